This design comes from an exercise in tuning for small area, a short achievable clock period and few clock cycles per item on the open sky130 flow, not from production work.
RTL that was checked went through simulation tests only; none was proved equivalent to the original.
Order is by start time. A run may have started before the one above it ended, and the first run may already hold edits.
The series may have gaps, and a smaller design here may also do less where the tests do not look.
For run 7, only the layout was checked, not whether the RTL still works.
No activity file was given, so power comes from the tool's default toggle rates.

==> design/flow/design.v <==
module gp_mul (
    input  wire         clk,
    input  wire         rst,
    input  wire         start,
    input  wire [63:0]  a,
    input  wire [63:0]  b,
    output reg          busy,
    output wire         done,
    output wire [127:0] product
);
    reg  [63:0]  mcand;      
    reg  [63:0]  mplier;     
    reg  [127:0] acc;        
    reg          neg;        
    reg  [6:0]   count;
    wire [63:0] mag_a = a[63] ? (~a + 64'd1) : a;
    wire [63:0] mag_b = b[63] ? (~b + 64'd1) : b;
    wire [64:0] upper = {1'b0, acc[127:64]} + (mplier[0] ? {1'b0, mcand} : 65'd0);
    assign done    = busy && (count == 7'd64);
    assign product = neg ? (~acc + 128'd1) : acc;
    always @(posedge clk) begin
        if (rst) begin
            busy  <= 1'b0;
            count <= 7'd0;
        end else if (start) begin
            busy   <= 1'b1;
            count  <= 7'd0;
            mcand  <= mag_a;
            mplier <= mag_b;
            acc    <= 128'd0;
            neg    <= a[63] ^ b[63];
        end else if (busy) begin
            if (count == 7'd64) begin
                busy <= 1'b0;
            end else begin
                acc    <= {upper, acc[63:1]};
                mplier <= {1'b0, mplier[63:1]};
                count  <= count + 7'd1;
            end
        end
    end
endmodule
module gp_div (
    input  wire        clk,
    input  wire        rst,
    input  wire        start,
    input  wire [63:0] a,
    input  wire [63:0] b,
    output reg         busy,
    output wire        done,
    output wire [63:0] quotient,
    output wire [63:0] remainder
);
    reg  [63:0] divisor;     
    reg  [63:0] quo;         
    reg  [63:0] rem;         
    reg         neg_q;
    reg         neg_r;
    reg  [6:0]  count;
    wire [63:0] mag_a = a[63] ? (~a + 64'd1) : a;
    wire [63:0] mag_b = b[63] ? (~b + 64'd1) : b;
    wire [64:0] shifted = {rem, quo[63]};
    wire [64:0] diff    = shifted - {1'b0, divisor};
    wire        fits    = !diff[64];
    assign done      = busy && (count == 7'd64);
    assign quotient  = neg_q ? (~quo + 64'd1) : quo;
    assign remainder = neg_r ? (~rem + 64'd1) : rem;
    always @(posedge clk) begin
        if (rst) begin
            busy  <= 1'b0;
            count <= 7'd0;
        end else if (start) begin
            busy    <= 1'b1;
            count   <= 7'd0;
            divisor <= mag_b;
            quo     <= mag_a;
            rem     <= 64'd0;
            neg_q   <= a[63] ^ b[63];
            neg_r   <= a[63];
        end else if (busy) begin
            if (count == 7'd64) begin
                busy <= 1'b0;
            end else begin
                rem   <= fits ? diff[63:0] : shifted[63:0];
                quo   <= {quo[62:0], fits};
                count <= count + 7'd1;
            end
        end
    end
endmodule
module gp_core (
    input  wire        clk,
    input  wire        rst,           
    input  wire        cmd_valid,
    output wire        cmd_ready,
    input  wire [31:0] cmd,
    input  wire [63:0] d,
    input  wire        alias_b_last,  
    output reg         rsp_valid,
    output reg  [63:0] q,
    output reg  [2:0]  err
);
    localparam [2:0] E_NONE  = 3'd0, E_FIELD = 3'd1, E_DIV0 = 3'd2,
                     E_OVFL  = 3'd3, E_UNFL  = 3'd4, E_ILLEGAL = 3'd5;
    localparam [7:0] OP_ADD  = 8'h10, OP_SUB  = 8'h11, OP_AND  = 8'h12,
                     OP_OR   = 8'h13, OP_XOR  = 8'h14, OP_CMP  = 8'h15,
                     OP_SHL  = 8'h16, OP_SHR  = 8'h17, OP_SAR  = 8'h18,
                     OP_MULS = 8'h19, OP_DIVS = 8'h1A, OP_SEXT = 8'h1B,
                     OP_SWRD = 8'h30, OP_RFRD = 8'h50, OP_RFWR = 8'h51,
                     OP_RESET = 8'h52;
    localparam signed [5:0] STK_TOP = 6'sd15;
    localparam [1:0] S_IDLE = 2'd0, S_MUL = 2'd1, S_DIV = 2'd2;
    reg [63:0] x [0:3];           
    reg [31:0] sw;                
    reg [31:0] ptr0, ptr1, cnt0, cnt1, pc, sb;
    reg [15:0] ofs0, ofs1, ix0, ix1, ixs0, ixs1, cnts0, cnts1, sp;
    reg [7:0]  stk_mem [0:15];    
    reg signed [5:0] stk_ptr;     
    wire sw_c = sw[31];
    wire [1:0] sw_os = sw[19:18];
    wire [7:0] op = cmd[31:24];
    wire [1:0] ra = cmd[23:22];
    wire [1:0] rb = cmd[21:20];
    wire [1:0] ci = cmd[19:18];
    wire [1:0] wf = cmd[17:16];
    wire [7:0] f  = cmd[15:8];
    reg known, use_ra, use_rb, use_ci, use_w, use_f;
    always @(*) begin
        known = 1'b1; use_ra = 1'b0; use_rb = 1'b0;
        use_ci = 1'b0; use_w = 1'b0; use_f = 1'b0;
        if (op == OP_ADD || op == OP_SUB) begin
            use_ra = 1'b1; use_rb = 1'b1; use_ci = 1'b1;
        end else if ((op >= OP_AND && op <= OP_CMP) || op == OP_MULS || op == OP_DIVS) begin
            use_ra = 1'b1; use_rb = 1'b1;
        end else if (op >= OP_SHL && op <= OP_SAR) begin
            use_ra = 1'b1;
        end else if (op == OP_SEXT) begin
            use_ra = 1'b1; use_w = 1'b1;
        end else if (op >= 8'h20 && op <= 8'h2F) begin
            use_ra = 1'b1;
        end else if (op >= 8'h30 && op <= 8'h4F) begin
        end else if (op == OP_RFRD || op == OP_RFWR) begin
            use_f = 1'b1;
        end else if (op == OP_RESET) begin
        end else if (op >= 8'h60 && op <= 8'h67) begin
        end else begin
            known = 1'b0;
        end
    end
    wire illegal = !known
                 || (cmd[7:0] != 8'd0)
                 || (!use_ra && ra != 2'd0)
                 || (!use_rb && rb != 2'd0)
                 || (!use_ci && ci != 2'd0)
                 || (!use_w  && wf != 2'd0)
                 || (!use_f  && f  != 8'd0)
                 || (use_ci && ci == 2'd3)
                 || (use_f  && f > 8'd14);
    function [63:0] sext;
        input [63:0] v;
        input [1:0]  sz;
        begin
            case (sz)
                2'd0: sext = {{56{v[7]}},  v[7:0]};
                2'd1: sext = {{48{v[15]}}, v[15:0]};
                2'd2: sext = {{32{v[31]}}, v[31:0]};
                default: sext = v;
            endcase
        end
    endfunction
    function [63:0] zext;
        input [63:0] v;
        input [1:0]  sz;
        begin
            case (sz)
                2'd0: zext = {56'd0, v[7:0]};
                2'd1: zext = {48'd0, v[15:0]};
                2'd2: zext = {32'd0, v[31:0]};
                default: zext = v;
            endcase
        end
    endfunction
    wire [63:0] a = x[ra];
    wire [63:0] b = x[rb];
    wire cin = (ci == 2'd0) ? 1'b0 : (ci == 2'd1) ? 1'b1 : sw_c;
    wire [63:0] add_raw = a + b + {63'd0, cin};
    wire [63:0] sub_raw = a - b - {63'd0, cin};
    wire [63:0] add_r   = sext(add_raw, sw_os);
    wire [63:0] sub_r   = sext(sub_raw, sw_os);
    wire        big_shift = |d[63:6];
    wire [5:0]  shamt     = d[5:0];
    wire [63:0] shl_r = sext(big_shift ? 64'd0 : (a << shamt), sw_os);
    wire [63:0] shr_r = sext(big_shift ? 64'd0 : (zext(a, sw_os) >> shamt), sw_os);
    wire [63:0] sar_r = $signed(a) >>> (big_shift ? 6'd63 : shamt);
    wire [3:0]  st_sz = op[1:0] == 2'd0 ? 4'd1 : op[1:0] == 2'd1 ? 4'd2 :
                        op[1:0] == 2'd2 ? 4'd4 : 4'd8;      
    wire signed [5:0] st_n     = $signed({2'd0, st_sz});
    wire signed [5:0] push_ptr = stk_ptr - st_n;    
    wire signed [5:0] pop_ptr  = stk_ptr + st_n;    
    wire        push_ovf = push_ptr < -6'sd1;
    wire        pop_unf  = pop_ptr > 6'sd15;
    reg [63:0] pop_val;
    integer k;
    always @(*) begin
        pop_val = 64'd0;
        for (k = 0; k < 8; k = k + 1)
            if (k < {28'd0, st_sz})
                pop_val[8*k +: 8] = stk_mem[stk_ptr[3:0] + 4'd1 + k[3:0]];
    end
    reg [31:0] spr_rd;
    always @(*) begin
        case (f[3:0])
            4'd0:  spr_rd = ptr0;
            4'd1:  spr_rd = ptr1;
            4'd2:  spr_rd = {16'd0, ofs0};
            4'd3:  spr_rd = {16'd0, ofs1};
            4'd4:  spr_rd = {16'd0, ix0};
            4'd5:  spr_rd = {16'd0, ix1};
            4'd6:  spr_rd = {16'd0, ixs0};
            4'd7:  spr_rd = {16'd0, ixs1};
            4'd8:  spr_rd = cnt0;
            4'd9:  spr_rd = cnt1;
            4'd10: spr_rd = {16'd0, cnts0};
            4'd11: spr_rd = {16'd0, cnts1};
            4'd12: spr_rd = pc;
            4'd13: spr_rd = sb;
            default: spr_rd = {16'd0, sp};
        endcase
    end
    reg        wr_a;              
    reg [63:0] res_a;
    reg [31:0] sw_n;
    reg [63:0] q_n;
    reg [2:0]  err_n;
    reg        do_reset;
    reg        do_rfwr;
    reg        do_push, do_pop;
    reg        start_mul, start_div;
    always @(*) begin
        wr_a = 1'b0; res_a = 64'd0; sw_n = sw; q_n = 64'd0; err_n = E_NONE;
        do_reset = 1'b0; do_rfwr = 1'b0; do_push = 1'b0; do_pop = 1'b0;
        start_mul = 1'b0; start_div = 1'b0;
        if (illegal) begin
            err_n = E_ILLEGAL;
        end else begin
            case (op)
                OP_ADD: begin
                    wr_a = 1'b1; res_a = add_r;
                    sw_n[31] = add_raw < a;
                    sw_n[30] = (a[63] == b[63]) && (add_r[63] != a[63]);
                    sw_n[29] = add_r == 64'd0;
                    sw_n[28] = add_r[63];
                end
                OP_SUB: begin
                    wr_a = 1'b1; res_a = sub_r;
                    sw_n[31] = !(sub_raw > a);
                    sw_n[30] = (a[63] != b[63]) && (sub_r[63] != a[63]);
                    sw_n[29] = sub_r == 64'd0;
                    sw_n[28] = sub_r[63];
                end
                OP_AND, OP_OR, OP_XOR, OP_SHL, OP_SHR, OP_SAR: begin
                    wr_a = 1'b1;
                    case (op)
                        OP_AND:  res_a = sext(a & b, sw_os);
                        OP_OR:   res_a = sext(a | b, sw_os);
                        OP_XOR:  res_a = sext(a ^ b, sw_os);
                        OP_SHL:  res_a = shl_r;
                        OP_SHR:  res_a = shr_r;
                        default: res_a = sar_r;
                    endcase
                    sw_n[29] = res_a == 64'd0;
                    sw_n[28] = res_a[63];
                end
                OP_CMP: begin
                    sw_n[31] = a >= b;
                    sw_n[30] = (!a[63] && b[63]) || ((a[63] == b[63]) && (a >= b));
                    sw_n[29] = a == b;
                end
                OP_MULS: start_mul = 1'b1;
                OP_DIVS: begin
                    if (b == 64'd0) err_n = E_DIV0;
                    else            start_div = 1'b1;
                end
                OP_SEXT: begin
                    wr_a = 1'b1; res_a = sext(a, wf);
                end
                8'h20, 8'h21, 8'h22, 8'h23, 8'h24, 8'h25, 8'h26, 8'h27: begin
                    wr_a = 1'b1; res_a = sext(d, op[1:0]);
                end
                8'h28, 8'h29, 8'h2A, 8'h2B: q_n = zext(a, op[1:0]);
                8'h2C, 8'h2D, 8'h2E, 8'h2F: q_n = sext(a, op[1:0]);
                OP_SWRD: q_n = {32'd0, sw};
                8'h31: sw_n[31] = 1'b1;
                8'h32: sw_n[31] = 1'b0;
                8'h33: q_n = {63'd0, sw[31]};
                8'h34: sw_n[30] = 1'b1;
                8'h35: sw_n[30] = 1'b0;
                8'h36: q_n = {63'd0, sw[30]};
                8'h37: sw_n[29] = 1'b1;
                8'h38: sw_n[29] = 1'b0;
                8'h39: q_n = {63'd0, sw[29]};
                8'h3A: sw_n[28] = 1'b1;
                8'h3B: sw_n[28] = 1'b0;
                8'h3C: q_n = {63'd0, sw[28]};
                8'h3D: sw_n[24] = 1'b1;
                8'h3E: sw_n[24] = 1'b0;
                8'h3F: q_n = {63'd0, sw[24]};
                8'h40: if (d > 64'd7) err_n = E_FIELD; else sw_n[27:25] = d[2:0];
                8'h41: q_n = {61'd0, sw[27:25]};
                8'h42: if (d > 64'd3) err_n = E_FIELD; else sw_n[23:22] = d[1:0];
                8'h43: q_n = {62'd0, sw[23:22]};
                8'h44: if (d > 64'd1) err_n = E_FIELD; else sw_n[21] = d[0];
                8'h45: q_n = {63'd0, sw[21]};
                8'h46: if (d > 64'd1) err_n = E_FIELD; else sw_n[20] = d[0];
                8'h47: q_n = {63'd0, sw[20]};
                8'h48: if (d > 64'd3) err_n = E_FIELD; else sw_n[19:18] = d[1:0];
                8'h49: q_n = {62'd0, sw[19:18]};
                8'h4A: if (d > 64'd3) err_n = E_FIELD; else sw_n[17:16] = d[1:0];
                8'h4B: q_n = {62'd0, sw[17:16]};
                8'h4C: sw_n[15:8] = d[7:0];
                8'h4D: q_n = {56'd0, sw[15:8]};
                8'h4E: sw_n[7:0] = d[7:0];
                8'h4F: q_n = {56'd0, sw[7:0]};
                OP_RFRD: q_n = {32'd0, spr_rd};
                OP_RFWR: do_rfwr = 1'b1;
                OP_RESET: do_reset = 1'b1;
                8'h60, 8'h61, 8'h62, 8'h63: begin
                    if (push_ovf) err_n = E_OVFL;
                    else          do_push = 1'b1;
                end
                default: begin  
                    if (pop_unf) err_n = E_UNFL;
                    else begin
                        do_pop = 1'b1;
                        q_n = pop_val;
                    end
                end
            endcase
        end
    end
    reg  [1:0]  state;
    reg  [1:0]  op_ra, op_rb;     
    reg         op_alias_b;
    reg         op_w64;
    assign cmd_ready = (state == S_IDLE);
    wire accept = cmd_valid && cmd_ready;
    wire         mul_busy, mul_done, div_busy, div_done;
    wire [127:0] mul_p;
    wire [63:0]  div_q, div_r;
    gp_mul u_mul (
        .clk(clk), .rst(rst), .start(accept && start_mul),
        .a(a), .b(b), .busy(mul_busy), .done(mul_done), .product(mul_p)
    );
    gp_div u_div (
        .clk(clk), .rst(rst), .start(accept && start_div),
        .a(a), .b(b), .busy(div_busy), .done(div_done),
        .quotient(div_q), .remainder(div_r)
    );
    integer i;
    always @(posedge clk) begin
        if (rst) begin
            state     <= S_IDLE;
            rsp_valid <= 1'b0;
            q         <= 64'd0;
            err       <= E_NONE;
            for (i = 0; i < 4; i = i + 1) x[i] <= 64'd0;
            sw    <= 32'd0;
            ptr0  <= 32'd0; ptr1 <= 32'd0; cnt0 <= 32'd0; cnt1 <= 32'd0;
            pc    <= 32'd0; sb   <= 32'hFFFE0000;
            ofs0  <= 16'd0; ofs1 <= 16'd0; ix0 <= 16'd0; ix1 <= 16'd0;
            ixs0  <= 16'd0; ixs1 <= 16'd0; cnts0 <= 16'd0; cnts1 <= 16'd0;
            sp    <= 16'hFFFF;
            stk_ptr <= STK_TOP;
        end else begin
            rsp_valid <= 1'b0;
            case (state)
                S_IDLE: if (accept) begin
                    if (start_mul || start_div) begin
                        state      <= start_mul ? S_MUL : S_DIV;
                        op_ra      <= ra;
                        op_rb      <= rb;
                        op_alias_b <= alias_b_last;
                        op_w64     <= (sw_os == 2'd3);
                    end else begin
                        rsp_valid <= 1'b1;
                        q         <= q_n;
                        err       <= err_n;
                        if (do_reset) begin
                            for (i = 0; i < 4; i = i + 1) x[i] <= 64'd0;
                            sw    <= 32'd0;
                            ptr0  <= 32'd0; ptr1 <= 32'd0; cnt0 <= 32'd0; cnt1 <= 32'd0;
                            pc    <= 32'd0; sb   <= 32'hFFFE0000;
                            ofs0  <= 16'd0; ofs1 <= 16'd0; ix0 <= 16'd0; ix1 <= 16'd0;
                            ixs0  <= 16'd0; ixs1 <= 16'd0; cnts0 <= 16'd0; cnts1 <= 16'd0;
                            sp    <= 16'hFFFF;
                        end else begin
                            sw <= sw_n;
                            if (wr_a) x[ra] <= res_a;
                        end
                        if (do_rfwr) begin
                            case (f[3:0])
                                4'd0:  ptr0  <= d[31:0];
                                4'd1:  ptr1  <= d[31:0];
                                4'd2:  ofs0  <= d[15:0];
                                4'd3:  ofs1  <= d[15:0];
                                4'd4:  ix0   <= d[15:0];
                                4'd5:  ix1   <= d[15:0];
                                4'd6:  ixs0  <= d[15:0];
                                4'd7:  ixs1  <= d[15:0];
                                4'd8:  cnt0  <= d[31:0];
                                4'd9:  cnt1  <= d[31:0];
                                4'd10: cnts0 <= d[15:0];
                                4'd11: cnts1 <= d[15:0];
                                4'd12: pc    <= d[31:0];
                                4'd13: sb    <= d[31:0];
                                default: sp  <= d[15:0];
                            endcase
                        end
                        if (do_push) begin
                            for (i = 0; i < 8; i = i + 1)
                                if (i < {28'd0, st_sz})
                                    stk_mem[push_ptr[3:0] + 4'd1 + i[3:0]] <= d[8*i +: 8];
                            stk_ptr <= push_ptr;
                        end
                        if (do_pop)
                            stk_ptr <= pop_ptr;
                    end
                end
                S_MUL: if (mul_done) begin
                    state     <= S_IDLE;
                    rsp_valid <= 1'b1;
                    q         <= 64'd0;
                    err       <= E_NONE;
                    if (op_w64) begin
                        if (op_ra == op_rb)
                            x[op_ra] <= op_alias_b ? mul_p[127:64] : mul_p[63:0];
                        else begin
                            x[op_ra] <= mul_p[63:0];
                            x[op_rb] <= mul_p[127:64];
                        end
                        sw[29] <= mul_p == 128'd0;
                        sw[28] <= mul_p[127];
                    end else begin
                        x[op_ra] <= mul_p[63:0];
                        sw[29]   <= mul_p[63:0] == 64'd0;
                        sw[28]   <= mul_p[63];
                    end
                end
                S_DIV: if (div_done) begin
                    state     <= S_IDLE;
                    rsp_valid <= 1'b1;
                    q         <= 64'd0;
                    err       <= E_NONE;
                    if (op_ra == op_rb)
                        x[op_ra] <= op_alias_b ? div_r : div_q;
                    else begin
                        x[op_ra] <= div_q;
                        x[op_rb] <= div_r;
                    end
                    sw[29] <= div_q == 64'd0;
                    sw[28] <= div_q[63];
                    sw[30] <= div_r[63];
                end
                default: state <= S_IDLE;
            endcase
        end
    end
endmodule
==> design/flow/run.sh <==
#!/bin/bash
# synth_recipe.tcl (not shown) runs the flow's synth.tcl, then flattens the netlist and writes it again
# the make line also repeats each setting of config.mk as NAME=value (left out here)
make -C /OpenROAD-flow-scripts/flow DESIGN_CONFIG=/design/flow/config.mk WORK_HOME=/design/flow/orfs CLKGATE_MAP_FILE= SYNTH_SCRIPT=/design/flow/synth_recipe.tcl finish
==> design/flow/config.mk <==
export PLATFORM = sky130hd
export DESIGN_NAME = gp_core
export DESIGN_NICKNAME = gp_core
export VERILOG_FILES = /design/flow/design.v
export SDC_FILE = /design/flow/constraint.sdc
export NUM_CORES = 8
export LEC_CHECK = 0
export CAP_MARGIN = 20
export CORE_MARGIN = 2
export CORE_UTILIZATION = 30
export SLEW_MARGIN = 20
==> design/flow/constraint.sdc <==
create_clock -name core_clock -period 11.0 [get_ports {clk}]
set_input_delay 2.2000 -clock core_clock [delete_from_list [all_inputs] [get_ports {clk}]]
set_output_delay 2.2000 -clock core_clock [all_outputs]
set_load 0.01 [all_outputs]
==> results of run 1 <==
-- kinds of logic (layout without fill, tap and decap cells) --
kind of cell             after synthesis  in the layout  synth area share, %
AND/OR/NAND/NOR                     5320           5320                 19.6
AO/OA/AOI/OAI                       4945           4945                 25.1
buffers and inverters               1735           1842                 5.38
flip-flops                          1301           1301                 27.5
multiplexers                        1039           1039                 11.6
XOR/XNOR                             653            653                 4.57
adder cells (fa/ha/maj)              621            621                 6.26
other                                  0             88                    0
-- layout by cell type (no fill, tap or decap), types with 61 or more instances in the layout --
cell | synthesis | routed
a22o_1 | 98 | 98
nor4_1 | 122 | 107
nand3_1 | 695 | 688
and3_1 | 93 | 92
o22ai_1 | 427 | 427
o211ai_1 | 145 | 145
a211oi_1 | 131 | 127
a21o_1 | 194 | 194
a221oi_1 | 161 | 160
ha_1 | 613 | 612
clkdlybuf4s50_1 | 0 | 141
nor3_1 | 310 | 291
diode_2 | 0 | 88
nand2b_1 | 111 | 110
mux2_2 | 177 | 177
or4_1 | 66 | 66
o21bai_1 | 62 | 62
edfxtp_1 | 841 | 841
a21oi_1 | 1437 | 1429
xnor2_1 | 403 | 397
o21a_1 | 61 | 61
a31oi_1 | 140 | 136
nand4_1 | 165 | 165
nor2_1 | 1258 | 1234
mux2i_1 | 555 | 551
xor2_1 | 250 | 248
or3_1 | 84 | 83
nand2_1 | 1916 | 1903
inv_1 | 445 | 441
a221o_1 | 67 | 67
dfxtp_1 | 460 | 457
clkbuf_16 | 0 | 166
a22oi_1 | 269 | 269
nor2b_1 | 113 | 113
and2_1 | 192 | 189
mux4_2 | 307 | 307
o31ai_1 | 118 | 118
o221ai_1 | 146 | 144
o21ai_0 | 1078 | 1057
buf_4 | 21 | 897
-- power by group through the flow --
| stage | sequential [mW] | clock, mW | combinational [mW] |
|---|---|---|---|
| after floorplan | 5.35 | 0 | 2.51 |
| after global placement | 5.38 | 0 | 5.03 |
| after detailed placement | 5.38 | 0 | 4.95 |
| after CTS | 5.28 | 5.67 | 4.98 |
| after global routing | 5.28 | 5.83 | 5.32 |
| final | 5.28 | 5.64 | 5.29 |
-- final timing paths --
check	cells after the start	startpoint	slack (ns)	end
max	36	cmd[22]	1.28	sw[31]
min	2	q[23]	0.45	q[23]
max reg2reg	33	x[0][4]	2.41	sw[31]
min reg2reg	2	q[23]	0.45	q[23]
-- per-stage QoR --
stage / setup WS, ns / util [%]
global route: 0.797 / 34.2
CTS: 1.43 / 34.1
floorplan: 0.115 / -
finish: 1.28 / 34.2
detailed placement: 0.463 / 32.8
global placement: 0.129 / 32.8
-- flip-flops by register name (all words and copies together), names as in the netlist, 64 cells and up --
name	cells
stk_mem	128
u_mul.mplier	64
u_div.quo	64
u_mul.mcand	64
u_div.divisor	64
q	64
u_div.rem	64
x	256
u_mul.acc	128
-- worst reg2reg max path, delay by kind of cell, from the launching register on --
| family | cells | cell delay (ns) |
|---|---|---|
| AO/OA/AOI/OAI | 20 | 4.51 |
| AND/OR/NAND/NOR | 6 | 1.47 |
| adder cells (fa/ha/maj) | 3 | 0.84 |
| multiplexers | 1 | 0.59 |
| flip-flops | 1 | 0.51 |
| buffers and inverters | 2 | 0.39 |
| XOR/XNOR | 1 | 0.30 |
-- cell type report --
type	count	area share, %
multi-input cells	12600	59.6
repair buffers	1092	6.21
well taps	5497	4.83
inverters	460	1.22
clock buffers	211	3.12
diodes	88	0.155
flip-flops and latches	1301	24.2
clock inverters	79	0.636
-- per-layer routing --
layer	up-vias	GRT usage, %
met5	-	0.181
met1	70100	47.4
met2	11500	55.5
li1	58500	-
met4	54	32.4
met3	2788	13.4
==> run_results.csv, run 1 <==
group,metric,value,unit
outcome,status,"timing/DRC/antenna clean",
cts,clk_pin_slew,0.06,ns
logic_synthesis,async_flop_share,0,%
placed_design,dpl.cell_count,20900,
routing,top_layer_used,"met5",
timing,slew_violations,0,
logic_synthesis,yosysMostFrequentCell,"nand2_1",
power,power,16.2,mW
routing,dr.pass1.iters,12,
power,p_leak,52.2,nW
power,ir_drop,0.120,mV
timing,post-route-min-period,9.72,ns
worst_setup_path,required,11.91,ns
timing,finalSetupViolCount,0,
logic_synthesis,synth-seq-cells,1301,
global_routing,grt_util_all_layers,39.1,%
worst_hold_path,hp-class,"flop to flop",
global_routing,grt_overflow,0,
timing,grt_setup_unrepaired,"no",
routing,ant_nets,0,
worst_setup_path,crit_arrival,10.63,ns
timing,clock.fmax,103,MHz
final_layout,nets,16300,
power,intPower,9.93,mW
final_layout,multi_input_area,0.0849,mm2
power,seqPwrFrac,32.6,%
cts,post_cts_buffers,0,
final_layout,regArea,0.0345,mm2
final_layout,final_cells,21300,
global_routing,grt_max_degree,171,
final_layout,drive_gt1_share,12.3,%
worst_setup_path,path_buf_inv,6,
cts,cts_tree,"built",
routing,wirelength,866000,um
cts,postCtsHoldBufs,0,
logic_synthesis,synth_flop_cell,"edfxtp_1",
floorplan,core_area,0.416,mm2
floorplan,io_pins,169,
logic_synthesis,avgSynthCellArea,8.02,um2
power,power_switching,6.29,mW
logic_synthesis,synthTopCellsByArea,"edfxtp_1 (20%), dfxtp_1 (7.4%), ha_1 (6.1%)",
placed_design,dpl_cell_area,0.137,mm2
worst_setup_path,critPathMaxFanout,33,
routing,wl_met1,319000,um
timing,clock_skew,0.103,ns
global_routing,grt_pass1_vias,129000,
cts,root_buffer,"clkbuf_16",
floorplan,die_w,650,um
logic_synthesis,synthTopCellsByCount,"nand2_1 (1916), a21oi_1 (1437), nor2_1 (1258), o21ai_0 (1078), clkbuf_1 (1054)",
timing,tightest_slew,1.42,ns
floorplan,dieHeight,650,um
cts,cts_resized,0,
timing,final_hold_viol_count,0,
routing,viasPerCell,6.71,
logic_synthesis,netlist_area,0.125,mm2
routing,wl_met3,108000,um
routing,drc,0,
routing,wl_per_cell,40.6,um
cts,htreeDepth,4,
logic_synthesis,ys_seq_area_share,27.5,%
routing,drt-initial-drc-count,25000,
cts,cts_buffers,163,
final_layout,final_design_area_no_fill,0.142,mm2
placed_design,port-buffer-count,168,
timing,finalSetupTns,0,ns
worst_setup_path,critical-path-top-delay-family,"compound AO/OA/AOI/OAI gates",
job,maxCapViolCount,0,
routing,num_vias,143000,
cts,cts_sinks,1301,
worst_setup_path,crit_slowest_cell,"o22ai_1",
power,combPwrFrac,32.6,%
routing,route.met2.wl,350000,um
power,power.share.clock,34.8,%
global_routing,grt_pass1_wl,1150000,um
power,switching_share,38.8,%
cts,clockBufferDepth,4,
worst_setup_path,endpoint_kind,"flop",
timing,finalCritPeriodShare,88.4,%
logic_synthesis,synth_top_area_share,20.2,%
logic_synthesis,yosys_warnings,3,
placed_design,dpl.hpwl,669000,um
placed_design,gp_congestion,1.10,
final_layout,fillers,43900,
worst_setup_path,start_kind,"input port",
floorplan,fp-row-count,237,
worst_setup_path,cpMostUsedCell,"a21oi_1",
timing,slew_headroom,5.39,%
worst_setup_path,critical-path-max-stage-delay,0.57,ns
logic_synthesis,yosys.area.top_type,"edfxtp_1",
global_routing,antenna_found_initial,107,
final_layout,syn_to_final_growth,13.8,%
logic_synthesis,synth-edff-count,841,
logic_synthesis,synth_cells,15600,
power,p_per_area,114,mW/mm2
cts,clk_latency,0.99,ns
floorplan,dieArea,0.422,mm2
timing,timing.hold.ws,0.452,ns
logic_synthesis,ys_types,106,
worst_setup_path,crit_type,"input port to flop",
floorplan,initial_utilization,30.1,%
Testbench counts, summed over its fixed seeds: cycles 133,398, items 16,000.
==> run 2, diff against run 1 <==
==> design/flow/design.v (replaced) <==
module gp_md (
    input  wire        clk,
    input  wire        rst,
    input  wire        load,        
    input  wire        start,       
    input  wire        is_div,
    input  wire [63:0] a,
    input  wire [63:0] b,
    input  wire        w64,
    input  wire [1:0]  ra,
    input  wire [1:0]  rb,
    input  wire        alias_b,
    output wire        busy,
    output wire        busy_n,      
    output wire        wr,          
    output wire [1:0]  wr_idx,
    output wire [63:0] wr_val,
    output wire        fl_wr,       
    output wire        fl_z,
    output wire        fl_n,
    output wire        fl_v_wr,
    output wire        fl_v,
    output wire        sh_act,
    output wire [63:0] sh_in,
    output wire [5:0]  sh_amt,
    output wire        sh_zero,     
    input  wire [63:0] sh_out
);
    localparam [2:0] S_IDLE = 3'd0, S_NORM = 3'd1, S_STEP = 3'd2,
                     S_WB1 = 3'd3, S_WB2 = 3'd4, S_CORR = 3'd5;
    reg [2:0]  st;
    reg [64:0] R;                  
    reg [63:0] M, X;
    reg [1:0]  C;
    reg [6:0]  msh;                
    reg [7:0]  dsh;                
    reg        a_small, modd;
    reg [5:0]  cnt;
    reg        div, sgnq, sgna, wide, al, same, wr1, need2;
    reg [1:0]  r_a, r_b;
    assign busy = (st != S_IDLE);
    wire [63:0] mag_a = a[63] ? (~a + 64'd1) : a;
    wire [63:0] mag_b = b[63] ? (~b + 64'd1) : b;
    wire [6:0]  lzs_a, lzs_b;
    gp_lzc u_lza (.v(a ^ {64{a[63]}}), .n(lzs_a));
    gp_lzc u_lzb (.v(b ^ {64{b[63]}}), .n(lzs_b));
    wire        p2_a  = a[63] && ((a[62:0] & ~a[63:1]) == 63'd0);
    wire        p2_b  = b[63] && ((b[62:0] & ~b[63:1]) == 63'd0);
    wire [6:0]  lz_a  = lzs_a - {6'd0, p2_a};
    wire [6:0]  lz_b  = lzs_b - {6'd0, p2_b};
    wire        s_asm = (lz_a >= lz_b);                 
    wire [6:0]  msh_a = {lz_a[6:1] + {5'd0, lz_a[0]}, 1'b0};
    wire [6:0]  msh_b = {lz_b[6:1] + {5'd0, lz_b[0]}, 1'b0};
    wire [7:0]  s_dsh = {1'b0, lz_b} - {1'b0, lz_a};
    wire        s_same  = (ra == rb);
    wire        s_keepr = is_div ? alias_b : !alias_b;
    wire        s_two   = is_div | w64;
    wire       mnone   = msh[6];                        
    assign sh_act = (st == S_NORM);
    assign sh_in  = (!div && a_small) ? R[63:0] : M;
    assign sh_amt = div ? dsh[5:0] : msh[5:0];
    assign sh_zero = sh_act && !div && mnone;
    wire [1:0]  dig = X[63:62];
    wire        rneg = R[64];
    wire [65:0] op1 = div ? {R[64], R} : {2'b00, R[61:0], 2'b00};
    wire [65:0] op2 = div ? (rneg ? {2'b00, M} : {2'b11, ~M}) : (dig[1] ? {1'b0, M, 1'b0} : 66'd0);
    wire [65:0] op3 = (!div && dig[0]) ? {2'b00, M} : 66'd0;
    wire [65:0] t   = op1 + op2 + op3 + {65'd0, div & !rneg};
    wire [63:0] xm  = {X[61:0], R[63:62]} + {60'd0, C, 2'b00};
    wire        r_zero  = (R[63:0] == 64'd0);
    wire        rl_zero = (R[62:0] == 63'd0);
    wire        x_zero  = (X == 64'd0);
    wire        in_wb1  = (st == S_WB1);
    wire [63:0] wv      = in_wb1 ? R[63:0] : X;
    wire        wneg    = (in_wb1 && div) ? sgna : sgnq;
    wire        wcin    = in_wb1 | div | r_zero;
    reg  [63:0] pre_or;
    integer k;
    always @(*) begin
        pre_or[0] = 1'b0;
        for (k = 1; k < 64; k = k + 1) pre_or[k] = pre_or[k-1] | wv[k-1];
    end
    assign wr_val = wv ^ ({64{wneg}} & (pre_or | {64{!wcin}}));
    assign wr     = (in_wb1 && wr1) || (st == S_WB2);
    assign wr_idx = (in_wb1 ^ div) ? r_a : r_b;
    assign fl_wr  = in_wb1;
    assign fl_z   = div ? x_zero : (!wide && r_zero);
    assign fl_n   = div ? (sgnq ? !x_zero : X[63])
                        : (wide ? sgnq : (sgnq ? (R[63] ? rl_zero : !r_zero) : R[63]));
    assign fl_v_wr = in_wb1 && div;
    assign fl_v   = sgna && !r_zero;
    assign busy_n = !rst && ((st == S_IDLE) ? start :
                             in_wb1 ? need2 : (st != S_WB2));
    always @(posedge clk) begin
        if (rst) begin
            st <= S_IDLE;
        end else begin
            case (st)
                S_IDLE: begin
                    r_a  <= ra;
                    r_b  <= rb;
                    if (load) begin
                        R       <= {1'b0, mag_a};
                        M       <= mag_b;
                        X       <= 64'd0;
                        C       <= 2'd0;
                        a_small <= s_asm;
                        modd    <= s_asm ? lz_a[0] : lz_b[0];
                        msh     <= s_asm ? msh_a : msh_b;
                        dsh     <= s_dsh;
                        cnt     <= s_dsh[5:0];
                        div     <= is_div;
                        sgna    <= a[63];
                        wide    <= w64;
                        wr1     <= !(s_two && s_same && !s_keepr);
                        need2   <= s_two && !(s_same && s_keepr);
                    end
                    sgnq <= (a[63] ^ b[63]) & start;
                    if (start) st <= !is_div ? S_NORM : s_dsh[7] ? S_WB1 :
                                      (s_dsh == 8'd0) ? S_STEP : S_NORM;
                end
                S_NORM: begin
                    if (div) begin
                        st  <= S_STEP;
                        M   <= sh_out;
                    end else begin
                        st  <= mnone ? S_WB1 : S_STEP;
                        X   <= sh_out;
                        M   <= a_small ? M : R[63:0];
                        R   <= {1'b0, modd ? (a_small ? M : R[63:0]) : 64'd0};
                        cnt <= 6'd31 - {1'b0, msh[5:1]};
                    end
                end
                S_STEP: begin
                    if (div) begin
                        R <= t[64:0];
                        X <= {X[62:0], !t[64]};
                        if (cnt != 6'd0) M <= {1'b0, M[63:1]};
                    end else begin
                        R <= {1'b0, t[63:0]};
                        X <= xm;
                        C <= t[65:64];
                    end
                    cnt <= cnt - 6'd1;
                    if (cnt == 6'd0) st <= (div && t[64]) ? S_CORR : S_WB1;
                end
                S_CORR: begin
                    R  <= t[64:0];
                    st <= S_WB1;
                end
                S_WB1: begin
                    st <= need2 ? S_WB2 : S_IDLE;
                    X  <= X + {62'd0, C};
                end
                default: st <= S_IDLE;
            endcase
        end
    end
endmodule
module gp_lzc (
    input  wire [63:0] v,
    output wire [6:0]  n
);
    wire [31:0] z1; wire [31:0] c1;
    wire [15:0] z2; wire [31:0] c2;
    wire [7:0]  z3; wire [23:0] c3;
    wire [3:0]  z4; wire [15:0] c4;
    wire [1:0]  z5; wire [9:0]  c5;
    genvar g;
    generate
        for (g = 0; g < 32; g = g + 1) begin : l1
            assign z1[g] = ~(v[2*g+1] | v[2*g]);
            assign c1[g] = ~v[2*g+1];
        end
        for (g = 0; g < 16; g = g + 1) begin : l2
            assign z2[g] = z1[2*g+1] & z1[2*g];
            assign c2[2*g+1:2*g] = z1[2*g+1] ? {1'b1, c1[2*g]} : {1'b0, c1[2*g+1]};
        end
        for (g = 0; g < 8; g = g + 1) begin : l3
            assign z3[g] = z2[2*g+1] & z2[2*g];
            assign c3[3*g+2:3*g] = z2[2*g+1] ? {1'b1, c2[4*g+1:4*g]} : {1'b0, c2[4*g+3:4*g+2]};
        end
        for (g = 0; g < 4; g = g + 1) begin : l4
            assign z4[g] = z3[2*g+1] & z3[2*g];
            assign c4[4*g+3:4*g] = z3[2*g+1] ? {1'b1, c3[6*g+2:6*g]} : {1'b0, c3[6*g+5:6*g+3]};
        end
        for (g = 0; g < 2; g = g + 1) begin : l5
            assign z5[g] = z4[2*g+1] & z4[2*g];
            assign c5[5*g+4:5*g] = z4[2*g+1] ? {1'b1, c4[8*g+3:8*g]} : {1'b0, c4[8*g+7:8*g+4]};
        end
    endgenerate
    wire zall = z5[1] & z5[0];
    assign n = zall ? 7'd64 : {1'b0, z5[1] ? {1'b1, c5[4:0]} : {1'b0, c5[9:5]}};
endmodule
module gp_core (
    input  wire        clk,
    input  wire        rst,           
    input  wire        cmd_valid,
    output wire        cmd_ready,
    input  wire [31:0] cmd,
    input  wire [63:0] d,
    input  wire        alias_b_last,  
    output reg         rsp_valid,
    output reg  [63:0] q,
    output reg  [2:0]  err
);
    localparam [2:0] E_NONE  = 3'd0, E_FIELD = 3'd1, E_DIV0 = 3'd2,
                     E_OVFL  = 3'd3, E_UNFL  = 3'd4, E_ILLEGAL = 3'd5;
    reg [63:0] x0, x1, x2, x3;    
    reg [31:0] sw;                
    reg        zn_pend;           
    reg [1:0]  zn_idx;
    reg [31:0] ptr0, ptr1, cnt0, cnt1, pc, sb;
    reg [15:0] ofs0, ofs1, ix0, ix1, ixs0, ixs1, cnts0, cnts1, sp;
    reg [7:0]  mem0, mem1, mem2, mem3, mem4, mem5, mem6, mem7,
               mem8, mem9, mem10, mem11, mem12, mem13, mem14, mem15;
    reg [4:0]  sfree;             
    wire [1:0] sw_os = sw[19:18];
    reg        rdy;
    reg        s1_v;
    reg [7:0]  s1_op;
    reg [1:0]  s1_ra, s1_rb, s1_ci, s1_wf;
    reg [3:0]  s1_f;
    reg [63:0] s1_d;              
    reg        s1_al;
    reg        s1_ill;
    reg        s1_big;            
    reg        s1_gt1, s1_gt3, s1_gt7;
    reg [63:0] a_op;              
    reg [63:0] bx_op;             
    reg        s1_subm;
    reg [3:0]  s1_n;              
    reg        k_add, k_sub, k_logic, k_and, k_or, k_cmp, k_shl, k_shr, k_sar,
               k_mul, k_div, k_sext, k_set, k_getu, k_geti, k_sw, k_rfrd,
               k_rfwr, k_rst, k_push, k_pop;
    wire [7:0] c_op = cmd[31:24];
    wire [1:0] c_ra = cmd[23:22];
    wire [1:0] c_rb = cmd[21:20];
    wire [1:0] c_ci = cmd[19:18];
    wire [1:0] c_wf = cmd[17:16];
    wire [7:0] c_f  = cmd[15:8];
    wire c_alu  = (c_op[7:4] == 4'h1) && (c_op[3:0] <= 4'hB);
    wire c_rr   = (c_op[7:4] == 4'h1) && ((c_op[3:0] <= 4'h5) || c_op[3:0] == 4'h9 || c_op[3:0] == 4'hA);
    wire c_adsb = (c_op[7:1] == 7'h08);
    wire c_sext = (c_op == 8'h1B);
    wire c_reg  = (c_op[7:4] == 4'h2);
    wire c_swc  = (c_op[7:4] == 4'h3) || (c_op[7:4] == 4'h4);
    wire c_rf   = (c_op == 8'h50) || (c_op == 8'h51);
    wire c_rst  = (c_op == 8'h52);
    wire c_stk  = (c_op[7:3] == 5'b01100);
    wire c_known = c_alu || c_sext || c_reg || c_swc || c_rf || c_rst || c_stk;
    wire c_ill = !c_known
               || (cmd[7:0] != 8'd0)
               || (!(c_alu || c_sext || c_reg) && c_ra != 2'd0)
               || (!c_rr && c_rb != 2'd0)
               || (!c_adsb && c_ci != 2'd0)
               || (!c_sext && c_wf != 2'd0)
               || (!c_rf && c_f != 8'd0)
               || (c_adsb && c_ci == 2'd3)
               || (c_rf && c_f > 8'd14);
    wire c_ok = !c_ill;
    wire c_set = (c_op[7:3] == 5'b00100);
    function [63:0] sext;
        input [63:0] v;
        input [1:0]  sz;
        begin
            case (sz)
                2'd0: sext = {{56{v[7]}},  v[7:0]};
                2'd1: sext = {{48{v[15]}}, v[15:0]};
                2'd2: sext = {{32{v[31]}}, v[31:0]};
                default: sext = v;
            endcase
        end
    endfunction
    function [63:0] zext;
        input [63:0] v;
        input [1:0]  sz;
        begin
            case (sz)
                2'd0: zext = {56'd0, v[7:0]};
                2'd1: zext = {48'd0, v[15:0]};
                2'd2: zext = {32'd0, v[31:0]};
                default: zext = v;
            endcase
        end
    endfunction
    assign cmd_ready = rdy;
    wire accept = cmd_valid && rdy;
    wire [7:0] op = s1_op;
    wire [1:0] ra = s1_ra;
    wire [1:0] rb = s1_rb;
    wire md_busy, md_busy_nx;
    wire fire = s1_v && !md_busy;
    wire [63:0] a  = a_op;
    wire [63:0] bx = bx_op;
    wire        cin_sel = (s1_ci == 2'd0) ? 1'b0 : (s1_ci == 2'd1) ? 1'b1 : sw[31];
    wire        cin     = (k_add | k_sub) & cin_sel;
    wire [65:0] sum2    = {1'b0, a, 1'b1} + {1'b0, bx, s1_subm ^ cin};
    wire [63:0] raw     = sum2[64:1];
    wire        co      = sum2[65];
    wire        b_ones  = (bx == 64'd0);
    wire        c_add   = co & !((&bx) & cin);        
    wire        c_sub   = co | (b_ones & cin);        
    wire [63:0] lg = ({64{k_and}} & (a & bx)) | ({64{k_or}} & (a | bx)) |
                     ({64{!k_and && !k_or}} & (a ^ bx));
    wire        md_sh, md_shz;
    wire [63:0] md_shin;
    wire [5:0]  md_shamt;
    reg  [63:0] a_rev, md_rev;
    integer i;
    always @(*) begin
        for (i = 0; i < 64; i = i + 1) begin
            a_rev[i]  = a[63 - i];
            md_rev[i] = md_shin[63 - i];
        end
    end
    wire        fill  = k_sar & a[63] & !md_sh;
    wire [63:0] sh_in = md_sh ? md_rev :
                        (({64{k_shl}} & a_rev) | ({64{k_shr}} & zext(a, sw_os)) | ({64{!k_shl && !k_shr}} & a));
    wire [5:0]  shn   = md_sh ? md_shamt : s1_d[5:0];
    wire [64:0] sh_e  = $signed({fill, sh_in}) >>> shn;
    wire [63:0] sh_y  = ((s1_big & !md_sh) | md_shz) ? {64{fill}} : sh_e[63:0];
    reg  [63:0] sh_l;             
    always @(*) begin
        for (i = 0; i < 64; i = i + 1) sh_l[i] = sh_y[63 - i];
    end
    wire a_zero = (a == 64'd0);
    wire b_zero = (bx == 64'd0);                      
    wire mul_z  = k_mul & (a_zero | b_zero);
    wire w64    = (sw_os == 2'd3);
    wire        md_wr, md_fl, md_flz, md_fln, md_flv_wr, md_flv;
    wire [1:0]  md_idx;
    wire [63:0] md_val;
    gp_md u_md (
        .clk(clk), .rst(rst),
        .load(fire & (k_mul | k_div)),
        .start(fire & ((k_mul & !mul_z) | (k_div & !b_zero))),
        .is_div(k_div), .a(a), .b(bx), .w64(w64),
        .ra(ra), .rb(rb), .alias_b(s1_al),
        .busy(md_busy), .busy_n(md_busy_nx),
        .wr(md_wr), .wr_idx(md_idx), .wr_val(md_val),
        .fl_wr(md_fl), .fl_z(md_flz), .fl_n(md_fln),
        .fl_v_wr(md_flv_wr), .fl_v(md_flv),
        .sh_act(md_sh), .sh_in(md_shin), .sh_amt(md_shamt), .sh_zero(md_shz), .sh_out(sh_l)
    );
    wire        ex = !md_wr;
    wire        g_os = ex & (k_add | k_sub | k_logic | k_shl | k_shr);
    wire [63:0] pre_os = ({64{k_add | k_sub}} & raw) | ({64{k_logic}} & lg) |
                         ({64{k_shl}} & sh_l) | ({64{k_shr}} & sh_y);
    wire [1:0]  wsel = (k_sext ? s1_wf : 2'd0) | ((k_getu | k_geti) ? op[1:0] : 2'd0) |
                       ((k_sext | k_getu | k_geti) ? 2'd0 : 2'd3);
    wire [63:0] ext_a = k_getu ? zext(a, wsel) : sext(a, wsel);
    wire [63:0] rf_val = ({64{g_os}} & sext(pre_os, sw_os)) |
                         ({64{ex & k_sar}} & sh_y) |
                         ({64{ex & k_sext}} & ext_a) |
                         ({64{ex & k_set}} & s1_d) |
                         ({64{md_wr}} & md_val);
    wire        wr_a = k_add | k_sub | k_logic | k_shl | k_shr | k_sar | k_sext | k_set | mul_z;
    wire        zn_lazy = k_add | k_sub | k_logic | k_shl | k_shr | k_sar;
    wire zx0 = (x0 == 64'd0), zx1 = (x1 == 64'd0), zx2 = (x2 == 64'd0), zx3 = (x3 == 64'd0);
    wire z_pend = (zn_idx == 2'd0) ? zx0 : (zn_idx == 2'd1) ? zx1 : (zn_idx == 2'd2) ? zx2 : zx3;
    wire n_pend = (zn_idx == 2'd0) ? x0[63] : (zn_idx == 2'd1) ? x1[63] : (zn_idx == 2'd2) ? x2[63] : x3[63];
    wire z_eff  = zn_pend ? z_pend : sw[29];
    wire n_eff  = zn_pend ? n_pend : sw[28];
    wire [31:0] sw_eff = {sw[31:30], z_eff, n_eff, sw[27:0]};
    wire r_msb = (sw_os == 2'd0) ? raw[7] : (sw_os == 2'd1) ? raw[15] :
                 (sw_os == 2'd2) ? raw[31] : raw[63];
    wire [7:0] sop = op;
    wire s3 = k_sw && !sop[6];
    wire [3:0] sl = sop[3:0];
    wire f_set = s3 && (sl == 4'h1 || sl == 4'h4 || sl == 4'h7 || sl == 4'hA || sl == 4'hD);
    wire f_clr = s3 && (sl == 4'h2 || sl == 4'h5 || sl == 4'h8 || sl == 4'hB || sl == 4'hE);
    wire f_get = s3 && (sl == 4'h3 || sl == 4'h6 || sl == 4'h9 || sl == 4'hC || sl == 4'hF);
    wire [2:0] f_which = (sl <= 4'h3) ? 3'd0 : (sl <= 4'h6) ? 3'd1 : (sl <= 4'h9) ? 3'd2 :
                         (sl <= 4'hC) ? 3'd3 : 3'd4;       
    wire sel_even = k_sw && sop[7:4] == 4'h4 && sop[3:0] <= 4'hB && !sop[0];
    wire sel_get  = k_sw && sop[7:4] == 4'h4 && sop[3:0] <= 4'hB && sop[0];
    wire [2:0] sel_fld = sop[3:1];                           
    wire sel_bad = sel_even && ((sel_fld == 3'd0) ? s1_gt7 :
                                (sel_fld == 3'd2 || sel_fld == 3'd3) ? s1_gt1 : s1_gt3);
    wire set_sys = k_sw && sop == 8'h4C;
    wire set_usr = k_sw && sop == 8'h4E;
    reg [31:0] sw_n;
    always @(*) begin
        sw_n = sw;
        sw_n[29] = z_eff;
        sw_n[28] = n_eff;
        if (k_add) begin
            sw_n[31] = c_add;
            sw_n[30] = (a[63] == bx[63]) && (r_msb != a[63]);
        end
        if (k_sub) begin
            sw_n[31] = c_sub;
            sw_n[30] = (a[63] == bx[63]) && (r_msb != a[63]);
        end
        if (k_cmp) begin
            sw_n[31] = co;
            sw_n[30] = (a[63] != bx[63]) ? co : !bx[63];
            sw_n[29] = ((a ^ bx) == {64{1'b1}});
        end
        if (mul_z) begin
            sw_n[29] = 1'b1;
            sw_n[28] = 1'b0;
        end
        if (f_set | f_clr) begin
            case (f_which)
                3'd0: sw_n[31] = f_set;
                3'd1: sw_n[30] = f_set;
                3'd2: sw_n[29] = f_set;
                3'd3: sw_n[28] = f_set;
                default: sw_n[24] = f_set;
            endcase
        end
        if (sel_even && !sel_bad) begin
            case (sel_fld)
                3'd0: sw_n[27:25] = s1_d[2:0];
                3'd1: sw_n[23:22] = s1_d[1:0];
                3'd2: sw_n[21]    = s1_d[0];
                3'd3: sw_n[20]    = s1_d[0];
                3'd4: sw_n[19:18] = s1_d[1:0];
                default: sw_n[17:16] = s1_d[1:0];
            endcase
        end
        if (set_sys) sw_n[15:8] = s1_d[7:0];
        if (set_usr) sw_n[7:0]  = s1_d[7:0];
    end
    wire [4:0] base1 = sfree - 5'd1, base2 = sfree - 5'd2, base4 = sfree - 5'd4, base8 = sfree - 5'd8;
    wire [4:0] push_base = ({5{s1_n[0]}} & base1) | ({5{s1_n[1]}} & base2) |
                           ({5{s1_n[2]}} & base4) | ({5{s1_n[3]}} & base8);
    wire       push_ok   = (s1_n[0] & (sfree >= 5'd1)) | (s1_n[1] & (sfree >= 5'd2)) |
                           (s1_n[2] & (sfree >= 5'd4)) | (s1_n[3] & (sfree >= 5'd8));
    wire [4:0] pop_end   = ({5{s1_n[0]}} & (sfree + 5'd1)) | ({5{s1_n[1]}} & (sfree + 5'd2)) |
                           ({5{s1_n[2]}} & (sfree + 5'd4)) | ({5{s1_n[3]}} & (sfree + 5'd8));
    wire       pop_ok    = (s1_n[0] & (sfree <= 5'd15)) | (s1_n[1] & (sfree <= 5'd14)) |
                           (s1_n[2] & (sfree <= 5'd12)) | (s1_n[3] & (sfree <= 5'd8));
    wire [63:0] mem_lo = {mem7, mem6, mem5, mem4, mem3, mem2, mem1, mem0};
    wire [63:0] mem_hi = {mem15, mem14, mem13, mem12, mem11, mem10, mem9, mem8};
    reg  [63:0] lanes;
    integer L;
    always @(*) begin
        for (L = 0; L < 8; L = L + 1) begin
            if ((sfree[4:3] == 2'd0 && L < sfree[2:0]) || (sfree[4:3] == 2'd1 && L >= sfree[2:0]))
                lanes[8*L +: 8] = mem_hi[8*L +: 8];
            else
                lanes[8*L +: 8] = mem_lo[8*L +: 8];
        end
    end
    wire [63:0] rot_in  = k_push ? s1_d : lanes;
    wire [2:0]  rot_amt = k_push ? (3'd0 - push_base[2:0]) : sfree[2:0];    
    wire [63:0] rot1 = rot_amt[0] ? {rot_in[7:0], rot_in[63:8]} : rot_in;
    wire [63:0] rot2 = rot_amt[1] ? {rot1[15:0],  rot1[63:16]}  : rot1;
    wire [63:0] rot  = rot_amt[2] ? {rot2[31:0],  rot2[63:32]}  : rot2;
    wire [63:0] pop_val = {{32{s1_n[3]}}, {16{s1_n[3] | s1_n[2]}}, {8{!s1_n[0]}}, 8'hFF} & rot;
    wire        do_push = fire & k_push & push_ok;
    wire        do_pop  = fire & k_pop & pop_ok;
    wire [15:0] mwe;
    genvar gi;
    generate
        for (gi = 0; gi < 16; gi = gi + 1) begin : g_mwe
            assign mwe[gi] = do_push && (gi < sfree) &&
                             ((s1_n[0] & (gi >= base1)) | (s1_n[1] & (gi >= base2)) |
                              (s1_n[2] & (gi >= base4)) | (s1_n[3] & (gi >= base8)));
        end
    endgenerate
    reg [31:0] spr_rd;
    always @(*) begin
        case (s1_f)
            4'd0:  spr_rd = ptr0;
            4'd1:  spr_rd = ptr1;
            4'd2:  spr_rd = {16'd0, ofs0};
            4'd3:  spr_rd = {16'd0, ofs1};
            4'd4:  spr_rd = {16'd0, ix0};
            4'd5:  spr_rd = {16'd0, ix1};
            4'd6:  spr_rd = {16'd0, ixs0};
            4'd7:  spr_rd = {16'd0, ixs1};
            4'd8:  spr_rd = cnt0;
            4'd9:  spr_rd = cnt1;
            4'd10: spr_rd = {16'd0, cnts0};
            4'd11: spr_rd = {16'd0, cnts1};
            4'd12: spr_rd = pc;
            4'd13: spr_rd = sb;
            default: spr_rd = {16'd0, sp};
        endcase
    end
    reg [31:0] q_sw;               
    always @(*) begin
        q_sw = 32'd0;
        if (sop == 8'h30) q_sw = sw_eff;
        if (f_get) begin
            case (f_which)
                3'd0: q_sw[0] = sw[31];
                3'd1: q_sw[0] = sw[30];
                3'd2: q_sw[0] = z_eff;
                3'd3: q_sw[0] = n_eff;
                default: q_sw[0] = sw[24];
            endcase
        end
        if (sel_get) begin
            case (sel_fld)
                3'd0: q_sw[2:0] = sw[27:25];
                3'd1: q_sw[1:0] = sw[23:22];
                3'd2: q_sw[0]   = sw[21];
                3'd3: q_sw[0]   = sw[20];
                3'd4: q_sw[1:0] = sw[19:18];
                default: q_sw[1:0] = sw[17:16];
            endcase
        end
        if (sop == 8'h4D) q_sw[7:0] = sw[15:8];
        if (sop == 8'h4F) q_sw[7:0] = sw[7:0];
    end
    wire [63:0] q_n = ({64{k_getu | k_geti}} & ext_a) |
                      ({64{k_sw}} & {32'd0, q_sw}) |
                      ({64{k_rfrd}} & {32'd0, spr_rd}) |
                      ({64{k_pop & pop_ok}} & pop_val);
    wire [2:0]  err_n = s1_ill ? E_ILLEGAL :
                        sel_bad ? E_FIELD :
                        (k_div & b_zero) ? E_DIV0 :
                        (k_push & !push_ok) ? E_OVFL :
                        (k_pop & !pop_ok) ? E_UNFL : E_NONE;
    wire        clear  = rst | (fire & k_rst);        
    wire        rf_we  = md_wr | (fire & wr_a);
    wire [1:0]  rf_idx = md_wr ? md_idx : ra;
    wire        rf_we2 = fire & mul_z & w64;
    wire [3:0]  rf_en;
    assign rf_en[0] = clear || (rf_we && rf_idx == 2'd0) || (rf_we2 && rb == 2'd0);
    assign rf_en[1] = clear || (rf_we && rf_idx == 2'd1) || (rf_we2 && rb == 2'd1);
    assign rf_en[2] = clear || (rf_we && rf_idx == 2'd2) || (rf_we2 && rb == 2'd2);
    assign rf_en[3] = clear || (rf_we && rf_idx == 2'd3) || (rf_we2 && rb == 2'd3);
    wire        s1_v_n = accept | (s1_v & !fire);
    wire [63:0] rf_d   = {64{!clear}} & rf_val;
    wire        s1_hold = s1_v & !fire;
    wire        c_subm = (c_op == 8'h11) || (c_op == 8'h15);
    wire [1:0]  sel_ra = s1_hold ? s1_ra : c_ra;
    wire [1:0]  sel_rb = s1_hold ? s1_rb : c_rb;
    wire        subm_n = s1_hold ? s1_subm : c_subm;
    reg  [63:0] xr_a, xr_b;
    always @(*) begin
        case (sel_ra)
            2'd0: xr_a = x0; 2'd1: xr_a = x1; 2'd2: xr_a = x2; default: xr_a = x3;
        endcase
        case (sel_rb)
            2'd0: xr_b = x0; 2'd1: xr_b = x1; 2'd2: xr_b = x2; default: xr_b = x3;
        endcase
    end
    always @(posedge clk) begin
        if (rst) begin
            rdy       <= 1'b1;
            s1_v      <= 1'b0;
            rsp_valid <= 1'b0;
            sfree     <= 5'd16;
        end else begin
            s1_v      <= s1_v_n;
            rsp_valid <= fire;
            if (do_push) sfree <= push_base;
            if (do_pop)  sfree <= pop_end;
            rdy <= !s1_v_n || !md_busy_nx;
        end
        q   <= q_n;
        err <= err_n;
        a_op  <= rf_en[sel_ra] ? rf_d : xr_a;
        bx_op <= (rf_en[sel_rb] ? rf_d : xr_b) ^ {64{subm_n}};
        if (accept) begin
            s1_subm <= c_subm;
            s1_n    <= {c_op[1:0] == 2'd3, c_op[1:0] == 2'd2, c_op[1:0] == 2'd1, c_op[1:0] == 2'd0};
            s1_op   <= c_op;
            s1_ra   <= c_ra;
            s1_rb   <= c_rb;
            s1_ci   <= c_ci;
            s1_wf   <= c_wf;
            s1_f    <= c_f[3:0];
            s1_d    <= c_set ? sext(d, c_op[1:0]) : d;
            s1_al   <= alias_b_last;
            s1_ill  <= c_ill;
            s1_big  <= |d[63:6];
            s1_gt1  <= |d[63:1];
            s1_gt3  <= |d[63:2];
            s1_gt7  <= |d[63:3];
            k_add   <= c_ok && c_op == 8'h10;
            k_sub   <= c_ok && c_op == 8'h11;
            k_and   <= c_ok && c_op == 8'h12;
            k_or    <= c_ok && c_op == 8'h13;
            k_logic <= c_ok && (c_op == 8'h12 || c_op == 8'h13 || c_op == 8'h14);
            k_cmp   <= c_ok && c_op == 8'h15;
            k_shl   <= c_ok && c_op == 8'h16;
            k_shr   <= c_ok && c_op == 8'h17;
            k_sar   <= c_ok && c_op == 8'h18;
            k_mul   <= c_ok && c_op == 8'h19;
            k_div   <= c_ok && c_op == 8'h1A;
            k_sext  <= c_ok && c_op == 8'h1B;
            k_set   <= c_ok && c_set;
            k_getu  <= c_ok && c_op[7:2] == 6'b001010;
            k_geti  <= c_ok && c_op[7:2] == 6'b001011;
            k_sw    <= c_ok && c_swc;
            k_rfrd  <= c_ok && c_op == 8'h50;
            k_rfwr  <= c_ok && c_op == 8'h51;
            k_rst   <= c_ok && c_rst;
            k_push  <= c_ok && c_op[7:2] == 6'b011000;
            k_pop   <= c_ok && c_op[7:2] == 6'b011001;
        end
    end
    always @(posedge clk) begin
        if (rf_en[0]) x0 <= rf_d;
        if (rf_en[1]) x1 <= rf_d;
        if (rf_en[2]) x2 <= rf_d;
        if (rf_en[3]) x3 <= rf_d;
    end
    always @(posedge clk) begin
        if (clear) begin
            sw      <= 32'd0;
            zn_pend <= 1'b0;
        end else if (md_fl) begin
            sw[29]  <= md_flz;
            sw[28]  <= md_fln;
            if (md_flv_wr) sw[30] <= md_flv;
            zn_pend <= 1'b0;
        end else if (fire) begin
            sw      <= sw_n;
            zn_pend <= zn_lazy;
            zn_idx  <= ra;
        end else if (zn_pend) begin
            sw[29]  <= z_pend;
            sw[28]  <= n_pend;
            zn_pend <= 1'b0;
        end
    end
    wire        spw  = fire & k_rfwr;
    wire [31:0] spd  = {32{!clear}} & s1_d[31:0];
    wire [31:0] sbd  = {s1_d[31:17] | {15{clear}}, spd[16:0]};
    wire [15:0] spd1 = s1_d[15:0] | {16{clear}};
    always @(posedge clk) begin
        if (clear || (spw && s1_f == 4'd0))  ptr0  <= spd;
        if (clear || (spw && s1_f == 4'd1))  ptr1  <= spd;
        if (clear || (spw && s1_f == 4'd2))  ofs0  <= spd[15:0];
        if (clear || (spw && s1_f == 4'd3))  ofs1  <= spd[15:0];
        if (clear || (spw && s1_f == 4'd4))  ix0   <= spd[15:0];
        if (clear || (spw && s1_f == 4'd5))  ix1   <= spd[15:0];
        if (clear || (spw && s1_f == 4'd6))  ixs0  <= spd[15:0];
        if (clear || (spw && s1_f == 4'd7))  ixs1  <= spd[15:0];
        if (clear || (spw && s1_f == 4'd8))  cnt0  <= spd;
        if (clear || (spw && s1_f == 4'd9))  cnt1  <= spd;
        if (clear || (spw && s1_f == 4'd10)) cnts0 <= spd[15:0];
        if (clear || (spw && s1_f == 4'd11)) cnts1 <= spd[15:0];
        if (clear || (spw && s1_f == 4'd12)) pc    <= spd;
        if (clear || (spw && s1_f == 4'd13)) sb    <= sbd;
        if (clear || (spw && s1_f == 4'd14)) sp    <= spd1;
    end
    always @(posedge clk) begin
        if (mwe[0])  mem0  <= rot[7:0];
        if (mwe[1])  mem1  <= rot[15:8];
        if (mwe[2])  mem2  <= rot[23:16];
        if (mwe[3])  mem3  <= rot[31:24];
        if (mwe[4])  mem4  <= rot[39:32];
        if (mwe[5])  mem5  <= rot[47:40];
        if (mwe[6])  mem6  <= rot[55:48];
        if (mwe[7])  mem7  <= rot[63:56];
        if (mwe[8])  mem8  <= rot[7:0];
        if (mwe[9])  mem9  <= rot[15:8];
        if (mwe[10]) mem10 <= rot[23:16];
        if (mwe[11]) mem11 <= rot[31:24];
        if (mwe[12]) mem12 <= rot[39:32];
        if (mwe[13]) mem13 <= rot[47:40];
        if (mwe[14]) mem14 <= rot[55:48];
        if (mwe[15]) mem15 <= rot[63:56];
    end
endmodule
==> design/flow/flow/run.sh (new file) <==
#!/bin/bash
# Own layout flow: the standard synthesis, then the standard ORFS steps with a
# larger setup margin for timing repair (the SDC and clock period are unchanged).
set -euo pipefail
W="$(pwd)"
MARGIN="$(cat flow/margin.txt)"
bash standard.sh synth > "$W/synth.log" 2>&1
# the same make command and knobs as standard.sh, with SETUP_SLACK_MARGIN raised
KNOBS=$(grep '^make ' standard.sh | sed -e 's/^.*CLKGATE_MAP_FILE= //' -e 's/ "\${@:-finish}"$//' -e 's/SETUP_SLACK_MARGIN=[^ ]*//')
eval make -C "$FLOW_HOME" DESIGN_CONFIG="$W/config.mk" WORK_HOME="$W/orfs" CLKGATE_MAP_FILE= \
    $KNOBS SETUP_SLACK_MARGIN="$MARGIN" finish > "$W/layout.log" 2>&1
R="$W/orfs/results/$FLOW_PLATFORM/gp_core/base"
: # left out here: write the final layout as DEF
==> design/flow/flow/margin.txt (new file) <==
6.0
==> design/flow/standard.sh (new file) <==
#!/bin/bash
# synth_recipe.tcl (not shown) runs the flow's synth.tcl, then flattens the netlist and writes it again
# the make line also repeats each setting of config.mk as NAME=value (left out here)
make -C /OpenROAD-flow-scripts/flow DESIGN_CONFIG=/design/flow/config.mk WORK_HOME=/design/flow/orfs CLKGATE_MAP_FILE= SYNTH_SCRIPT=/design/flow/synth_recipe.tcl "${@:-finish}"
--- a/design/flow/config.mk
+++ b/design/flow/config.mk
@@ -7,5 +7,5 @@
 export LEC_CHECK = 0
-export CAP_MARGIN = 20
+export CAP_MARGIN = 30
 export CORE_MARGIN = 2
-export CORE_UTILIZATION = 30
+export CORE_UTILIZATION = 40
 export SLEW_MARGIN = 20
removed: design/flow/run.sh
==> run_results.csv, run 2 <==
group,metric,value,unit
timing,tightest_slew,1.26,ns
logic_synthesis,synth-edff-count,1063,
worst_setup_path,critPathMaxFanout,9,
cts,postCtsHoldBufs,0,
logic_synthesis,yosysMostFrequentCell,"nand2_1",
floorplan,dieHeight,502,um
global_routing,grt_max_degree,111,
global_routing,grt_overflow,0,
cts,clk_latency,0.91,ns
placed_design,dpl.hpwl,511000,um
outcome,status,"timing/DRC/antenna clean",
routing,num_vias,110000,
routing,drc,0,
placed_design,port-buffer-count,168,
timing,post-route-min-period,5.40,ns
timing,worst_slack,5.60,ns
global_routing,grt_pass1_vias,97900,
logic_synthesis,synth-seq-cells,1302,
cts,root_buffer,"clkbuf_16",
cts,cts_sinks,1302,
timing,final_hold_viol_count,0,
timing,grt_setup_unrepaired,"yes",
final_layout,final_common_cell,"nand2_1",
global_routing,grt_pass1_wl,905000,um
power,seqPwrFrac,24.5,%
timing,clock.fmax,185,MHz
timing,slew_headroom,15.9,%
global_routing,antenna_found_initial,88,
routing,dr.pass1.iters,16,
final_layout,largest_reg_flops,65,
timing,finalSetupTns,0,ns
logic_synthesis,yosys_warnings,2,
logic_synthesis,ys_types,121,
final_layout,final_util,49.9,%
cts,cts_tree,"built",
logic_synthesis,avgSynthCellArea,9.08,um2
floorplan,die_w,502,um
routing,wl_per_cell,47.3,um
worst_hold_path,hp-class,"flop to flop",
routing,ant_nets,0,
worst_setup_path,crit_type,"flop to flop",
power,ir_drop,0.177,mV
routing,drt-initial-drc-count,21200,
power,power_switching,16.1,mW
power,power.share.clock,16.9,%
floorplan,dieArea,0.252,mm2
logic_synthesis,synthTopCellsByCount,"nand2_1 (1141), edfxtp_1 (1063), a21oi_1 (728), nor2_1 (718), clkbuf_1 (709)",
logic_synthesis,netlist_area,0.0993,mm2
floorplan,core_area,0.246,mm2
timing,clock_skew,0.0981,ns
power,intPower,15.2,mW
logic_synthesis,async_flop_share,0,%
timing,finalCritPeriodShare,49.1,%
final_layout,nets,11700,
logic_synthesis,ys_seq_area_share,37.0,%
final_layout,drive_gt1_share,21.9,%
worst_setup_path,endpoint_kind,"flop",
floorplan,io_pins,169,
power,combPwrFrac,58.6,%
worst_setup_path,crit_slowest_cell,"nor3_1",
placed_design,dp_slack,3.33,ns
cts,clockBufferDepth,3,
worst_setup_path,required,11.79,ns
cts,clk_pin_slew,0.07,ns
power,switching_share,51.4,%
timing,slew_violations,0,
logic_synthesis,synth_cells,10900,
final_layout,syn_to_final_growth,23.9,%
worst_setup_path,start_kind,"flop",
timing,timing.hold.ws,0.481,ns
logic_synthesis,synthTopCellsByArea,"edfxtp_1 (32%), mux2i_1 (5.4%), dfxtp_1 (4.8%)",
floorplan,initial_utilization,40.3,%
power,power,31.3,mW
final_layout,regMostFlops,"u_md.R",
placed_design,gp_congestion,1.18,
logic_synthesis,synth_top_area_share,32.1,%
routing,viasPerCell,7.42,
logic_synthesis,synth_flop_cell,"edfxtp_1",
cts,cts_buffers,151,
power,p_per_area,255,mW/mm2
worst_setup_path,path_buf_inv,2,
global_routing,grt_util_all_layers,53.0,%
timing,finalSetupViolCount,0,
final_layout,final_cell_mix,"nand2_1 (1112), edfxtp_1 (1063), buf_4 (732), a21oi_1 (661), nor2_1 (648)",
routing,wirelength,702000,um
worst_setup_path,crit_arrival,6.19,ns
power,p_leak,45.4,nW
worst_setup_path,crit_chain,"buf_4 > inv_1 > ha_1 > and3_1 > and3_1 > nand4_1 > or4_1 > nor3_1 > a21oi_1 > nor3_1 > o21ai_0 > a21oi_1",
worst_setup_path,critical-path-max-stage-delay,0.84,ns
floorplan,fp-row-count,182,
logic_synthesis,yosys.area.top_type,"edfxtp_1",
worst_setup_path,critical-path-top-delay-family,"simple AND/OR/NAND/NOR gates",
job,maxCapViolCount,0,
cts,htreeDepth,4,
-- run 2: kinds of logic (layout without fill, tap and decap cells) --
| logic type | count (synthesis) | after routing | share of synthesized area, % |
|---|---|---|---|
| AOI/OAI and AO/OA | 3398 | 3401 | 23.5 |
| and+or+nand+nor | 3358 | 3360 | 16.3 |
| DFF | 1302 | 1302 | 37.0 |
| buffers and inverters | 1264 | 1781 | 5.09 |
| muxes | 802 | 804 | 9.35 |
| xor gates and xnor gates | 490 | 490 | 4.32 |
| adders and majority gates | 316 | 316 | 4.50 |
| other | 0 | 79 | 0 |
-- run 2: path summary, 6_finish.rpt --
path         cells after the start      to  slack (ns)     start
max                             12  sw[29]        5.60  a_op[43]
min                              2  sw[25]        0.48    sw[25]
max reg2reg                     12  sw[29]        5.60  a_op[43]
min reg2reg                      2  sw[25]        0.48    sw[25]
-- run 2: cell type report --
cell class | instances | area, um2
repair buffers | 1153 | 11700
clock inverters | 78 | 971
diodes | 79 | 198
inverters | 341 | 1380
repair inverters | 3 | 36.3
well taps | 3312 | 4140
multi-input cells | 8371 | 63700
flip-flops and latches | 1302 | 36800
fillers | 22800 | 123000
clock buffers | 206 | 4150
-- run 2: tightest hold or removal path: stages, from the launching register on --
cell and delay (ns):
dfxtp_1 0.33, nand2_1 0.06, a21oi_1 0.05
-- run 2: per-layer routing --
metal,track usage [%],vias to the layer above,routed length [um]
met1,63.5,54500,247000
met5,2.10,-,1730
met2,69.9,10400,265000
met4,42.2,62,73800
li1,-,42600,-
met3,27.5,2786,115000
-- run 2: power groups by stage --
stage	Combinational [mW]	Clock, mW	Sequential, mW
finish	18.4	5.28	7.68
global route	18.1	5.46	7.66
CTS	15.8	5.27	7.54
detailed placement	14.4	0	7.63
global placement	14.3	0	7.61
floorplan	7.74	0	7.02
-- run 2: timing repair --
item,in CTS,in global routing
endpoints found under the setup margin,844,529
setup buffers,227,164
resized for setup,808,477
pin swaps,136,170
gates cloned,35,17
-- run 2: through the flow --
stage | area, um2 | std cells
after floorplan | 99800 | 10900
after global placement | 106000 | 13900
after detailed placement | 107000 | 14000
after CTS | 119000 | 14600
after global routing | 123000 | 14800
final | 123000 | 14800
Testbench counts for the RTL of run 2, summed over its fixed seeds: cycles 23,787, items 16,000.
==> run 3, diff against run 2 <==
==> design/flow/run.sh (new file) <==
#!/bin/bash
# synth_recipe.tcl (not shown) runs the flow's synth.tcl, then flattens the netlist and writes it again
# the make line also repeats each setting of config.mk as NAME=value (left out here)
make -C /OpenROAD-flow-scripts/flow DESIGN_CONFIG=/design/flow/config.mk WORK_HOME=/design/flow/orfs CLKGATE_MAP_FILE= SYNTH_SCRIPT=/design/flow/synth_recipe.tcl finish
--- a/design/flow/config.mk
+++ b/design/flow/config.mk
@@ -9,3 +9,4 @@
 export CORE_MARGIN = 2
-export CORE_UTILIZATION = 40
+export CORE_UTILIZATION = 35
+export SETUP_SLACK_MARGIN = 5
 export SLEW_MARGIN = 20
removed: design/flow/flow/run.sh
removed: design/flow/flow/margin.txt
removed: design/flow/standard.sh
==> run_results.csv, run 3 <==
group,metric,value,unit
worst_setup_path,reg2reg_slack,4.59,ns
timing,tightest_slew,1.30,ns
floorplan,fp-row-count,195,
power,intPower,14.3,mW
worst_setup_path,critPathMaxFanout,60,
cts,cts_buffers,158,
logic_synthesis,synthTopCellsByArea,"edfxtp_1 (32%), mux2i_1 (5.4%), dfxtp_1 (4.8%)",
cts,cts_sinks,1302,
placed_design,dpl.hpwl,533000,um
global_routing,grt_pass1_wl,911000,um
timing,slew_headroom,12.6,%
routing,drc,0,
job,maxCapViolCount,0,
timing,grt_setup_unrepaired,"yes",
final_layout,regMostFlops,"u_md.R",
power,power.share.clock,18.6,%
floorplan,core_area,0.282,mm2
power,combPwrFrac,55.5,%
cts,clockBufferDepth,4,
timing,worst_slack,4.59,ns
global_routing,grt_pass1_vias,96200,
power,ir_drop,0.170,mV
logic_synthesis,synthTopCellsByCount,"nand2_1 (1141), edfxtp_1 (1063), a21oi_1 (728), nor2_1 (718), clkbuf_1 (709)",
logic_synthesis,synth-seq-cells,1302,
power,switching_share,51.7,%
logic_synthesis,async_flop_share,0,%
cts,htreeDepth,4,
worst_setup_path,required,11.59,ns
final_layout,largest_reg_flops,65,
power,p_leak,42.4,nW
timing,finalCritPeriodShare,58.2,%
logic_synthesis,netlist_area,0.0993,mm2
global_routing,grt_overflow,0,
global_routing,grt_max_degree,138,
timing,post-route-min-period,6.41,ns
logic_synthesis,synth_cells,10900,
global_routing,antenna_found_initial,102,
worst_setup_path,crit_arrival,6.99,ns
worst_hold_path,holdPathEnd,"sw[16]",
cts,clk_pin_slew,0.07,ns
cts,root_buffer,"clkbuf_16",
logic_synthesis,synth_flop_cell,"edfxtp_1",
final_layout,drive_gt1_share,15.2,%
timing,finalSetupTns,0,ns
routing,ant_nets,0,
floorplan,io_pins,169,
final_layout,final_design_area_no_fill,0.115,mm2
routing,num_vias,107000,
cts,cts_tree,"built",
final_layout,final_cell_mix,"nand2_1 (1128), edfxtp_1 (1063), a21oi_1 (708), nor2_1 (679), o21ai_0 (586)",
worst_setup_path,reg2reg_from,"k_shr",
routing,wirelength,700000,um
logic_synthesis,yosysMostFrequentCell,"nand2_1",
global_routing,grt_util_all_layers,46.8,%
final_layout,final_common_cell,"nand2_1",
routing,dr.pass1.iters,10,
routing,wl_per_cell,46.8,um
cts,clk_latency,0.91,ns
logic_synthesis,avgSynthCellArea,9.08,um2
timing,final_hold_viol_count,0,
placed_design,port-buffer-count,168,
power,power_switching,15.3,mW
final_layout,nets,11400,
placed_design,gp_congestion,1.20,
placed_design,dpl_cell_area,0.108,mm2
worst_hold_path,worstHoldPathCells,2,
worst_setup_path,endpoint_kind,"flop",
floorplan,die_w,537,um
placed_design,dpl.cell_count,14500,
power,p_per_area,257,mW/mm2
logic_synthesis,synth_top_area_share,32.1,%
timing,clock.fmax,156,MHz
final_layout,final_cells,14900,
outcome,status,"timing/DRC/antenna clean",
worst_setup_path,rr_worst_depth,13,
placed_design,dp_slack,3.29,ns
floorplan,dieHeight,537,um
routing,viasPerCell,7.19,
logic_synthesis,yosys.area.top_type,"edfxtp_1",
timing,clock_skew,0.0863,ns
logic_synthesis,ys_types,121,
timing,slew_violations,0,
worst_setup_path,start_kind,"flop",
routing,drt-initial-drc-count,19800,
logic_synthesis,yosys_warnings,2,
worst_hold_path,hold_start,"sw[16]",
logic_synthesis,synth-edff-count,1063,
timing,finalSetupViolCount,0,
worst_setup_path,crit_type,"flop to flop",
floorplan,dieArea,0.288,mm2
logic_synthesis,ys_seq_area_share,37.0,%
final_layout,syn_to_final_growth,15.9,%
power,seqPwrFrac,25.9,%
worst_hold_path,hp-class,"flop to flop",
worst_setup_path,reg2reg_to,"x3[50]",
floorplan,initial_utilization,35.2,%
run 3: cell count changes in the layout (fill, tap and decap cells not counted), moves of 37 or more:
cell,change
mux2i_1,+56
buf_4,-180
a21oi_1,+47
ha_1,+38
o21ai_0,+37
buf_12,-57
run 3: critical path: stages (launching register included):
cell and delay [ns]:
edfxtp_1 0.56, buf_12 0.29, and2_2 0.38, o21ai_1 0.92
a31oi_1 0.39, mux4_2 0.55, a211oi_2 0.53, a211oi_1 0.15
a31oi_1 0.48, a22oi_2 0.37, buf_8 0.28, a221oi_2 0.48
o21ai_0 0.34, and2_1 0.30
run 3: what timing repair did:
action / CTS / global route
endpoints found under the setup margin: 471 / 258
hold buffers: 0 / 0
setup buffers: 33 / 22
cloned: 2 / 2
resized for setup: 162 / 116
pin swaps: 16 / 16
run 3: logic make-up (layout without fill, tap and decap cells):
family / after synthesis / count (layout) / share of synthesized area [%]
compound gates: 3398 / 3398 / 23.5
flops: 1302 / 1302 / 37.0
mux: 802 / 802 / 9.35
fa+ha+maj: 316 / 316 / 4.50
xor+xnor: 490 / 490 / 4.32
other cells: 0 / 69 / 0
buf+inv: 1264 / 1457 / 5.09
simple gates: 3358 / 3360 / 16.3
run 3: final cells by class:
type                       instances  area (um2)
antenna                           69         173
clock buffer                     194        4220
clock inverter                    94        1060
fill                           27800      167000
inverter                         341        1320
multi-input combinational       8366       59600
sequential                      1302       36700
tap                             3743        4680
timing repair buffer             828        7250
run 3: routing by layer:
metal | share of wire, % | track usage, %
met5 | 0.20 | 1.94
met4 | 10 | 36.8
met3 | 15 | 21.3
met2 | 38 | 62.9
met1 | 37 | 57.1
run 3: worst max-delay path by stage:
stage	startpoint	endpoint	slack, ns	cells after the start
2_1_floorplan	u_md.st[2]	a_op[33]	5.01	21
3_3_place_gp	bx_op[38]	a_op[55]	3.34	15
3_5_place_dp	bx_op[36]	a_op[55]	3.29	15
4_1_cts	s1_d[0]	x1[14]	4.91	16
5_1_grt	bx_op[63]	u_md.st[1]	4.92	24
6_report	k_shr	x3[50]	4.59	13
run 3: metrics by stage:
step | utilization [%] | hold WS (ns) | total power, mW
floorplan | - | 0.421 | 14.7
global placement | 37.8 | 0.457 | 22.2
detailed placement | 38.1 | 0.465 | 22.3
CTS | 40.3 | 0.475 | 28.0
global route | 40.7 | 0.516 | 29.7
finish | 40.8 | 0.478 | 29.6
run 3: power by group through the flow:
| stage | Clock [mW] | Combinational [mW] | Sequential, mW |
|---|---|---|---|
| 6_report | 5.51 | 16.4 | 7.66 |
| 5_1_grt | 5.70 | 16.3 | 7.65 |
| 4_1_cts | 5.52 | 14.9 | 7.57 |
| 3_5_place_dp | 0 | 14.6 | 7.66 |
| 3_3_place_gp | 0 | 14.5 | 7.65 |
| 2_1_floorplan | 0 | 7.66 | 7.03 |
==> run 4, diff against run 3 <==
--- a/design/flow/design.v
+++ b/design/flow/design.v
@@ -48,8 +48,8 @@
     wire        p2_b  = b[63] && ((b[62:0] & ~b[63:1]) == 63'd0);
-    wire [6:0]  lz_a  = lzs_a - {6'd0, p2_a};
-    wire [6:0]  lz_b  = lzs_b - {6'd0, p2_b};
-    wire        s_asm = (lz_a >= lz_b);                 
-    wire [6:0]  msh_a = {lz_a[6:1] + {5'd0, lz_a[0]}, 1'b0};
-    wire [6:0]  msh_b = {lz_b[6:1] + {5'd0, lz_b[0]}, 1'b0};
-    wire [7:0]  s_dsh = {1'b0, lz_b} - {1'b0, lz_a};
+    wire        s_asm = (lzs_a >= lzs_b);               
+    wire        q_neg  = (lzs_b < lzs_a) && !p2_a;
+    wire        q_zero = (lzs_b == lzs_a) && !p2_a && !p2_b;
+    wire [6:0]  msh_a = {lzs_a[6:1] + {5'd0, lzs_a[0] & !p2_a}, 1'b0};
+    wire [6:0]  msh_b = {lzs_b[6:1] + {5'd0, lzs_b[0] & !p2_b}, 1'b0};
+    wire [7:0]  s_dsh = {1'b0, lzs_b} - {1'b0, lzs_a} + {7'd0, p2_a} - {7'd0, p2_b};
     wire        s_same  = (ra == rb);
@@ -107,3 +107,3 @@
                         a_small <= s_asm;
-                        modd    <= s_asm ? lz_a[0] : lz_b[0];
+                        modd    <= s_asm ? (lzs_a[0] ^ p2_a) : (lzs_b[0] ^ p2_b);
                         msh     <= s_asm ? msh_a : msh_b;
@@ -118,4 +118,4 @@
                     sgnq <= (a[63] ^ b[63]) & start;
-                    if (start) st <= !is_div ? S_NORM : s_dsh[7] ? S_WB1 :
-                                      (s_dsh == 8'd0) ? S_STEP : S_NORM;
+                    if (start) st <= !is_div ? S_NORM : q_neg ? S_WB1 :
+                                      q_zero ? S_STEP : S_NORM;
                 end
@@ -123,3 +123,3 @@
                     if (div) begin
-                        st  <= S_STEP;
+                        st  <= dsh[7] ? S_WB1 : S_STEP;
                         M   <= sh_out;
@@ -316,5 +316,9 @@
     end
+    wire [1:0]  wsel = (k_sext ? s1_wf : 2'd0) | ((k_getu | k_geti) ? op[1:0] : 2'd0) |
+                       (k_shr ? sw_os : 2'd0) |
+                       ((k_sext | k_getu | k_geti | k_shr) ? 2'd0 : 2'd3);
+    wire [63:0] ext_a = (k_getu | k_shr) ? zext(a, wsel) : sext(a, wsel);
     wire        fill  = k_sar & a[63] & !md_sh;
     wire [63:0] sh_in = md_sh ? md_rev :
-                        (({64{k_shl}} & a_rev) | ({64{k_shr}} & zext(a, sw_os)) | ({64{!k_shl && !k_shr}} & a));
+                        (({64{k_shl}} & a_rev) | ({64{k_shr}} & ext_a) | ({64{!k_shl && !k_shr}} & a));
     wire [5:0]  shn   = md_sh ? md_shamt : s1_d[5:0];
@@ -349,5 +353,2 @@
                          ({64{k_shl}} & sh_l) | ({64{k_shr}} & sh_y);
-    wire [1:0]  wsel = (k_sext ? s1_wf : 2'd0) | ((k_getu | k_geti) ? op[1:0] : 2'd0) |
-                       ((k_sext | k_getu | k_geti) ? 2'd0 : 2'd3);
-    wire [63:0] ext_a = k_getu ? zext(a, wsel) : sext(a, wsel);
     wire [63:0] rf_val = ({64{g_os}} & sext(pre_os, sw_os)) |
==> design/flow/flow/run.sh (new file) <==
#!/bin/bash
# Own layout flow: the standard synthesis, then the standard ORFS steps with
# different repair settings (the SDC and clock period are unchanged): a larger
# setup margin for timing repair and the extra ORFS variables in flow/knobs.txt.
set -euo pipefail
W="$(pwd)"
MARGIN="$(cat flow/margin.txt)"
EXTRA="$(cat flow/knobs.txt 2>/dev/null || true)"
bash standard.sh synth > "$W/synth.log" 2>&1
# the same make command and knobs as standard.sh, with SETUP_SLACK_MARGIN raised
KNOBS=$(grep '^make ' standard.sh | sed -e 's/^.*CLKGATE_MAP_FILE= //' -e 's/ "\${@:-finish}"$//' -e 's/SETUP_SLACK_MARGIN=[^ ]*//')
eval make -C "$FLOW_HOME" DESIGN_CONFIG="$W/config.mk" WORK_HOME="$W/orfs" CLKGATE_MAP_FILE= \
    $KNOBS SETUP_SLACK_MARGIN="$MARGIN" $EXTRA finish > "$W/layout.log" 2>&1
R="$W/orfs/results/$FLOW_PLATFORM/gp_core/base"
: # left out here: write the final layout as DEF
==> design/flow/flow/margin.txt (new file) <==
6.0
==> design/flow/standard.sh (new file) <==
#!/bin/bash
# synth_recipe.tcl (not shown) runs the flow's synth.tcl, then flattens the netlist and writes it again
# the make line also repeats each setting of config.mk as NAME=value (left out here)
make -C /OpenROAD-flow-scripts/flow DESIGN_CONFIG=/design/flow/config.mk WORK_HOME=/design/flow/orfs CLKGATE_MAP_FILE= SYNTH_SCRIPT=/design/flow/synth_recipe.tcl "${@:-finish}"
--- a/design/flow/config.mk
+++ b/design/flow/config.mk
@@ -9,4 +9,3 @@
 export CORE_MARGIN = 2
-export CORE_UTILIZATION = 35
-export SETUP_SLACK_MARGIN = 5
+export CORE_UTILIZATION = 40
 export SLEW_MARGIN = 20
removed: design/flow/run.sh
==> run_results.csv, run 4 <==
group,metric,value,unit
final_layout,final_util,51.0,%
placed_design,gp_congestion,1.21,
routing,ant_nets,0,
cts,clockBufferDepth,3,
floorplan,initial_utilization,40.2,%
timing,finalCritPeriodShare,50.8,%
logic_synthesis,synth-edff-count,1064,
power,intPower,19.2,mW
worst_hold_path,hp-class,"flop to flop",
timing,tightest_slew,1.37,ns
routing,dr.pass1.iters,13,
worst_setup_path,reg2reg_to,"a_op[58]",
routing,wirelength,699000,um
power,p_per_area,350,mW/mm2
worst_hold_path,holdPathEnd,"sw[4]",
power,power.share.clock,13.0,%
worst_hold_path,worstHoldPathCells,2,
timing,clock.fmax,179,MHz
cts,htreeDepth,4,
logic_synthesis,synth_top_area_share,33.1,%
floorplan,io_pins,169,
final_layout,final_cell_mix,"edfxtp_1 (1064), nand2_1 (1048), buf_4 (760), o21ai_0 (664), a21oi_1 (623)",
final_layout,largest_reg_flops,65,
final_layout,drive_gt1_share,24.6,%
worst_setup_path,critPathMaxFanout,6,
logic_synthesis,yosys_warnings,2,
placed_design,dpl.hpwl,507000,um
logic_synthesis,yosysMostFrequentCell,"nand2_1",
cts,clk_latency,0.92,ns
final_layout,syn_to_final_growth,26.9,%
global_routing,grt_pass1_wl,902000,um
logic_synthesis,yosys.area.top_type,"edfxtp_1",
logic_synthesis,synth-seq-cells,1303,
worst_setup_path,rr_worst_depth,23,
global_routing,grt_max_degree,136,
power,p_leak,44.8,nW
logic_synthesis,ys_seq_area_share,38.1,%
global_routing,grt_overflow,0,
floorplan,die_w,495,um
timing,finalSetupViolCount,0,
routing,drt-initial-drc-count,21800,
cts,root_buffer,"clkbuf_16",
worst_setup_path,crit_arrival,6.33,ns
routing,num_vias,108000,
worst_setup_path,crit_type,"flop to flop",
power,combPwrFrac,67.0,%
floorplan,core_area,0.240,mm2
worst_setup_path,reg2reg_slack,5.42,ns
final_layout,final_common_cell,"edfxtp_1",
cts,cts_tree,"built",
cts,clk_pin_slew,0.06,ns
floorplan,dieArea,0.245,mm2
placed_design,port-buffer-count,168,
worst_setup_path,endpoint_kind,"flop",
timing,slew_violations,0,
floorplan,dieHeight,495,um
worst_setup_path,start_kind,"flop",
worst_setup_path,reg2reg_from,"u_md.div",
global_routing,grt_pass1_vias,95700,
final_layout,nets,11400,
logic_synthesis,avgSynthCellArea,9.21,um2
routing,drc,0,
outcome,status,"timing/DRC/antenna clean",
logic_synthesis,synthTopCellsByArea,"edfxtp_1 (33%), dfxtp_1 (5.0%), mux2i_1 (4.4%)",
timing,clock_skew,0.132,ns
worst_setup_path,required,11.75,ns
job,maxCapViolCount,0,
power,seqPwrFrac,20.0,%
logic_synthesis,netlist_area,0.0965,mm2
power,power_switching,23.6,mW
global_routing,antenna_found_initial,95,
timing,slew_headroom,8.92,%
timing,post-route-min-period,5.58,ns
logic_synthesis,synth_flop_cell,"edfxtp_1",
timing,final_hold_viol_count,0,
logic_synthesis,synth_cells,10500,
final_layout,regMostFlops,"u_md.R",
logic_synthesis,synthTopCellsByCount,"nand2_1 (1102), edfxtp_1 (1064), o21ai_0 (807), a21oi_1 (738), nor2_1 (712)",
worst_hold_path,hold_start,"sw[4]",
cts,cts_buffers,152,
logic_synthesis,ys_types,98,
power,ir_drop,0.205,mV
routing,wl_per_cell,48.5,um
cts,cts_sinks,1303,
timing,finalSetupTns,0,ns
routing,viasPerCell,7.50,
floorplan,fp-row-count,180,
global_routing,grt_util_all_layers,54.9,%
timing,grt_setup_unrepaired,"yes",
logic_synthesis,async_flop_share,0,%
power,switching_share,55.2,%
==> run 4: changes by cell type after synthesis, moves of 32 or more <==
cell	before	now
a211oi_1	163	107
a31o_2	57	11
a31oi_1	150	93
and3_1	81	48
buf_2	72	40
inv_1	334	254
mux2_2	170	218
mux2i_1	539	426
mux4_2	78	134
nand2_1	1141	1102
nand3_1	284	252
nor4_1	156	188
o21ai_0	631	807
xor2_1	143	180
==> run 4: timing repair <==
item,in CTS,in global routing
gates resized for setup,1028,499
pin swaps,204,172
endpoints found under the setup margin,869,552
setup buffers,338,145
hold buffers,0,0
gates cloned,33,6
==> run 4: worst max path at each step <==
stage | depth (start not counted) | end | slack [ns] | start
after floorplan | 26 | u_md.R[62] | 5.79 | u_md.div
after global placement | 17 | u_md.st[1] | 2.83 | a_op[63]
after detailed placement | 16 | a_op[3] | 2.82 | a_op[1]
after CTS | 24 | u_md.st[1] | 5.48 | u_md.div
after global routing | 22 | u_md.R[62] | 5.45 | u_md.div
final | 23 | a_op[58] | 5.42 | u_md.div
==> run 4: layout make-up <==
| class | instances | area, um2 |
|---|---|---|
| Inverter | 266 | 1180 |
| Antenna cell | 98 | 245 |
| Sequential cell | 1303 | 36800 |
| Timing Repair Buffer | 1215 | 12100 |
| Multi-Input combinational cell | 8058 | 62700 |
| Timing Repair inverter | 3 | 26.3 |
| Clock buffer | 189 | 4080 |
| Tap cell | 3185 | 3990 |
| Fill cell | 21900 | 118000 |
| Clock inverter | 96 | 1340 |
==> run 4: kinds of logic after synthesis <==
group                      share of synthesized area [%]
xor gates and xnor gates                            4.57
adders and majority gates                           4.83
DFF                                                 38.1
and+or+nand+nor                                     15.6
AOI/OAI and AO/OA                                   22.4
muxes                                               10.1
buffers and inverters                               4.43
==> run 4: worst max-delay path, cell delays in order, from the launching register on <==
cell and delay, ns:
edfxtp_1 0.46, buf_12 0.19, buf_4 0.16, buf_12 0.15
buf_12 0.13, nor2b_4 0.16, buf_12 0.15, buf_12 0.15
mux2_4 0.34, a21oi_2 0.14, a211o_1 0.20, nand4b_1 0.21
buf_4 0.22, a31oi_1 0.29, o2111ai_2 0.36, nor4b_4 0.30
a31o_2 0.31, or3_4 0.48, buf_6 0.16, and2_4 0.20
buf_4 0.15, a21oi_4 0.15, nor2_4 0.08, mux2_4 0.29
==> run 4: power groups by stage <==
| stage | logic, mW | registers [mW] | clock network (mW) |
|---|---|---|---|
| floorplan | 11.2 | 7.75 | 0 |
| global placement | 21.4 | 8.55 | 0 |
| detailed placement | 21.6 | 8.60 | 0 |
| CTS | 24.5 | 8.39 | 5.54 |
| global route | 28.1 | 8.52 | 5.72 |
| finish | 28.7 | 8.55 | 5.56 |
==> run 4: routing by layer <==
metal / part of all wire [%] / wire length, um / global-route usage, %
met4: 10 / 73300 / 44.5
met3: 17 / 120000 / 32.9
met5: 0.35 / 2460 / 10.2
met1: 35 / 244000 / 63.8
met2: 37 / 260000 / 70.3
==> run 4: stage by stage <==
stage	instance area, um2	instances	hold WS [ns]	worst slack [ns]	power [mW]
after floorplan	97400	10500	0.424	5.79	18.9
after global placement	104000	13400	0.470	2.83	29.9
after detailed placement	104000	13500	0.490	2.82	30.2
after CTS	118000	14100	0.502	5.48	38.4
after global routing	122000	14300	0.534	5.45	42.4
final	122000	14400	0.509	5.42	42.8
Testbench counts for the RTL of run 4, summed over its fixed seeds: cycles 23,831, items 16,000.
==> run 5, diff against run 4 <==
==> design/flow/flow/knobs.txt (new file) <==
BUFFER_PORTS_ARGS="-buffer_cell sky130_fd_sc_hd__buf_2"
--- a/design/flow/config.mk
+++ b/design/flow/config.mk
@@ -10,2 +10,3 @@
 export CORE_UTILIZATION = 40
+export PLACE_DENSITY = 0.7
 export SLEW_MARGIN = 20
==> run_results.csv, run 5 <==
group,metric,value,unit
routing,route.met2.wl,251000,um
routing,drt-initial-drc-count,22800,
floorplan,io_pins,169,
power,power_switching,23.5,mW
power,combPwrFrac,67.9,%
logic_synthesis,yosys.area.top_type,"edfxtp_1",
final_layout,final_cells,14500,
job,maxCapViolCount,0,
final_layout,largest_reg_flops,65,
cts,root_buffer,"clkbuf_16",
timing,grt_setup_unrepaired,"yes",
cts,clockBufferDepth,3,
logic_synthesis,ys_types,98,
timing,slew_violations,0,
timing,finalSetupTns,0,ns
routing,num_vias,110000,
routing,wl_met1,230000,um
routing,wirelength,685000,um
worst_setup_path,endpoint_kind,"flop",
final_layout,final_util,51.6,%
cts,cts_tree,"built",
routing,viasPerCell,7.56,
timing,tightest_slew,1.42,ns
cts,cts_sinks,1303,
logic_synthesis,synth_flop_cell,"edfxtp_1",
timing,clock_skew,0.141,ns
routing,drc,0,
global_routing,grt_util_all_layers,53.6,%
power,ir_drop,0.249,mV
global_routing,antenna_found_initial,103,
routing,wl_met3,121000,um
floorplan,fp-row-count,180,
final_layout,final_cell_mix,"edfxtp_1 (1064), nand2_1 (1043), buf_4 (797), o21ai_0 (648), a21oi_1 (612)",
cts,htreeDepth,4,
timing,post-route-min-period,5.56,ns
logic_synthesis,async_flop_share,0,%
routing,dr.pass1.iters,14,
power,power.share.clock,12.0,%
worst_setup_path,required,11.76,ns
worst_setup_path,crit_arrival,6.33,ns
routing,wl_per_cell,47.1,um
worst_hold_path,hp-class,"flop to flop",
logic_synthesis,synth-seq-cells,1303,
power,p_leak,45.8,nW
logic_synthesis,yosys_warnings,2,
floorplan,dieHeight,495,um
global_routing,grt_pass1_wl,890000,um
global_routing,grt_overflow,0,
global_routing,grt_max_degree,135,
power,p_per_area,346,mW/mm2
placed_design,dpl.hpwl,495000,um
timing,finalSetupViolCount,0,
routing,ant_nets,0,
final_layout,multi_input_area,0.0634,mm2
floorplan,core_area,0.240,mm2
logic_synthesis,netlist_area,0.0965,mm2
placed_design,dpl.cell_count,13500,
final_layout,syn_to_final_growth,28.4,%
final_layout,regMostFlops,"u_md.R",
logic_synthesis,synth_cells,10500,
timing,final_hold_viol_count,0,
cts,clk_latency,0.92,ns
placed_design,port-buffer-count,168,
routing,top_layer_used,"met5",
worst_setup_path,start_kind,"flop",
power,switching_share,54.8,%
worst_setup_path,critPathMaxFanout,15,
floorplan,die_w,495,um
timing,finalCritPeriodShare,50.6,%
logic_synthesis,synthTopCellsByArea,"edfxtp_1 (33%), dfxtp_1 (5.0%), mux2i_1 (4.4%)",
cts,cts_buffers,145,
final_layout,fillers,21600,
outcome,status,"timing/DRC/antenna clean",
logic_synthesis,avgSynthCellArea,9.21,um2
final_layout,final_common_cell,"edfxtp_1",
placed_design,gp_congestion,1.23,
logic_synthesis,synth-edff-count,1064,
final_layout,nets,11600,
timing,clock.fmax,180,MHz
power,seqPwrFrac,20.2,%
final_layout,drive_gt1_share,27.8,%
timing,slew_headroom,4.56,%
logic_synthesis,synthTopCellsByCount,"nand2_1 (1102), edfxtp_1 (1064), o21ai_0 (807), a21oi_1 (738), nor2_1 (712)",
power,intPower,19.4,mW
logic_synthesis,ys_seq_area_share,38.1,%
floorplan,initial_utilization,40.2,%
logic_synthesis,synth_top_area_share,33.1,%
logic_synthesis,yosysMostFrequentCell,"nand2_1",
final_layout,regArea,0.0368,mm2
floorplan,dieArea,0.245,mm2
cts,clk_pin_slew,0.07,ns
worst_setup_path,crit_type,"flop to flop",
global_routing,grt_pass1_vias,97200,
-- run 5: cell counts after synthesis --
Identical to the previous run, type by type.
-- run 5: layer usage --
layer	vias up	global-route usage (%)
li1	41300	-
met1	53700	61.0
met2	11400	68.9
met3	3437	33.5
met4	96	43.5
met5	-	12.6
-- run 5: repair_timing --
action,CTS,global route
endpoints found under the setup margin,870,507
gates cloned,55,6
pin swaps,224,222
gates resized for setup,1250,577
hold buffers,0,0
setup buffers,419,172
-- run 5: through the flow --
stage	setup WS (ns)	area, um2	power [mW]	hold WS, ns
after global placement	2.35	103000	29.3	0.475
after detailed placement	3.36	103000	29.6	0.481
final	5.44	124000	42.9	0.503
after CTS	5.49	119000	38.0	0.495
after global routing	5.38	124000	42.4	0.521
after floorplan	5.79	97400	18.9	0.424
-- run 5: cell families after synthesis --
family                   after synthesis  share of synthesized area, %
flip-flops                          1303                          38.1
buffers and inverters               1116                          4.43
AND/OR/NAND/NOR                     3188                          15.6
multiplexers                         779                          10.1
adder cells (fa/ha/maj)              329                          4.83
XOR/XNOR                             503                          4.57
AO/OA/AOI/OAI                       3255                          22.4
-- run 5: cell type report --
cell class,instances,area share [%]
multi-input cells,8059,51.2
flip-flops and latches,1303,29.7
repair buffers,1345,10.7
well taps,3185,3.22
clock buffers,183,3.14
inverters,266,0.950
clock inverters,84,0.886
diodes,101,0.204
repair inverters,4,0.0283
-- run 5: power groups by stage --
stage          clock (mW)  sequential [mW]  combinational [mW]
2_1_floorplan           0             7.75                11.2
3_3_place_gp            0             8.49                20.8
3_5_place_dp            0             8.55                21.1
4_1_cts              5.11             8.47                24.4
5_1_grt              5.31             8.60                28.5
6_report             5.14             8.65                29.1
-- run 5: worst paths after layout --
| path | startpoint | endpoint | slack [ns] | depth (start not counted) |
|---|---|---|---|---|
| worst min register to register | sw[4] | sw[4] | 0.50 | 2 |
| worst max-delay path | u_md.div | a_op[20] | 5.44 | 26 |
| worst max register to register | u_md.div | a_op[20] | 5.44 | 26 |
| worst min-delay path | sw[4] | sw[4] | 0.50 | 2 |
-- run 5: critical path, cell delays in order, from the launching register on --
cell      delay, ns
edfxtp_1       0.43
buf_12         0.17
buf_12         0.12
buf_4          0.13
buf_12         0.13
buf_4          0.13
buf_6          0.14
nand2_4        0.20
mux2i_4        0.12
buf_6          0.15
buf_12         0.16
mux2i_4        0.21
a22oi_1        0.19
nand4_1        0.30
mux2_4         0.40
buf_6          0.13
a2111o_1       0.36
o211ai_1       0.28
o21ai_2        0.09
buf_6          0.14
buf_6          0.12
or2_4          0.32
o21ai_4        0.27
o211ai_1       0.14
buf_4          0.21
and2_4         0.18
mux2_2         0.27
==> run 6, diff against run 5 <==
--- a/design/flow/design.v
+++ b/design/flow/design.v
@@ -33,3 +33,4 @@
     reg [63:0] M, X;
-    reg [1:0]  C;
+    reg [65:0] M3;                 
+    reg [5:0]  C;
     reg [6:0]  msh;                
@@ -51,4 +52,6 @@
     wire        q_zero = (lzs_b == lzs_a) && !p2_a && !p2_b;
-    wire [6:0]  msh_a = {lzs_a[6:1] + {5'd0, lzs_a[0] & !p2_a}, 1'b0};
-    wire [6:0]  msh_b = {lzs_b[6:1] + {5'd0, lzs_b[0] & !p2_b}, 1'b0};
+    wire [6:0]  msh_a = {lzs_a[6:2] + {4'd0, !p2_a & (lzs_a[1:0] == 2'd3)}, 2'b00};
+    wire [6:0]  msh_b = {lzs_b[6:2] + {4'd0, !p2_b & (lzs_b[1:0] == 2'd3)}, 2'b00};
+    wire        ab_a  = p2_a ? (lzs_a[1:0] == 2'd0) : (lzs_a[1:0] == 2'd3);
+    wire        ab_b  = p2_b ? (lzs_b[1:0] == 2'd0) : (lzs_b[1:0] == 2'd3);
     wire [7:0]  s_dsh = {1'b0, lzs_b} - {1'b0, lzs_a} + {7'd0, p2_a} - {7'd0, p2_b};
@@ -62,9 +65,17 @@
     assign sh_zero = sh_act && !div && mnone;
-    wire [1:0]  dig = X[63:62];
+    wire [1:0]  dh = X[63:62];
+    wire [1:0]  dl = X[61:60];
     wire        rneg = R[64];
-    wire [65:0] op1 = div ? {R[64], R} : {2'b00, R[61:0], 2'b00};
-    wire [65:0] op2 = div ? (rneg ? {2'b00, M} : {2'b11, ~M}) : (dig[1] ? {1'b0, M, 1'b0} : 66'd0);
-    wire [65:0] op3 = (!div && dig[0]) ? {2'b00, M} : 66'd0;
-    wire [65:0] t   = op1 + op2 + op3 + {65'd0, div & !rneg};
-    wire [63:0] xm  = {X[61:0], R[63:62]} + {60'd0, C, 2'b00};
+    wire        in_norm = (st == S_NORM);
+    wire [63:0] mcand = a_small ? M : R[63:0];
+    wire [65:0] mh = (dh == 2'd0) ? 66'd0 : (dh == 2'd1) ? {2'b00, M} :
+                     (dh == 2'd2) ? {1'b0, M, 1'b0} : M3;
+    wire [65:0] ml = (dl == 2'd0) ? 66'd0 : (dl == 2'd1) ? {2'b00, M} :
+                     (dl == 2'd2) ? {1'b0, M, 1'b0} : M3;
+    wire [69:0] op1 = div ? {{5{R[64]}}, R} : in_norm ? 70'd0 : {6'd0, R[59:0], 4'b0000};
+    wire [69:0] op2 = div ? (rneg ? {6'd0, M} : {6'h3F, ~M}) :
+                      in_norm ? {5'd0, mcand, 1'b0} : {2'b00, mh, 2'b00};
+    wire [69:0] op3 = div ? 70'd0 : in_norm ? {6'd0, mcand} : {4'd0, ml};
+    wire [69:0] t   = op1 + op2 + op3 + {69'd0, div & !rneg};
+    wire [63:0] xm  = {X[59:0], R[63:60]} + {54'd0, C, 4'b0000};
     wire        r_zero  = (R[63:0] == 64'd0);
@@ -107,3 +118,3 @@
                         a_small <= s_asm;
-                        modd    <= s_asm ? (lzs_a[0] ^ p2_a) : (lzs_b[0] ^ p2_b);
+                        modd    <= s_asm ? ab_a : ab_b;
                         msh     <= s_asm ? msh_a : msh_b;
@@ -128,5 +139,6 @@
                         X   <= sh_out;
-                        M   <= a_small ? M : R[63:0];
-                        R   <= {1'b0, modd ? (a_small ? M : R[63:0]) : 64'd0};
-                        cnt <= 6'd31 - {1'b0, msh[5:1]};
+                        M   <= mcand;
+                        M3  <= t[65:0];
+                        R   <= {1'b0, modd ? mcand : 64'd0};
+                        cnt <= 6'd15 - {2'b00, msh[5:2]};
                     end
@@ -141,3 +153,3 @@
                         X <= xm;
-                        C <= t[65:64];
+                        C <= t[69:64];
                     end
@@ -152,3 +164,3 @@
                     st <= need2 ? S_WB2 : S_IDLE;
-                    X  <= X + {62'd0, C};
+                    X  <= X + {58'd0, C};
                 end
--- a/design/flow/config.mk
+++ b/design/flow/config.mk
@@ -10,3 +10,2 @@
 export CORE_UTILIZATION = 40
-export PLACE_DENSITY = 0.7
 export SLEW_MARGIN = 20
removed: design/flow/flow/knobs.txt
==> run_results.csv, run 6 <==
group,metric,value,unit
final_layout,largest_reg_flops,66,
routing,viasPerCell,7.64,
job,maxCapViolCount,0,
timing,worst_slack,5.31,ns
logic_synthesis,synth_compound_area_share,23.6,%
logic_synthesis,synth-edff-count,1133,
placed_design,gp_congestion,1.21,
logic_synthesis,synth_top_area_share,33.0,%
timing,final_hold_viol_count,0,
placed_design,dp_slack,3.78,ns
cts,root_buffer,"clkbuf_16",
timing,post-route-min-period,5.69,ns
logic_synthesis,synthAdderAreaFrac,4.65,%
routing,num_vias,118000,
final_layout,drive_gt1_share,26.6,%
routing,dr.pass1.iters,14,
logic_synthesis,synth_flop_cell,"edfxtp_1",
cts,postCtsHoldBufs,0,
routing,drt-initial-drc-count,24500,
power,intPower,22.9,mW
floorplan,fp-row-count,186,
worst_setup_path,crit_arrival,6.30,ns
logic_synthesis,ys_types,110,
global_routing,antenna_found_initial,132,
global_routing,grt_max_degree,103,
worst_setup_path,crit_chain,"buf_4 > inv_2 > nor2_1 > a211oi_1 > buf_4 > a211oi_4 > nor2_1 > mux4_2 > a211oi_4 > a2111oi_2 > a21o_1 > nor2b_1 > or4_4 > a211oi_4 > nor2_1",
worst_setup_path,crit_type,"flop to flop",
logic_synthesis,async_flop_share,0,%
logic_synthesis,netlist_area,0.103,mm2
worst_setup_path,crit_slowest_cell,"or4_4",
power,power,50.4,mW
logic_synthesis,synth-seq-cells,1372,
cts,cts_sinks,1372,
timing,clock_skew,0.0789,ns
outcome,status,"timing/DRC/antenna clean",
final_layout,syn_to_final_growth,28.4,%
logic_synthesis,synth_cells,11200,
logic_synthesis,avgSynthCellArea,9.16,um2
logic_synthesis,ys_seq_area_share,37.7,%
timing,finalSetupViolCount,0,
logic_synthesis,synthTopCellsByArea,"edfxtp_1 (33%), dfxtp_1 (4.6%), nand2_1 (4.3%)",
global_routing,grt_pass1_vias,103000,
logic_synthesis,synthMuxAreaShare,9.35,%
power,p_leak,49.0,nW
cts,clockBufferDepth,4,
logic_synthesis,yosysMostFrequentCell,"nand2_1",
timing,slew_violations,0,
power,combPwrFrac,68.8,%
floorplan,dieArea,0.262,mm2
logic_synthesis,synth_comb_area_leader,"compound AO/OA/AOI/OAI gates",
routing,wl_per_cell,48.0,um
global_routing,grt_util_all_layers,53.8,%
final_layout,regMostFlops,"u_md.M3",
final_layout,final_common_cell,"edfxtp_1",
logic_synthesis,yosys_warnings,2,
final_layout,nets,12300,
logic_synthesis,yosys.area_share.simple,15.5,%
power,power.share.clock,11.7,%
worst_setup_path,endpoint_kind,"flop",
timing,finalSetupTns,0,ns
timing,slew_headroom,16.9,%
worst_setup_path,critPathMaxFanout,18,
cts,clk_pin_slew,0.07,ns
floorplan,initial_utilization,40.2,%
power,ir_drop,0.256,mV
worst_setup_path,critical-path-max-stage-delay,0.64,ns
floorplan,io_pins,169,
global_routing,grt_overflow,0,
power,seqPwrFrac,19.5,%
routing,ant_nets,0,
worst_setup_path,start_kind,"flop",
cts,cts_buffers,169,
cts,htreeDepth,4,
placed_design,port-buffer-count,168,
final_layout,fillers,23100,
placed_design,dpl.hpwl,516000,um
floorplan,dieHeight,512,um
global_routing,grt_pass1_wl,955000,um
cts,clk_latency,0.94,ns
logic_synthesis,synthXorXnorAreaFrac,4.07,%
worst_setup_path,required,11.61,ns
final_layout,final_cell_mix,"edfxtp_1 (1133), nand2_1 (1083), buf_4 (827), a21oi_1 (660), nor2_1 (652)",
timing,finalCritPeriodShare,51.7,%
power,switching_share,54.5,%
routing,drc,0,
power,power_switching,27.5,mW
timing,clock.fmax,176,MHz
floorplan,die_w,512,um
worst_setup_path,path_buf_inv,3,
logic_synthesis,synthTopCellsByCount,"nand2_1 (1175), edfxtp_1 (1133), a21oi_1 (776), clkbuf_1 (775), nor2_1 (767)",
power,p_per_area,381,mW/mm2
worst_hold_path,hp-class,"flop to flop",
floorplan,core_area,0.256,mm2
cts,cts_tree,"built",
logic_synthesis,yosys.area.top_type,"edfxtp_1",
worst_setup_path,critical-path-top-delay-family,"simple AND/OR/NAND/NOR gates",
timing,grt_setup_unrepaired,"yes",
timing,tightest_slew,1.25,ns
routing,wirelength,744000,um
[run 6: changes by cell type after synthesis, sizes merged, moves of 71 or more]
| cell | delta |
|---|---|
| o21ai | -104 |
| xor2 | -81 |
| nand2 | +76 |
| inv | +126 |
| mux2i | -74 |
| and3 | +78 |
| clkbuf | +71 |
| a211oi | +74 |
| a221o | +116 |
[run 6: path summary, 6_finish.rpt]
kind	start	endpoint	slack, ns	cells after the start
worst max-delay path	k_shl	x3[63]	5.31	15
worst min register to register	s1_ill	err[1]	0.50	1
worst min-delay path	s1_ill	err[1]	0.50	1
worst max register to register	k_shl	x3[63]	5.31	15
[run 6: per-layer routing]
metal | up-vias | GRT usage (%) | part of all wire (%)
li1 | 44200 | - | -
met1 | 57700 | 62.5 | 34
met2 | 12600 | 68.1 | 36
met3 | 3701 | 33.6 | 18
met4 | 68 | 42.6 | 11
met5 | - | 10.7 | 0.44
[run 6: final cells by class]
cell class / count / area [um2] / share of cell area [%]
Inverter: 395 / 1670 / 1.26
Clock inverter: 102 / 1210 / 0.916
Sequential cell: 1372 / 38900 / 29.4
Timing Repair Buffer: 1393 / 15000 / 11.3
Clock buffer: 202 / 4450 / 3.37
Multi-Input combinational cell: 8517 / 66500 / 50.3
Timing Repair inverter: 2 / 17.5 / 0.0132
Tap cell: 3384 / 4230 / 3.20
Antenna cell: 112 / 280 / 0.212
[run 6: what timing repair did]
action,CTS,global route
cloned,51,45
pin swaps,189,228
resized for setup,1050,799
setup buffers,356,215
endpoints found under the hold margin,0,0
endpoints found under the setup margin,986,508
[run 6: power groups by stage]
stage               Clock, mW  Combinational (mW)  Sequential [mW]
floorplan                   0                14.4             8.50
finish                   5.91                34.7             9.81
detailed placement          0                25.3             9.63
CTS                      5.87                28.8             9.53
global placement            0                25.1             9.58
global route             6.07                34.3             9.71
[run 6: cell families (layout without fill, tap and decap cells)]
family,after synthesis,in the layout
buffers and inverters,1369,2094
flip-flops,1372,1372
XOR/XNOR,479,479
AND/OR/NAND/NOR,3398,3404
multiplexers,752,754
other,0,112
AO/OA/AOI/OAI,3537,3540
adder cells (fa/ha/maj),340,340
[run 6: stage by stage]
step / hold WS (ns) / instances / cell area, um2 / utilization (%)
after global placement: 0.477 / 14300 / 110000 / 42.9
final: 0.504 / 15500 / 132000 / 51.6
after CTS: 0.498 / 15100 / 125000 / 48.8
after global routing: 0.521 / 15400 / 132000 / 51.5
after detailed placement: 0.479 / 14400 / 111000 / 43.2
after floorplan: 0.424 / 11200 / 104000 / -
Testbench counts for the RTL of run 6, summed over its fixed seeds: cycles 22,308, items 16,000.
==> run 7, diff against run 6 <==
--- a/design/flow/design.v
+++ b/design/flow/design.v
@@ -33,4 +33,3 @@
     reg [63:0] M, X;
-    reg [65:0] M3;                 
-    reg [5:0]  C;
+    reg [1:0]  C;
     reg [6:0]  msh;                
@@ -39,3 +38,5 @@
     reg [5:0]  cnt;
-    reg        div, sgnq, sgna, wide, al, same, wr1, need2;
+    reg        div, sgnq, sgna, wide, wr1, need2;
+    reg        opdiv;              
+    reg        wneg1;              
     reg [1:0]  r_a, r_b;
@@ -52,6 +53,4 @@
     wire        q_zero = (lzs_b == lzs_a) && !p2_a && !p2_b;
-    wire [6:0]  msh_a = {lzs_a[6:2] + {4'd0, !p2_a & (lzs_a[1:0] == 2'd3)}, 2'b00};
-    wire [6:0]  msh_b = {lzs_b[6:2] + {4'd0, !p2_b & (lzs_b[1:0] == 2'd3)}, 2'b00};
-    wire        ab_a  = p2_a ? (lzs_a[1:0] == 2'd0) : (lzs_a[1:0] == 2'd3);
-    wire        ab_b  = p2_b ? (lzs_b[1:0] == 2'd0) : (lzs_b[1:0] == 2'd3);
+    wire [6:0]  msh_a = {lzs_a[6:1] + {5'd0, lzs_a[0] & !p2_a}, 1'b0};
+    wire [6:0]  msh_b = {lzs_b[6:1] + {5'd0, lzs_b[0] & !p2_b}, 1'b0};
     wire [7:0]  s_dsh = {1'b0, lzs_b} - {1'b0, lzs_a} + {7'd0, p2_a} - {7'd0, p2_b};
@@ -65,17 +64,9 @@
     assign sh_zero = sh_act && !div && mnone;
-    wire [1:0]  dh = X[63:62];
-    wire [1:0]  dl = X[61:60];
+    wire [1:0]  dig = X[63:62];
     wire        rneg = R[64];
-    wire        in_norm = (st == S_NORM);
-    wire [63:0] mcand = a_small ? M : R[63:0];
-    wire [65:0] mh = (dh == 2'd0) ? 66'd0 : (dh == 2'd1) ? {2'b00, M} :
-                     (dh == 2'd2) ? {1'b0, M, 1'b0} : M3;
-    wire [65:0] ml = (dl == 2'd0) ? 66'd0 : (dl == 2'd1) ? {2'b00, M} :
-                     (dl == 2'd2) ? {1'b0, M, 1'b0} : M3;
-    wire [69:0] op1 = div ? {{5{R[64]}}, R} : in_norm ? 70'd0 : {6'd0, R[59:0], 4'b0000};
-    wire [69:0] op2 = div ? (rneg ? {6'd0, M} : {6'h3F, ~M}) :
-                      in_norm ? {5'd0, mcand, 1'b0} : {2'b00, mh, 2'b00};
-    wire [69:0] op3 = div ? 70'd0 : in_norm ? {6'd0, mcand} : {4'd0, ml};
-    wire [69:0] t   = op1 + op2 + op3 + {69'd0, div & !rneg};
-    wire [63:0] xm  = {X[59:0], R[63:60]} + {54'd0, C, 4'b0000};
+    wire [65:0] op1 = opdiv ? {R[64], R} : {2'b00, R[61:0], 2'b00};
+    wire [65:0] op2 = opdiv ? (rneg ? {2'b00, M} : {2'b11, ~M}) : (dig[1] ? {1'b0, M, 1'b0} : 66'd0);
+    wire [65:0] op3 = (!opdiv && dig[0]) ? {2'b00, M} : 66'd0;
+    wire [65:0] t   = op1 + op2 + op3 + {65'd0, opdiv & !rneg};
+    wire [63:0] xm  = {X[61:0], R[63:62]} + {60'd0, C, 2'b00};
     wire        r_zero  = (R[63:0] == 64'd0);
@@ -84,5 +75,2 @@
     wire        in_wb1  = (st == S_WB1);
-    wire [63:0] wv      = in_wb1 ? R[63:0] : X;
-    wire        wneg    = (in_wb1 && div) ? sgna : sgnq;
-    wire        wcin    = in_wb1 | div | r_zero;
     reg  [63:0] pre_or;
@@ -91,5 +79,8 @@
         pre_or[0] = 1'b0;
-        for (k = 1; k < 64; k = k + 1) pre_or[k] = pre_or[k-1] | wv[k-1];
+        for (k = 1; k < 64; k = k + 1) pre_or[k] = pre_or[k-1] | R[k-1];
     end
-    assign wr_val = wv ^ ({64{wneg}} & (pre_or | {64{!wcin}}));
+    wire [63:0] fix_r = R[63:0] ^ ({64{wneg1}} & pre_or);
+    wire [63:0] xc    = X + {62'd0, C};
+    wire [63:0] fix_x = sgnq ? (~xc + {63'd0, div | r_zero}) : xc;
+    assign wr_val = in_wb1 ? fix_r : X;
     assign wr     = (in_wb1 && wr1) || (st == S_WB2);
@@ -118,3 +109,3 @@
                         a_small <= s_asm;
-                        modd    <= s_asm ? ab_a : ab_b;
+                        modd    <= s_asm ? (lzs_a[0] ^ p2_a) : (lzs_b[0] ^ p2_b);
                         msh     <= s_asm ? msh_a : msh_b;
@@ -123,2 +114,4 @@
                         div     <= is_div;
+                        opdiv   <= is_div;
+                        wneg1   <= is_div ? a[63] : (a[63] ^ b[63]);
                         sgna    <= a[63];
@@ -139,6 +132,5 @@
                         X   <= sh_out;
-                        M   <= mcand;
-                        M3  <= t[65:0];
-                        R   <= {1'b0, modd ? mcand : 64'd0};
-                        cnt <= 6'd15 - {2'b00, msh[5:2]};
+                        M   <= a_small ? M : R[63:0];
+                        R   <= {1'b0, modd ? (a_small ? M : R[63:0]) : 64'd0};
+                        cnt <= 6'd31 - {1'b0, msh[5:1]};
                     end
@@ -153,3 +145,3 @@
                         X <= xm;
-                        C <= t[69:64];
+                        C <= t[65:64];
                     end
@@ -164,3 +156,8 @@
                     st <= need2 ? S_WB2 : S_IDLE;
-                    X  <= X + {58'd0, C};
+                    X  <= fix_x;
+                    if (!need2) opdiv <= 1'b0;
+                end
+                S_WB2: begin
+                    st    <= S_IDLE;
+                    opdiv <= 1'b0;
                 end
==> design/flow/flow/margin.txt (replaced) <==
5.5
==> run_results.csv, run 7 <==
group,metric,value,unit
outcome,status,"timing/DRC/antenna clean",
cts,htreeDepth,4,
logic_synthesis,yosys.area.top_type,"edfxtp_1",
floorplan,io_pins,169,
power,power.share.clock,13.2,%
logic_synthesis,yosys_warnings,2,
routing,num_vias,110000,
routing,viasPerCell,7.58,
timing,finalCritPeriodShare,57.2,%
logic_synthesis,async_flop_share,0,%
timing,slew_headroom,5.99,%
power,switching_share,56.1,%
cts,root_buffer,"clkbuf_16",
timing,clock.fmax,159,MHz
timing,grt_setup_unrepaired,"yes",
floorplan,dieArea,0.253,mm2
power,p_per_area,332,mW/mm2
worst_setup_path,critPathMaxFanout,6,
worst_setup_path,crit_path_end,"u_md.X[57]",
power,intPower,17.2,mW
routing,ant_nets,0,
cts,cts_sinks,1305,
timing,tightest_slew,1.40,ns
final_layout,largest_reg_flops,65,
placed_design,gp_congestion,1.24,
cts,clk_latency,0.92,ns
final_layout,regMostFlops,"u_md.R",
timing,clock_skew,0.107,ns
placed_design,dpl.hpwl,537000,um
global_routing,grt_pass1_wl,921000,um
routing,dr.pass1.iters,17,
logic_synthesis,avgSynthCellArea,9.25,um2
final_layout,final_common_cell,"edfxtp_1",
logic_synthesis,synth_cells,10800,
logic_synthesis,ys_types,112,
timing,finalSetupViolCount,0,
global_routing,grt_max_degree,102,
logic_synthesis,ys_seq_area_share,37.0,%
power,seqPwrFrac,22.1,%
floorplan,die_w,503,um
routing,drc,0,
worst_hold_path,hp-class,"flop to flop",
logic_synthesis,synthTopCellsByCount,"edfxtp_1 (1066), nand2_1 (1034), o21ai_0 (730), clkbuf_1 (713), a21oi_1 (675)",
timing,final_hold_viol_count,0,
logic_synthesis,synth-edff-count,1066,
logic_synthesis,synth_top_area_share,32.2,%
power,ir_drop,0.179,mV
worst_setup_path,rr_worst_depth,21,
placed_design,dpl.cell_count,13800,
logic_synthesis,synth_flop_cell,"edfxtp_1",
worst_setup_path,reg2reg_from,"u_md.R[20]",
logic_synthesis,synthTopCellsByArea,"edfxtp_1 (32%), dfxtp_1 (4.8%), nand2_1 (3.9%)",
timing,post-route-min-period,6.29,ns
power,p_leak,42.3,nW
cts,cts_buffers,150,
timing,finalSetupTns,0,ns
power,combPwrFrac,64.7,%
final_layout,final_design_area_no_fill,0.118,mm2
global_routing,grt_pass1_vias,97100,
worst_setup_path,start_kind,"flop",
routing,wirelength,712000,um
worst_setup_path,crit_type,"flop to flop",
final_layout,final_util,47.7,%
global_routing,grt_overflow,0,
cts,clk_pin_slew,0.06,ns
worst_setup_path,reg2reg_slack,4.71,ns
power,power_switching,22.0,mW
final_layout,nets,11400,
worst_setup_path,crit_arrival,6.86,ns
final_layout,syn_to_final_growth,18.9,%
placed_design,port-buffer-count,168,
timing,timing.hold.ws,0.496,ns
final_layout,final_cells,14500,
global_routing,antenna_found_initial,129,
logic_synthesis,synth-seq-cells,1305,
final_layout,final_cell_mix,"edfxtp_1 (1066), nand2_1 (1003), o21ai_0 (651), a21oi_1 (622), nor2_1 (619)",
job,maxCapViolCount,0,
floorplan,core_area,0.248,mm2
final_layout,drive_gt1_share,18.9,%
timing,slew_violations,0,
worst_setup_path,crit_start,"u_md.R[20]",
floorplan,initial_utilization,40.1,%
placed_design,dpl_cell_area,0.107,mm2
floorplan,dieHeight,503,um
cts,cts_tree,"built",
logic_synthesis,yosysMostFrequentCell,"edfxtp_1",
logic_synthesis,netlist_area,0.0995,mm2
worst_setup_path,endpoint_kind,"flop",
worst_setup_path,reg2reg_to,"u_md.X[57]",
floorplan,fp-row-count,183,
routing,drt-initial-drc-count,21800,
routing,wl_per_cell,49.1,um
global_routing,grt_util_all_layers,54.4,%
worst_setup_path,required,11.57,ns
cts,clockBufferDepth,3,
==> run 7: timing repair <==
action,4_1_cts,5_1_grt
gates cloned,11,4
hold buffers,0,0
setup buffers,100,89
setup endpoints to repair,604,476
pin swaps,64,79
resized for setup,456,296
==> run 7: final cells by class <==
cell class / instances / area [um2]
Timing Repair Buffer: 936 / 8760
Tap cell: 3330 / 4170
Clock inverter: 77 / 916
Fill cell: 23300 / 130000
Inverter: 266 / 1090
Antenna cell: 104 / 260
Sequential cell: 1305 / 36800
Clock buffer: 205 / 4120
Multi-Input combinational cell: 8270 / 62100
==> run 7: metrics by stage <==
stage                     total power, mW  worst slack, ns
after floorplan                      19.1             5.10
after global placement               29.7             3.08
after detailed placement             30.0             3.25
after CTS                            36.0             4.79
after global routing                 39.0             4.69
final                                39.2             4.71
==> run 7: power by group through the flow <==
stage | Combinational, mW | Sequential [mW] | Clock [mW]
floorplan | 11.4 | 7.64 | 0
global placement | 21.2 | 8.58 | 0
detailed placement | 21.4 | 8.63 | 0
CTS | 22.3 | 8.50 | 5.16
global route | 25.0 | 8.62 | 5.34
finish | 25.4 | 8.68 | 5.17
==> run 7: per-layer routing <==
| metal | wire length (um) | GRT usage (%) |
|---|---|---|
| met5 | 1830 | 5.92 |
| met4 | 77100 | 45.0 |
| met3 | 119000 | 31.5 |
| met2 | 268000 | 70.6 |
| met1 | 247000 | 63.1 |
==> run 7: cell families after synthesis <==
group                    share of synthesized area (%)
adder cells (fa/ha/maj)                           4.68
flip-flops                                        37.0
AND/OR/NAND/NOR                                   15.7
XOR/XNOR                                          4.85
multiplexers                                      9.49
AO/OA/AOI/OAI                                     23.6
buffers and inverters                             4.73
==> run 7: worst min-delay path by stage <==
stage	start	to	slack, ns	cells past startpoint
after CTS	sw[26]	sw[26]	0.48	2
after detailed placement	sw[26]	sw[26]	0.48	2
final	sw[25]	sw[25]	0.50	2
after floorplan	s1_rb[1]	u_md.r_b[1]	0.42	0
after global routing	sw[26]	sw[26]	0.51	2
after global placement	sw[26]	sw[26]	0.46	2
==> run 7: critical path, cell delays in order (launching register included) <==
cell	delay, ns
edfxtp_1	0.67
or4_1	0.61
or4_4	0.59
nor4_4	0.24
nand3_4	0.21
nor4_4	0.18
buf_4	0.19
nand2b_4	0.07
nand2_4	0.08
ha_4	0.16
nand3_4	0.06
nand4b_1	0.24
or2_4	0.28
or3_4	0.35
nand4b_1	0.28
or3_4	0.46
or4_4	0.54
or2_4	0.30
buf_6	0.14
o21ai_4	0.12
xnor2_1	0.14
o221ai_1	0.12
==> run 8, diff against run 7 <==
--- a/design/flow/design.v
+++ b/design/flow/design.v
@@ -83,3 +83,4 @@
     wire [63:0] xc    = X + {62'd0, C};
-    wire [63:0] fix_x = sgnq ? (~xc + {63'd0, div | r_zero}) : xc;
+    wire [63:0] xneg  = ~xc + 64'd1;
+    wire [63:0] fix_x = !sgnq ? xc : (div | r_zero) ? xneg : ~xc;
     assign wr_val = in_wb1 ? fix_r : X;
==> design/flow/flow/knobs.txt (new file) <==
BUFFER_PORTS_ARGS="-buffer_cell sky130_fd_sc_hd__buf_2"
==> design/flow/flow/margin.txt (replaced) <==
6.0
==> run_results.csv, run 8 <==
group,metric,value,unit
placed_design,gp_congestion,1.22,
floorplan,dieArea,0.257,mm2
timing,worst_slack,5.51,ns
outcome,status,"finished with violations",
worst_setup_path,endpoint_kind,"flop",
timing,final_hold_viol_count,0,
logic_synthesis,synth-edff-count,1066,
cts,clk_pin_slew,0.06,ns
routing,viasPerCell,7.49,
worst_setup_path,crit_type,"flop to flop",
global_routing,grt_util_all_layers,54.6,%
logic_synthesis,synth-seq-cells,1305,
logic_synthesis,synth_flop_cell,"edfxtp_1",
cts,cts_tree,"built",
routing,wirelength,737000,um
floorplan,fp-row-count,184,
cts,clockBufferDepth,3,
power,p_per_area,286,mW/mm2
floorplan,io_pins,169,
global_routing,grt_overflow,0,
logic_synthesis,yosys_warnings,2,
routing,wl_per_cell,47.5,um
final_layout,drive_gt1_share,25.2,%
placed_design,dp_slack,3.32,ns
timing,finalCritPeriodShare,49.9,%
timing,tightest_slew,1.51,ns
logic_synthesis,yosys.area.top_type,"edfxtp_1",
worst_hold_path,hp-class,"flop to flop",
timing,grt_setup_unrepaired,"yes",
cts,clk_latency,0.91,ns
routing,drc,0,
cts,htreeDepth,4,
cts,cts_buffers,150,
global_routing,grt_pass1_wl,951000,um
timing,clock.fmax,182,MHz
placed_design,port-buffer-count,168,
timing,clock_skew,0.0690,ns
logic_synthesis,ys_types,127,
logic_synthesis,async_flop_share,0,%
timing,post-route-min-period,5.49,ns
logic_synthesis,avgSynthCellArea,8.85,um2
cts,root_buffer,"clkbuf_16",
logic_synthesis,synthTopCellsByCount,"nand2_1 (1298), edfxtp_1 (1066), a21oi_1 (831), clkbuf_1 (747), o21ai_0 (744)",
routing,ant_nets,0,
final_layout,regMostFlops,"u_md.R",
worst_setup_path,required,11.72,ns
logic_synthesis,yosysMostFrequentCell,"nand2_1",
logic_synthesis,netlist_area,0.101,mm2
final_layout,final_common_cell,"nand2_1",
timing,finalSetupTns,0,ns
routing,num_vias,116000,
worst_setup_path,start_kind,"flop",
final_layout,final_cell_mix,"nand2_1 (1247), edfxtp_1 (1066), buf_4 (879), a21oi_1 (737), nor2_1 (621)",
final_layout,syn_to_final_growth,25.5,%
power,power,36.2,mW
final_layout,nets,12400,
logic_synthesis,ys_seq_area_share,36.4,%
global_routing,grt_max_degree,129,
floorplan,die_w,507,um
final_layout,largest_reg_flops,65,
routing,dr.pass1.iters,13,
routing,drt-initial-drc-count,21800,
global_routing,grt_pass1_vias,103000,
floorplan,initial_utilization,40.2,%
logic_synthesis,synthTopCellsByArea,"edfxtp_1 (32%), nand2_1 (4.8%), dfxtp_1 (4.7%)",
power,p_leak,47.0,nW
global_routing,antenna_found_initial,102,
final_layout,final_util,50.5,%
floorplan,dieHeight,507,um
timing,slew_violations,3,
worst_setup_path,critPathMaxFanout,4,
worst_setup_path,crit_arrival,6.21,ns
power,ir_drop,0.196,mV
timing,finalSetupViolCount,0,
logic_synthesis,synth_cells,11400,
logic_synthesis,synth_top_area_share,31.7,%
cts,cts_sinks,1305,
placed_design,dpl.hpwl,532000,um
outcome,violatedChecks,"max-capacitance violations",
floorplan,core_area,0.251,mm2
timing,slew_headroom,-1.34,%
job,maxCapViolCount,1,
-- run 8: cell count changes after synthesis, sizes merged, moves of 37 or more --
cell,before,now
a21oi,678,832
a211oi,120,224
inv,252,396
mux2,206,169
o211ai,97,134
a31oi,137,204
a22o,97,25
nand2,1035,1300
a31o,12,67
mux4,149,72
mux2i,376,418
-- run 8: area by class of cell --
cell class                      instances  area, um2
Inverter                              405       1670
Clock inverter                         91       1050
Antenna cell                           80        200
Multi-Input combinational cell       8737      65700
Clock buffer                          188       4070
Timing Repair Buffer                 1357      13000
Tap cell                             3348       4190
Sequential cell                      1305      36900
Fill cell                           23400     124000
-- run 8: report_power, final --
part	leakage, nW	internal [mW]	switching [mW]	total [mW]
clock	2.47	2.94	2.39	5.32
combinational	32.0	7.35	15.6	22.9
sequential	12.5	6.69	1.32	8.00
total	47.0	17.0	19.3	36.2
-- run 8: worst paths after layout --
path,slack (ns),to,from,cells after the start
worst min register to register,0.51,sw[2],sw[2],2
worst min-delay path,0.51,sw[2],sw[2],2
worst max register to register,5.51,u_md.C[1],u_md.X[62],24
worst max-delay path,5.51,u_md.C[1],u_md.X[62],24
-- run 8: kinds of logic (layout without fill, tap and decap cells) --
| family | Yosys count | in the layout | share of synthesized area, % |
|---|---|---|---|
| simple gates | 3488 | 3491 | 16.4 |
| other cells | 0 | 80 | 0 |
| compound gates | 3719 | 3724 | 24.9 |
| buf+inv | 1380 | 2041 | 5.40 |
| mux | 659 | 660 | 7.63 |
| fa+ha+maj | 328 | 328 | 4.59 |
| xor+xnor | 534 | 534 | 4.63 |
| flops | 1305 | 1305 | 36.4 |
-- run 8: worst max-delay path: stages, from the launching register on --
cell	delay, ns
edfxtp_1	0.47
inv_2	0.12
nor2_4	0.16
buf_12	0.13
buf_6	0.09
nand2_2	0.05
fa_1	0.47
inv_1	0.04
ha_2	0.19
a21o_1	0.19
a21o_1	0.17
a2111o_1	0.47
a2111oi_4	0.31
buf_4	0.19
o21ai_4	0.11
nand4_1	0.12
buf_6	0.16
a31oi_4	0.12
o211ai_1	0.25
buf_4	0.19
a21boi_4	0.09
o31ai_4	0.47
a21boi_2	0.11
or3_4	0.42
a21oi_4	0.17
-- run 8: layer usage --
metal | global-route usage [%] | part of all wire (%)
met2 | 72.4 | 38
met5 | 3.19 | 0.27
met3 | 28.2 | 16
met4 | 45.8 | 11
met1 | 64.1 | 35
-- run 8: timing repair --
item | in CTS | in global routing
endpoints found under the hold margin | 0 | 0
gates cloned | 43 | 20
setup buffers | 312 | 250
setup endpoints to repair | 847 | 673
pin swaps | 182 | 216
resized for setup | 1041 | 567
hold buffers | 0 | 0
-- run 8: stage by stage --
step / instances / instance area [um2] / hold WS (ns)
after global routing: 15500 / 127000 / 0.533
after detailed placement: 14500 / 107000 / 0.489
after CTS: 15100 / 121000 / 0.504
after global placement: 14400 / 107000 / 0.473
final: 15500 / 127000 / 0.510
after floorplan: 11400 / 101000 / 0.424
Testbench counts for the RTL of run 8, summed over its fixed seeds: cycles 23,831, items 16,000.
==> run 9, diff against run 8 <==
--- a/design/flow/design.v
+++ b/design/flow/design.v
@@ -38,5 +38,3 @@
     reg [5:0]  cnt;
-    reg        div, sgnq, sgna, wide, wr1, need2;
-    reg        opdiv;              
-    reg        wneg1;              
+    reg        div, sgnq, sgna, wide, al, same, wr1, need2;
     reg [1:0]  r_a, r_b;
@@ -66,6 +64,6 @@
     wire        rneg = R[64];
-    wire [65:0] op1 = opdiv ? {R[64], R} : {2'b00, R[61:0], 2'b00};
-    wire [65:0] op2 = opdiv ? (rneg ? {2'b00, M} : {2'b11, ~M}) : (dig[1] ? {1'b0, M, 1'b0} : 66'd0);
-    wire [65:0] op3 = (!opdiv && dig[0]) ? {2'b00, M} : 66'd0;
-    wire [65:0] t   = op1 + op2 + op3 + {65'd0, opdiv & !rneg};
+    wire [65:0] op1 = div ? {R[64], R} : {2'b00, R[61:0], 2'b00};
+    wire [65:0] op2 = div ? (rneg ? {2'b00, M} : {2'b11, ~M}) : (dig[1] ? {1'b0, M, 1'b0} : 66'd0);
+    wire [65:0] op3 = (!div && dig[0]) ? {2'b00, M} : 66'd0;
+    wire [65:0] t   = op1 + op2 + op3 + {65'd0, div & !rneg};
     wire [63:0] xm  = {X[61:0], R[63:62]} + {60'd0, C, 2'b00};
@@ -75,2 +73,5 @@
     wire        in_wb1  = (st == S_WB1);
+    wire [63:0] wv      = in_wb1 ? R[63:0] : X;
+    wire        wneg    = (in_wb1 && div) ? sgna : sgnq;
+    wire        wcin    = in_wb1 | div | r_zero;
     reg  [63:0] pre_or;
@@ -79,9 +80,5 @@
         pre_or[0] = 1'b0;
-        for (k = 1; k < 64; k = k + 1) pre_or[k] = pre_or[k-1] | R[k-1];
+        for (k = 1; k < 64; k = k + 1) pre_or[k] = pre_or[k-1] | wv[k-1];
     end
-    wire [63:0] fix_r = R[63:0] ^ ({64{wneg1}} & pre_or);
-    wire [63:0] xc    = X + {62'd0, C};
-    wire [63:0] xneg  = ~xc + 64'd1;
-    wire [63:0] fix_x = !sgnq ? xc : (div | r_zero) ? xneg : ~xc;
-    assign wr_val = in_wb1 ? fix_r : X;
+    assign wr_val = wv ^ ({64{wneg}} & (pre_or | {64{!wcin}}));
     assign wr     = (in_wb1 && wr1) || (st == S_WB2);
@@ -115,4 +112,2 @@
                         div     <= is_div;
-                        opdiv   <= is_div;
-                        wneg1   <= is_div ? a[63] : (a[63] ^ b[63]);
                         sgna    <= a[63];
@@ -157,8 +152,3 @@
                     st <= need2 ? S_WB2 : S_IDLE;
-                    X  <= fix_x;
-                    if (!need2) opdiv <= 1'b0;
-                end
-                S_WB2: begin
-                    st    <= S_IDLE;
-                    opdiv <= 1'b0;
+                    X  <= X + {62'd0, C};
                 end
==> run_results.csv, run 9 <==
group,metric,value,unit
outcome,status,"timing/DRC/antenna clean",
power,intPower,19.5,mW
final_layout,final_cell_mix,"edfxtp_1 (1064), nand2_1 (1040), buf_4 (846), o21ai_0 (640), a21oi_1 (610)",
logic_synthesis,avgSynthCellArea,9.21,um2
logic_synthesis,ys_types,98,
routing,ant_nets,0,
worst_setup_path,cpMostUsedCell,"buf_12",
worst_setup_path,crit_chain,"buf_12 > buf_12 > buf_16 > nand2b_4 > fa_1 > inv_2 > ha_4 > fa_2 > a211oi_2 > o21a_1 > o21ai_4 > a2111oi_4 > o211ai_1 > a21oi_2 > buf_6 > nor3_4 > o21ai_2 > nand2_2 > a21oi_4 > o221ai_4 > o41a_4 > xor2_4 > o21ai_1",
timing,finalCritPeriodShare,50.5,%
final_layout,drive_gt1_share,28.3,%
logic_synthesis,synth-edff-count,1064,
worst_hold_path,hp-class,"flop to flop",
logic_synthesis,ys_seq_area_share,38.1,%
worst_setup_path,crit_slowest_cell,"fa_1",
worst_hold_path,holdPathEnd,"sw[26]",
timing,clock.fmax,180,MHz
global_routing,grt_pass1_wl,896000,um
cts,cts_buffers,150,
power,ir_drop,0.216,mV
routing,wl_per_cell,47.9,um
cts,clockBufferDepth,3,
routing,viasPerCell,7.41,
routing,drt-initial-drc-count,21100,
logic_synthesis,synth_flop_cell,"edfxtp_1",
global_routing,grt_util_all_layers,54.4,%
worst_setup_path,cp_num_cells,23,
logic_synthesis,synthTopCellsByArea,"edfxtp_1 (33%), dfxtp_1 (5.0%), mux2i_1 (4.4%)",
cts,cts_sinks,1303,
power,switching_share,54.7,%
placed_design,port-buffer-count,168,
timing,clock_skew,0.108,ns
worst_setup_path,critical-path-max-stage-delay,0.54,ns
routing,top_layer_used,"met5",
logic_synthesis,netlist_area,0.0965,mm2
timing,slew_headroom,7.55,%
floorplan,initial_utilization,40.2,%
final_layout,largest_reg_flops,65,
logic_synthesis,synthXorXnorAreaFrac,4.57,%
floorplan,fp-row-count,180,
logic_synthesis,synth_cells,10500,
power,power.share.clock,12.6,%
floorplan,dieArea,0.245,mm2
floorplan,dieHeight,495,um
placed_design,dpl.hpwl,517000,um
worst_setup_path,rr_worst_depth,23,
global_routing,grt_overflow,0,
global_routing,grt_max_degree,128,
routing,drc,0,
worst_setup_path,critPathMaxFanout,15,
cts,clk_pin_slew,0.06,ns
worst_setup_path,start_kind,"flop",
global_routing,grt_pass1_vias,95500,
timing,finalSetupTns,0,ns
routing,num_vias,108000,
cts,cts_tree,"built",
timing,finalSetupViolCount,0,
logic_synthesis,synth-seq-cells,1303,
timing,post-route-min-period,5.56,ns
worst_setup_path,critical-path-top-delay-family,"compound AO/OA/AOI/OAI gates",
final_layout,nets,11600,
final_layout,syn_to_final_growth,28.7,%
cts,clk_latency,0.90,ns
timing,grt_setup_unrepaired,"yes",
worst_setup_path,crit_arrival,6.14,ns
routing,wirelength,697000,um
worst_setup_path,path_buf_inv,5,
timing,tightest_slew,1.35,ns
power,p_leak,45.9,nW
worst_setup_path,required,11.59,ns
logic_synthesis,async_flop_share,0,%
power,p_per_area,346,mW/mm2
final_layout,final_common_cell,"edfxtp_1",
cts,root_buffer,"clkbuf_16",
final_layout,fillers,21800,
cts,postCtsHoldBufs,0,
worst_setup_path,crit_type,"flop to flop",
floorplan,die_w,495,um
logic_synthesis,yosysMostFrequentCell,"nand2_1",
logic_synthesis,synthAdderAreaFrac,4.83,%
logic_synthesis,yosys.area.top_type,"edfxtp_1",
floorplan,io_pins,169,
routing,dr.pass1.iters,13,
routing,route.met2.wl,261000,um
power,combPwrFrac,67.7,%
logic_synthesis,synth_compound_area_share,22.4,%
timing,final_hold_viol_count,0,
final_layout,regMostFlops,"u_md.R",
logic_synthesis,synth_comb_area_leader,"compound AO/OA/AOI/OAI gates",
logic_synthesis,synthMuxAreaShare,10.1,%
worst_setup_path,reg2reg_from,"u_md.div",
worst_setup_path,reg2reg_slack,5.44,ns
worst_setup_path,reg2reg_to,"u_md.X[0]",
power,power,43.0,mW
job,maxCapViolCount,0,
worst_setup_path,endpoint_kind,"flop",
global_routing,antenna_found_initial,108,
logic_synthesis,yosys.area_share.simple,15.6,%
routing,wl_met3,116000,um
floorplan,core_area,0.240,mm2
final_layout,multi_input_area,0.0638,mm2
power,power_switching,23.5,mW
logic_synthesis,yosys_warnings,2,
routing,wl_met1,245000,um
worst_hold_path,hold_start,"sw[26]",
final_layout,regArea,0.0368,mm2
cts,htreeDepth,4,
logic_synthesis,synthTopCellsByCount,"nand2_1 (1102), edfxtp_1 (1064), o21ai_0 (807), a21oi_1 (738), nor2_1 (712)",
placed_design,gp_congestion,1.17,
worst_hold_path,worstHoldPathCells,2,
power,seqPwrFrac,19.7,%
timing,slew_violations,0,
logic_synthesis,synth_top_area_share,33.1,%
==> run 9: repair_timing <==
action | in CTS | in global routing
cloned | 33 | 11
setup buffers | 385 | 200
resized for setup | 1088 | 717
endpoints found under the setup margin | 845 | 528
pin swaps | 168 | 256
==> run 9: cell type report <==
class / count / share of cell area (%)
sequential: 1303 / 29.7
clock buffer: 189 / 3.22
antenna: 86 / 0.173
inverter: 266 / 0.965
timing repair inverter: 2 / 0.0141
timing repair buffer: 1366 / 10.3
multi-input combinational: 8065 / 51.4
tap: 3185 / 3.21
clock inverter: 92 / 1.07
==> run 9: metal layers <==
layer / vias to the layer above / track usage, %
met3: 2707 / 30.6
met4: 52 / 43.8
li1: 41300 / -
met1: 53600 / 64.1
met2: 10200 / 71.1
met5: - / 2.02
==> run 9: cells by family after synthesis <==
family                     after synthesis
DFF                                   1303
adders and majority gates              329
AOI/OAI and AO/OA                     3255
xor gates and xnor gates               503
and+or+nand+nor                       3188
muxes                                  779
buffers and inverters                 1116
==> run 9: stage by stage <==
stage | setup slack, ns | cells | cell area (um2) | utilization, % | hold WS, ns
final | 5.44 | 14600 | 124000 | 51.7 | 0.477
after global routing | 5.35 | 14500 | 124000 | 51.6 | 0.504
after CTS | 5.53 | 14200 | 118000 | 49.3 | 0.475
after detailed placement | 3.12 | 13500 | 104000 | 43.3 | 0.467
after global placement | 2.53 | 13500 | 103000 | 43.0 | 0.463
after floorplan | 5.79 | 10500 | 97400 | - | 0.424
==> run 9: worst max path at each step <==
stage	startpoint	endpoint	slack [ns]
6_report	u_md.div	u_md.X[0]	5.44
3_3_place_gp	u_md.a_small	a_op[44]	2.53
3_5_place_dp	u_md.a_small	a_op[12]	3.12
2_1_floorplan	u_md.div	u_md.R[62]	5.79
4_1_cts	u_md.div	u_md.X[0]	5.53
5_1_grt	u_md.div	u_md.R[62]	5.35
==> run 9: worst reg2reg max path, cell delays in order, from the launching register on <==
cell and delay [ns]:
edfxtp_1 0.40, buf_12 0.18, buf_12 0.19, buf_16 0.18
nand2b_4 0.14, fa_1 0.54, inv_2 0.05, ha_4 0.16
fa_2 0.40, a211oi_2 0.18, o21a_1 0.22, o21ai_4 0.10
a2111oi_4 0.40, o211ai_1 0.23, a21oi_2 0.22, buf_6 0.14
nor3_4 0.05, o21ai_2 0.14, nand2_2 0.10, a21oi_4 0.21
o221ai_4 0.14, o41a_4 0.51, xor2_4 0.30, o21ai_1 0.11
==> run 9: power groups by stage <==
stage / registers (mW) / logic (mW) / clock network (mW)
after floorplan: 7.75 / 11.2 / 0
after global placement: 8.41 / 21.5 / 0
after detailed placement: 8.47 / 21.7 / 0
after CTS: 8.30 / 24.7 / 5.41
after global routing: 8.45 / 28.7 / 5.60
final: 8.45 / 29.1 / 5.43
Testbench counts for the RTL of run 9, summed over its fixed seeds: cycles 23,831, items 16,000.
==> run 10, diff against run 9 <==
--- a/design/flow/config.mk
+++ b/design/flow/config.mk
@@ -11 +11,2 @@
 export SLEW_MARGIN = 20
+export SYNTH_HIERARCHICAL = 1
==> run_results.csv, run 10 <==
group,metric,value,unit
worst_setup_path,crit_arrival,6.27,ns
worst_setup_path,start_kind,"flop",
timing,clock_skew,0.0921,ns
logic_synthesis,synth-seq-cells,1303,
floorplan,fp-row-count,183,
logic_synthesis,yosys_warnings,8,
timing,worst_slack,5.51,ns
logic_synthesis,avgSynthCellArea,9.41,um2
logic_synthesis,synth-edff-count,1064,
cts,clk_pin_slew,0.06,ns
final_layout,final_design_area_no_fill,0.124,mm2
worst_hold_path,worstHoldPathCells,2,
final_layout,syn_to_final_growth,24.5,%
job,maxCapViolCount,0,
timing,post-route-min-period,5.49,ns
timing,timing.hold.ws,0.503,ns
routing,ant_nets,0,
final_layout,regMostFlops,"u_md.R",
routing,wirelength,714000,um
floorplan,dieHeight,503,um
cts,cts_sinks,1303,
final_layout,final_cell_mix,"edfxtp_1 (1064), nand2_1 (831), buf_4 (765), nor2_1 (687), o21ai_0 (587)",
worst_setup_path,crit_type,"flop to flop",
worst_setup_path,path_buf_inv,6,
power,p_per_area,310,mW/mm2
timing,clock.fmax,182,MHz
final_layout,largest_reg_flops,65,
power,ir_drop,0.184,mV
worst_setup_path,reg2reg_slack,5.51,ns
logic_synthesis,netlist_area,0.0995,mm2
routing,num_vias,109000,
floorplan,die_w,503,um
cts,cts_buffers,151,
timing,slew_violations,0,
power,power,38.4,mW
global_routing,grt_pass1_wl,919000,um
worst_setup_path,rr_worst_depth,16,
worst_setup_path,critPathMaxFanout,19,
cts,postCtsHoldBufs,0,
timing,finalSetupTns,0,ns
worst_hold_path,hold_start,"sw[1]",
global_routing,antenna_found_initial,109,
floorplan,core_area,0.248,mm2
floorplan,dieArea,0.253,mm2
timing,final_hold_viol_count,0,
timing,slew_headroom,8.99,%
timing,grt_setup_unrepaired,"yes",
placed_design,dpl_cell_area,0.107,mm2
logic_synthesis,async_flop_share,0,%
routing,viasPerCell,7.42,
timing,tightest_slew,1.37,ns
routing,dr.pass1.iters,12,
placed_design,port-buffer-count,168,
logic_synthesis,ys_types,127,
logic_synthesis,yosys.area.top_type,"edfxtp_1",
final_layout,drive_gt1_share,26.7,%
logic_synthesis,synth_flop_cell,"edfxtp_1",
logic_synthesis,synth_top_area_share,32.1,%
worst_hold_path,holdPathEnd,"sw[1]",
placed_design,dpl.hpwl,517000,um
outcome,status,"timing/DRC/antenna clean",
worst_setup_path,required,11.78,ns
cts,root_buffer,"clkbuf_16",
routing,drc,0,
worst_setup_path,crit_slowest_cell,"a222oi_1",
worst_setup_path,endpoint_kind,"flop",
cts,cts_tree,"built",
cts,clockBufferDepth,3,
floorplan,io_pins,169,
global_routing,grt_pass1_vias,97000,
timing,finalSetupViolCount,0,
worst_hold_path,hp-class,"flop to flop",
floorplan,initial_utilization,40.1,%
final_layout,final_common_cell,"edfxtp_1",
global_routing,grt_util_all_layers,54.2,%
power,p_leak,46.1,nW
global_routing,grt_overflow,0,
final_layout,nets,11600,
global_routing,grt_max_degree,93,
logic_synthesis,synthTopCellsByCount,"edfxtp_1 (1064), nand2_1 (867), nor2_1 (768), o21ai_0 (672), a21oi_1 (632)",
worst_setup_path,critical-path-top-delay-family,"compound AO/OA/AOI/OAI gates",
worst_setup_path,reg2reg_to,"a_op[4]",
worst_setup_path,reg2reg_from,"u_md.div",
routing,drt-initial-drc-count,20500,
logic_synthesis,synth_cells,10600,
placed_design,dp_slack,2.61,ns
placed_design,gp_congestion,1.17,
logic_synthesis,yosysMostFrequentCell,"edfxtp_1",
logic_synthesis,synthTopCellsByArea,"edfxtp_1 (32%), dfxtp_1 (4.8%), mux2i_1 (4.3%)",
worst_setup_path,critical-path-max-stage-delay,1.14,ns
cts,htreeDepth,4,
logic_synthesis,ys_seq_area_share,36.9,%
worst_setup_path,crit_chain,"buf_4 > buf_12 > mux2_4 > mux2i_4 > buf_8 > nand2_1 > nor2_2 > buf_4 > a21oi_2 > buf_12 > a222oi_1 > o221ai_1 > a31oi_2 > buf_6 > nor2_2 > mux2_2",
cts,clk_latency,0.90,ns
timing,finalCritPeriodShare,49.9,%
routing,wl_per_cell,48.7,um
## run 10: changes by cell type in the layout (fill, tap and decap cells not counted), moves of 53 or more
cell	change
nand2_1	-209
xor2_1	+188
a22oi_1	+100
inv_1	+89
mux2_2	+87
nor2_1	+83
buf_4	-81
a21oi_1	-74
buf_6	-67
a31o_2	+60
o211ai_1	-58
xnor2_1	-55
o21ai_0	-53
## run 10: area by class of cell
class	instances	area [um2]
Inverter	329	1330
Fill cell	22800	124000
Tap cell	3330	4170
Antenna cell	90	225
Timing Repair inverter	4	35.0
Clock inverter	81	1230
Sequential cell	1303	36800
Timing Repair Buffer	1176	11000
Multi-Input combinational cell	8159	65100
Clock buffer	199	4090
## run 10: worst max-delay path by stage
stage                     from        end  slack [ns]  cells past startpoint
floorplan             u_md.div  u_md.C[1]        6.01                     17
global placement    u_md.st[0]     x0[31]        1.83                     17
detailed placement  u_md.st[0]   a_op[16]        2.61                     18
CTS                   u_md.div   a_op[28]        5.88                     18
global route          u_md.div  u_md.C[1]        5.72                     23
finish                u_md.div    a_op[4]        5.51                     16
## run 10: cells by family (layout without fill, tap and decap cells)
kind of cell,after synthesis,in the layout,synth area share (%)
compound gates,3241,3242,22.4
simple gates,3113,3114,15.4
flops,1303,1303,36.9
buf+inv,1128,1789,4.53
mux,844,852,10.7
xor+xnor,618,618,5.44
fa+ha+maj,329,329,4.66
other cells,1,94,0.00377
## run 10: repair_timing
action	CTS	global route
cloned	40	15
pin swaps	138	179
setup buffers	192	169
resized for setup	851	581
endpoints found under the setup margin	701	458
## run 10: power by group
group / leakage [nW] / internal, mW / switching (mW)
Sequential: 12.5 / 6.82 / 1.23
Clock: 2.56 / 3.10 / 2.39
Combinational: 31.0 / 7.71 / 17.1
Total: 46.1 / 17.6 / 20.8
## run 10: metal layers
layer	global-route usage [%]	routed length, um	up-vias
met2	72.6	276000	10200
li1	-	-	41700
met5	1.12	750	-
met4	50.0	84300	61
met3	26.4	109000	3053
met1	62.7	245000	53800
## run 10: Yosys stat by module (local to each module, per instance)
module	flip-flops and latches	area, um2
gp_md	229	29300
gp_lzc	0	742
gp_core	1074	68800
## run 10: worst min-delay path: stages, from the launching register on
cell and delay, ns:
dfxtp_1 0.33, a21oi_1 0.07, nor2_1 0.07
## run 10: per-stage QoR
step / utilization, % / instances
floorplan: - / 10600
global placement: 42.8 / 13800
detailed placement: 43.1 / 13900
CTS: 48.0 / 14400
global route: 49.9 / 14600
finish: 50.0 / 14700
==> run 11, diff against run 10 <==
--- a/design/flow/config.mk
+++ b/design/flow/config.mk
@@ -7,3 +7,3 @@
 export LEC_CHECK = 0
-export CAP_MARGIN = 30
+export CAP_MARGIN = 40
 export CORE_MARGIN = 2
==> run_results.csv, run 11 <==
group,metric,value,unit
outcome,status,"timing/DRC/antenna clean",
routing,wl_per_cell,48.1,um
power,power.share.clock,13.9,%
final_layout,final_common_cell,"edfxtp_1",
global_routing,antenna_found_initial,88,
logic_synthesis,yosysMostFrequentCell,"edfxtp_1",
placed_design,dpl.cell_count,14000,
timing,finalSetupTns,0,ns
cts,clk_pin_slew,0.06,ns
final_layout,syn_to_final_growth,26.5,%
final_layout,regMostFlops,"u_md.R",
floorplan,dieArea,0.253,mm2
worst_hold_path,hp-class,"flop to flop",
floorplan,io_pins,169,
cts,cts_tree,"built",
power,power_switching,20.9,mW
worst_setup_path,start_kind,"flop",
worst_setup_path,reg2reg_slack,5.63,ns
logic_synthesis,async_flop_share,0,%
logic_synthesis,yosys.area.top_type,"edfxtp_1",
routing,num_vias,109000,
timing,tightest_slew,1.28,ns
global_routing,grt_pass1_vias,97000,
worst_setup_path,crit_type,"flop to flop",
cts,postCtsHoldBufs,0,
timing,finalSetupViolCount,0,
logic_synthesis,ys_types,127,
logic_synthesis,synth_cells,10600,
power,ir_drop,0.194,mV
logic_synthesis,synth_top_area_share,32.1,%
worst_setup_path,endpoint_kind,"flop",
timing,slew_violations,0,
global_routing,grt_util_all_layers,53.7,%
timing,clock_skew,0.106,ns
timing,grt_setup_unrepaired,"yes",
logic_synthesis,synthTopCellsByCount,"edfxtp_1 (1064), nand2_1 (867), nor2_1 (768), o21ai_0 (672), a21oi_1 (632)",
power,seqPwrFrac,20.5,%
logic_synthesis,netlist_area,0.0995,mm2
routing,wirelength,713000,um
logic_synthesis,yosys_warnings,8,
logic_synthesis,synthTopCellsByArea,"edfxtp_1 (32%), dfxtp_1 (4.8%), mux2i_1 (4.3%)",
final_layout,final_cell_mix,"edfxtp_1 (1064), buf_4 (849), nand2_1 (831), nor2_1 (666), o21ai_0 (594)",
routing,dr.pass1.iters,11,
timing,final_hold_viol_count,0,
final_layout,fillers,22700,
power,power,38.9,mW
power,intPower,18.0,mW
logic_synthesis,ys_seq_area_share,36.9,%
worst_hold_path,worstHoldPathCells,2,
cts,root_buffer,"clkbuf_16",
cts,cts_sinks,1303,
placed_design,port-buffer-count,168,
global_routing,grt_pass1_wl,914000,um
worst_setup_path,crit_arrival,6.12,ns
worst_setup_path,critPathMaxFanout,6,
final_layout,nets,11700,
timing,clock.fmax,186,MHz
logic_synthesis,synth-seq-cells,1303,
placed_design,dpl.hpwl,519000,um
logic_synthesis,avgSynthCellArea,9.41,um2
timing,finalCritPeriodShare,48.8,%
global_routing,grt_overflow,0,
power,combPwrFrac,65.6,%
routing,ant_nets,0,
global_routing,grt_max_degree,93,
cts,clk_latency,0.92,ns
floorplan,initial_utilization,40.1,%
cts,htreeDepth,4,
worst_setup_path,required,11.75,ns
floorplan,dieHeight,503,um
routing,viasPerCell,7.37,
worst_setup_path,rr_worst_depth,22,
final_layout,largest_reg_flops,65,
routing,drc,0,
timing,slew_headroom,14.5,%
power,p_per_area,309,mW/mm2
floorplan,die_w,503,um
power,switching_share,53.7,%
cts,clockBufferDepth,3,
final_layout,final_cells,14800,
floorplan,core_area,0.248,mm2
floorplan,fp-row-count,183,
logic_synthesis,synth_flop_cell,"edfxtp_1",
routing,drt-initial-drc-count,21500,
logic_synthesis,synth-edff-count,1064,
timing,post-route-min-period,5.37,ns
cts,cts_buffers,153,
placed_design,gp_congestion,1.17,
power,p_leak,47.1,nW
job,maxCapViolCount,0,
final_layout,drive_gt1_share,28.3,%
[run 11: critical path, stage by stage, from the launching register on]
cell and delay (ns):
edfxtp_1 0.42, buf_6 0.16, buf_12 0.12, buf_16 0.14, buf_6 0.14, buf_4 0.13
mux2_4 0.40, mux2_4 0.27, buf_6 0.13, buf_16 0.13, buf_12 0.15, nand2_1 0.12
buf_12 0.19, o32ai_4 0.33, or2_4 0.21, o21ai_1 0.18, buf_4 0.29, a222oi_1 0.69
o211a_1 0.24, o211ai_1 0.10, buf_4 0.21, and2_4 0.19, mux2_2 0.25
[run 11: power by group through the flow]
stage	Sequential [mW]	Clock [mW]	Combinational (mW)
2_1_floorplan	7.73	0	10.2
3_3_place_gp	8.04	0	19.5
3_5_place_dp	7.99	0	20.0
4_1_cts	7.88	5.37	21.7
5_1_grt	7.97	5.57	25.3
6_report	7.99	5.41	25.5
[run 11: layout make-up]
type / instances / area [um2] / share of cell area [%]
tap: 3330 / 4170 / 3.31
antenna: 66 / 165 / 0.131
clock buffer: 208 / 4260 / 3.38
inverter: 329 / 1330 / 1.06
timing repair buffer: 1358 / 12700 / 10.1
clock inverter: 80 / 1020 / 0.808
sequential: 1303 / 36800 / 29.2
multi-input combinational: 8159 / 65400 / 52.0
timing repair inverter: 3 / 28.8 / 0.0229
[run 11: path summary, 6_finish.rpt]
| kind | startpoint | endpoint |
|---|---|---|
| max | u_md.div | a_op[8] |
| min | sw[6] | sw[6] |
| max reg2reg | u_md.div | a_op[8] |
| min reg2reg | sw[6] | sw[6] |
[run 11: logic make-up after synthesis]
logic type                 count (synthesis)  synth area share [%]
buffers and inverters                   1128                  4.53
other                                      1               0.00377
DFF                                     1303                  36.9
muxes                                    844                  10.7
and+or+nand+nor                         3113                  15.4
AOI/OAI and AO/OA                       3241                  22.4
xor gates and xnor gates                 618                  5.44
adders and majority gates                329                  4.66
[run 11: per-layer routing]
metal  part of all wire, %  up-vias  track usage [%]
met3                    15     2964             23.8
met4                    12       40             50.5
met2                    38    10300             72.0
met5                  0.13        -             1.08
met1                    34    54000             63.2
li1                      -    42100                -
[run 11: per-module statistics from Yosys (local to each module, per instance)]
module,cell area (um2),times used
gp_core,68800,1
gp_md,29300,1
gp_lzc,742,2
[run 11: what timing repair did]
action                     CTS  global route
pin swaps                  149           258
gates cloned                35            21
setup endpoints to repair  681           456
setup buffers              182           264
resized for setup          797           758
[run 11: stage by stage]
step	instance area (um2)	utilization, %	setup slack (ns)	hold slack, ns
6_report	126000	50.8	5.63	0.506
5_1_grt	126000	50.7	5.60	0.523
4_1_cts	119000	48.1	5.81	0.502
3_5_place_dp	108000	43.4	3.42	0.488
3_3_place_gp	106000	42.8	1.83	0.478
2_1_floorplan	99700	-	6.01	0.437
==> run 12, diff against run 11 <==
==> design/flow/design.v: back to that of run 6 <==
==> run_results.csv, run 12 <==
group,metric,value,unit
outcome,status,"finished with violations",
outcome,violatedChecks,"antenna violations",
timing,slew_headroom,17.2,%
power,switching_share,53.7,%
floorplan,core_area,0.263,mm2
logic_synthesis,yosys_warnings,8,
routing,wl_per_cell,47.1,um
routing,drc,0,
logic_synthesis,yosysMostFrequentCell,"edfxtp_1",
cts,clockBufferDepth,4,
power,ir_drop,0.331,mV
logic_synthesis,synth-edff-count,1133,
worst_setup_path,crit_start,"u_md.X[61]",
final_layout,regMostFlops,"u_md.M3",
floorplan,dieArea,0.269,mm2
timing,grt_setup_unrepaired,"yes",
job,maxCapViolCount,0,
worst_setup_path,reg2reg_from,"u_md.X[61]",
floorplan,io_pins,169,
routing,num_vias,117000,
routing,viasPerCell,7.54,
worst_setup_path,crit_type,"flop to flop",
worst_setup_path,required,11.71,ns
final_layout,regArea,0.0389,mm2
final_layout,final_common_cell,"edfxtp_1",
final_layout,syn_to_final_growth,21.8,%
timing,final_hold_viol_count,0,
timing,tightest_slew,1.24,ns
timing,finalSetupTns,0,ns
routing,ant_nets,1,
routing,dr.pass1.iters,13,
cts,clk_pin_slew,0.06,ns
final_layout,final_cells,15500,
logic_synthesis,ys_types,132,
worst_hold_path,hold_start,"sw[2]",
worst_setup_path,critical-path-max-stage-delay,0.54,ns
placed_design,dpl.hpwl,519000,um
logic_synthesis,synth_flop_cell,"edfxtp_1",
timing,slew_violations,0,
worst_hold_path,hp-class,"flop to flop",
worst_setup_path,critPathMaxFanout,8,
global_routing,grt_pass1_wl,951000,um
final_layout,multi_input_area,0.0668,mm2
final_layout,largest_reg_flops,66,
worst_setup_path,start_kind,"flop",
timing,finalSetupViolCount,0,
cts,postCtsHoldBufs,0,
worst_setup_path,crit_chain,"buf_12 > buf_6 > nor2b_4 > buf_6 > buf_12 > clkbuf_16 > a221oi_2 > or3_4 > fa_1 > inv_2 > ha_4 > or4_4 > o221a_4 > a21oi_2 > buf_6 > o21ai_4 > a41oi_4 > o211ai_1 > buf_4 > a211o_4 > a31o_4 > o21ai_2",
power,power_switching,22.7,mW
placed_design,port-buffer-count,168,
cts,cts_sinks,1372,
cts,root_buffer,"clkbuf_16",
final_layout,final_util,49.1,%
power,power.share.clock,13.1,%
power,power,42.2,mW
final_layout,drive_gt1_share,24.3,%
power,seqPwrFrac,21.2,%
logic_synthesis,avgSynthCellArea,9.31,um2
timing,post-route-min-period,5.28,ns
logic_synthesis,synthTopCellsByArea,"edfxtp_1 (32%), dfxtp_1 (4.5%), mux2i_1 (4.0%)",
floorplan,fp-row-count,188,
timing,clock.fmax,189,MHz
cts,clk_latency,0.92,ns
cts,htreeDepth,4,
logic_synthesis,synth-seq-cells,1372,
floorplan,initial_utilization,40.3,%
worst_setup_path,cpMostUsedCell,"buf_6",
timing,clock_skew,0.111,ns
final_layout,fillers,24400,
logic_synthesis,netlist_area,0.106,mm2
global_routing,grt_pass1_vias,103000,
routing,drt-initial-drc-count,21800,
routing,wirelength,730000,um
global_routing,grt_max_degree,72,
placed_design,dpl.cell_count,14700,
global_routing,grt_util_all_layers,51.7,%
power,intPower,19.5,mW
logic_synthesis,synth_cells,11400,
cts,cts_tree,"built",
worst_setup_path,crit_arrival,5.99,ns
floorplan,dieHeight,518,um
floorplan,die_w,518,um
global_routing,grt_overflow,0,
final_layout,nets,12200,
worst_setup_path,endpoint_kind,"flop",
logic_synthesis,async_flop_share,0,%
final_layout,final_cell_mix,"edfxtp_1 (1133), nand2_1 (851), nor2_1 (752), a21oi_1 (747), buf_4 (700)",
power,combPwrFrac,65.7,%
power,p_per_area,328,mW/mm2
logic_synthesis,synth_top_area_share,32.1,%
global_routing,antenna_found_initial,128,
cts,cts_buffers,167,
logic_synthesis,yosys.area.top_type,"edfxtp_1",
placed_design,gp_congestion,1.19,
logic_synthesis,synthTopCellsByCount,"edfxtp_1 (1133), nand2_1 (875), a21oi_1 (833), nor2_1 (823), clkbuf_1 (745)",
power,p_leak,48.3,nW
worst_setup_path,crit_slowest_cell,"or4_4",
logic_synthesis,ys_seq_area_share,36.7,%
timing,finalCritPeriodShare,48.0,%
run 12: kinds of logic after synthesis:
kind of cell / synth area share (%)
adder cells (fa/ha/maj): 4.52
buffers and inverters: 5.39
multiplexers: 10.5
other: 0.00354
AND/OR/NAND/NOR: 14.8
AO/OA/AOI/OAI: 22.8
XOR/XNOR: 5.34
flip-flops: 36.7
run 12: area by class of cell:
class	instances	area share, %
flip-flops and latches	1372	30.1
diodes	106	0.206
multi-input cells	8592	51.9
inverters	437	1.40
well taps	3515	3.41
clock inverters	77	0.518
repair inverters	7	0.0650
clock buffers	215	3.57
repair buffers	1164	8.83
run 12: per-layer routing:
layer / up-vias / routed length (um) / track usage, %
met5: - / 999 / 0.427
met4: 80 / 80100 / 43.6
met3: 3414 / 115000 / 25.1
met2: 11700 / 283000 / 69.7
met1: 57200 / 251000 / 60.9
li1: 44300 / - / -
run 12: per-stage QoR:
step           hold WS (ns)  setup slack [ns]  instance area [um2]
2_1_floorplan         0.428              5.95               106000
3_3_place_gp          0.445              2.74               112000
3_5_place_dp          0.449              3.45               113000
4_1_cts               0.457              5.93               124000
5_1_grt               0.479              5.68               129000
6_report              0.459              5.72               129000
run 12: per-module statistics from Yosys, one instance, submodules excluded:
module	cells inside	copies in the design
gp_lzc	123	2
gp_core	6808	1
gp_md	4314	1
run 12: final timing paths:
kind                             endpoint  slack [ns]  depth (start not counted)
worst max-delay path            u_md.X[0]        5.72                         22
worst min-delay path                sw[2]        0.46                          2
worst max register to register  u_md.X[0]        5.72                         22
worst min register to register      sw[2]        0.46                          2
run 12: critical path: cells and delay by family (launching register included):
family	cells	cell delay, ns
AO/OA/AOI/OAI	9	1.77
buffers and inverters	8	1.15
AND/OR/NAND/NOR	3	1.08
adder cells (fa/ha/maj)	2	0.70
flip-flops	1	0.40
run 12: timing repair:
item	4_1_cts	5_1_grt
setup endpoints to repair	822	464
setup buffers	187	144
pin swaps	112	138
resized for setup	716	492
cloned	50	19
run 12: power by group through the flow:
stage	Sequential, mW	Combinational (mW)	Clock, mW
6_report	8.95	27.8	5.53
5_1_grt	8.90	27.8	5.69
3_5_place_dp	8.91	21.9	0
3_3_place_gp	8.88	21.6	0
4_1_cts	8.77	24.0	5.51
2_1_floorplan	8.24	12.4	0
Testbench counts for the RTL of run 12, summed over its fixed seeds: cycles 22,308, items 16,000.
==> run 13, diff against run 12 <==
==> design/flow/design.v: back to that of run 4 <==
--- a/design/flow/config.mk
+++ b/design/flow/config.mk
@@ -9,3 +9,3 @@
 export CORE_MARGIN = 2
-export CORE_UTILIZATION = 40
+export CORE_UTILIZATION = 35
 export SLEW_MARGIN = 20
==> run_results.csv, run 13 <==
group,metric,value,unit
outcome,status,"finished with violations",
outcome,violatedChecks,"antenna violations",
global_routing,grt_util_all_layers,48.4,%
cts,clockBufferDepth,4,
routing,ant_nets,1,
worst_setup_path,crit_path_end,"sw[29]",
routing,dr.pass1.iters,7,
worst_setup_path,reg2reg_to,"sw[29]",
timing,clock.fmax,190,MHz
worst_setup_path,crit_start,"a_op[52]",
timing,timing.hold.ws,0.486,ns
placed_design,gp_congestion,1.12,
cts,cts_buffers,158,
floorplan,die_w,537,um
cts,clk_pin_slew,0.06,ns
timing,final_hold_viol_count,0,
worst_setup_path,start_kind,"flop",
final_layout,final_cells,15100,
placed_design,dpl.cell_count,14300,
worst_setup_path,reg2reg_from,"a_op[52]",
global_routing,grt_pass1_vias,96600,
final_layout,syn_to_final_growth,23.7,%
timing,finalCritPeriodShare,47.9,%
floorplan,io_pins,169,
worst_hold_path,hp-class,"flop to flop",
floorplan,core_area,0.283,mm2
floorplan,dieArea,0.289,mm2
cts,cts_sinks,1303,
global_routing,grt_pass1_wl,936000,um
cts,cts_tree,"built",
final_layout,final_cell_mix,"edfxtp_1 (1064), nand2_1 (837), nor2_1 (707), buf_4 (676), o21ai_0 (613)",
routing,viasPerCell,7.21,
routing,drc,0,
floorplan,dieHeight,537,um
logic_synthesis,ys_types,127,
power,ir_drop,0.173,mV
final_layout,regMostFlops,"u_md.R",
logic_synthesis,synth_flop_cell,"edfxtp_1",
power,power,37.6,mW
final_layout,largest_reg_flops,65,
worst_setup_path,rr_worst_depth,12,
worst_setup_path,crit_arrival,6.06,ns
timing,clock_skew,0.0705,ns
logic_synthesis,yosys.area.top_type,"edfxtp_1",
logic_synthesis,synthTopCellsByCount,"edfxtp_1 (1064), nand2_1 (867), nor2_1 (768), o21ai_0 (672), a21oi_1 (632)",
power,p_leak,45.9,nW
logic_synthesis,yosysMostFrequentCell,"edfxtp_1",
power,p_per_area,306,mW/mm2
timing,slew_violations,0,
global_routing,grt_max_degree,117,
worst_setup_path,required,11.80,ns
logic_synthesis,yosys_warnings,8,
routing,drt-initial-drc-count,19500,
global_routing,grt_overflow,0,
logic_synthesis,synthTopCellsByArea,"edfxtp_1 (32%), dfxtp_1 (4.8%), mux2i_1 (4.3%)",
timing,finalSetupViolCount,0,
logic_synthesis,ys_seq_area_share,36.9,%
placed_design,port-buffer-count,168,
routing,num_vias,109000,
floorplan,fp-row-count,195,
worst_setup_path,reg2reg_slack,5.74,ns
worst_setup_path,crit_type,"flop to flop",
logic_synthesis,synth-seq-cells,1303,
timing,post-route-min-period,5.26,ns
job,maxCapViolCount,0,
cts,root_buffer,"clkbuf_16",
final_layout,nets,11500,
logic_synthesis,synth_top_area_share,32.1,%
timing,slew_headroom,25.4,%
worst_setup_path,endpoint_kind,"flop",
routing,wirelength,726000,um
floorplan,initial_utilization,35.2,%
final_layout,final_common_cell,"edfxtp_1",
final_layout,drive_gt1_share,24.8,%
logic_synthesis,async_flop_share,0,%
timing,grt_setup_unrepaired,"yes",
placed_design,dpl.hpwl,529000,um
cts,htreeDepth,4,
routing,wl_per_cell,48.2,um
logic_synthesis,avgSynthCellArea,9.41,um2
logic_synthesis,netlist_area,0.0995,mm2
global_routing,antenna_found_initial,129,
worst_setup_path,critPathMaxFanout,8,
timing,finalSetupTns,0,ns
logic_synthesis,synth-edff-count,1064,
logic_synthesis,synth_cells,10600,
cts,clk_latency,0.90,ns
timing,tightest_slew,1.12,ns
-- run 13: what timing repair did --
item,CTS,global route
endpoints found under the setup margin,588,424
hold buffers,0,0
pin swaps,121,104
resized for setup,736,433
setup buffers,174,96
cloned,39,12
-- run 13: power breakdown --
| part | internal [mW] | switching [mW] | total, mW |
|---|---|---|---|
| Clock | 3.14 | 2.37 | 5.51 |
| Combinational | 7.51 | 16.5 | 24.0 |
| Sequential | 6.81 | 1.26 | 8.07 |
| Total | 17.5 | 20.2 | 37.6 |
-- run 13: per-layer routing --
layer  routed length (um)  global-route usage (%)
met1               264000                    59.9
met2               285000                    65.6
met3               102000                    19.2
met4                74100                    40.0
met5                  454                       0
-- run 13: worst min path at each step --
stage                 from      to  slack [ns]  cells past startpoint
finish              sw[21]  sw[21]        0.49                      2
global route        sw[21]  sw[21]        0.51                      2
detailed placement  sw[21]  sw[21]        0.47                      2
CTS                 sw[21]  sw[21]        0.48                      2
global placement    sw[21]  sw[21]        0.46                      2
floorplan           s1_ill  err[2]        0.44                      1
-- run 13: Yosys stat by module, one instance, submodules excluded --
module,cell area (um2),times used
gp_core,68800,1
gp_md,29300,1
gp_lzc,742,2
-- run 13: through the flow --
step | setup slack (ns) | util (%) | cell area, um2
floorplan | 6.01 | - | 99700
global placement | 3.02 | 37.8 | 107000
detailed placement | 3.48 | 38.3 | 108000
CTS | 5.87 | 42.3 | 120000
global route | 5.83 | 43.5 | 123000
finish | 5.74 | 43.6 | 123000
-- run 13: cell families (layout without fill, tap and decap cells) --
group	Yosys count	after routing	share of synthesized area, %
buffers and inverters	1128	1758	4.53
other	1	114	0.00377
AND/OR/NAND/NOR	3113	3117	15.4
adder cells (fa/ha/maj)	329	329	4.66
XOR/XNOR	618	618	5.44
multiplexers	844	852	10.7
flip-flops	1303	1303	36.9
AO/OA/AOI/OAI	3241	3241	22.4
-- run 13: final cells by class --
type,instances,area [um2]
repair inverters,4,42.5
well taps,3743,4680
diodes,110,275
clock buffers,205,4340
repair buffers,1142,11000
fillers,27300,159000
flip-flops and latches,1303,36800
inverters,329,1350
multi-input cells,8161,63800
clock inverters,78,908
-- run 13: critical path, cell delays in order (launching register included) --
cell and delay [ns]:
dfxtp_1 0.31, buf_4 0.42, inv_1 0.62, ha_1 0.69, nand4_1 0.22, or2_2 0.39, nor4_1 0.36, nand4_1 0.70
a32oi_1 0.41, o21ai_0 0.10, o21ai_0 0.32, mux2i_1 0.38, nor2_1 0.20
Testbench counts for the RTL of run 13, summed over its fixed seeds: cycles 23,831, items 16,000.
==> run 14, diff against run 13 <==
==> design/flow/design.v: back to that of run 6 <==
==> run_results.csv, run 14 <==
group,metric,value,unit
routing,wirelength,688000,um
floorplan,fp-row-count,201,
global_routing,antenna_found_initial,108,
final_layout,syn_to_final_growth,20.7,%
timing,timing.hold.ws,0.454,ns
timing,clock_skew,0.116,ns
placed_design,dpl.cell_count,15000,
power,p_per_area,325,mW/mm2
timing,tightest_slew,1.11,ns
routing,drt-initial-drc-count,21400,
placed_design,dp_slack,3.66,ns
worst_setup_path,crit_chain,"buf_12 > or2_4 > o22ai_1 > a31oi_2 > a211oi_4 > a2bb2oi_4 > o21bai_1 > o21ba_2 > a221oi_1 > and3_1 > buf_16 > a221o_1 > a21oi_2 > nor2_1",
global_routing,grt_max_degree,82,
global_routing,grt_overflow,0,
cts,clk_latency,0.99,ns
logic_synthesis,synthTopCellsByArea,"edfxtp_1 (32%), dfxtp_1 (4.5%), mux2i_1 (4.0%)",
final_layout,regMostFlops,"u_md.M3",
logic_synthesis,netlist_area,0.106,mm2
routing,dr.pass1.iters,10,
logic_synthesis,synth_flop_cell,"edfxtp_1",
timing,finalSetupTns,0,ns
worst_setup_path,required,11.77,ns
worst_setup_path,critPathMaxFanout,44,
placed_design,port-buffer-count,168,
routing,ant_nets,0,
logic_synthesis,async_flop_share,0,%
worst_setup_path,reg2reg_to,"x0[10]",
logic_synthesis,yosysMostFrequentCell,"edfxtp_1",
cts,postCtsHoldBufs,0,
routing,drc,0,
logic_synthesis,ys_seq_area_share,36.7,%
worst_setup_path,rr_worst_depth,14,
logic_synthesis,yosys.area.top_type,"edfxtp_1",
floorplan,dieArea,0.307,mm2
floorplan,die_w,554,um
worst_setup_path,critical-path-top-delay-family,"compound AO/OA/AOI/OAI gates",
worst_setup_path,path_buf_inv,2,
routing,wl_per_cell,43.5,um
timing,post-route-min-period,5.26,ns
floorplan,initial_utilization,35.3,%
global_routing,grt_pass1_wl,899000,um
cts,cts_buffers,165,
timing,finalCritPeriodShare,47.8,%
worst_hold_path,worstHoldPathCells,2,
worst_setup_path,crit_slowest_cell,"o22ai_1",
timing,finalSetupViolCount,0,
global_routing,grt_pass1_vias,99600,
timing,final_hold_viol_count,0,
timing,slew_violations,0,
logic_synthesis,synthTopCellsByCount,"edfxtp_1 (1133), nand2_1 (875), a21oi_1 (833), nor2_1 (823), clkbuf_1 (745)",
floorplan,dieHeight,554,um
final_layout,final_cell_mix,"edfxtp_1 (1133), nand2_1 (852), nor2_1 (763), a21oi_1 (737), buf_4 (612)",
final_layout,nets,12100,
global_routing,grt_util_all_layers,42.6,%
final_layout,final_common_cell,"edfxtp_1",
worst_setup_path,reg2reg_from,"k_shr",
worst_hold_path,hp-class,"flop to flop",
power,ir_drop,0.204,mV
logic_synthesis,synth_top_area_share,32.1,%
final_layout,final_cells,15800,
outcome,status,"timing/DRC/antenna clean",
cts,cts_tree,"built",
final_layout,drive_gt1_share,23.3,%
worst_setup_path,crit_path_end,"x0[10]",
cts,clk_pin_slew,0.07,ns
placed_design,gp_congestion,1.16,
cts,cts_sinks,1372,
cts,root_buffer,"clkbuf_16",
job,maxCapViolCount,0,
logic_synthesis,synth_cells,11400,
timing,slew_headroom,25.6,%
final_layout,largest_reg_flops,66,
final_layout,final_design_area_no_fill,0.128,mm2
cts,clockBufferDepth,4,
logic_synthesis,synth-seq-cells,1372,
routing,viasPerCell,7.21,
cts,htreeDepth,4,
routing,num_vias,114000,
worst_setup_path,cp_num_cells,14,
placed_design,dpl.hpwl,479000,um
floorplan,core_area,0.300,mm2
worst_setup_path,crit_start,"k_shr",
worst_setup_path,endpoint_kind,"flop",
floorplan,io_pins,169,
worst_setup_path,reg2reg_slack,5.74,ns
worst_setup_path,crit_arrival,6.03,ns
worst_setup_path,start_kind,"flop",
placed_design,dpl_cell_area,0.113,mm2
logic_synthesis,synth-edff-count,1133,
timing,clock.fmax,190,MHz
logic_synthesis,avgSynthCellArea,9.31,um2
logic_synthesis,ys_types,132,
worst_setup_path,crit_type,"flop to flop",
power,p_leak,47.5,nW
logic_synthesis,yosys_warnings,8,
timing,grt_setup_unrepaired,"yes",
worst_setup_path,critical-path-max-stage-delay,0.58,ns
timing,worst_slack,5.74,ns
-- run 14: changes by cell type after synthesis, sizes merged, moves of 52 or more --
cell    change
a21oi     +212
a221o      +70
a221oi     +71
and2       -66
and3       +86
clkbuf    +158
edfxtp     +69
inv       +111
mux2       +68
nor2       +56
o21ai      -65
xnor2      +52
-- run 14: modules after synthesis, one instance, submodules excluded --
module / area (um2) / flip-flops and latches / cells inside / copies in the design
gp_lzc: 742 / 0 / 123 / 2
gp_md: 36200 / 298 / 4314 / 1
gp_core: 68200 / 1074 / 6808 / 1
-- run 14: area by class of cell --
type / instances / area (um2)
flip-flops and latches: 1372 / 38900
repair buffers: 1044 / 10200
clock buffers: 213 / 4520
multi-input cells: 8589 / 66300
well taps: 3958 / 4950
fillers: 29300 / 173000
diodes: 129 / 323
inverters: 437 / 1740
repair inverters: 4 / 40.0
clock inverters: 89 / 871
-- run 14: metrics by stage --
stage	power (mW)	util (%)
after detailed placement	30.2	37.6
final	41.5	42.5
after floorplan	20.7	-
after CTS	37.6	41.1
after global placement	30.0	37.2
after global routing	41.7	42.5
-- run 14: where the power goes --
part | internal [mW] | switching [mW] | leakage (nW)
clock | 3.20 | 2.47 | 2.63
sequential | 7.42 | 1.59 | 13.1
combinational | 8.76 | 18.0 | 31.8
-- run 14: how the worst min path moves through the flow --
stage / endpoint / from / slack (ns)
2_1_floorplan: err[2] / s1_ill / 0.43
3_3_place_gp: sw[6] / sw[6] / 0.44
3_5_place_dp: sw[3] / sw[3] / 0.44
4_1_cts: sw[3] / sw[3] / 0.45
5_1_grt: sw[4] / sw[4] / 0.48
6_report: sw[1] / sw[1] / 0.45
-- run 14: routing by layer --
| metal | global-route usage [%] | routed length (um) |
|---|---|---|
| met3 | 21.6 | 113000 |
| met2 | 56.2 | 262000 |
| met5 | 0.625 | 485 |
| met4 | 33.5 | 69500 |
| met1 | 51.5 | 243000 |
-- run 14: cell families after synthesis --
| logic type | synth area share (%) |
|---|---|
| DFF | 36.7 |
| and+or+nand+nor | 14.8 |
| muxes | 10.5 |
| other | 0.00354 |
| adders and majority gates | 4.52 |
| AOI/OAI and AO/OA | 22.8 |
| xor gates and xnor gates | 5.34 |
| buffers and inverters | 5.39 |
-- run 14: tightest hold or removal path: cells and delay by family, from the launching register on --
kind | cells | cell delay (ns)
AO/OA/AOI/OAI | 1 | 0.05
AND/OR/NAND/NOR | 1 | 0.05
flip-flops | 1 | 0.31
-- run 14: what timing repair did --
item | CTS | global route
setup buffers | 147 | 114
pin swaps | 84 | 166
endpoints found under the setup margin | 803 | 473
gates resized for setup | 581 | 498
cloned | 45 | 21
Testbench counts for the RTL of run 14, summed over its fixed seeds: cycles 22,308, items 16,000.

-- afterwards: timing with drivers on the ports --
In the flow no input, the clock included, has a driving cell. The finished layouts below were timed again as built, in two steps. Step 1, drivers: a clkbuf_16 drives clk and a buf_2 each remaining input, both assumed. Step 2 adds t to the input delays and takes it off the output delays; t is the mean of the earliest and latest rising clock arrival at the registers after step 1. Input paths then give back, and output paths get back, about the clock's delay inside the block. Slacks: ideal ports / drivers / drivers and shift; pairs: ideal ports / drivers.
| run | t (ns) | setup WS [ns] | hold slack, ns | worst setup path at the end | pins driven straight from the clock port |
|---|---|---|---|---|---|
| run 1 | 1.035 | 1.278 / 1.165 / 0.130 | 0.452 / 0.452 / 0.452 | input to register | 1 |
| run 2 | 0.966 | 5.601 / 5.601 / 5.113 | 0.481 / 0.481 / 0.481 | input to register | 1 |
| run 3 | 0.982 | 4.595 / 4.595 / 4.386 | 0.478 / 0.478 / 0.478 | input to register | 1 |
| run 4 | 0.947 | 5.416 / 5.416 / 5.162 | 0.509 / 0.509 / 0.509 | input to register | 1 |
| run 5 | 0.958 | 5.439 / 5.439 / 5.041 | 0.503 / 0.503 / 0.503 | input to register | 1 |
| run 6 | 0.998 | 5.313 / 5.313 / 4.983 | 0.504 / 0.504 / 0.504 | input to register | 1 |
| run 7 | 0.974 | 4.710 / 4.710 / 4.662 | 0.496 / 0.496 / 0.496 | input to register | 1 |
| run 8 | 0.994 | 5.515 / 5.515 / 5.121 | 0.510 / 0.510 / 0.510 | input to register | 1 |
| run 9 | 0.959 | 5.443 / 5.443 / 5.212 | 0.477 / 0.477 / 0.477 | input to register | 1 |
| run 10 | 0.965 | 5.509 / 5.509 / 5.310 | 0.503 / 0.503 / 0.503 | input to register | 1 |
| run 11 | 0.968 | 5.630 / 5.630 / 5.256 | 0.506 / 0.506 / 0.506 | input to register | 1 |
| run 12 | 0.977 | 5.721 / 5.721 / 5.200 | 0.459 / 0.459 / 0.459 | input to register | 1 |
| run 13 | 0.979 | 5.735 / 5.735 / 5.043 | 0.486 / 0.486 / 0.486 | input to register | 1 |
| run 14 | 1.024 | 5.742 / 5.742 / 5.147 | 0.454 / 0.454 / 0.454 | input to register | 1 |
For run 1, which loses most, drivers alone change the setup slack by -0.113 ns; drivers and shift together by -1.148 ns.
